This is an optimization exercise on Yosys and OpenROAD, whose aim is small area, a short achievable clock period and few clock cycles per item, not a production implementation.
RTL that was checked went through simulation tests only; none was proved equivalent to the original.
Runs are listed by start time; runs that overlapped did not see each other's results, and the first one shown may already differ from the original design.
Some runs may be left out. An edit can pass the tests and still lose a function that they never use.
Only the layout flow was run in runs 2 to 6 and 10 to 20; the RTL was not checked for function there.

File: flow/config.mk
export PLATFORM = sky130hd
export DESIGN_NAME = rxp_ctr_de
export DESIGN_NICKNAME = rxp_ctr_de
export VERILOG_FILES = /design/flow/design.v
export SDC_FILE = /design/flow/constraint.sdc
export NUM_CORES = 4
export LEC_CHECK = 0
export CAP_MARGIN = 20
export CORE_MARGIN = 2
export CORE_UTILIZATION = 20
export PLACE_DENSITY = 0.28
export SLEW_MARGIN = 20
File: flow/constraint.sdc
create_clock -name core_clock -period 6.0 [get_ports {clk}]
set_input_delay 1.2000 -clock core_clock [delete_from_list [all_inputs] [get_ports {clk}]]
set_output_delay 1.2000 -clock core_clock [all_outputs]
set_load 0.01 [all_outputs]
File: flow/design.v
module aes_sbox (
  input  wire [7:0] a,
  output reg  [7:0] y
);
  always @(*) begin
    case (a)
      8'h00: y = 8'h63;
      8'h01: y = 8'h7c;
      8'h02: y = 8'h77;
      8'h03: y = 8'h7b;
      8'h04: y = 8'hf2;
      8'h05: y = 8'h6b;
      8'h06: y = 8'h6f;
      8'h07: y = 8'hc5;
      8'h08: y = 8'h30;
      8'h09: y = 8'h01;
      8'h0a: y = 8'h67;
      8'h0b: y = 8'h2b;
      8'h0c: y = 8'hfe;
      8'h0d: y = 8'hd7;
      8'h0e: y = 8'hab;
      8'h0f: y = 8'h76;
      8'h10: y = 8'hca;
      8'h11: y = 8'h82;
      8'h12: y = 8'hc9;
      8'h13: y = 8'h7d;
      8'h14: y = 8'hfa;
      8'h15: y = 8'h59;
      8'h16: y = 8'h47;
      8'h17: y = 8'hf0;
      8'h18: y = 8'had;
      8'h19: y = 8'hd4;
      8'h1a: y = 8'ha2;
      8'h1b: y = 8'haf;
      8'h1c: y = 8'h9c;
      8'h1d: y = 8'ha4;
      8'h1e: y = 8'h72;
      8'h1f: y = 8'hc0;
      8'h20: y = 8'hb7;
      8'h21: y = 8'hfd;
      8'h22: y = 8'h93;
      8'h23: y = 8'h26;
      8'h24: y = 8'h36;
      8'h25: y = 8'h3f;
      8'h26: y = 8'hf7;
      8'h27: y = 8'hcc;
      8'h28: y = 8'h34;
      8'h29: y = 8'ha5;
      8'h2a: y = 8'he5;
      8'h2b: y = 8'hf1;
      8'h2c: y = 8'h71;
      8'h2d: y = 8'hd8;
      8'h2e: y = 8'h31;
      8'h2f: y = 8'h15;
      8'h30: y = 8'h04;
      8'h31: y = 8'hc7;
      8'h32: y = 8'h23;
      8'h33: y = 8'hc3;
      8'h34: y = 8'h18;
      8'h35: y = 8'h96;
      8'h36: y = 8'h05;
      8'h37: y = 8'h9a;
      8'h38: y = 8'h07;
      8'h39: y = 8'h12;
      8'h3a: y = 8'h80;
      8'h3b: y = 8'he2;
      8'h3c: y = 8'heb;
      8'h3d: y = 8'h27;
      8'h3e: y = 8'hb2;
      8'h3f: y = 8'h75;
      8'h40: y = 8'h09;
      8'h41: y = 8'h83;
      8'h42: y = 8'h2c;
      8'h43: y = 8'h1a;
      8'h44: y = 8'h1b;
      8'h45: y = 8'h6e;
      8'h46: y = 8'h5a;
      8'h47: y = 8'ha0;
      8'h48: y = 8'h52;
      8'h49: y = 8'h3b;
      8'h4a: y = 8'hd6;
      8'h4b: y = 8'hb3;
      8'h4c: y = 8'h29;
      8'h4d: y = 8'he3;
      8'h4e: y = 8'h2f;
      8'h4f: y = 8'h84;
      8'h50: y = 8'h53;
      8'h51: y = 8'hd1;
      8'h52: y = 8'h00;
      8'h53: y = 8'hed;
      8'h54: y = 8'h20;
      8'h55: y = 8'hfc;
      8'h56: y = 8'hb1;
      8'h57: y = 8'h5b;
      8'h58: y = 8'h6a;
      8'h59: y = 8'hcb;
      8'h5a: y = 8'hbe;
      8'h5b: y = 8'h39;
      8'h5c: y = 8'h4a;
      8'h5d: y = 8'h4c;
      8'h5e: y = 8'h58;
      8'h5f: y = 8'hcf;
      8'h60: y = 8'hd0;
      8'h61: y = 8'hef;
      8'h62: y = 8'haa;
      8'h63: y = 8'hfb;
      8'h64: y = 8'h43;
      8'h65: y = 8'h4d;
      8'h66: y = 8'h33;
      8'h67: y = 8'h85;
      8'h68: y = 8'h45;
      8'h69: y = 8'hf9;
      8'h6a: y = 8'h02;
      8'h6b: y = 8'h7f;
      8'h6c: y = 8'h50;
      8'h6d: y = 8'h3c;
      8'h6e: y = 8'h9f;
      8'h6f: y = 8'ha8;
      8'h70: y = 8'h51;
      8'h71: y = 8'ha3;
      8'h72: y = 8'h40;
      8'h73: y = 8'h8f;
      8'h74: y = 8'h92;
      8'h75: y = 8'h9d;
      8'h76: y = 8'h38;
      8'h77: y = 8'hf5;
      8'h78: y = 8'hbc;
      8'h79: y = 8'hb6;
      8'h7a: y = 8'hda;
      8'h7b: y = 8'h21;
      8'h7c: y = 8'h10;
      8'h7d: y = 8'hff;
      8'h7e: y = 8'hf3;
      8'h7f: y = 8'hd2;
      8'h80: y = 8'hcd;
      8'h81: y = 8'h0c;
      8'h82: y = 8'h13;
      8'h83: y = 8'hec;
      8'h84: y = 8'h5f;
      8'h85: y = 8'h97;
      8'h86: y = 8'h44;
      8'h87: y = 8'h17;
      8'h88: y = 8'hc4;
      8'h89: y = 8'ha7;
      8'h8a: y = 8'h7e;
      8'h8b: y = 8'h3d;
      8'h8c: y = 8'h64;
      8'h8d: y = 8'h5d;
      8'h8e: y = 8'h19;
      8'h8f: y = 8'h73;
      8'h90: y = 8'h60;
      8'h91: y = 8'h81;
      8'h92: y = 8'h4f;
      8'h93: y = 8'hdc;
      8'h94: y = 8'h22;
      8'h95: y = 8'h2a;
      8'h96: y = 8'h90;
      8'h97: y = 8'h88;
      8'h98: y = 8'h46;
      8'h99: y = 8'hee;
      8'h9a: y = 8'hb8;
      8'h9b: y = 8'h14;
      8'h9c: y = 8'hde;
      8'h9d: y = 8'h5e;
      8'h9e: y = 8'h0b;
      8'h9f: y = 8'hdb;
      8'ha0: y = 8'he0;
      8'ha1: y = 8'h32;
      8'ha2: y = 8'h3a;
      8'ha3: y = 8'h0a;
      8'ha4: y = 8'h49;
      8'ha5: y = 8'h06;
      8'ha6: y = 8'h24;
      8'ha7: y = 8'h5c;
      8'ha8: y = 8'hc2;
      8'ha9: y = 8'hd3;
      8'haa: y = 8'hac;
      8'hab: y = 8'h62;
      8'hac: y = 8'h91;
      8'had: y = 8'h95;
      8'hae: y = 8'he4;
      8'haf: y = 8'h79;
      8'hb0: y = 8'he7;
      8'hb1: y = 8'hc8;
      8'hb2: y = 8'h37;
      8'hb3: y = 8'h6d;
      8'hb4: y = 8'h8d;
      8'hb5: y = 8'hd5;
      8'hb6: y = 8'h4e;
      8'hb7: y = 8'ha9;
      8'hb8: y = 8'h6c;
      8'hb9: y = 8'h56;
      8'hba: y = 8'hf4;
      8'hbb: y = 8'hea;
      8'hbc: y = 8'h65;
      8'hbd: y = 8'h7a;
      8'hbe: y = 8'hae;
      8'hbf: y = 8'h08;
      8'hc0: y = 8'hba;
      8'hc1: y = 8'h78;
      8'hc2: y = 8'h25;
      8'hc3: y = 8'h2e;
      8'hc4: y = 8'h1c;
      8'hc5: y = 8'ha6;
      8'hc6: y = 8'hb4;
      8'hc7: y = 8'hc6;
      8'hc8: y = 8'he8;
      8'hc9: y = 8'hdd;
      8'hca: y = 8'h74;
      8'hcb: y = 8'h1f;
      8'hcc: y = 8'h4b;
      8'hcd: y = 8'hbd;
      8'hce: y = 8'h8b;
      8'hcf: y = 8'h8a;
      8'hd0: y = 8'h70;
      8'hd1: y = 8'h3e;
      8'hd2: y = 8'hb5;
      8'hd3: y = 8'h66;
      8'hd4: y = 8'h48;
      8'hd5: y = 8'h03;
      8'hd6: y = 8'hf6;
      8'hd7: y = 8'h0e;
      8'hd8: y = 8'h61;
      8'hd9: y = 8'h35;
      8'hda: y = 8'h57;
      8'hdb: y = 8'hb9;
      8'hdc: y = 8'h86;
      8'hdd: y = 8'hc1;
      8'hde: y = 8'h1d;
      8'hdf: y = 8'h9e;
      8'he0: y = 8'he1;
      8'he1: y = 8'hf8;
      8'he2: y = 8'h98;
      8'he3: y = 8'h11;
      8'he4: y = 8'h69;
      8'he5: y = 8'hd9;
      8'he6: y = 8'h8e;
      8'he7: y = 8'h94;
      8'he8: y = 8'h9b;
      8'he9: y = 8'h1e;
      8'hea: y = 8'h87;
      8'heb: y = 8'he9;
      8'hec: y = 8'hce;
      8'hed: y = 8'h55;
      8'hee: y = 8'h28;
      8'hef: y = 8'hdf;
      8'hf0: y = 8'h8c;
      8'hf1: y = 8'ha1;
      8'hf2: y = 8'h89;
      8'hf3: y = 8'h0d;
      8'hf4: y = 8'hbf;
      8'hf5: y = 8'he6;
      8'hf6: y = 8'h42;
      8'hf7: y = 8'h68;
      8'hf8: y = 8'h41;
      8'hf9: y = 8'h99;
      8'hfa: y = 8'h2d;
      8'hfb: y = 8'h0f;
      8'hfc: y = 8'hb0;
      8'hfd: y = 8'h54;
      8'hfe: y = 8'hbb;
      8'hff: y = 8'h16;
      default: y = 8'h00;
    endcase
  end
endmodule
module rxp_ctr_de (
  input  wire         clk,
  input  wire         rst_n,
  input  wire         in_valid,
  output wire         in_ready,
  input  wire         in_first,
  input  wire [127:0] in_key,
  input  wire [127:0] in_iv,
  input  wire [127:0] in_data,
  output reg          out_valid,
  output reg  [127:0] out_data
);
  reg         busy;
  reg  [3:0]  round;       
  reg  [7:0]  rcon;        
  reg [127:0] key_r;       
  reg [127:0] ctr_r;       
  reg [127:0] state;       
  reg [127:0] rk;          
  reg [127:0] data_r;      
  assign in_ready = !busy;
  wire         accept  = in_valid && !busy;
  wire [127:0] blk_key = in_first ? in_key : key_r;
  wire [127:0] blk_ctr = in_first ? in_iv  : ctr_r;
  function [7:0] xtime;
    input [7:0] a;
    xtime = {a[6:0], 1'b0} ^ (a[7] ? 8'h1b : 8'h00);
  endfunction
  wire [7:0] s  [0:15];    
  wire [7:0] sb [0:15];    
  wire [7:0] sr [0:15];    
  wire [7:0] mc [0:15];    
  genvar i, c;
  generate
    for (i = 0; i < 16; i = i + 1) begin : g_sub
      assign s[i] = state[127 - 8*i -: 8];
      aes_sbox u_sbox (.a(s[i]), .y(sb[i]));
    end
    for (c = 0; c < 4; c = c + 1) begin : g_shift
      assign sr[4*c + 0] = sb[4*((c + 0) % 4) + 0];
      assign sr[4*c + 1] = sb[4*((c + 1) % 4) + 1];
      assign sr[4*c + 2] = sb[4*((c + 2) % 4) + 2];
      assign sr[4*c + 3] = sb[4*((c + 3) % 4) + 3];
    end
    for (c = 0; c < 4; c = c + 1) begin : g_mix
      wire [7:0] a0 = sr[4*c + 0];
      wire [7:0] a1 = sr[4*c + 1];
      wire [7:0] a2 = sr[4*c + 2];
      wire [7:0] a3 = sr[4*c + 3];
      assign mc[4*c + 0] = xtime(a0) ^ (xtime(a1) ^ a1) ^ a2 ^ a3;
      assign mc[4*c + 1] = a0 ^ xtime(a1) ^ (xtime(a2) ^ a2) ^ a3;
      assign mc[4*c + 2] = a0 ^ a1 ^ xtime(a2) ^ (xtime(a3) ^ a3);
      assign mc[4*c + 3] = (xtime(a0) ^ a0) ^ a1 ^ a2 ^ xtime(a3);
    end
  endgenerate
  wire [127:0] sr_vec, mc_vec;
  generate
    for (i = 0; i < 16; i = i + 1) begin : g_pack
      assign sr_vec[127 - 8*i -: 8] = sr[i];
      assign mc_vec[127 - 8*i -: 8] = mc[i];
    end
  endgenerate
  wire [31:0] w0 = rk[127:96];
  wire [31:0] w1 = rk[95:64];
  wire [31:0] w2 = rk[63:32];
  wire [31:0] w3 = rk[31:0];
  wire [31:0] rot = {w3[23:0], w3[31:24]};
  wire [31:0] sub;
  generate
    for (i = 0; i < 4; i = i + 1) begin : g_ksub
      aes_sbox u_sbox (.a(rot[31 - 8*i -: 8]), .y(sub[31 - 8*i -: 8]));
    end
  endgenerate
  wire [31:0] t  = sub ^ {rcon, 24'h000000};
  wire [31:0] n0 = w0 ^ t;
  wire [31:0] n1 = w1 ^ n0;
  wire [31:0] n2 = w2 ^ n1;
  wire [31:0] n3 = w3 ^ n2;
  wire [127:0] next_rk = {n0, n1, n2, n3};
  wire [127:0] round_out = ((round == 4'd10) ? sr_vec : mc_vec) ^ next_rk;
  always @(posedge clk) begin
    if (!rst_n) begin
      busy      <= 1'b0;
      out_valid <= 1'b0;
      round     <= 4'd0;
    end else begin
      out_valid <= 1'b0;
      if (accept) begin
        key_r  <= blk_key;
        ctr_r  <= blk_ctr + 128'd1;
        state  <= blk_ctr ^ blk_key;
        rk     <= blk_key;
        data_r <= in_data;
        rcon   <= 8'h01;
        round  <= 4'd1;
        busy   <= 1'b1;
      end else if (busy) begin
        rk   <= next_rk;
        rcon <= xtime(rcon);
        if (round == 4'd10) begin
          out_data  <= data_r ^ round_out;
          out_valid <= 1'b1;
          busy      <= 1'b0;
        end else begin
          state <= round_out;
          round <= round + 4'd1;
        end
      end
    end
  end
endmodule
File: flow/run.sh
#!/bin/bash
# synth_recipe.tcl (not shown) runs the flow's synth.tcl, then flattens the netlist and writes it again
# the make line also repeats each setting of config.mk as NAME=value (left out here)
make -C /OpenROAD-flow-scripts/flow DESIGN_CONFIG=/design/flow/config.mk WORK_HOME=/design/flow/orfs CLKGATE_MAP_FILE= SYNTH_SCRIPT=/design/flow/synth_recipe.tcl finish
==> results.yml, run 1 <==
outcome:
  status: "finished clean"
worst_setup_path:
  crit_arrival_ns: 6.54
  slowest_stage: "xnor3_1"
  slowest_delay_ns: 0.71
  cp.required_ns: 6.84
  crit_family: "XOR/XNOR gates"
  worstSetupPathType: "reg2reg"
  critical-path-top-cell-by-count: "buf_4"
  critPathLaunchType: "register"
  worst-path-buf-inv: 3
  cp_max_fo: 7
  critPathCaptureType: "register"
  crit_chain: "xnor3_1, xnor3_1, xnor2_1, a211o_1, nand2_1, buf_4, ha_1, nand2_1, buf_4, o21ai_0, a221oi_1, o21ai_0, a21oi_1, nor4_1, buf_4"
drt:
  vias: 145000
  wl_per_cell_um: 37.0
  drt_iter0_drc: 16700
  dr.pass1.iters: 8
  drc_errors: 0
  drt_wl_total_um: 952000
  vias_per_cell: 5.64
  drtAntennaViolNets: 0
sta:
  max_slew_margin_pct: 15.1
  final_max_slew_viol_count: 0
  tightest_slew_ns: 1.26
  finalCriticalPeriod_ns: 5.70
  fmax_ghz: 0.175
  finalHoldViolCount: 0
  setup_viol_count_final: 0
  period_share_pct: 95.0
  final.setup_skew_ns: 0.109
  rsz0062_at_grt: "no"
finish:
  area_growth_pct: 39.4
  final_design_area_no_fill_um2: 160000
  drive_gt1_share_pct: 23.5
  final_nets: 18700
die:
  die-width_um: 761
  pin_count: 518
  die-area_um2: 580000
  die_h_um: 761
  start_util_pct: 20.0
  core_area_um2: 572000
  core.rowCount: 278
synthesis:
  synthFlopType: "edfxtp_1"
  synth_seq_area_share_pct: 23.2
  netlist_instances: 15300
  ys_ff_latch: 942
  synth_cell_types: 100
  yosys.cell_count.top_type: "nand2_1"
  synth.avg_cell_area_um2: 7.48
  syn_area_um2: 115000
  ys_top_cells_by_count: "nand2_1 (1741), nor2_1 (1402), a21oi_1 (1390), o21ai_0 (1386), clkbuf_1 (1178)"
  async_flop_share_pct: 0
  synth_area_leader_cell: "edfxtp_1"
  synthTopCellsByArea: "edfxtp_1 (20%), a21oi_1 (6.1%), o21ai_0 (6.0%)"
  yosysTopAreaCellShare_pct: 20.3
  synth_edf_count: 776
  synth_fp_nets: 16000
  yosys_warnings: 2
global_route:
  grt_pass1_vias: 142000
  grt_max_degree: 92
  grt-ovfl-total: 0
  antenna_found_initial: 44
  track_usage_pct: 31.3
  grt_first_pass_wirelength_um: 1280000
clock_tree:
  cts_resized: 0
  cts_tree: "built"
  holdBufCountCts: 0
  clkTransAtPathRegs_ns: 0.07
  cts_htree_levels: 4
  cts_max_path_buffers: 4
  cts_buffers: 150
  clk_latency_ns: 0.94
  cts_root_buffer: "clkbuf_16"
  post_cts_buffers: 0
  cts_num_sinks: 942
placed_design:
  dpl_cell_area_um2: 155000
  globalplace.congestion: 0.990
  hpwl_um: 765000
  portBuffers: 517
job:
  drv_cap: 0
min_path:
  hp-class: "reg2reg"
worst reg2reg max path: stages, from the launching register on:
cell,delay (ns)
edfxtp_1,0.42
xnor3_1,0.72
xnor3_1,0.68
xnor2_1,0.65
a211o_1,0.25
nand2_1,0.08
buf_4,0.16
ha_1,0.54
nand2_1,0.13
buf_4,0.21
o21ai_0,0.33
a221oi_1,0.15
o21ai_0,0.23
a21oi_1,0.13
nor4_1,0.66
buf_4,0.28
metrics by stage:
| step | hold WS [ns] | worst slack (ns) | utilization, % | setup TNS (ns) | cells |
|---|---|---|---|---|---|
| 2_1_floorplan | 0.507 | -1.29 | - | -22.60 | 15300 |
| 3_3_place_gp | 0.531 | -0.692 | 27.1 | -6.17 | 25500 |
| 3_5_place_dp | 0.535 | -0.274 | 27.1 | -3.20 | 25500 |
| 4_1_cts | 0.484 | 0.236 | 27.9 | 0 | 25700 |
| 5_1_grt | 0.511 | 0.0556 | 27.9 | 0 | 25700 |
| 6_report | 0.491 | 0.300 | 27.9 | 0 | 25800 |
logic make-up (layout without fill, tap and decap cells):
logic type | count (synthesis) | in the layout | share of synthesized area (%)
compound gates | 5912 | 5912 | 33.8
simple gates | 4909 | 4909 | 19.1
buf+inv | 1710 | 4552 | 5.77
xor+xnor | 1199 | 1199 | 11.6
flops | 942 | 942 | 23.2
mux | 401 | 401 | 3.66
fa+ha+maj | 269 | 269 | 2.93
other cells | 0 | 20 | 0
routing by layer:
metal / global-route usage (%) / routed length, um
met3: 4.33 / 58100
met4: 16.4 / 61200
met5: 0 / 111
met1: 40.3 / 401000
met2: 50.8 / 432000
placed cells by master, fill, tap and decap left out, drive strengths merged, types with 75 or more instances in the layout:
cell type      count
buf             3620
and3              76
inv              150
a221oi           168
and2              97
a22oi             94
nor2            1403
a21oi           1390
o211ai           394
o21ai           1409
nand4            109
o311ai           200
dfxtp            166
clkdlybuf4s50    516
xnor3            142
o31ai             94
nand2b            75
nor4              87
nand2           1741
o22ai            203
a311oi           201
ha               268
mux2             149
a211oi           349
a31oi            392
a2111oi           86
or3               85
o221ai           159
xnor2            651
nor3             495
clkbuf           196
nand3            523
xor2             351
mux2i            252
edfxtp           776
flip-flops by register name (all words and copies together) (netlist names):
name             count
busy                 1
ctr_r              128
data_r             128
g_ksub.u_sbox.y     32
g_mix.a0            32
g_mix.a1            32
g_mix.a2            32
g_mix.a3            32
key_r              128
out_data           128
out_valid            1
rcon                 8
rk                 128
round                4
state              128
area by class of cell:
class | instances | area [um^2]
fill | 62900 | 412000
multi-input combinational | 12700 | 82700
timing repair buffer | 4136 | 35700
sequential | 942 | 26600
tap | 7560 | 9460
clock buffer | 196 | 4030
clock inverter | 74 | 739
inverter | 146 | 571
antenna | 20 | 50.0
worst paths after layout:
kind / startpoint / to / slack (ns) / depth (start not counted)
max reg2reg: rcon[1] / g_ksub[3].u_sbox.y[0] / 0.30 / 15
min reg2reg: data_r[125] / out_data[125] / 0.49 / 1
max: rcon[1] / g_ksub[3].u_sbox.y[0] / 0.30 / 15
min: data_r[125] / out_data[125] / 0.49 / 1
Testbench counts, summed over its fixed seeds: cycles 52,800, items 4,800.
Power of run 1 is not shown: default switching activity piles up to over one toggle a cycle in this logic, so the estimate is an artifact.
==> run 2: changes to the inputs <==
==> flow/design.v (replaced) <==
module aes_sbox (
  input  wire [7:0] a,
  output wire [7:0] y
);
  function [3:0] mul16;
    input [3:0] p, q;
    reg [6:0] t;
    begin
      t = ({7{q[0]}} & {3'b0, p}) ^ ({7{q[1]}} & {2'b0, p, 1'b0}) ^
          ({7{q[2]}} & {1'b0, p, 2'b0}) ^ ({7{q[3]}} & {p, 3'b0});
      mul16 = t[3:0] ^ {t[6:4], 1'b0} ^ {1'b0, t[6:4]};
    end
  endfunction
  function [3:0] inv16;
    input [3:0] p;
    begin
      case (p)
        4'd0: inv16 = 4'd0;
        4'd1: inv16 = 4'd1;
        4'd2: inv16 = 4'd9;
        4'd3: inv16 = 4'd14;
        4'd4: inv16 = 4'd13;
        4'd5: inv16 = 4'd11;
        4'd6: inv16 = 4'd7;
        4'd7: inv16 = 4'd6;
        4'd8: inv16 = 4'd15;
        4'd9: inv16 = 4'd2;
        4'd10: inv16 = 4'd12;
        4'd11: inv16 = 4'd5;
        4'd12: inv16 = 4'd10;
        4'd13: inv16 = 4'd4;
        4'd14: inv16 = 4'd3;
        4'd15: inv16 = 4'd8;
        default: inv16 = 4'd0;
      endcase
    end
  endfunction
  wire [7:0] b;
  assign b[0] = a[0] ^ a[2] ^ a[5] ^ a[7];
  assign b[1] = a[2] ^ a[5] ^ a[6] ^ a[7];
  assign b[2] = a[2];
  assign b[3] = a[3] ^ a[4];
  assign b[4] = a[1] ^ a[5] ^ a[7];
  assign b[5] = a[2] ^ a[3];
  assign b[6] = a[1] ^ a[4] ^ a[6] ^ a[7];
  assign b[7] = a[5] ^ a[7];
  wire [3:0] h = b[7:4], l = b[3:0];
  wire [3:0] sq;
  assign sq[0] = h[2] ^ h[3];
  assign sq[1] = h[0] ^ h[1];
  assign sq[2] = h[1] ^ h[2];
  assign sq[3] = h[0] ^ h[1] ^ h[2];
  wire [3:0] d  = sq ^ mul16(h, l) ^ mul16(l, l);
  wire [3:0] di = inv16(d);
  wire [7:0] c  = {mul16(h, di), mul16(h ^ l, di)};
  assign y[0] = ~(c[0] ^ c[1] ^ c[2] ^ c[3] ^ c[5] ^ c[7]);
  assign y[1] = ~(c[0] ^ c[1] ^ c[4]);
  assign y[2] = (c[0] ^ c[2] ^ c[3] ^ c[5] ^ c[6] ^ c[7]);
  assign y[3] = (c[0] ^ c[1] ^ c[2] ^ c[3] ^ c[6]);
  assign y[4] = (c[0] ^ c[3] ^ c[4]);
  assign y[5] = ~(c[1] ^ c[2] ^ c[5] ^ c[6]);
  assign y[6] = ~(c[4] ^ c[5] ^ c[6]);
  assign y[7] = (c[1] ^ c[2] ^ c[3]);
endmodule
module rxp_ctr_de (
  input  wire         clk,
  input  wire         rst_n,
  input  wire         in_valid,
  output wire         in_ready,
  input  wire         in_first,
  input  wire [127:0] in_key,
  input  wire [127:0] in_iv,
  input  wire [127:0] in_data,
  output reg          out_valid,
  output wire [127:0] out_data
);
  reg  [3:0]  rnd;         
  reg         r1;          
  reg         r9;          
  reg         r10;         
  reg         ld;          
  reg [127:0] key_r;       
  reg [127:0] ctr_r;       
  reg [127:0] state;       
  reg [127:0] rk;          
  reg [127:0] data_r;      
  assign in_ready = r9;
  assign out_data = state;
  wire load  = in_valid && in_first && (r10 || (r1 && !ld));
  wire stall = r1 && (!in_valid || load);
  function [7:0] xtime;
    input [7:0] a;
    xtime = {a[6:0], 1'b0} ^ (a[7] ? 8'h1b : 8'h00);
  endfunction
  wire [127:0] x = (r1 ? ctr_r : state) ^ rk;
  wire [7:0] s  [0:15];    
  wire [7:0] sb [0:15];    
  wire [7:0] sr [0:15];    
  wire [7:0] mc [0:15];    
  genvar i, c;
  generate
    for (i = 0; i < 16; i = i + 1) begin : g_sub
      assign s[i] = x[127 - 8*i -: 8];
      aes_sbox u_sbox (.a(s[i]), .y(sb[i]));
    end
    for (c = 0; c < 4; c = c + 1) begin : g_shift
      assign sr[4*c + 0] = sb[4*((c + 0) % 4) + 0];
      assign sr[4*c + 1] = sb[4*((c + 1) % 4) + 1];
      assign sr[4*c + 2] = sb[4*((c + 2) % 4) + 2];
      assign sr[4*c + 3] = sb[4*((c + 3) % 4) + 3];
    end
    for (c = 0; c < 4; c = c + 1) begin : g_mix
      wire [7:0] a0 = sr[4*c + 0];
      wire [7:0] a1 = sr[4*c + 1];
      wire [7:0] a2 = sr[4*c + 2];
      wire [7:0] a3 = sr[4*c + 3];
      assign mc[4*c + 0] = xtime(a0) ^ (xtime(a1) ^ a1) ^ a2 ^ a3;
      assign mc[4*c + 1] = a0 ^ xtime(a1) ^ (xtime(a2) ^ a2) ^ a3;
      assign mc[4*c + 2] = a0 ^ a1 ^ xtime(a2) ^ (xtime(a3) ^ a3);
      assign mc[4*c + 3] = (xtime(a0) ^ a0) ^ a1 ^ a2 ^ xtime(a3);
    end
  endgenerate
  wire [127:0] sr_vec, mc_vec;
  generate
    for (i = 0; i < 16; i = i + 1) begin : g_pack
      assign sr_vec[127 - 8*i -: 8] = sr[i];
      assign mc_vec[127 - 8*i -: 8] = mc[i];
    end
  endgenerate
  reg [7:0] rcon;
  always @(*) begin
    case (rnd)
      4'd1:    rcon = 8'h01;
      4'd2:    rcon = 8'h02;
      4'd3:    rcon = 8'h04;
      4'd4:    rcon = 8'h08;
      4'd5:    rcon = 8'h10;
      4'd6:    rcon = 8'h20;
      4'd7:    rcon = 8'h40;
      4'd8:    rcon = 8'h80;
      4'd9:    rcon = 8'h1b;
      default: rcon = 8'h36;
    endcase
  end
  wire [31:0] w0 = rk[127:96];
  wire [31:0] w1 = rk[95:64];
  wire [31:0] w2 = rk[63:32];
  wire [31:0] w3 = rk[31:0];
  wire [31:0] rot = {w3[23:0], w3[31:24]};
  wire [31:0] sub;
  generate
    for (i = 0; i < 4; i = i + 1) begin : g_ksub
      aes_sbox u_sbox (.a(rot[31 - 8*i -: 8]), .y(sub[31 - 8*i -: 8]));
    end
  endgenerate
  wire [31:0] t  = sub ^ {rcon, 24'h000000};
  wire [31:0] n0 = t ^ w0;
  wire [31:0] n1 = t ^ (w0 ^ w1);
  wire [31:0] n2 = t ^ (w0 ^ w1 ^ w2);
  wire [31:0] n3 = t ^ (w0 ^ w1 ^ w2 ^ w3);
  wire [127:0] next_rk = {n0, n1, n2, n3};
  always @(posedge clk) begin
    state  <= r10 ? (sr_vec ^ next_rk ^ data_r) : mc_vec;
    data_r <= in_data;
  end
  always @(posedge clk) begin
    if (load) begin
      rk    <= in_key;
      key_r <= in_key;
      ctr_r <= in_iv;
    end else if (r10) begin
      rk    <= key_r;
      ctr_r <= ctr_r + 128'd1;
    end else if (!stall) begin
      rk    <= next_rk;
    end
  end
  always @(posedge clk) begin
    if (!rst_n) begin
      rnd       <= 4'd1;
      r1        <= 1'b1;
      r9        <= 1'b0;
      r10       <= 1'b0;
      ld        <= 1'b0;
      out_valid <= 1'b0;
    end else begin
      out_valid <= r10;
      if (r10) begin
        rnd <= 4'd1;
        r1  <= 1'b1;
        r10 <= 1'b0;
        ld  <= load;
      end else if (load) begin
        ld  <= 1'b1;
      end else if (!stall) begin
        rnd <= rnd + 4'd1;
        r1  <= 1'b0;
        r9  <= (rnd == 4'd8);
        r10 <= r9;
      end
    end
  end
endmodule
==> results.yml, run 2 <==
outcome:
  status: "complete, but fails checks"
  so.violations: "negative setup slack"
synthesis:
  netlist_instances: 7182
  synth_edf_count: 384
  synth_area_leader_cell: "xnor2_1"
  synth.avg_cell_area_um2: 9.35
  async_flop_share_pct: 0
  synthFlopType: "edfxtp_1"
  syn_area_um2: 67100
  ys_ff_latch: 657
  synthTopCellsByArea: "xnor2_1 (19%), edfxtp_1 (17%), xor2_1 (8.2%)"
  ys_top_cells_by_count: "xnor2_1 (1445), nand2_1 (827), xor2_1 (626), nor2_1 (510), edfxtp_1 (384)"
  yosys_warnings: 2
  synth_fp_nets: 7799
  synth_seq_area_share_pct: 25.3
  yosysTopAreaCellShare_pct: 18.9
  yosys.cell_count.top_type: "xnor2_1"
  synth_cell_types: 119
sta:
  finalHoldViolCount: 0
  setup_slack_ns: -0.554
  hold_ws_ns: 0.526
  period_share_pct: 109
  tightest_slew_ns: 1.07
  setup_viol_count_final: 154
  fmax_ghz: 0.153
  max_slew_margin_pct: 28.5
  final.setup_skew_ns: 0.0773
  rsz0062_at_grt: "yes"
  final_max_slew_viol_count: 0
  finalCriticalPeriod_ns: 6.55
finish:
  final_nets: 10700
  multi_input_area_um2: 56800
  drive_gt1_share_pct: 40.7
  final_cell_mix: "buf_4 (2294), xnor2_1 (1053), nand2_1 (805), clkdlybuf4s50_1 (517), nor2_1 (490)"
  seqCellArea_um2: 17000
  final_common_cell: "buf_4"
  area_growth_pct: 64.2
  nFillCells: 34400
clock_tree:
  cts_buffers: 100
  cts_root_buffer: "clkbuf_16"
  clkTransAtPathRegs_ns: 0.06
  cts_tree: "built"
  holdBufCountCts: 0
  cts_num_sinks: 657
  cts_htree_levels: 3
  cts_max_path_buffers: 4
  clk_latency_ns: 0.86
placed_design:
  portBuffers: 517
  globalplace.congestion: 0.855
  hpwl_um: 300000
drt:
  drt_iter0_drc: 3290
  vias_per_cell: 4.23
  dr.pass1.iters: 5
  drt_wl_total_um: 356000
  wl_per_cell_um: 24.5
  drtAntennaViolNets: 0
  drc_errors: 0
  vias: 61600
worst_setup_path:
  critical-path-top-cell-by-count: "buf_4"
  cp_max_fo: 7
  crit_arrival_ns: 7.22
  critPathCaptureType: "register"
  rrSetupSlack_ns: -0.55
  critPathLaunchType: "register"
  worstSetupPathType: "reg2reg"
  slowest_stage: "dfxtp_4"
  slowest_delay_ns: 0.37
  cp.required_ns: 6.66
global_route:
  grt_max_degree: 90
  track_usage_pct: 20.3
  grt_first_pass_wirelength_um: 489000
  grt_pass1_vias: 62600
  grt-ovfl-total: 0
  antenna_found_initial: 22
die:
  pin_count: 518
  die_h_um: 583
  core.rowCount: 212
  start_util_pct: 20.1
  core_area_um2: 334000
  die-area_um2: 340000
  die-width_um: 583
min_path:
  hp-class: "reg2reg"
job:
  drv_cap: 0
[run 2: kinds of logic (layout without fill, tap and decap cells)]
family / Yosys count / after routing / synth area share (%)
xor gates and xnor gates: 2451 / 2451 / 38.6
and+or+nand+nor: 1985 / 1985 / 13.3
DFF: 657 / 657 / 25.3
adders and majority gates: 229 / 229 / 4.27
buffers and inverters: 512 / 3503 / 3.22
AOI/OAI and AO/OA: 948 / 949 / 8.95
other: 0 / 10 / 0
muxes: 400 / 401 / 6.39
[run 2: area by class of cell]
class,count,share of cell area (%)
clock inverter,36,0.316
antenna,10,0.0227
inverter,230,0.821
sequential,657,15.4
tap,4387,4.98
clock buffer,146,2.65
multi-input combinational,6015,51.6
timing repair buffer,3091,24.2
[run 2: final timing paths]
| check | start | endpoint | cells past startpoint |
|---|---|---|---|
| min reg2reg | rnd[1] | rnd[1] | 2 |
| max reg2reg | r1 | state[11] | 32 |
| max | r1 | state[11] | 32 |
| min | rnd[1] | rnd[1] | 2 |
[run 2: critical path: cells and delay by family (launching register included)]
| family | cells | cell delay, ns |
|---|---|---|
| DFF | 1 | 0.37 |
| AOI/OAI and AO/OA | 3 | 0.67 |
| adders and majority gates | 2 | 0.39 |
| xor gates and xnor gates | 11 | 2.07 |
| buffers and inverters | 10 | 1.60 |
| muxes | 3 | 0.58 |
| and+or+nand+nor | 3 | 0.65 |
[run 2: metrics by stage]
| step | utilization [%] | cells | instance area [um^2] | setup slack [ns] | setup TNS [ns] |
|---|---|---|---|---|---|
| CTS | 31.2 | 14400 | 104000 | -0.677 | -69.80 |
| detailed placement | 29.2 | 14100 | 97300 | -1.60 | -113.66 |
| global placement | 29.2 | 14100 | 97300 | -1.67 | -112.86 |
| global route | 33.0 | 14600 | 110000 | -0.822 | -94.53 |
| floorplan | - | 7182 | 70000 | -0.530 | -23.67 |
| finish | 33.0 | 14600 | 110000 | -0.554 | -45.15 |
[run 2: layer usage]
layer,part of all wire (%),global-route usage (%)
met5,0.0062,0
met4,2.7,4.37
met3,2.8,1.78
met2,47,34.1
met1,47,28.0
[run 2: timing repair]
action,4_1_cts,5_1_grt
gates resized for setup,406,753
endpoints found under the hold margin,0,0
setup buffers,129,211
pin swaps,123,324
endpoints found under the setup margin,195,207
gates cloned,0,6
Power of run 2 is left out for the same reason.
==> run 3: changes to the inputs <==
--- a/flow/design.v
+++ b/flow/design.v
@@ -3,63 +3,84 @@
   output wire [7:0] y
 );
-  function [3:0] mul16;
-    input [3:0] p, q;
-    reg [6:0] t;
-    begin
-      t = ({7{q[0]}} & {3'b0, p}) ^ ({7{q[1]}} & {2'b0, p, 1'b0}) ^
-          ({7{q[2]}} & {1'b0, p, 2'b0}) ^ ({7{q[3]}} & {p, 3'b0});
-      mul16 = t[3:0] ^ {t[6:4], 1'b0} ^ {1'b0, t[6:4]};
-    end
-  endfunction
-  function [3:0] inv16;
-    input [3:0] p;
-    begin
-      case (p)
-        4'd0: inv16 = 4'd0;
-        4'd1: inv16 = 4'd1;
-        4'd2: inv16 = 4'd9;
-        4'd3: inv16 = 4'd14;
-        4'd4: inv16 = 4'd13;
-        4'd5: inv16 = 4'd11;
-        4'd6: inv16 = 4'd7;
-        4'd7: inv16 = 4'd6;
-        4'd8: inv16 = 4'd15;
-        4'd9: inv16 = 4'd2;
-        4'd10: inv16 = 4'd12;
-        4'd11: inv16 = 4'd5;
-        4'd12: inv16 = 4'd10;
-        4'd13: inv16 = 4'd4;
-        4'd14: inv16 = 4'd3;
-        4'd15: inv16 = 4'd8;
-        default: inv16 = 4'd0;
-      endcase
-    end
-  endfunction
-  wire [7:0] b;
-  assign b[0] = a[0] ^ a[2] ^ a[5] ^ a[7];
-  assign b[1] = a[2] ^ a[5] ^ a[6] ^ a[7];
-  assign b[2] = a[2];
-  assign b[3] = a[3] ^ a[4];
-  assign b[4] = a[1] ^ a[5] ^ a[7];
-  assign b[5] = a[2] ^ a[3];
-  assign b[6] = a[1] ^ a[4] ^ a[6] ^ a[7];
-  assign b[7] = a[5] ^ a[7];
-  wire [3:0] h = b[7:4], l = b[3:0];
-  wire [3:0] sq;
-  assign sq[0] = h[2] ^ h[3];
-  assign sq[1] = h[0] ^ h[1];
-  assign sq[2] = h[1] ^ h[2];
-  assign sq[3] = h[0] ^ h[1] ^ h[2];
-  wire [3:0] d  = sq ^ mul16(h, l) ^ mul16(l, l);
-  wire [3:0] di = inv16(d);
-  wire [7:0] c  = {mul16(h, di), mul16(h ^ l, di)};
-  assign y[0] = ~(c[0] ^ c[1] ^ c[2] ^ c[3] ^ c[5] ^ c[7]);
-  assign y[1] = ~(c[0] ^ c[1] ^ c[4]);
-  assign y[2] = (c[0] ^ c[2] ^ c[3] ^ c[5] ^ c[6] ^ c[7]);
-  assign y[3] = (c[0] ^ c[1] ^ c[2] ^ c[3] ^ c[6]);
-  assign y[4] = (c[0] ^ c[3] ^ c[4]);
-  assign y[5] = ~(c[1] ^ c[2] ^ c[5] ^ c[6]);
-  assign y[6] = ~(c[4] ^ c[5] ^ c[6]);
-  assign y[7] = (c[1] ^ c[2] ^ c[3]);
+  wire [3:0] d;
+  assign d[0] = ((a[0] ^ a[3] ^ a[4] ^ a[6]) & (a[1] ^ a[2] ^ a[3] ^ a[5] ^ a[7]))
+             ^ ((a[2] ^ a[5] ^ a[6]) & (a[4] ^ a[6]))
+             ^ ((a[5]) & (a[6]))
+             ^ ((a[3]) & (a[7]))
+             ^ (a[0] ^ a[2] ^ a[5]);
+  assign d[1] = ((a[0] ^ a[2] ^ a[6]) & (a[1] ^ a[4] ^ a[5] ^ a[6]))
+             ^ ((a[2] ^ a[3] ^ a[5] ^ a[6]) & (a[4] ^ a[5]))
+             ^ ((a[3]) & (a[5] ^ a[7]))
+             ^ ((a[6]) & (a[7]))
+             ^ (a[1] ^ a[2] ^ a[4] ^ a[6] ^ a[7]);
+  assign d[2] = ((a[0] ^ a[6] ^ a[7]) & (a[2] ^ a[3]))
+             ^ ((a[1] ^ a[5] ^ a[7]) & (a[3] ^ a[4] ^ a[5] ^ a[6] ^ a[7]))
+             ^ ((a[4] ^ a[6]) & (a[5] ^ a[6]))
+             ^ ((a[6]) & (a[7]))
+             ^ (a[1] ^ a[2] ^ a[4] ^ a[6]);
+  assign d[3] = ((a[1] ^ a[3] ^ a[4] ^ a[5] ^ a[6]) & (a[2] ^ a[3] ^ a[4] ^ a[5] ^ a[6] ^ a[7]))
+             ^ ((a[0] ^ a[4] ^ a[6]) & (a[5] ^ a[7]))
+             ^ ((a[4]) & (a[6] ^ a[7]))
+             ^ ((a[3]) & (a[7]))
+             ^ (a[3] ^ a[4] ^ a[5] ^ a[6]);
+  reg [3:0] di;
+  always @(*) begin
+    case (d)
+      4'd0: di = 4'd0;
+      4'd1: di = 4'd1;
+      4'd2: di = 4'd9;
+      4'd3: di = 4'd14;
+      4'd4: di = 4'd13;
+      4'd5: di = 4'd11;
+      4'd6: di = 4'd7;
+      4'd7: di = 4'd6;
+      4'd8: di = 4'd15;
+      4'd9: di = 4'd2;
+      4'd10: di = 4'd12;
+      4'd11: di = 4'd5;
+      4'd12: di = 4'd10;
+      4'd13: di = 4'd4;
+      4'd14: di = 4'd3;
+      4'd15: di = 4'd8;
+      default: di = 4'd0;
+    endcase
+  end
+  wire [7:0] l0;
+  assign l0[0] = a[0] ^ a[2] ^ a[3] ^ a[5];
+  assign l0[1] = a[0] ^ a[2] ^ a[3] ^ a[6];
+  assign l0[2] = a[0] ^ a[1] ^ a[2] ^ a[4];
+  assign l0[3] = a[0] ^ a[1] ^ a[4] ^ a[6];
+  assign l0[4] = a[0] ^ a[2] ^ a[3] ^ a[4];
+  assign l0[5] = a[5] ^ a[6] ^ a[7];
+  assign l0[6] = a[2] ^ a[3] ^ a[4] ^ a[5] ^ a[6];
+  assign l0[7] = a[1] ^ a[2] ^ a[7];
+  wire [7:0] l1;
+  assign l1[0] = a[0] ^ a[4] ^ a[7];
+  assign l1[1] = a[1] ^ a[3] ^ a[5] ^ a[6];
+  assign l1[2] = a[0] ^ a[2] ^ a[3] ^ a[4] ^ a[5] ^ a[6] ^ a[7];
+  assign l1[3] = a[0] ^ a[2] ^ a[3] ^ a[5] ^ a[6] ^ a[7];
+  assign l1[4] = a[2] ^ a[3] ^ a[5] ^ a[6] ^ a[7];
+  assign l1[5] = a[0] ^ a[5] ^ a[7];
+  assign l1[6] = a[1] ^ a[5] ^ a[7];
+  assign l1[7] = a[0] ^ a[3] ^ a[4] ^ a[5];
+  wire [7:0] l2;
+  assign l2[0] = a[2] ^ a[6] ^ a[7];
+  assign l2[1] = a[1] ^ a[3] ^ a[5] ^ a[6] ^ a[7];
+  assign l2[2] = a[0] ^ a[2] ^ a[3] ^ a[6];
+  assign l2[3] = a[1] ^ a[2] ^ a[5] ^ a[6];
+  assign l2[4] = a[0] ^ a[1] ^ a[4] ^ a[6] ^ a[7];
+  assign l2[5] = a[0] ^ a[3] ^ a[4] ^ a[5] ^ a[7];
+  assign l2[6] = a[1] ^ a[4] ^ a[6] ^ a[7];
+  assign l2[7] = a[0] ^ a[1] ^ a[2];
+  wire [7:0] l3;
+  assign l3[0] = a[1] ^ a[3] ^ a[6];
+  assign l3[1] = a[4] ^ a[5] ^ a[7];
+  assign l3[2] = a[1] ^ a[3] ^ a[5] ^ a[6];
+  assign l3[3] = a[3] ^ a[4] ^ a[7];
+  assign l3[4] = a[0] ^ a[1] ^ a[2] ^ a[4] ^ a[5] ^ a[7];
+  assign l3[5] = a[0] ^ a[2] ^ a[3] ^ a[4] ^ a[6];
+  assign l3[6] = a[1];
+  assign l3[7] = a[1] ^ a[2] ^ a[4] ^ a[6] ^ a[7];
+  assign y = ({8{di[0]}} & l0) ^ ({8{di[1]}} & l1) ^ ({8{di[2]}} & l2) ^ ({8{di[3]}} & l3) ^ 8'h63;
 endmodule
 module rxp_ctr_de (
@@ -86,5 +107,5 @@
   reg [127:0] data_r;      
   assign in_ready = r9;
-  assign out_data = state;
+  assign out_data = data_r;
   wire load  = in_valid && in_first && (r10 || (r1 && !ld));
   wire stall = r1 && (!in_valid || load);
@@ -93,5 +114,5 @@
     xtime = {a[6:0], 1'b0} ^ (a[7] ? 8'h1b : 8'h00);
   endfunction
-  wire [127:0] x = (r1 ? ctr_r : state) ^ rk;
+  wire [127:0] x = state ^ rk;
   wire [7:0] s  [0:15];    
   wire [7:0] sb [0:15];    
@@ -160,16 +181,16 @@
   wire [31:0] n3 = t ^ (w0 ^ w1 ^ w2 ^ w3);
   wire [127:0] next_rk = {n0, n1, n2, n3};
+  wire [127:0] ctr_nx = load ? in_iv : r10 ? ctr_r + 128'd1 : ctr_r;
   always @(posedge clk) begin
-    state  <= r10 ? (sr_vec ^ next_rk ^ data_r) : mc_vec;
-    data_r <= in_data;
+    state  <= (r10 || stall) ? ctr_nx : mc_vec;
+    data_r <= r10 ? (sr_vec ^ next_rk ^ data_r) : in_data;
   end
   always @(posedge clk) begin
+    if (load || r10) ctr_r <= ctr_nx;
     if (load) begin
       rk    <= in_key;
       key_r <= in_key;
-      ctr_r <= in_iv;
     end else if (r10) begin
       rk    <= key_r;
-      ctr_r <= ctr_r + 128'd1;
     end else if (!stall) begin
       rk    <= next_rk;
--- a/flow/config.mk
+++ b/flow/config.mk
@@ -8,5 +8,5 @@
 export CAP_MARGIN = 20
 export CORE_MARGIN = 2
-export CORE_UTILIZATION = 20
-export PLACE_DENSITY = 0.28
+export CORE_UTILIZATION = 35
+export PLACE_DENSITY = 0.45
 export SLEW_MARGIN = 20
==> results.yml, run 3 <==
sta:
  final.setup_skew_ns: 0.0500
  rsz0062_at_grt: "yes"
  finalCriticalPeriod_ns: 5.76
  tightest_slew_ns: 1.03
  max_slew_margin_pct: 30.4
  final_max_slew_viol_count: 0
  period_share_pct: 96.1
  setup_slack_ns: 0.236
  fmax_ghz: 0.174
  finalHoldViolCount: 0
  setup_viol_count_final: 0
synthesis:
  ys_ff_latch: 657
  synth_area_leader_cell: "xnor2_1"
  synth_xor_area_share_pct: 40.6
  netlist_instances: 7730
  ys_top_cells_by_count: "xnor2_1 (1779), nand2_1 (742), nor2_1 (706), xor2_1 (590), edfxtp_1 (384)"
  synth.avg_cell_area_um2: 9.10
  syn_area_um2: 70400
  synth_compound_area_share_pct: 10.8
  synthFlopType: "edfxtp_1"
  synth_fp_nets: 8282
  synth.area.mux_share_pct: 5.09
  yosys.area_share.simple_pct: 13.3
  synthAdderAreaFrac_pct: 3.05
  async_flop_share_pct: 0
  yosysTopAreaCellShare_pct: 22.1
  synth_cell_types: 116
  synthTopCellsByArea: "xnor2_1 (22%), edfxtp_1 (16%), dfxtp_1 (7.8%)"
  yosys.cell_count.top_type: "xnor2_1"
  synth_edf_count: 384
  synth_seq_area_share_pct: 24.2
  yosys_warnings: 2
  synth_comb_area_leader: "XOR/XNOR gates"
global_route:
  grt_first_pass_wirelength_um: 425000
  track_usage_pct: 28.7
  grt_pass1_vias: 58000
  grt_max_degree: 153
  antenna_found_initial: 13
  grt-ovfl-total: 0
clock_tree:
  cts_root_buffer: "clkbuf_16"
  clk_latency_ns: 0.78
  cts_buffers: 87
  cts_max_path_buffers: 3
  cts_tree: "built"
  cts_num_sinks: 657
  clkTransAtPathRegs_ns: 0.08
  cts_htree_levels: 3
drt:
  dr.pass1.iters: 6
  drtAntennaViolNets: 0
  wl_per_cell_um: 26.2
  vias: 59200
  vias_per_cell: 5.13
  drt_wl_total_um: 303000
  drt_iter0_drc: 4289
  drc_errors: 0
finish:
  final_common_cell: "xnor2_1"
  final_cell_mix: "xnor2_1 (1753), buf_4 (751), nand2_1 (740), nor2_1 (705), xor2_1 (587)"
  fin_util_pct: 43.6
  area_growth_pct: 23.7
  stdcell_count: 11500
  final_nets: 9355
  drive_gt1_share_pct: 16.1
worst_setup_path:
  cp.required_ns: 6.63
  worstSetupPathType: "reg2reg"
  critPathLaunchType: "register"
  critical-path-top-cell-by-count: "xnor2_1"
  slowest_stage: "xnor2_2"
  crit_arrival_ns: 6.40
  worst-path-buf-inv: 1
  slowest_delay_ns: 0.58
  cp_max_fo: 12
  critPathCaptureType: "register"
  crit_chain: "xnor2_4, inv_1, xnor3_1, xnor3_1, xor2_1, or3_1, and2_1, ha_1, nor2b_1, a211oi_1, or2_4, o21ai_0, nor4b_2, xnor2_2, xnor2_1, xnor2_1, xnor2_1, o21ai_0"
  crit_family: "XOR/XNOR gates"
die:
  core.rowCount: 164
  die-width_um: 452
  die-area_um2: 205000
  core_area_um2: 200000
  pin_count: 518
  start_util_pct: 35.2
  die_h_um: 452
placed_design:
  placed_cells: 11300
  hpwl_um: 249000
  portBuffers: 517
  place_ws_ns: -0.317
  globalplace.congestion: 0.940
job:
  drv_cap: 0
min_path:
  hp-class: "reg2reg"
outcome:
  status: "finished clean"
## run 3: logic make-up after synthesis
family / count (synthesis)
buf+inv: 498
simple gates: 2099
xor+xnor: 2762
flops: 657
fa+ha+maj: 173
compound gates: 1213
mux: 328
## run 3: path summary, 6_finish.rpt
| path | from | endpoint | slack (ns) | cells after the start |
|---|---|---|---|---|
| worst max register to register | rk[37] | state[20] | 0.24 | 18 |
| worst max-delay path | rk[37] | state[20] | 0.24 | 18 |
| worst min register to register | ld | ld | 0.47 | 2 |
| worst min-delay path | ld | ld | 0.47 | 2 |
## run 3: routing by layer
| layer | track usage, % | vias to the layer above | wire length (um) |
|---|---|---|---|
| li1 | - | 28400 | - |
| met2 | 48.3 | 1485 | 145000 |
| met4 | 14.1 | 6 | 16900 |
| met5 | 0 | - | 49 |
| met3 | 2.96 | 377 | 11600 |
| met1 | 36.4 | 28900 | 130000 |
## run 3: cell type report
type	count	area, um^2
Fill cell	20000	113000
Multi-Input combinational cell	6575	51700
Sequential cell	657	17000
Timing Repair Buffer	1299	11400
Tap cell	2656	3320
Clock buffer	127	2470
Inverter	183	699
Clock inverter	37	464
Antenna cell	4	10.0
## run 3: repair_timing
| action | 4_1_cts | 5_1_grt |
|---|---|---|
| endpoints found under the hold margin | 0 | 0 |
| setup endpoints to repair | 12 | 93 |
| setup buffers | 0 | 42 |
| hold buffers | 0 | 0 |
| pin swaps | 1 | 7 |
| gates resized for setup | 5 | 37 |
## run 3: worst reg2reg max path, delay by kind of cell (launching register included)
kind | cells | cell delay (ns)
xor gates and xnor gates | 8 | 2.77
adders and majority gates | 1 | 0.23
and+or+nand+nor | 5 | 1.25
buffers and inverters | 1 | 0.21
DFF | 1 | 0.57
AOI/OAI and AO/OA | 3 | 0.60
## run 3: through the flow
stage / setup TNS, ns / hold WS (ns) / instance area, um^2
floorplan: 0 / 0.440 / 70400
global placement: -1.83 / 0.456 / 83400
detailed placement: -0.947 / 0.465 / 83400
CTS: 0 / 0.473 / 86400
global route: 0 / 0.492 / 87100
finish: 0 / 0.467 / 87100
Power of run 3 is left out for the same reason.
==> run 4: changes to the inputs <==
--- a/flow/config.mk
+++ b/flow/config.mk
@@ -8,5 +8,5 @@
 export CAP_MARGIN = 20
 export CORE_MARGIN = 2
-export CORE_UTILIZATION = 35
-export PLACE_DENSITY = 0.45
+export CORE_UTILIZATION = 50
+export PLACE_DENSITY = 0.6
 export SLEW_MARGIN = 20
==> results.yml, run 4 <==
sta:
  final_max_slew_viol_count: 0
  fmax_ghz: 0.171
  period_share_pct: 97.3
  max_slew_margin_pct: 17.8
  tns_ns: 0
  hold_ws_ns: 0.473
  finalCriticalPeriod_ns: 5.84
  tightest_slew_ns: 1.22
  final.setup_skew_ns: 0.0361
  setup_viol_count_final: 0
  finalHoldViolCount: 0
synthesis:
  synth_xor_area_share_pct: 40.6
  synth_area_leader_cell: "xnor2_1"
  yosysTopAreaCellShare_pct: 22.1
  synth_compound_area_share_pct: 10.8
  yosys_warnings: 2
  synthTopCellsByArea: "xnor2_1 (22%), edfxtp_1 (16%), dfxtp_1 (7.8%)"
  synth.avg_cell_area_um2: 9.10
  ys_top_cells_by_count: "xnor2_1 (1779), nand2_1 (742), nor2_1 (706), xor2_1 (590), edfxtp_1 (384)"
  synthAdderAreaFrac_pct: 3.05
  async_flop_share_pct: 0
  synth_comb_area_leader: "XOR/XNOR gates"
  netlist_instances: 7730
  ys_ff_latch: 657
  synth_edf_count: 384
  synthFlopType: "edfxtp_1"
  yosys.cell_count.top_type: "xnor2_1"
  synth_fp_nets: 8282
  synth_seq_area_share_pct: 24.2
  synth.area.mux_share_pct: 5.09
  yosys.area_share.simple_pct: 13.3
  synth_cell_types: 116
  syn_area_um2: 70400
finish:
  final_common_cell: "xnor2_1"
  final_cell_mix: "xnor2_1 (1757), nand2_1 (739), nor2_1 (705), buf_4 (626), xor2_1 (581)"
  stdcell_count: 10600
  area_growth_pct: 20.6
  drive_gt1_share_pct: 14.8
  final_nets: 9218
drt:
  drc_errors: 0
  drtAntennaViolNets: 0
  drt_wl_total_um: 284000
  routed-wl-met2_um: 125000
  wl_met3_um: 25500
  highest_layer: "met5"
  wl_per_cell_um: 26.8
  dr.pass1.iters: 6
  vias_per_cell: 5.76
  drt_iter0_drc: 6435
  drt-met1-wl_um: 117000
  vias: 61100
min_path:
  hold_start: "ld"
  min_to: "ld"
  hold_depth: 2
  hp-class: "reg2reg"
die:
  pin_count: 518
  core_area_um2: 140000
  die-area_um2: 144000
  die_h_um: 379
  core.rowCount: 137
  start_util_pct: 50.4
  die-width_um: 379
worst_setup_path:
  slowest_stage: "edfxtp_1"
  critPathCaptureType: "register"
  r2r_end: "data_r[6]"
  worstSetupPathType: "reg2reg"
  r2r_cells: 21
  rrSetupSlack_ns: 0.16
  reg2reg_from: "rk[24]"
  crit_chain: "xnor2_2, xnor3_1, xnor2_1, or3_1, and2_1, ha_1, or3_1, o211ai_1, and2_1, a21oi_1, buf_4, xnor3_1, xor2_1, buf_4, xnor2_2, xor2_2, buf_4, xor2_1, xnor2_1, buf_4, mux2_2"
  cp.required_ns: 6.60
  crit_family: "XOR/XNOR gates"
  critPathLaunchType: "register"
  critical-path-top-cell-by-count: "buf_4"
  crit_arrival_ns: 6.44
  slowest_delay_ns: 0.52
  worst-path-buf-inv: 4
  cp_max_fo: 5
global_route:
  grt_max_degree: 120
  grt-ovfl-total: 0
  track_usage_pct: 38.6
  grt_pass1_vias: 57900
  antenna_found_initial: 14
  grt_first_pass_wirelength_um: 403000
clock_tree:
  cts_num_sinks: 657
  cts_htree_levels: 3
  clkTransAtPathRegs_ns: 0.06
  clk_latency_ns: 0.73
  cts_root_buffer: "clkbuf_16"
  cts_buffers: 80
  cts_tree: "built"
  cts_max_path_buffers: 3
placed_design:
  placed_cells: 10400
  portBuffers: 517
  globalplace.congestion: 1.01
  hpwl_um: 231000
job:
  drv_cap: 0
outcome:
  status: "finished clean"
==> run 4: cell counts after synthesis <==
Identical to the previous run, type by type.
==> run 4: how the worst max path moves through the flow <==
| stage | cells after the start | endpoint | slack, ns | startpoint |
|---|---|---|---|---|
| after floorplan | 22 | state[83] | 0.54 | rk[14] |
| after global placement | 20 | rk[3] | -0.69 | rk[29] |
| after detailed placement | 20 | rk[3] | -0.66 | rk[29] |
| after CTS | 19 | state[92] | 0.008 | rk[13] |
| after global routing | 22 | rk[15] | -0.0007 | rk[7] |
| final | 21 | data_r[6] | 0.16 | rk[24] |
==> run 4: logic make-up after synthesis <==
family	after synthesis
xor gates and xnor gates	2762
DFF	657
buffers and inverters	498
and+or+nand+nor	2099
adders and majority gates	173
muxes	328
AOI/OAI and AO/OA	1213
==> run 4: cell type report <==
cell class	instances	area [um^2]
tap	1876	2350
timing repair buffer	1169	10400
clock buffer	119	2370
inverter	183	699
clock inverter	30	350
multi-input combinational	6575	51600
sequential	657	17000
fill	12400	54700
antenna	9	22.5
==> run 4: through the flow <==
step / util, % / area [um^2] / worst slack [ns]
6_report: 60.8 / 84800 / 0.164
5_1_grt: 60.8 / 84800 / -0.000660
4_1_cts: 60.5 / 84400 / 0.00847
3_5_place_dp: 58.5 / 81600 / -0.663
3_3_place_gp: 58.4 / 81500 / -0.689
2_1_floorplan: - / 70400 / 0.540
==> run 4: layer usage <==
layer | vias to the layer above | GRT usage (%)
li1 | 28100 | -
met1 | 29600 | 51.0
met2 | 2845 | 59.7
met3 | 565 | 7.57
met4 | 20 | 19.5
met5 | - | 0
==> run 4: repair_timing <==
item | 4_1_cts | 5_1_grt
setup buffers | 2 | 16
endpoints found under the setup margin | 21 | 107
pin swaps | 1 | 5
resized for setup | 8 | 38
hold buffers | 0 | 0
cloned | 0 | 0
==> run 4: worst min-delay path: stages, from the launching register on <==
cell,delay [ns]
dfxtp_1,0.31
nand2_1,0.05
a21boi_0,0.07
Power of run 4 is left out for the same reason.
==> run 5: changes to the inputs <==
--- a/flow/config.mk
+++ b/flow/config.mk
@@ -8,5 +8,6 @@
 export CAP_MARGIN = 20
 export CORE_MARGIN = 2
-export CORE_UTILIZATION = 50
-export PLACE_DENSITY = 0.6
+export CORE_UTILIZATION = 35
+export PLACE_DENSITY = 0.45
+export SETUP_SLACK_MARGIN = 1.0
 export SLEW_MARGIN = 20
==> results.yml, run 5 <==
outcome:
  status: "finished clean"
synthesis:
  netlist_instances: 7730
  ys_top_cells_by_count: "xnor2_1 (1779), nand2_1 (742), nor2_1 (706), xor2_1 (590), edfxtp_1 (384)"
  synthFlopType: "edfxtp_1"
  synth_fp_nets: 8282
  synth.avg_cell_area_um2: 9.10
  synth_cell_types: 116
  syn_area_um2: 70400
  yosysTopAreaCellShare_pct: 22.1
  synth_edf_count: 384
  synth_seq_area_share_pct: 24.2
  ys_ff_latch: 657
  yosys_warnings: 2
  synthTopCellsByArea: "xnor2_1 (22%), edfxtp_1 (16%), dfxtp_1 (7.8%)"
  synth_area_leader_cell: "xnor2_1"
  async_flop_share_pct: 0
  yosys.cell_count.top_type: "xnor2_1"
worst_setup_path:
  reg2reg_from: "rk[6]"
  critPathLaunchType: "register"
  worstSetupPathType: "reg2reg"
  rrSetupSlack_ns: 0.87
  crit_start: "rk[6]"
  cp.required_ns: 6.48
  crit_arrival_ns: 5.62
  cp_max_fo: 6
  critPathCaptureType: "register"
placed_design:
  globalplace.congestion: 0.970
  hpwl_um: 254000
  placed_cells: 11300
  portBuffers: 517
sta:
  fmax_ghz: 0.195
  tightest_slew_ns: 1.05
  max_slew_margin_pct: 30.0
  setup_viol_count_final: 0
  finalCriticalPeriod_ns: 5.13
  final.setup_skew_ns: 0.0406
  final_max_slew_viol_count: 0
  tns_ns: 0
  finalHoldViolCount: 0
  rsz0062_at_grt: "yes"
  period_share_pct: 85.5
finish:
  drive_gt1_share_pct: 32.7
  area_growth_pct: 46.1
  final_cell_mix: "xnor2_1 (1431), buf_4 (1317), nand2_1 (721), nor2_1 (674), clkdlybuf4s50_1 (517)"
  final_common_cell: "xnor2_1"
  stdcell_count: 12300
  fin_util_pct: 51.4
  final_nets: 10200
  nFillCells: 18600
drt:
  vias_per_cell: 5.16
  drt_wl_total_um: 324000
  wl_per_cell_um: 26.3
  dr.pass1.iters: 5
  drc_errors: 0
  drt_iter0_drc: 4779
  vias: 63600
  drtAntennaViolNets: 0
die:
  start_util_pct: 35.2
  core.rowCount: 164
  die-width_um: 452
  core_area_um2: 200000
  die-area_um2: 205000
  pin_count: 518
  die_h_um: 452
clock_tree:
  cts_buffers: 88
  cts_tree: "built"
  clkTransAtPathRegs_ns: 0.06
  cts_htree_levels: 3
  cts_num_sinks: 657
  clk_latency_ns: 0.75
  cts_max_path_buffers: 3
  cts_root_buffer: "clkbuf_16"
min_path:
  hold_start: "ld"
  hp-class: "reg2reg"
global_route:
  grt_pass1_vias: 60400
  antenna_found_initial: 5
  track_usage_pct: 29.9
  grt_max_degree: 100
  grt_first_pass_wirelength_um: 444000
  grt-ovfl-total: 0
job:
  drv_cap: 0
-- run 5: cell type report --
type | instances | area, um^2 | share of cell area (%)
Antenna cell | 2 | 5.00 | 0.00487
Clock buffer | 136 | 2710 | 2.64
Clock inverter | 30 | 279 | 0.272
Inverter | 183 | 766 | 0.745
Multi-Input combinational cell | 6582 | 60200 | 58.6
Sequential cell | 657 | 17000 | 16.6
Tap cell | 2656 | 3320 | 3.23
Timing Repair Buffer | 2090 | 18500 | 18.0
-- run 5: stage by stage --
step | hold slack [ns] | setup WS, ns | area, um^2
6_report | 0.467 | 0.868 | 103000
2_1_floorplan | 0.440 | 1.00 | 70500
4_1_cts | 0.466 | 0.845 | 92300
3_5_place_dp | 0.459 | -0.356 | 83300
3_3_place_gp | 0.458 | -0.358 | 83300
5_1_grt | 0.485 | 0.716 | 103000
-- run 5: final timing paths --
path | to | depth (start not counted)
worst max-delay path | rk[11] | 20
worst min-delay path | ld | 2
worst max register to register | rk[11] | 20
worst min register to register | ld | 2
-- run 5: kinds of logic after synthesis --
logic type | share of synthesized area, %
AO/OA/AOI/OAI | 10.8
XOR/XNOR | 40.6
adder cells (fa/ha/maj) | 3.05
buffers and inverters | 2.97
flip-flops | 24.2
multiplexers | 5.09
AND/OR/NAND/NOR | 13.3
-- run 5: timing repair --
action	4_1_cts	5_1_grt
hold buffers	0	0
cloned	3	9
setup endpoints to repair	321	288
gates resized for setup	523	1089
setup buffers	330	526
pin swaps	191	569
-- run 5: metal layers --
layer / wire, um / up-vias / global-route usage [%]
li1: - / 29900 / -
met1: 135000 / 31500 / 37.8
met2: 156000 / 1728 / 50.3
met3: 14000 / 457 / 3.17
met4: 20400 / 2 / 15.7
met5: 13 / - / 0
-- run 5: worst max-delay path, stage by stage (launching register included) --
cell and delay, ns:
edfxtp_1 0.44, buf_12 0.17, xor3_2 0.43, or3_4 0.42
and3_4 0.20, o31ai_4 0.26, xnor2_2 0.20, mux4_2 0.67
buf_6 0.19, buf_6 0.12, nor2_4 0.12, xor2_2 0.19
xnor2_2 0.16, xnor2_2 0.14, buf_6 0.18, xor2_4 0.21
xor2_2 0.17, buf_6 0.22, xnor2_4 0.17, o21ai_1 0.08
o21a_1 0.14
Power of run 5 is left out for the same reason.
==> run 6: changes to the inputs <==
--- a/flow/config.mk
+++ b/flow/config.mk
@@ -10,4 +10,4 @@
 export CORE_UTILIZATION = 35
 export PLACE_DENSITY = 0.45
-export SETUP_SLACK_MARGIN = 1.0
+export SETUP_SLACK_MARGIN = 2.0
 export SLEW_MARGIN = 20
==> results.yml, run 6 <==
outcome:
  status: "finished clean"
synthesis:
  synth_comb_area_leader: "XOR/XNOR gates"
  yosysTopAreaCellShare_pct: 22.1
  yosys_warnings: 2
  yosys.cell_count.top_type: "xnor2_1"
  synthAdderAreaFrac_pct: 3.05
  synth.avg_cell_area_um2: 9.10
  yosys.area_share.simple_pct: 13.3
  synthTopCellsByArea: "xnor2_1 (22%), edfxtp_1 (16%), dfxtp_1 (7.8%)"
  async_flop_share_pct: 0
  synth_area_leader_cell: "xnor2_1"
  synth.area.mux_share_pct: 5.09
  synth_xor_area_share_pct: 40.6
  synth_edf_count: 384
  synth_seq_area_share_pct: 24.2
  ys_top_cells_by_count: "xnor2_1 (1779), nand2_1 (742), nor2_1 (706), xor2_1 (590), edfxtp_1 (384)"
  synthFlopType: "edfxtp_1"
  syn_area_um2: 70400
  ys_ff_latch: 657
  synth_cell_types: 116
  synth_compound_area_share_pct: 10.8
  netlist_instances: 7730
  synth_fp_nets: 8282
die:
  start_util_pct: 35.2
  core_area_um2: 200000
  die-width_um: 452
  die_h_um: 452
  pin_count: 518
  core.rowCount: 164
  die-area_um2: 205000
worst_setup_path:
  critical-path-top-cell-by-count: "buf_6"
  worstSetupPathType: "reg2reg"
  crit_chain: "buf_6, buf_6, xnor2_4, xnor3_1, xnor2_2, or3_4, and2_4, ha_4, or3_4, o211ai_1, and2_4, nand2b_4, xnor2_4, xnor2_2, buf_6, xor2_4, xnor2_1, bufbuf_16, xor2_4, xnor2_1, mux2_2"
  crit_arrival_ns: 5.76
  slowest_delay_ns: 0.46
  r2r_cells: 21
  critPathLaunchType: "register"
  slowest_stage: "xnor3_1"
  cp.required_ns: 6.63
  critPathCaptureType: "register"
  cp_max_fo: 6
clock_tree:
  cts_htree_levels: 3
  clkTransAtPathRegs_ns: 0.06
  holdBufCountCts: 0
  clk_latency_ns: 0.76
  cts_num_sinks: 657
  cts_max_path_buffers: 3
  cts_buffers: 88
  cts_root_buffer: "clkbuf_16"
  cts_tree: "built"
drt:
  vias: 65900
  drc_errors: 0
  drt_iter0_drc: 4451
  drt_wl_total_um: 334000
  drtAntennaViolNets: 0
  dr.pass1.iters: 6
  wl_per_cell_um: 26.2
  vias_per_cell: 5.17
finish:
  area_growth_pct: 63.6
  final_nets: 10600
  drive_gt1_share_pct: 43.0
  final_cell_mix: "buf_4 (1332), xnor2_1 (1170), nand2_1 (670), nor2_1 (584), clkdlybuf4s50_1 (517)"
  final_common_cell: "buf_4"
min_path:
  hp-class: "reg2reg"
  hold_depth: 2
global_route:
  grt-ovfl-total: 0
  grt_first_pass_wirelength_um: 444000
  antenna_found_initial: 11
  grt_max_degree: 110
  track_usage_pct: 30.0
  grt_pass1_vias: 60400
sta:
  max_slew_margin_pct: 30.3
  finalHoldViolCount: 0
  period_share_pct: 85.5
  rsz0062_at_grt: "yes"
  fmax_ghz: 0.195
  final_max_slew_viol_count: 0
  finalCriticalPeriod_ns: 5.13
  hold_ws_ns: 0.473
  tns_ns: 0
  tightest_slew_ns: 1.04
  final.setup_skew_ns: 0.0373
  setup_viol_count_final: 0
placed_design:
  hpwl_um: 253000
  globalplace.congestion: 0.955
  portBuffers: 517
job:
  drv_cap: 0
-- run 6: critical path, delay by kind of cell, from the launching register on --
kind	cells	cell delay (ns)
mux	1	0.26
buf+inv	4	0.78
compound gates	1	0.18
fa+ha+maj	1	0.16
simple gates	5	1.43
xor+xnor	9	1.74
flops	1	0.44
-- run 6: final cells by class --
type / count / area, um^2
sequential: 657 / 17000
clock inverter: 34 / 397
tap: 2656 / 3320
clock buffer: 129 / 2610
antenna: 3 / 7.51
multi-input combinational: 6586 / 67500
timing repair buffer: 2483 / 23500
fill: 17300 / 84800
inverter: 183 / 773
-- run 6: metrics by stage --
| stage | std cells | cell area (um^2) | worst slack, ns | utilization [%] |
|---|---|---|---|---|
| after floorplan | 7730 | 72500 | 1.25 | - |
| after global placement | 11300 | 84800 | -0.426 | 42.4 |
| after detailed placement | 11300 | 84800 | -0.496 | 42.4 |
| after CTS | 11800 | 95100 | 0.956 | 47.6 |
| after global routing | 12700 | 115000 | 0.722 | 57.6 |
| final | 12700 | 115000 | 0.872 | 57.6 |
-- run 6: kinds of logic (layout without fill, tap and decap cells) --
logic type | count (synthesis) | count (layout)
buffers and inverters | 498 | 2829
adder cells (fa/ha/maj) | 173 | 173
AND/OR/NAND/NOR | 2099 | 2104
multiplexers | 328 | 330
AO/OA/AOI/OAI | 1213 | 1214
other | 0 | 3
XOR/XNOR | 2762 | 2765
flip-flops | 657 | 657
-- run 6: path summary, 6_finish.rpt --
kind	from	to	slack, ns
min	ld	ld	0.47
min reg2reg	ld	ld	0.47
max reg2reg	rk[26]	data_r[2]	0.87
max	rk[26]	data_r[2]	0.87
-- run 6: metal layers --
metal,vias up,global-route usage (%),routed length [um]
li1,30700,-,-
met1,33000,38.8,139000
met2,1784,51.5,163000
met3,446,2.63,13200
met4,2,11.8,18000
met5,-,0,13
-- run 6: timing repair --
item	CTS	global route
gates resized for setup	597	2335
endpoints found under the setup margin	432	435
setup buffers	396	892
pin swaps	246	988
hold endpoints to repair	0	0
gates cloned	4	16
Power of run 6 is left out for the same reason.
==> run 7: changes to the inputs <==
--- a/flow/design.v
+++ b/flow/design.v
@@ -1,5 +1,5 @@
-module aes_sbox (
+module aes_sbox_d (
   input  wire [7:0] a,
-  output wire [7:0] y
+  output reg  [3:0] di
 );
   wire [3:0] d;
@@ -24,5 +24,4 @@
              ^ ((a[3]) & (a[7]))
              ^ (a[3] ^ a[4] ^ a[5] ^ a[6]);
-  reg [3:0] di;
   always @(*) begin
     case (d)
@@ -46,4 +45,10 @@
     endcase
   end
+endmodule
+module aes_sbox_y (
+  input  wire [7:0] a,
+  input  wire [3:0] di,
+  output wire [7:0] y
+);
   wire [7:0] l0;
   assign l0[0] = a[0] ^ a[2] ^ a[3] ^ a[5];
@@ -94,34 +99,45 @@
   input  wire [127:0] in_data,
   output reg          out_valid,
-  output wire [127:0] out_data
+  output reg  [127:0] out_data
 );
-  reg  [3:0]  rnd;         
-  reg         r1;          
-  reg         r9;          
-  reg         r10;         
-  reg         ld;          
+  reg         va, vb;      
+  reg  [3:0]  ra, rb;      
+  reg         rdy;         
   reg [127:0] key_r;       
   reg [127:0] ctr_r;       
-  reg [127:0] state;       
-  reg [127:0] rk;          
-  reg [127:0] data_r;      
-  assign in_ready = r9;
-  assign out_data = data_r;
-  wire load  = in_valid && in_first && (r10 || (r1 && !ld));
-  wire stall = r1 && (!in_valid || load);
+  reg [127:0] x;           
+  reg [127:0] ka;          
+  reg [127:0] ya;          
+  reg  [63:0] yd;          
+  reg [127:0] kp;          
+  reg  [31:0] kw;          
+  reg  [15:0] kd;          
+  reg [127:0] d0, d1;      
+  assign in_ready = rdy;
+  wire accept = in_valid && rdy;
+  wire [127:0] blk_key = in_first ? in_key : key_r;
+  wire [127:0] blk_ctr = in_first ? in_iv  : ctr_r + 128'd1;
   function [7:0] xtime;
     input [7:0] a;
     xtime = {a[6:0], 1'b0} ^ (a[7] ? 8'h1b : 8'h00);
   endfunction
-  wire [127:0] x = state ^ rk;
-  wire [7:0] s  [0:15];    
+  wire [63:0] xd;
+  wire [15:0] kxd;
+  wire [31:0] rot = {ka[23:0], ka[31:24]};    
+  genvar i, c;
+  generate
+    for (i = 0; i < 16; i = i + 1) begin : g_da
+      aes_sbox_d u_d (.a(x[127 - 8*i -: 8]), .di(xd[63 - 4*i -: 4]));
+    end
+    for (i = 0; i < 4; i = i + 1) begin : g_dk
+      aes_sbox_d u_d (.a(rot[31 - 8*i -: 8]), .di(kxd[15 - 4*i -: 4]));
+    end
+  endgenerate
   wire [7:0] sb [0:15];    
   wire [7:0] sr [0:15];    
   wire [7:0] mc [0:15];    
-  genvar i, c;
-  generate
-    for (i = 0; i < 16; i = i + 1) begin : g_sub
-      assign s[i] = x[127 - 8*i -: 8];
-      aes_sbox u_sbox (.a(s[i]), .y(sb[i]));
+  generate
+    for (i = 0; i < 16; i = i + 1) begin : g_yb
+      aes_sbox_y u_y (.a(ya[127 - 8*i -: 8]), .di(yd[63 - 4*i -: 4]), .y(sb[i]));
     end
     for (c = 0; c < 4; c = c + 1) begin : g_shift
@@ -151,5 +167,5 @@
   reg [7:0] rcon;
   always @(*) begin
-    case (rnd)
+    case (rb)
       4'd1:    rcon = 8'h01;
       4'd2:    rcon = 8'h02;
@@ -164,61 +180,49 @@
     endcase
   end
-  wire [31:0] w0 = rk[127:96];
-  wire [31:0] w1 = rk[95:64];
-  wire [31:0] w2 = rk[63:32];
-  wire [31:0] w3 = rk[31:0];
-  wire [31:0] rot = {w3[23:0], w3[31:24]};
+  wire [31:0] krot = {kw[23:0], kw[31:24]};
   wire [31:0] sub;
   generate
-    for (i = 0; i < 4; i = i + 1) begin : g_ksub
-      aes_sbox u_sbox (.a(rot[31 - 8*i -: 8]), .y(sub[31 - 8*i -: 8]));
+    for (i = 0; i < 4; i = i + 1) begin : g_yk
+      aes_sbox_y u_y (.a(krot[31 - 8*i -: 8]), .di(kd[15 - 4*i -: 4]), .y(sub[31 - 8*i -: 8]));
     end
   endgenerate
   wire [31:0] t  = sub ^ {rcon, 24'h000000};
-  wire [31:0] n0 = t ^ w0;
-  wire [31:0] n1 = t ^ (w0 ^ w1);
-  wire [31:0] n2 = t ^ (w0 ^ w1 ^ w2);
-  wire [31:0] n3 = t ^ (w0 ^ w1 ^ w2 ^ w3);
-  wire [127:0] next_rk = {n0, n1, n2, n3};
-  wire [127:0] ctr_nx = load ? in_iv : r10 ? ctr_r + 128'd1 : ctr_r;
-  always @(posedge clk) begin
-    state  <= (r10 || stall) ? ctr_nx : mc_vec;
-    data_r <= r10 ? (sr_vec ^ next_rk ^ data_r) : in_data;
-  end
-  always @(posedge clk) begin
-    if (load || r10) ctr_r <= ctr_nx;
-    if (load) begin
-      rk    <= in_key;
-      key_r <= in_key;
-    end else if (r10) begin
-      rk    <= key_r;
-    end else if (!stall) begin
-      rk    <= next_rk;
+  wire [127:0] next_rk = kp ^ {t, t, t, t};
+  wire last = vb && (rb == 4'd10);
+  always @(posedge clk) begin
+    ya <= x;
+    yd <= xd;
+    kp <= {ka[127:96], ka[127:96] ^ ka[95:64], ka[127:96] ^ ka[95:64] ^ ka[63:32],
+           ka[127:96] ^ ka[95:64] ^ ka[63:32] ^ ka[31:0]};
+    kw <= ka[31:0];
+    kd <= kxd;
+    x  <= rdy ? (blk_ctr ^ blk_key) : (mc_vec ^ next_rk);
+    ka <= rdy ? blk_key : next_rk;
+    d0 <= rdy ? in_data : d1;
+    d1 <= d0;
+    out_data <= sr_vec ^ next_rk ^ d1;
+  end
+  always @(posedge clk) begin
+    if (accept) begin
+      key_r <= blk_key;
+      ctr_r <= blk_ctr;
     end
   end
   always @(posedge clk) begin
     if (!rst_n) begin
-      rnd       <= 4'd1;
-      r1        <= 1'b1;
-      r9        <= 1'b0;
-      r10       <= 1'b0;
-      ld        <= 1'b0;
+      va        <= 1'b0;
+      vb        <= 1'b0;
+      rdy       <= 1'b1;
       out_valid <= 1'b0;
     end else begin
-      out_valid <= r10;
-      if (r10) begin
-        rnd <= 4'd1;
-        r1  <= 1'b1;
-        r10 <= 1'b0;
-        ld  <= load;
-      end else if (load) begin
-        ld  <= 1'b1;
-      end else if (!stall) begin
-        rnd <= rnd + 4'd1;
-        r1  <= 1'b0;
-        r9  <= (rnd == 4'd8);
-        r10 <= r9;
-      end
-    end
+      vb        <= va;
+      va        <= accept || (vb && !last);
+      rdy       <= !va || (ra == 4'd10);
+      out_valid <= last;
+    end
+  end
+  always @(posedge clk) begin
+    rb <= ra;
+    ra <= rdy ? 4'd1 : rb + 4'd1;
   end
 endmodule
--- a/flow/config.mk
+++ b/flow/config.mk
@@ -10,4 +10,3 @@
 export CORE_UTILIZATION = 35
 export PLACE_DENSITY = 0.45
-export SETUP_SLACK_MARGIN = 2.0
 export SLEW_MARGIN = 20
==> results.yml, run 7 <==
global_route:
  grt_first_pass_wirelength_um: 439000
  grt_pass1_vias: 59700
  grt_max_degree: 136
  antenna_found_initial: 20
  grt-ovfl-total: 0
  track_usage_pct: 24.9
clock_tree:
  cts_root_buffer: "clkbuf_16"
  clk_latency_ns: 0.83
  cts_htree_levels: 4
  cts_buffers: 161
  cts_num_sinks: 1284
  clkTransAtPathRegs_ns: 0.06
  cts_resized: 0
  cts_max_path_buffers: 3
  cts_tree: "built"
  post_cts_buffers: 0
  holdBufCountCts: 0
synthesis:
  synthFlopType: "dfxtp_1"
  ys_top_cells_by_count: "xnor2_1 (1794), dfxtp_1 (1028), xor2_1 (835), nand2_1 (823), nor2_1 (417)"
  synth_edf_count: 256
  synth_comb_area_leader: "XOR/XNOR gates"
  yosysTopAreaCellShare_pct: 24.5
  synth.avg_cell_area_um2: 9.86
  synthAdderAreaFrac_pct: 3.22
  netlist_instances: 8507
  ys_ff_latch: 1284
  yosys.area_share.simple_pct: 9.09
  synth.area.mux_share_pct: 6.52
  synth_fp_nets: 9082
  synth_compound_area_share_pct: 7.29
  yosys.cell_count.top_type: "xnor2_1"
  syn_area_um2: 83900
  async_flop_share_pct: 0
  yosys_warnings: 2
  synth_area_leader_cell: "dfxtp_1"
  synth_xor_area_share_pct: 36.4
  synthTopCellsByArea: "dfxtp_1 (25%), xnor2_1 (19%), edfxtp_1 (9.2%)"
  synth_seq_area_share_pct: 33.7
  synth_cell_types: 94
finish:
  final_common_cell: "xnor2_1"
  final_nets: 9433
  final_cell_mix: "xnor2_1 (1784), dfxtp_1 (1027), xor2_1 (829), nand2_1 (823), clkdlybuf4s50_1 (516)"
  area_growth_pct: 16.8
  drive_gt1_share_pct: 8.32
drt:
  vias: 60900
  vias_per_cell: 5.01
  drtAntennaViolNets: 0
  wl_per_cell_um: 25.6
  drt_wl_total_um: 312000
  drt_iter0_drc: 4887
  dr.pass1.iters: 6
  drc_errors: 0
worst_setup_path:
  critPathLaunchType: "register"
  worstSetupPathType: "reg2reg"
  cp.required_ns: 6.68
  critPathCaptureType: "register"
  cp_max_fo: 12
  crit_arrival_ns: 5.09
die:
  die-area_um2: 244000
  core.rowCount: 179
  die-width_um: 493
  start_util_pct: 35.2
  core_area_um2: 238000
  pin_count: 518
  die_h_um: 493
sta:
  finalCriticalPeriod_ns: 4.40
  hold_ws_ns: 0.316
  max_slew_margin_pct: 14.4
  tightest_slew_ns: 1.27
  fmax_ghz: 0.227
  period_share_pct: 73.4
  final_max_slew_viol_count: 0
  final.setup_skew_ns: 0.0384
  finalHoldViolCount: 0
  rsz0062_at_grt: "no"
  setup_slack_ns: 1.60
  tns_ns: 0
  setup_viol_count_final: 0
job:
  drv_cap: 0
min_path:
  hp-class: "reg2reg"
placed_design:
  place_ws_ns: 1.62
  globalplace.congestion: 0.916
  hpwl_um: 248000
  portBuffers: 517
outcome:
  status: "finished clean"
## run 7: changes by cell type after synthesis, moves of 85 or more
cell / previous run / this run
xnor3_1: 131 / 253
nor2_1: 706 / 417
xnor2_2: 168 / 30
dfxtp_1: 273 / 1028
clkbuf_1: 174 / 330
inv_1: 156 / 278
mux2_2: 131 / 216
xor2_1: 590 / 835
edfxtp_1: 384 / 256
mux2i_1: 181 / 283
## run 7: area by class of cell
cell class              instances  area [um^2]
flip-flops and latches       1284        28300
repair buffers                683         6560
diodes                          5         12.5
clock buffers                 225         4710
clock inverters                67          828
inverters                     283         1060
fillers                     23100       140000
well taps                    3167         3960
multi-input cells            6445        52600
## run 7: per-layer routing
metal | track usage (%) | part of all wire [%]
met1 | 34.6 | 46
met2 | 39.0 | 45
met3 | 3.72 | 5.8
met4 | 8.80 | 3.8
met5 | 0 | 0.0071
## run 7: kinds of logic (layout without fill, tap and decap cells)
logic type	count (synthesis)	count (layout)
buf+inv	778	1258
xor+xnor	2969	2969
mux	508	508
flops	1284	1284
fa+ha+maj	223	223
simple gates	1746	1746
compound gates	999	999
other cells	0	5
## run 7: per-stage QoR
stage | cells | utilization, % | cell area [um^2]
final | 12200 | 41.2 | 98000
after global routing | 12200 | 41.2 | 98000
after CTS | 12200 | 41.1 | 98000
after detailed placement | 11900 | 38.8 | 92400
after global placement | 11900 | 38.8 | 92300
after floorplan | 8507 | - | 83900
## run 7: path summary, 6_finish.rpt
kind | end | slack, ns | depth (start not counted) | startpoint
setup / recovery | x[89] | 1.60 | 9 | kw[23]
hold / removal | d1[114] | 0.32 | 0 | d0[114]
setup reg to reg | x[89] | 1.60 | 9 | kw[23]
hold reg to reg | d1[114] | 0.32 | 0 | d0[114]
## run 7: worst max-delay path: stages (launching register included)
cell	delay [ns]
dfxtp_1	0.72
xnor2_2	0.28
or2_2	0.34
a21oi_1	0.17
xor3_1	0.25
xnor2_1	0.89
xor2_1	0.77
xnor3_1	0.55
xnor2_1	0.17
mux2i_1	0.11
Testbench counts for the RTL of run 7, summed over its fixed seeds: cycles 48,016, items 4,800.
Power of run 7 is left out for the same reason.
==> run 8: changes to the inputs <==
--- a/flow/config.mk
+++ b/flow/config.mk
@@ -6,4 +6,5 @@
 export NUM_CORES = 4
 export LEC_CHECK = 0
+export ABC_AREA = 1
 export CAP_MARGIN = 20
 export CORE_MARGIN = 2
==> results.yml, run 8 <==
worst_setup_path:
  critical-path-top-cell-by-count: "nand2_1"
  r2r_cells: 13
  slowest_stage: "nor4_1"
  reg2reg_from: "ctr_r[0]"
  worstSetupPathType: "reg2reg"
  worst-path-buf-inv: 0
  crit_start: "ctr_r[0]"
  cp.required_ns: 6.74
  crit_family: "simple AND/OR/NAND/NOR gates"
  crit_chain: "ha_1, nand3_1, nor2_1, nand3_1, nor2_1, nand4_1, nor4_1, nand2_1, xor2_1, nand2_1, nand2_1, o21ai_0, nand2_1"
  critPathLaunchType: "register"
  slowest_delay_ns: 0.80
  crit_arrival_ns: 4.96
  cp_max_fo: 5
  critPathCaptureType: "register"
  cp_num_cells: 13
global_route:
  grt_pass1_vias: 88000
  track_usage_pct: 32.6
  antenna_found_initial: 63
  grt-ovfl-total: 0
  grt_first_pass_wirelength_um: 650000
  grt_max_degree: 143
synthesis:
  synth_area_leader_cell: "nand2_1"
  synth_cell_types: 53
  yosys_warnings: 2
  netlist_instances: 15300
  syn_area_um2: 95500
  synth_edf_count: 256
  yosysTopAreaCellShare_pct: 23.9
  synth_seq_area_share_pct: 29.6
  synthFlopType: "dfxtp_1"
  yosys.cell_count.top_type: "nand2_1"
  synth_fp_nets: 15800
  async_flop_share_pct: 0
  synthTopCellsByArea: "nand2_1 (24%), dfxtp_1 (22%), xor2_1 (9.3%)"
  synth.avg_cell_area_um2: 6.26
  ys_ff_latch: 1284
  ys_top_cells_by_count: "nand2_1 (6088), inv_1 (1740), nand3_1 (1732), dfxtp_1 (1028), xor2_1 (1010)"
min_path:
  hold_depth: 0
  hp-class: "reg2reg"
  hold_start: "d0[125]"
clock_tree:
  cts_tree: "built"
  holdBufCountCts: 0
  cts_buffers: 166
  cts_root_buffer: "clkbuf_16"
  clk_latency_ns: 0.90
  cts_max_path_buffers: 4
  post_cts_buffers: 0
  cts_resized: 0
  clkTransAtPathRegs_ns: 0.06
  cts_htree_levels: 4
  cts_num_sinks: 1284
die:
  die-width_um: 526
  start_util_pct: 35.2
  core.rowCount: 191
  pin_count: 518
  die-area_um2: 277000
  core_area_um2: 271000
  die_h_um: 526
outcome:
  status: "finished clean"
finish:
  area_growth_pct: 14.6
  final_cell_mix: "nand2_1 (6088), inv_1 (1738), nand3_1 (1732), dfxtp_1 (1027), xor2_1 (1009)"
  nFillCells: 29500
  final_common_cell: "nand2_1"
  final_nets: 16200
  drive_gt1_share_pct: 3.41
drt:
  drc_errors: 0
  drt_iter0_drc: 10500
  drtAntennaViolNets: 0
  wl_per_cell_um: 24.3
  vias: 98800
  drt_wl_total_um: 469000
  dr.pass1.iters: 6
  vias_per_cell: 5.12
job:
  drv_cap: 0
sta:
  setup_viol_count_final: 0
  period_share_pct: 70.4
  tightest_slew_ns: 1.35
  rsz0062_at_grt: "no"
  finalCriticalPeriod_ns: 4.22
  final.setup_skew_ns: 0.0658
  max_slew_margin_pct: 8.76
  fmax_ghz: 0.237
  tns_ns: 0
  finalHoldViolCount: 0
  final_max_slew_viol_count: 0
placed_design:
  globalplace.congestion: 1.03
  portBuffers: 517
  hpwl_um: 392000
==> run 8: worst paths after layout <==
check	to	slack [ns]
max reg2reg	x[86]	1.78
min reg2reg	d1[125]	0.30
min	d1[125]	0.30
max	x[86]	1.78
==> run 8: layout make-up <==
class	instances	area (um^2)	share of cell area, %
flip-flops and latches	1284	28300	25.8
clock buffers	232	4790	4.38
clock inverters	66	709	0.648
well taps	3570	4470	4.08
repair buffers	573	5680	5.19
multi-input cells	11800	58800	53.8
inverters	1759	6620	6.05
diodes	20	50.0	0.0457
==> run 8: worst reg2reg max path, delay by kind of cell, from the launching register on <==
family / cells / cell delay, ns
AND/OR/NAND/NOR: 10 / 2.81
AO/OA/AOI/OAI: 1 / 0.40
XOR/XNOR: 1 / 0.23
flip-flops: 1 / 0.38
adder cells (fa/ha/maj): 1 / 0.29
==> run 8: logic make-up after synthesis <==
logic type	count (synthesis)	share of synthesized area, %
AND/OR/NAND/NOR	9066	39.3
buffers and inverters	2156	8.80
XOR/XNOR	1512	14.0
flip-flops	1284	29.6
AO/OA/AOI/OAI	1040	5.65
adder cells (fa/ha/maj)	187	2.45
multiplexers	15	0.157
==> run 8: metal layers <==
metal / vias to the layer above / wire (um) / track usage, %
li1: 48500 / - / -
met1: 45900 / 217000 / 46.9
met2: 3838 / 191000 / 47.2
met3: 602 / 38400 / 5.47
met4: 14 / 23600 / 14.3
met5: - / 95 / 0
==> run 8: per-stage QoR <==
step | cell area [um^2] | hold slack [ns] | setup WS (ns) | utilization, % | instances
6_report | 109000 | 0.305 | 1.78 | 40.4 | 19300
4_1_cts | 109000 | 0.314 | 1.92 | 40.4 | 19300
3_3_place_gp | 104000 | 0.310 | 1.92 | 38.3 | 19000
3_5_place_dp | 104000 | 0.312 | 1.92 | 38.3 | 19000
5_1_grt | 109000 | 0.327 | 1.48 | 40.4 | 19300
2_1_floorplan | 95500 | 0.310 | 0.488 | - | 15300
Power of run 8 is left out for the same reason.
==> run 9: changes to the inputs <==
--- a/flow/config.mk
+++ b/flow/config.mk
@@ -6,8 +6,8 @@
 export NUM_CORES = 4
 export LEC_CHECK = 0
-export ABC_AREA = 1
 export CAP_MARGIN = 20
 export CORE_MARGIN = 2
 export CORE_UTILIZATION = 35
 export PLACE_DENSITY = 0.45
+export SETUP_SLACK_MARGIN = 3.0
 export SLEW_MARGIN = 20
==> results.yml, run 9 <==
min_path:
  min_to: "d1[86]"
  hold_depth: 0
  hold_start: "d0[86]"
  hp-class: "reg2reg"
worst_setup_path:
  critPathCaptureType: "register"
  rrSetupSlack_ns: 2.88
  cp.required_ns: 6.67
  critPathLaunchType: "register"
  cp_max_fo: 4
  r2r_end: "x[83]"
  reg2reg_from: "ctr_r[40]"
  crit_arrival_ns: 3.79
  r2r_cells: 13
  worstSetupPathType: "reg2reg"
drt:
  vias: 64700
  drc_errors: 0
  dr.pass1.iters: 6
  vias_per_cell: 5.03
  drtAntennaViolNets: 0
  wl_per_cell_um: 25.7
  drt_wl_total_um: 330000
  drt_iter0_drc: 5596
finish:
  area_growth_pct: 34.1
  final_nets: 10100
  nFillCells: 21900
  final_common_cell: "xnor2_1"
  final_cell_mix: "xnor2_1 (1402), nand2_1 (813), buf_4 (746), dfxtp_1 (731), xor2_1 (654)"
  drive_gt1_share_pct: 26.7
  final_design_area_no_fill_um2: 112000
sta:
  finalHoldViolCount: 0
  fmax_ghz: 0.320
  setup_viol_count_final: 0
  final_max_slew_viol_count: 0
  rsz0062_at_grt: "yes"
  hold_ws_ns: 0.316
  final.setup_skew_ns: 0.0597
  tns_ns: 0
  setup_slack_ns: 2.88
  max_slew_margin_pct: 29.6
  finalCriticalPeriod_ns: 3.12
  tightest_slew_ns: 1.03
  period_share_pct: 52.1
job:
  drv_cap: 0
clock_tree:
  clkTransAtPathRegs_ns: 0.06
  cts_root_buffer: "clkbuf_16"
  clk_latency_ns: 0.84
  holdBufCountCts: 0
  cts_max_path_buffers: 3
  cts_htree_levels: 4
  cts_tree: "built"
  cts_buffers: 157
  cts_num_sinks: 1284
synthesis:
  synthAdderAreaFrac_pct: 3.22
  synthTopCellsByArea: "dfxtp_1 (25%), xnor2_1 (19%), edfxtp_1 (9.2%)"
  yosys.area_share.simple_pct: 9.09
  synthFlopType: "dfxtp_1"
  synth_fp_nets: 9082
  async_flop_share_pct: 0
  synth_edf_count: 256
  synth_cell_types: 94
  synth_compound_area_share_pct: 7.29
  ys_ff_latch: 1284
  yosys_warnings: 2
  yosysTopAreaCellShare_pct: 24.5
  synth_seq_area_share_pct: 33.7
  netlist_instances: 8507
  synth_comb_area_leader: "XOR/XNOR gates"
  synth_xor_area_share_pct: 36.4
  synth_area_leader_cell: "dfxtp_1"
  synth.avg_cell_area_um2: 9.86
  syn_area_um2: 83900
  yosys.cell_count.top_type: "xnor2_1"
  ys_top_cells_by_count: "xnor2_1 (1794), dfxtp_1 (1028), xor2_1 (835), nand2_1 (823), nor2_1 (417)"
  synth.area.mux_share_pct: 6.52
die:
  pin_count: 518
  start_util_pct: 35.2
  die-width_um: 493
  die_h_um: 493
  core_area_um2: 238000
  die-area_um2: 244000
  core.rowCount: 179
global_route:
  grt_max_degree: 142
  grt_pass1_vias: 61900
  grt_first_pass_wirelength_um: 457000
  grt-ovfl-total: 0
  track_usage_pct: 26.0
  antenna_found_initial: 26
outcome:
  status: "finished clean"
placed_design:
  globalplace.congestion: 0.917
  place_ws_ns: 1.81
  hpwl_um: 250000
  portBuffers: 517
  dpl_cell_area_um2: 92400
## run 9: worst max-delay path, cell delays in order (launching register included)
cell and delay, ns:
edfxtp_1 0.40, clkinvlp_4 0.24, nor4_4 0.40, nand4_4 0.13, buf_12 0.17, buf_12 0.13, buf_8 0.12, nor4_4 0.41
buf_4 0.19, nand2_2 0.06, xor2_1 0.14, o21ai_1 0.21, xnor2_1 0.21, a21oi_2 0.11
## run 9: repair_timing
action / CTS / global route
setup endpoints to repair: 548 / 263
endpoints found under the hold margin: 0 / 0
setup buffers: 299 / 397
gates cloned: 2 / 2
gates resized for setup: 1154 / 587
pin swaps: 280 / 345
## run 9: area by class of cell
class	instances	area (um^2)	share of cell area [%]
clock buffers	218	4520	4.02
diodes	10	25.0	0.0223
multi-input cells	6446	60300	53.6
well taps	3167	3960	3.52
flip-flops and latches	1284	29000	25.8
repair buffers	1380	12600	11.2
clock inverters	73	917	0.815
inverters	283	1080	0.961
## run 9: kinds of logic after synthesis
family,Yosys count
buffers and inverters,778
adders and majority gates,223
and+or+nand+nor,1746
AOI/OAI and AO/OA,999
xor gates and xnor gates,2969
DFF,1284
muxes,508
## run 9: how the worst max path moves through the flow
stage	startpoint	to	slack (ns)
finish	ctr_r[40]	x[83]	2.88
global route	ctr_r[2]	x[77]	2.79
CTS	ctr_r[28]	x[44]	2.87
detailed placement	kw[23]	x[57]	1.81
global placement	kw[4]	x[12]	1.49
floorplan	in_valid	ctr_r[0]	2.56
## run 9: per-stage QoR
step           util (%)  std cells
5_1_grt            47.2      12900
3_3_place_gp       38.8      11900
6_report           47.2      12900
4_1_cts            44.6      12500
3_5_place_dp       38.8      11900
2_1_floorplan         -       8507
## run 9: layer usage
layer,wire length (um),track usage [%],vias up
met4,14300,9.70,4
li1,-,-,30300
met3,20100,3.47,456
met5,27,0,-
met2,147000,40.3,2108
met1,149000,36.6,31800
Power of run 9 is left out for the same reason.
==> run 10: changes to the inputs <==
--- a/flow/design.v
+++ b/flow/design.v
@@ -105,5 +105,5 @@
   reg         rdy;         
   reg [127:0] key_r;       
-  reg [127:0] ctr_r;       
+  reg [127:0] ctr_n;       
   reg [127:0] x;           
   reg [127:0] ka;          
@@ -117,5 +117,5 @@
   wire accept = in_valid && rdy;
   wire [127:0] blk_key = in_first ? in_key : key_r;
-  wire [127:0] blk_ctr = in_first ? in_iv  : ctr_r + 128'd1;
+  wire [127:0] blk_ctr = in_first ? in_iv  : ctr_n;
   function [7:0] xtime;
     input [7:0] a;
@@ -206,5 +206,5 @@
     if (accept) begin
       key_r <= blk_key;
-      ctr_r <= blk_ctr;
+      ctr_n <= blk_ctr + 128'd1;
     end
   end
--- a/flow/config.mk
+++ b/flow/config.mk
@@ -8,6 +8,6 @@
 export CAP_MARGIN = 20
 export CORE_MARGIN = 2
-export CORE_UTILIZATION = 35
-export PLACE_DENSITY = 0.45
-export SETUP_SLACK_MARGIN = 3.0
+export CORE_UTILIZATION = 50
+export PLACE_DENSITY = 0.6
+export SETUP_SLACK_MARGIN = 3.2
 export SLEW_MARGIN = 20
==> results.yml, run 10 <==
die:
  die-width_um: 416
  pin_count: 518
  die-area_um2: 173000
  start_util_pct: 50.3
  die_h_um: 416
  core.rowCount: 151
  core_area_um2: 169000
sta:
  period_share_pct: 57.9
  rsz0062_at_grt: "yes"
  finalCriticalPeriod_ns: 3.47
  fmax_ghz: 0.288
  final.setup_skew_ns: 0.0462
  tns_ns: 0
  max_slew_margin_pct: 26.7
  setup_viol_count_final: 0
  finalHoldViolCount: 0
  final_max_slew_viol_count: 0
  tightest_slew_ns: 1.07
synthesis:
  synth_seq_area_share_pct: 33.3
  yosys.cell_count.top_type: "xnor2_1"
  synth_edf_count: 256
  yosys_warnings: 2
  netlist_instances: 8469
  yosysTopAreaCellShare_pct: 24.2
  ys_ff_latch: 1284
  syn_area_um2: 85000
  async_flop_share_pct: 0
  synthTopCellsByArea: "dfxtp_1 (24%), xnor2_1 (18%), edfxtp_1 (9.0%)"
  ys_top_cells_by_count: "xnor2_1 (1764), dfxtp_1 (1028), xor2_1 (865), nand2_1 (686), nor2_1 (444)"
  synth_fp_nets: 9044
  synth.avg_cell_area_um2: 10.0
  synthFlopType: "dfxtp_1"
  synth_area_leader_cell: "dfxtp_1"
  synth_cell_types: 102
global_route:
  grt_max_degree: 163
  antenna_found_initial: 25
  busiest_layer: "met2"
  track_usage_pct: 35.8
  grt_pass1_vias: 65500
  grt-ovfl-total: 0
  use_met3_pct: 6.56
  use_met1_pct: 45.9
  grt_use_met2_pct: 56.4
  grt_first_pass_wirelength_um: 452000
worst_setup_path:
  cp.required_ns: 6.56
  slowest_stage: "a222oi_1"
  critical-path-top-cell-by-count: "buf_16"
  rrSetupSlack_ns: 2.71
  crit_chain: "buf_16, buf_16, nand3b_1, a222oi_1, nand4bb_1, or3b_4, or2_4, nor3_4, nand2_2, or3_1, xor2_1"
  r2r_cells: 12
  cp_max_fo: 6
  reg2reg_from: "kw[2]"
  slowest_delay_ns: 0.51
  cp_num_cells: 11
  critPathCaptureType: "register"
  critPathLaunchType: "input port"
  cp-endpoint: "ctr_n[123]"
  crit_arrival_ns: 4.03
  crit_family: "simple AND/OR/NAND/NOR gates"
  r2r_end: "x[43]"
  worst-path-buf-inv: 2
  worstSetupPathType: "in2reg"
  crit_start: "in_first"
finish:
  nFillCells: 11900
  final_nets: 10500
  drive_gt1_share_pct: 33.7
  final_cell_mix: "xnor2_1 (1217), buf_4 (878), dfxtp_1 (716), nand2_1 (649), xor2_1 (646)"
  final_common_cell: "xnor2_1"
  area_growth_pct: 42.0
drt:
  dr.pass1.iters: 6
  drtAntennaViolNets: 0
  vias_per_cell: 5.52
  drc_errors: 0
  vias: 67900
  drt_wl_total_um: 325000
  drt_iter0_drc: 5998
  wl_per_cell_um: 26.4
clock_tree:
  cts_tree: "built"
  cts_root_buffer: "clkbuf_16"
  cts_htree_levels: 4
  cts_max_path_buffers: 3
  cts_buffers: 150
  clk_latency_ns: 0.85
  clkTransAtPathRegs_ns: 0.06
  cts_num_sinks: 1284
  holdBufCountCts: 0
job:
  drv_cap: 0
placed_design:
  hpwl_um: 230000
  portBuffers: 517
  globalplace.congestion: 0.989
min_path:
  hp-class: "reg2reg"
outcome:
  status: "finished clean"
[run 10: cell types whose count changed after synthesis, moves of 39 or more]
| cell | previous run | this run |
|---|---|---|
| o21ai_0 | 371 | 263 |
| mux2i_1 | 283 | 417 |
| clkbuf_1 | 330 | 291 |
| nand2_1 | 823 | 686 |
[run 10: repair_timing]
| action | in CTS | in global routing |
|---|---|---|
| resized for setup | 1985 | 757 |
| pin swaps | 560 | 454 |
| cloned | 9 | 2 |
| setup endpoints to repair | 654 | 359 |
| setup buffers | 747 | 369 |
[run 10: layout make-up]
class	count	area, um^2	area share [%]
diodes	17	42.5	0.0352
flip-flops and latches	1284	29100	24.1
clock buffers	206	4360	3.61
clock inverters	73	1040	0.866
repair buffers	1803	17300	14.3
well taps	2218	2780	2.30
multi-input cells	6418	65000	53.8
inverters	283	1060	0.880
[run 10: metrics by stage]
step | instance area [um^2] | std cells | setup WS (ns) | util (%) | hold slack [ns]
2_1_floorplan | 85200 | 8469 | 1.04 | - | 0.310
3_3_place_gp | 92300 | 10900 | 0.775 | 54.6 | 0.310
3_5_place_dp | 92400 | 10900 | 0.737 | 54.6 | 0.312
4_1_cts | 114000 | 11900 | 2.67 | 67.1 | 0.315
5_1_grt | 121000 | 12300 | 2.46 | 71.4 | 0.318
6_report | 121000 | 12300 | 2.53 | 71.4 | 0.301
[run 10: per-layer routing]
layer,up-vias,share of wire [%],routed length (um)
met5,-,0,0
met4,0,7.1,23100
met3,725,7.8,25300
met2,2732,46,149000
met1,33400,39,128000
li1,31000,-,-
[run 10: worst min path at each step]
stage,from,endpoint,slack [ns],cells after the start
floorplan,d0[0],d1[0],0.31,0
global placement,d0[51],d1[51],0.31,0
detailed placement,d0[2],d1[2],0.31,0
CTS,d0[34],d1[34],0.31,0
global route,d0[34],d1[34],0.32,0
finish,d0[10],d1[10],0.30,0
[run 10: cell families (layout without fill, tap and decap cells)]
kind of cell	after synthesis	in the layout	share of synthesized area (%)
compound gates	927	927	6.88
simple gates	1663	1663	8.98
other cells	0	17	0
flops	1284	1284	33.3
xor+xnor	2977	2977	36.1
mux	632	632	7.88
fa+ha+maj	219	219	3.13
buf+inv	767	2365	3.77
Power of run 10 is left out for the same reason.
==> run 11: changes to the inputs <==
--- a/flow/design.v
+++ b/flow/design.v
@@ -206,5 +206,5 @@
     if (accept) begin
       key_r <= blk_key;
-      ctr_n <= blk_ctr + 128'd1;
+      ctr_n <= in_first ? in_iv + 128'd1 : ctr_n + 128'd1;
     end
   end
--- a/flow/config.mk
+++ b/flow/config.mk
@@ -8,6 +8,6 @@
 export CAP_MARGIN = 20
 export CORE_MARGIN = 2
-export CORE_UTILIZATION = 50
-export PLACE_DENSITY = 0.6
-export SETUP_SLACK_MARGIN = 3.2
+export CORE_UTILIZATION = 35
+export PLACE_DENSITY = 0.45
+export SETUP_SLACK_MARGIN = 3.0
 export SLEW_MARGIN = 20
==> results.yml, run 11 <==
finish:
  nFillCells: 21900
  area_growth_pct: 38.3
  multi_input_area_um2: 62900
  fin_util_pct: 48.8
  final_cell_mix: "xnor2_1 (1332), buf_4 (823), dfxtp_1 (745), xor2_1 (672), nand2_1 (660)"
  final_nets: 10300
  drive_gt1_share_pct: 30.0
  final_common_cell: "xnor2_1"
  seqCellArea_um2: 29000
worst_setup_path:
  critPathCaptureType: "register"
  reg2reg_from: "ya[50]"
  rrSetupSlack_ns: 2.77
  worstSetupPathType: "in2reg"
  crit_chain: "buf_16, buf_12, nand3b_1, a221oi_4, nand2_2, or3_4, or4_4, nor3_4, nand2_4, nor3b_2, xnor2_1"
  crit_start: "in_first"
  slowest_stage: "or4_4"
  slowest_delay_ns: 0.61
  crit_arrival_ns: 4.18
  r2r_end: "x[83]"
  r2r_cells: 10
  critPathLaunchType: "input port"
  cp_max_fo: 6
  cp.required_ns: 6.59
  cp-endpoint: "ctr_n[110]"
die:
  die-area_um2: 247000
  core.rowCount: 180
  pin_count: 518
  die_h_um: 497
  die-width_um: 497
  core_area_um2: 241000
  start_util_pct: 35.3
synthesis:
  synth_area_leader_cell: "dfxtp_1"
  synth_cell_types: 102
  async_flop_share_pct: 0
  yosys.cell_count.top_type: "xnor2_1"
  synth.avg_cell_area_um2: 10.0
  ys_top_cells_by_count: "xnor2_1 (1764), dfxtp_1 (1028), xor2_1 (865), nand2_1 (685), nor2_1 (444)"
  synth_edf_count: 256
  syn_area_um2: 85000
  netlist_instances: 8469
  synthFlopType: "dfxtp_1"
  yosys_warnings: 2
  synthTopCellsByArea: "dfxtp_1 (24%), xnor2_1 (18%), edfxtp_1 (9.0%)"
  ys_ff_latch: 1284
  yosysTopAreaCellShare_pct: 24.2
  synth_fp_nets: 9044
  synth_seq_area_share_pct: 33.3
global_route:
  use_met1_pct: 36.8
  grt_first_pass_wirelength_um: 465000
  antenna_found_initial: 28
  grt-ovfl-total: 0
  track_usage_pct: 26.3
  grt_use_met2_pct: 40.8
  busiest_layer: "met2"
  grt_pass1_vias: 62500
  grt_max_degree: 160
  use_met3_pct: 3.81
min_path:
  hp-class: "reg2reg"
  hold_start: "d0[116]"
  hold_depth: 0
placed_design:
  globalplace.congestion: 0.925
  hpwl_um: 253000
  portBuffers: 517
sta:
  max_slew_margin_pct: 21.9
  tightest_slew_ns: 1.14
  finalHoldViolCount: 0
  fmax_ghz: 0.278
  period_share_pct: 59.9
  tns_ns: 0
  finalCriticalPeriod_ns: 3.59
  final_max_slew_viol_count: 0
  final.setup_skew_ns: 0.0513
  setup_viol_count_final: 0
  rsz0062_at_grt: "yes"
clock_tree:
  cts_tree: "built"
  clk_latency_ns: 0.87
  clkTransAtPathRegs_ns: 0.06
  cts_num_sinks: 1284
  holdBufCountCts: 0
  cts_max_path_buffers: 3
  cts_htree_levels: 4
  cts_buffers: 156
  cts_root_buffer: "clkbuf_16"
drt:
  vias_per_cell: 5.04
  drt_wl_total_um: 338000
  drt_iter0_drc: 5450
  drc_errors: 0
  vias: 65800
  wl_per_cell_um: 25.9
  drtAntennaViolNets: 0
  dr.pass1.iters: 8
job:
  drv_cap: 0
outcome:
  status: "finished clean"
-- run 11: critical path, delay by kind of cell --
family,cells,cell delay [ns]
and+or+nand+nor,7,2.13
AOI/OAI and AO/OA,1,0.42
buffers and inverters,2,0.30
xor gates and xnor gates,1,0.08
-- run 11: how the worst min path moves through the flow --
| stage | endpoint |
|---|---|
| finish | d1[116] |
| CTS | d1[116] |
| floorplan | d1[0] |
| detailed placement | d1[40] |
| global route | d1[56] |
| global placement | d1[73] |
-- run 11: per-stage QoR --
stage	hold slack (ns)	cell area [um^2]	instances	setup slack (ns)
after detailed placement	0.312	93800	11900	0.632
after CTS	0.315	110000	12600	2.57
after floorplan	0.310	85200	8469	1.10
after global placement	0.310	93800	11900	0.617
final	0.315	117000	13100	2.41
after global routing	0.322	117000	13100	2.41
-- run 11: final cells by class --
cell class	count	share of cell area, %
Clock inverter	59	0.606
Multi-Input combinational cell	6418	53.5
Antenna cell	7	0.0149
Tap cell	3185	3.39
Inverter	283	0.904
Sequential cell	1284	24.7
Timing Repair Buffer	1595	13.0
Clock buffer	228	3.86
-- run 11: cells by family (layout without fill, tap and decap cells) --
family | after synthesis | count (layout) | share of synthesized area, %
other cells | 0 | 7 | 0
mux | 632 | 632 | 7.88
simple gates | 1663 | 1663 | 8.98
flops | 1284 | 1284 | 33.3
fa+ha+maj | 219 | 219 | 3.13
compound gates | 927 | 927 | 6.88
xor+xnor | 2977 | 2977 | 36.1
buf+inv | 767 | 2165 | 3.76
-- run 11: layer usage --
| layer | part of all wire (%) | vias up |
|---|---|---|
| met5 | 0.013 | - |
| met4 | 4.4 | 6 |
| met3 | 5.8 | 449 |
| met2 | 45 | 2119 |
| met1 | 45 | 32600 |
| li1 | - | 30600 |
-- run 11: what timing repair did --
| item | 4_1_cts | 5_1_grt |
|---|---|---|
| endpoints found under the hold margin | 0 | 0 |
| endpoints found under the setup margin | 515 | 300 |
| cloned | 11 | 0 |
| setup buffers | 457 | 420 |
| pin swaps | 315 | 428 |
| gates resized for setup | 1380 | 742 |
Power of run 11 is left out for the same reason.
==> run 12: changes to the inputs <==
--- a/flow/config.mk
+++ b/flow/config.mk
@@ -10,4 +10,4 @@
 export CORE_UTILIZATION = 35
 export PLACE_DENSITY = 0.45
-export SETUP_SLACK_MARGIN = 3.0
+export SETUP_SLACK_MARGIN = 3.3
 export SLEW_MARGIN = 20
==> results.yml, run 12 <==
sta:
  final.setup_skew_ns: 0.0498
  hold_ws_ns: 0.313
  setup_viol_count_final: 0
  setup_slack_ns: 2.43
  finalHoldViolCount: 0
  tightest_slew_ns: 1.21
  finalCriticalPeriod_ns: 3.57
  rsz0062_at_grt: "yes"
  tns_ns: 0
  final_max_slew_viol_count: 0
  period_share_pct: 59.5
  max_slew_margin_pct: 16.9
  fmax_ghz: 0.280
synthesis:
  yosysTopAreaCellShare_pct: 24.2
  yosys_warnings: 2
  synth.avg_cell_area_um2: 10.0
  synth_seq_area_share_pct: 33.3
  synth_area_leader_cell: "dfxtp_1"
  ys_top_cells_by_count: "xnor2_1 (1764), dfxtp_1 (1028), xor2_1 (865), nand2_1 (685), nor2_1 (444)"
  synth_fp_nets: 9044
  synth_cell_types: 102
  synthTopCellsByArea: "dfxtp_1 (24%), xnor2_1 (18%), edfxtp_1 (9.0%)"
  synthFlopType: "dfxtp_1"
  async_flop_share_pct: 0
  ys_ff_latch: 1284
  netlist_instances: 8469
  synth_edf_count: 256
  yosys.cell_count.top_type: "xnor2_1"
  syn_area_um2: 85000
clock_tree:
  holdBufCountCts: 0
  clkTransAtPathRegs_ns: 0.06
  cts_max_path_buffers: 3
  cts_num_sinks: 1284
  cts_tree: "built"
  cts_htree_levels: 4
  cts_buffers: 156
  clk_latency_ns: 0.87
  cts_root_buffer: "clkbuf_16"
finish:
  area_growth_pct: 47.5
  nFillCells: 21200
  final_nets: 10700
  final_common_cell: "xnor2_1"
  drive_gt1_share_pct: 37.4
  final_cell_mix: "xnor2_1 (1158), buf_4 (951), dfxtp_1 (669), nand2_1 (642), xor2_1 (619)"
placed_design:
  place_ws_ns: 0.632
  portBuffers: 517
  globalplace.congestion: 0.925
  hpwl_um: 253000
drt:
  dr.pass1.iters: 6
  drtAntennaViolNets: 0
  vias_per_cell: 5.03
  drt_iter0_drc: 5170
  drc_errors: 0
  wl_per_cell_um: 25.9
  drt_wl_total_um: 348000
  vias: 67700
die:
  die_h_um: 497
  die-width_um: 497
  die-area_um2: 247000
  core_area_um2: 241000
  start_util_pct: 35.3
  pin_count: 518
  core.rowCount: 180
worst_setup_path:
  r2r_cells: 12
  worstSetupPathType: "in2reg"
  reg2reg_from: "kw[10]"
  cp_num_cells: 12
  critPathLaunchType: "input port"
  cp.required_ns: 6.61
  critPathCaptureType: "register"
  crit_chain: "buf_16, buf_12, nand3b_1, a221oi_4, nand2_2, or3_4, or4_4, nor4b_4, buf_6, nand3_2, xor2_1, mux2i_1"
  worst-path-buf-inv: 3
  rrSetupSlack_ns: 2.77
  slowest_stage: "or4_4"
  crit_family: "simple AND/OR/NAND/NOR gates"
  cp_max_fo: 7
  crit_arrival_ns: 4.18
  r2r_end: "x[83]"
  crit_start: "in_first"
  slowest_delay_ns: 0.61
global_route:
  antenna_found_initial: 28
  track_usage_pct: 27.1
  grt_max_degree: 160
  grt-ovfl-total: 0
  grt_pass1_vias: 65000
  grt_first_pass_wirelength_um: 480000
min_path:
  min_to: "d1[97]"
  hp-class: "reg2reg"
  hold_start: "d0[97]"
  hold_depth: 0
job:
  drv_cap: 0
outcome:
  status: "finished clean"
## run 12: cell counts after synthesis
Identical to the previous run, type by type.
## run 12: worst max-delay path by stage
stage                 end  slack (ns)
6_report       ctr_n[112]        2.43
5_1_grt        ctr_n[112]        2.39
4_1_cts         ctr_n[93]        2.57
3_5_place_dp    ctr_n[73]        0.63
3_3_place_gp   ctr_n[112]        0.62
2_1_floorplan  ctr_n[112]        1.10
## run 12: cells by family (layout without fill, tap and decap cells)
kind of cell	after synthesis	count (layout)	synth area share (%)
XOR/XNOR	2977	2977	36.1
AND/OR/NAND/NOR	1663	1663	8.98
flip-flops	1284	1284	33.3
AO/OA/AOI/OAI	927	927	6.88
buffers and inverters	767	2555	3.76
multiplexers	632	632	7.88
adder cells (fa/ha/maj)	219	219	3.13
other	0	11	0
## run 12: through the flow
step                cells  utilization, %  area, um^2
floorplan            8469               -       85200
global placement    11900            38.9       93800
detailed placement  11900            38.9       93800
CTS                 13000            48.5      117000
global route        13400            52.0      125000
finish              13500            52.0      125000
## run 12: repair_timing
item	CTS	global route
gates cloned	12	0
endpoints found under the setup margin	730	456
pin swaps	609	495
resized for setup	2371	921
setup buffers	832	434
## run 12: routing by layer
layer / share of wire [%] / track usage, %
met1: 44 / 37.8
met2: 45 / 41.8
met3: 6.6 / 4.00
met4: 4.7 / 10.9
met5: 0.0078 / 0
## run 12: cell type report
class / count / area (um^2) / area share [%]
timing repair buffer: 1985 / 19400 / 15.5
tap: 3185 / 3990 / 3.18
antenna: 11 / 27.5 / 0.0220
multi-input combinational: 6418 / 66300 / 52.9
sequential: 1284 / 29300 / 23.4
inverter: 283 / 1070 / 0.857
clock inverter: 59 / 712 / 0.568
clock buffer: 228 / 4530 / 3.62
Power of run 12 is left out for the same reason.
==> run 13: changes to the inputs <==
--- a/flow/design.v
+++ b/flow/design.v
@@ -104,4 +104,5 @@
   reg  [3:0]  ra, rb;      
   reg         rdy;         
+  reg         rdy_o;       
   reg [127:0] key_r;       
   reg [127:0] ctr_n;       
@@ -114,6 +115,6 @@
   reg  [15:0] kd;          
   reg [127:0] d0, d1;      
-  assign in_ready = rdy;
-  wire accept = in_valid && rdy;
+  assign in_ready = rdy_o;
+  wire accept = in_valid && rdy_o;
   wire [127:0] blk_key = in_first ? in_key : key_r;
   wire [127:0] blk_ctr = in_first ? in_iv  : ctr_n;
@@ -121,4 +122,19 @@
     input [7:0] a;
     xtime = {a[6:0], 1'b0} ^ (a[7] ? 8'h1b : 8'h00);
+  endfunction
+  function [127:0] inc128;
+    input [127:0] v;
+    reg   [15:0]  ones;
+    reg   [15:0]  cin;
+    integer k, j;
+    begin
+      for (k = 0; k < 16; k = k + 1)
+        ones[k] = &v[8*k +: 8];
+      for (k = 0; k < 16; k = k + 1)
+        cin[k] = &(ones | ~({16{1'b1}} >> (16 - k)));
+      for (k = 0; k < 16; k = k + 1)
+        for (j = 0; j < 8; j = j + 1)
+          inc128[8*k + j] = v[8*k + j] ^ (cin[k] & (&(v[8*k +: 8] | ~(8'hff >> (8 - j)))));
+    end
   endfunction
   wire [63:0] xd;
@@ -206,5 +222,5 @@
     if (accept) begin
       key_r <= blk_key;
-      ctr_n <= in_first ? in_iv + 128'd1 : ctr_n + 128'd1;
+      ctr_n <= in_first ? inc128(in_iv) : inc128(ctr_n);
     end
   end
@@ -214,4 +230,5 @@
       vb        <= 1'b0;
       rdy       <= 1'b1;
+      rdy_o     <= 1'b0;
       out_valid <= 1'b0;
     end else begin
@@ -219,4 +236,5 @@
       va        <= accept || (vb && !last);
       rdy       <= !va || (ra == 4'd10);
+      rdy_o     <= !va || (ra == 4'd10);
       out_valid <= last;
     end
--- a/flow/config.mk
+++ b/flow/config.mk
@@ -10,4 +10,4 @@
 export CORE_UTILIZATION = 35
 export PLACE_DENSITY = 0.45
-export SETUP_SLACK_MARGIN = 3.3
+export SETUP_SLACK_MARGIN = 3.0
 export SLEW_MARGIN = 20
==> results.yml, run 13 <==
synthesis:
  synth.avg_cell_area_um2: 9.79
  yosys.cell_count.top_type: "xnor2_1"
  yosys_warnings: 2
  synth_edf_count: 256
  syn_area_um2: 86700
  synth_area_leader_cell: "dfxtp_1"
  async_flop_share_pct: 0
  synthTopCellsByArea: "dfxtp_1 (24%), xnor2_1 (17%), xor2_1 (9.8%)"
  yosysTopAreaCellShare_pct: 23.8
  synth_fp_nets: 9465
  ys_top_cells_by_count: "xnor2_1 (1731), dfxtp_1 (1029), xor2_1 (969), nand2_1 (844), nor2_1 (461)"
  ys_ff_latch: 1285
  netlist_instances: 8855
  synth_seq_area_share_pct: 32.6
  synthFlopType: "dfxtp_1"
  synth_cell_types: 84
finish:
  multi_input_area_um2: 63000
  nFillCells: 22900
  drive_gt1_share_pct: 27.5
  fin_util_pct: 47.2
  area_growth_pct: 34.1
  final_nets: 10600
  seqCellArea_um2: 29000
  stdcell_count: 13500
  final_cell_mix: "xnor2_1 (1355), buf_4 (856), nand2_1 (830), xor2_1 (790), dfxtp_1 (752)"
  final_common_cell: "xnor2_1"
global_route:
  grt_max_degree: 147
  grt-ovfl-total: 0
  track_usage_pct: 25.2
  grt_first_pass_wirelength_um: 459000
  antenna_found_initial: 61
  grt_pass1_vias: 63200
drt:
  drt_iter0_drc: 5219
  dr.pass1.iters: 6
  drc_errors: 0
  vias_per_cell: 4.96
  drt_wl_total_um: 330000
  vias: 66800
  wl_per_cell_um: 24.4
  drtAntennaViolNets: 0
worst_setup_path:
  crit_family: "simple AND/OR/NAND/NOR gates"
  slowest_stage: "or4_4"
  crit_arrival_ns: 3.85
  worst-path-buf-inv: 2
  reg2reg_from: "kw[26]"
  critPathLaunchType: "input port"
  slowest_delay_ns: 0.64
  cp.required_ns: 6.58
  r2r_end: "x[101]"
  critPathCaptureType: "register"
  worstSetupPathType: "in2reg"
  r2r_cells: 12
  crit_start: "in_iv[31]"
  cp-endpoint: "ctr_n[120]"
  rrSetupSlack_ns: 2.85
  cp_num_cells: 11
  crit_chain: "clkbuf_2, nand4_1, nor4_4, nand4_4, or4_4, nor4_4, buf_4, and3_4, and3_4, ha_4, mux2_4"
  cp_max_fo: 5
clock_tree:
  clkTransAtPathRegs_ns: 0.06
  cts_htree_levels: 4
  cts_num_sinks: 1285
  cts_max_path_buffers: 3
  holdBufCountCts: 0
  cts_root_buffer: "clkbuf_16"
  cts_tree: "built"
  clk_latency_ns: 0.84
  cts_buffers: 162
sta:
  final_max_slew_viol_count: 0
  fmax_ghz: 0.306
  setup_viol_count_final: 0
  final.setup_skew_ns: 0.0370
  period_share_pct: 54.5
  finalCriticalPeriod_ns: 3.27
  tightest_slew_ns: 1.18
  rsz0062_at_grt: "yes"
  tns_ns: 0
  max_slew_margin_pct: 19.2
  finalHoldViolCount: 0
die:
  core_area_um2: 246000
  die-width_um: 502
  pin_count: 518
  die-area_um2: 252000
  start_util_pct: 35.2
  die_h_um: 502
  core.rowCount: 182
outcome:
  status: "finished clean"
placed_design:
  placed_cells: 12400
  globalplace.congestion: 0.907
  portBuffers: 517
  hpwl_um: 254000
min_path:
  hp-class: "reg2reg"
  hold_depth: 0
job:
  drv_cap: 0
-- run 13: changes by cell type in the layout (fill, tap and decap cells not counted), moves of 83 or more --
cell | before | now
dfxtp_1 | 669 | 752
xnor2_1 | 1158 | 1355
xnor2_4 | 218 | 124
xor2_1 | 619 | 790
o21ai_0 | 163 | 253
nand2_1 | 642 | 830
buf_6 | 351 | 78
buf_4 | 951 | 856
xnor2_2 | 430 | 304
-- run 13: layout make-up --
cell class              instances  share of cell area, %
clock inverters                74                  0.760
multi-input cells            6776                   54.2
repair buffers               1509                   11.6
clock buffers                 226                   3.98
inverters                     294                  0.959
flip-flops and latches       1285                   25.0
diodes                         14                 0.0301
well taps                    3312                   3.57
-- run 13: cells by family (layout without fill, tap and decap cells) --
family,count (synthesis),in the layout,synth area share (%)
buf+inv,794,2103,3.74
mux,637,637,7.78
flops,1285,1285,32.6
xor+xnor,3042,3042,35.8
simple gates,1883,1883,9.76
compound gates,952,952,6.59
other cells,0,14,0
fa+ha+maj,262,262,3.67
-- run 13: what timing repair did --
item / 4_1_cts / 5_1_grt
pin swaps: 270 / 375
setup buffers: 365 / 437
resized for setup: 1280 / 713
setup endpoints to repair: 468 / 266
-- run 13: how the worst min path moves through the flow --
stage	start	to	slack [ns]
final	d0[74]	d1[74]	0.32
after CTS	d0[74]	d1[74]	0.32
after floorplan	d0[0]	d1[0]	0.31
after global placement	d0[45]	d1[45]	0.31
after global routing	d0[64]	d1[64]	0.32
after detailed placement	d0[51]	d1[51]	0.31
-- run 13: metrics by stage --
step                hold WS [ns]  cell area (um^2)  worst slack (ns)
floorplan                  0.310             86900              2.18
global placement           0.310             95600              1.16
detailed placement         0.312             95600              1.15
CTS                        0.320            109000              2.68
global route               0.322            116000              2.69
finish                     0.315            116000              2.73
-- run 13: routing by layer --
metal  up-vias  track usage [%]  part of all wire (%)
met3       438             4.57                   6.6
met5         -                0                  0.14
met2      1909             38.3                    44
met4        68             6.87                   3.0
li1      31700                -                     -
met1     32700             36.5                    47
Power of run 13 is left out for the same reason.
==> run 14: changes to the inputs <==
--- a/flow/config.mk
+++ b/flow/config.mk
@@ -10,4 +10,4 @@
 export CORE_UTILIZATION = 35
 export PLACE_DENSITY = 0.45
-export SETUP_SLACK_MARGIN = 3.0
+export SETUP_SLACK_MARGIN = 3.3
 export SLEW_MARGIN = 20
==> results.yml, run 14 <==
finish:
  final_nets: 11100
  area_growth_pct: 46.1
  drive_gt1_share_pct: 36.4
  final_common_cell: "xnor2_1"
  final_cell_mix: "xnor2_1 (1147), buf_4 (1010), nand2_1 (795), dfxtp_1 (701), xor2_1 (696)"
  final_design_area_no_fill_um2: 127000
  fin_util_pct: 51.4
die:
  die-width_um: 502
  pin_count: 518
  die_h_um: 502
  core.rowCount: 182
  die-area_um2: 252000
  core_area_um2: 246000
  start_util_pct: 35.2
worst_setup_path:
  cp_max_fo: 4
  crit_arrival_ns: 3.98
  worstSetupPathType: "in2reg"
  critPathCaptureType: "register"
  r2r_cells: 12
  r2r_end: "x[65]"
  critPathLaunchType: "input port"
  cp.required_ns: 6.56
  reg2reg_from: "kw[25]"
  rrSetupSlack_ns: 2.87
synthesis:
  synth_fp_nets: 9465
  synth_edf_count: 256
  ys_top_cells_by_count: "xnor2_1 (1731), dfxtp_1 (1029), xor2_1 (969), nand2_1 (844), nor2_1 (461)"
  synthTopCellsByArea: "dfxtp_1 (24%), xnor2_1 (17%), xor2_1 (9.8%)"
  syn_area_um2: 86700
  yosys_warnings: 2
  yosysTopAreaCellShare_pct: 23.8
  synth_cell_types: 84
  yosys.cell_count.top_type: "xnor2_1"
  synth.avg_cell_area_um2: 9.79
  ys_ff_latch: 1285
  synth_seq_area_share_pct: 32.6
  async_flop_share_pct: 0
  netlist_instances: 8855
  synthFlopType: "dfxtp_1"
  synth_area_leader_cell: "dfxtp_1"
drt:
  drt_iter0_drc: 5140
  dr.pass1.iters: 7
  drt_wl_total_um: 345000
  drc_errors: 0
  vias_per_cell: 4.97
  vias: 69400
  wl_per_cell_um: 24.7
  drtAntennaViolNets: 0
sta:
  tns_ns: 0
  max_slew_margin_pct: 18.1
  rsz0062_at_grt: "yes"
  fmax_ghz: 0.292
  final_max_slew_viol_count: 0
  setup_slack_ns: 2.58
  finalCriticalPeriod_ns: 3.42
  final.setup_skew_ns: 0.0402
  period_share_pct: 57.1
  finalHoldViolCount: 0
  setup_viol_count_final: 0
  tightest_slew_ns: 1.19
min_path:
  min_to: "d1[94]"
  hold_depth: 0
  hold_start: "d0[94]"
  hp-class: "reg2reg"
clock_tree:
  cts_max_path_buffers: 3
  cts_htree_levels: 4
  cts_buffers: 159
  clkTransAtPathRegs_ns: 0.07
  clk_latency_ns: 0.81
  cts_num_sinks: 1285
  cts_tree: "built"
  cts_root_buffer: "clkbuf_16"
  holdBufCountCts: 0
placed_design:
  globalplace.congestion: 0.911
  place_ws_ns: 0.867
  portBuffers: 517
  hpwl_um: 254000
  dpl_cell_area_um2: 96300
global_route:
  grt_max_degree: 147
  grt_first_pass_wirelength_um: 479000
  track_usage_pct: 26.3
  grt_pass1_vias: 66500
  grt-ovfl-total: 0
  antenna_found_initial: 43
job:
  drv_cap: 0
outcome:
  status: "finished clean"
[run 14: what timing repair did]
item | CTS | global route
endpoints found under the setup margin | 699 | 414
setup buffers | 860 | 421
pin swaps | 626 | 605
gates resized for setup | 2205 | 972
[run 14: area by class of cell]
| cell class | instances | area (um^2) |
|---|---|---|
| Antenna cell | 9 | 22.5 |
| Clock buffer | 221 | 4700 |
| Clock inverter | 76 | 803 |
| Fill cell | 21900 | 120000 |
| Inverter | 294 | 1110 |
| Multi-Input combinational cell | 6776 | 67900 |
| Sequential cell | 1285 | 29300 |
| Tap cell | 3312 | 4140 |
| Timing Repair Buffer | 1986 | 18700 |
[run 14: metal layers]
metal  GRT usage [%]  part of all wire [%]
met1            36.9                    45
met2            40.2                    44
met3            5.35                   6.9
met4            8.60                   3.8
met5               0                  0.10
[run 14: cell families (layout without fill, tap and decap cells)]
family	after synthesis	after routing	share of synthesized area [%]
XOR/XNOR	3042	3042	35.8
AND/OR/NAND/NOR	1883	1883	9.76
flip-flops	1285	1285	32.6
AO/OA/AOI/OAI	952	952	6.59
buffers and inverters	794	2577	3.74
multiplexers	637	637	7.78
adder cells (fa/ha/maj)	262	262	3.67
other	0	9	0
[run 14: per-stage QoR]
| stage | std cells | hold WS, ns |
|---|---|---|
| after floorplan | 8855 | 0.310 |
| after global placement | 12400 | 0.310 |
| after detailed placement | 12400 | 0.312 |
| after CTS | 13500 | 0.319 |
| after global routing | 14000 | 0.322 |
| final | 14000 | 0.313 |
[run 14: critical path: stages]
cell and delay, ns:
dlygate4sd2_1 0.29, nand3_2 0.15, nor4_4 0.35, nand4_4 0.22, or4_4 0.62, nor4_4 0.28
and3_4 0.24, and3_4 0.18, ha_4 0.19, mux2_4 0.25
[run 14: worst max-delay path by stage]
| stage | startpoint | end | slack (ns) | depth (start not counted) |
|---|---|---|---|---|
| 6_report | in_iv[37] | ctr_n[120] | 2.58 | 10 |
| 5_1_grt | in_iv[101] | ctr_n[120] | 2.54 | 9 |
| 4_1_cts | in_iv[1] | ctr_n[120] | 2.56 | 12 |
| 3_5_place_dp | in_iv[6] | ctr_n[120] | 0.87 | 10 |
| 3_3_place_gp | in_iv[6] | ctr_n[120] | 0.90 | 10 |
| 2_1_floorplan | in_iv[5] | ctr_n[120] | 2.18 | 10 |
Power of run 14 is left out for the same reason.
==> run 15: changes to the inputs <==
--- a/flow/design.v
+++ b/flow/design.v
@@ -125,17 +125,11 @@
   function [127:0] inc128;
     input [127:0] v;
-    reg   [15:0]  ones;
-    reg   [15:0]  cin;
-    integer k, j;
+    integer k;
     begin
-      for (k = 0; k < 16; k = k + 1)
-        ones[k] = &v[8*k +: 8];
-      for (k = 0; k < 16; k = k + 1)
-        cin[k] = &(ones | ~({16{1'b1}} >> (16 - k)));
-      for (k = 0; k < 16; k = k + 1)
-        for (j = 0; j < 8; j = j + 1)
-          inc128[8*k + j] = v[8*k + j] ^ (cin[k] & (&(v[8*k +: 8] | ~(8'hff >> (8 - j)))));
+      for (k = 0; k < 128; k = k + 1)
+        inc128[k] = v[k] ^ (&(v | ~({128{1'b1}} >> (128 - k))));
     end
   endfunction
+  wire [127:0] xk = x ^ ka;                   
   wire [63:0] xd;
   wire [15:0] kxd;
@@ -144,5 +138,5 @@
   generate
     for (i = 0; i < 16; i = i + 1) begin : g_da
-      aes_sbox_d u_d (.a(x[127 - 8*i -: 8]), .di(xd[63 - 4*i -: 4]));
+      aes_sbox_d u_d (.a(xk[127 - 8*i -: 8]), .di(xd[63 - 4*i -: 4]));
     end
     for (i = 0; i < 4; i = i + 1) begin : g_dk
@@ -207,5 +201,5 @@
   wire last = vb && (rb == 4'd10);
   always @(posedge clk) begin
-    ya <= x;
+    ya <= xk;
     yd <= xd;
     kp <= {ka[127:96], ka[127:96] ^ ka[95:64], ka[127:96] ^ ka[95:64] ^ ka[63:32],
@@ -213,5 +207,5 @@
     kw <= ka[31:0];
     kd <= kxd;
-    x  <= rdy ? (blk_ctr ^ blk_key) : (mc_vec ^ next_rk);
+    x  <= rdy ? blk_ctr : mc_vec;
     ka <= rdy ? blk_key : next_rk;
     d0 <= rdy ? in_data : d1;
@@ -220,6 +214,7 @@
   end
   always @(posedge clk) begin
+    if (accept && in_first)
+      key_r <= in_key;
     if (accept) begin
-      key_r <= blk_key;
       ctr_n <= in_first ? inc128(in_iv) : inc128(ctr_n);
     end
--- a/flow/config.mk
+++ b/flow/config.mk
@@ -10,4 +10,4 @@
 export CORE_UTILIZATION = 35
 export PLACE_DENSITY = 0.45
-export SETUP_SLACK_MARGIN = 3.3
+export SETUP_SLACK_MARGIN = 3.0
 export SLEW_MARGIN = 20
==> results.yml, run 15 <==
die:
  core.rowCount: 180
  core_area_um2: 241000
  die-width_um: 496
  die-area_um2: 246000
  start_util_pct: 35.2
  pin_count: 518
  die_h_um: 496
sta:
  final.setup_skew_ns: 0.0495
  tightest_slew_ns: 1.09
  tns_ns: 0
  fmax_ghz: 0.296
  final_max_slew_viol_count: 0
  max_slew_margin_pct: 27.3
  setup_slack_ns: 2.62
  finalCriticalPeriod_ns: 3.38
  setup_viol_count_final: 0
  rsz0062_at_grt: "yes"
  period_share_pct: 56.3
  finalHoldViolCount: 0
synthesis:
  yosys.cell_count.top_type: "xnor2_1"
  yosys_warnings: 2
  synth_comb_area_leader: "XOR/XNOR gates"
  syn_area_um2: 84700
  synth.avg_cell_area_um2: 9.74
  netlist_instances: 8696
  synth_compound_area_share_pct: 7.45
  yosysTopAreaCellShare_pct: 24.3
  ys_ff_latch: 1285
  synth_fp_nets: 9284
  yosys.area_share.simple_pct: 9.57
  synthFlopType: "dfxtp_1"
  synth_xor_area_share_pct: 34.9
  ys_top_cells_by_count: "xnor2_1 (1880), dfxtp_1 (1029), xor2_1 (868), nand2_1 (757), nor2_1 (478)"
  synth_area_leader_cell: "dfxtp_1"
  synth_seq_area_share_pct: 33.4
  synth_edf_count: 256
  synthTopCellsByArea: "dfxtp_1 (24%), xnor2_1 (19%), edfxtp_1 (9.1%)"
  synth.area.mux_share_pct: 8.30
  synth_cell_types: 84
  synthAdderAreaFrac_pct: 3.22
  async_flop_share_pct: 0
clock_tree:
  cts_htree_levels: 4
  cts_num_sinks: 1285
  cts_tree: "built"
  cts_root_buffer: "clkbuf_16"
  clkTransAtPathRegs_ns: 0.07
  cts_buffers: 159
  cts_max_path_buffers: 3
  clk_latency_ns: 0.84
  holdBufCountCts: 0
placed_design:
  place_ws_ns: 1.14
  hpwl_um: 248000
  dpl_cell_area_um2: 94200
  globalplace.congestion: 0.911
  portBuffers: 517
finish:
  final_cell_mix: "xnor2_1 (1430), dfxtp_1 (767), nand2_1 (738), buf_4 (683), xor2_1 (675)"
  final_nets: 10300
  final_design_area_no_fill_um2: 115000
  final_common_cell: "xnor2_1"
  drive_gt1_share_pct: 27.2
  area_growth_pct: 35.5
worst_setup_path:
  critical-path-top-cell-by-count: "nand4_1"
  critPathLaunchType: "register"
  crit_start: "ctr_n[0]"
  reg2reg_from: "ctr_n[0]"
  worst-path-buf-inv: 3
  crit_family: "simple AND/OR/NAND/NOR gates"
  slowest_delay_ns: 0.41
  cp_max_fo: 7
  crit_chain: "ha_4, nand3_4, nor3_1, buf_4, nand4_1, buf_6, nor4_2, buf_4, nand4_1, nor3_4, nand4_1, o211a_1, a211o_1"
  slowest_stage: "edfxtp_1"
  critPathCaptureType: "register"
  crit_arrival_ns: 3.95
  cp.required_ns: 6.57
  worstSetupPathType: "reg2reg"
drt:
  drt_wl_total_um: 324000
  drt_iter0_drc: 4829
  dr.pass1.iters: 7
  vias: 65600
  drc_errors: 0
  vias_per_cell: 5.01
  wl_per_cell_um: 24.7
  drtAntennaViolNets: 0
job:
  drv_cap: 0
global_route:
  grt_pass1_vias: 62800
  grt_first_pass_wirelength_um: 453000
  grt_max_degree: 120
  track_usage_pct: 25.4
  grt-ovfl-total: 0
  antenna_found_initial: 69
min_path:
  hp-class: "reg2reg"
  hold_start: "d0[113]"
outcome:
  status: "finished clean"
==> run 15: changes by cell type in the layout (fill, tap and decap cells not counted), sizes merged, moves of 48 or more <==
cell,delta
clkdlybuf4s50,+88
nand2,-87
xnor2,+119
xnor3,-53
xor2,-112
mux2,+62
dlygate4sd2,-48
buf,-680
mux2i,-55
==> run 15: logic make-up (layout without fill, tap and decap cells) <==
logic type	after synthesis	after routing
AOI/OAI and AO/OA	1036	1036
xor gates and xnor gates	2996	2996
adders and majority gates	222	222
buffers and inverters	686	1875
DFF	1285	1285
muxes	650	650
other	0	34
and+or+nand+nor	1821	1821
==> run 15: path summary, 6_finish.rpt <==
kind,to,slack [ns],depth (start not counted)
max,ctr_n[127],2.62,13
min,d1[113],0.32,0
max reg2reg,ctr_n[127],2.62,13
min reg2reg,d1[113],0.32,0
==> run 15: repair_timing <==
action                     in CTS  in global routing
setup buffers                 312                351
cloned                          0                  0
setup endpoints to repair     522                385
gates resized for setup      1195                710
pin swaps                     210                273
==> run 15: final cells by class <==
| type | count | area (um^2) |
|---|---|---|
| fill | 22400 | 126000 |
| multi-input combinational | 6725 | 63000 |
| sequential | 1285 | 28900 |
| timing repair buffer | 1305 | 11900 |
| clock buffer | 208 | 4520 |
| tap | 3185 | 3990 |
| clock inverter | 90 | 1200 |
| inverter | 272 | 1080 |
| antenna | 34 | 85.1 |
==> run 15: metal layers <==
layer  GRT usage (%)  part of all wire, %
met5               0                0.050
met1            35.4                   45
met4            8.49                  4.0
met3            3.76                  5.5
met2            40.1                   45
==> run 15: metrics by stage <==
stage | utilization [%] | hold WS, ns | std cells
final | 47.7 | 0.319 | 13100
after global routing | 47.7 | 0.324 | 13100
after CTS | 45.1 | 0.318 | 12700
after detailed placement | 39.2 | 0.312 | 12100
after global placement | 39.2 | 0.310 | 12100
after floorplan | - | 0.310 | 8696
Power of run 15 is left out for the same reason.
==> run 16: changes to the inputs <==
--- a/flow/config.mk
+++ b/flow/config.mk
@@ -10,4 +10,4 @@
 export CORE_UTILIZATION = 35
 export PLACE_DENSITY = 0.45
-export SETUP_SLACK_MARGIN = 3.0
+export SETUP_SLACK_MARGIN = 2.7
 export SLEW_MARGIN = 20
==> results.yml, run 16 <==
outcome:
  status: "complete, but fails checks"
  so.violations: "antenna violations"
worst_setup_path:
  crit_start: "in_iv[101]"
  worst-path-buf-inv: 2
  crit_arrival_ns: 3.90
  worstSetupPathType: "in2reg"
  cp.required_ns: 6.61
  critPathLaunchType: "input port"
  reg2reg_from: "ctr_n[28]"
  crit_family: "simple AND/OR/NAND/NOR gates"
  critPathCaptureType: "register"
  cp_max_fo: 6
  crit_chain: "clkdlybuf4s50_1, and4_2, and4_1, nand3_2, nor4_4, buf_4, and3_4, nand3_1, xnor2_1, mux2_2"
  slowest_stage: "clkdlybuf4s50_1"
  slowest_delay_ns: 0.67
sta:
  fmax_ghz: 0.304
  period_share_pct: 54.8
  tns_ns: 0
  finalCriticalPeriod_ns: 3.29
  hold_ws_ns: 0.313
  final_max_slew_viol_count: 0
  setup_viol_count_final: 0
  final.setup_skew_ns: 0.0502
  setup_slack_ns: 2.71
  max_slew_margin_pct: 24.7
  rsz0062_at_grt: "yes"
  tightest_slew_ns: 1.13
  finalHoldViolCount: 0
finish:
  nFillCells: 23100
  area_growth_pct: 25.5
  final_cell_mix: "xnor2_1 (1590), dfxtp_1 (884), nand2_1 (746), xor2_1 (745), nor2_1 (469)"
  final_common_cell: "xnor2_1"
  drive_gt1_share_pct: 18.1
  multi_input_area_um2: 58900
  fin_util_pct: 44.2
  final_nets: 9920
  seqCellArea_um2: 28500
clock_tree:
  clkTransAtPathRegs_ns: 0.07
  cts_root_buffer: "clkbuf_16"
  holdBufCountCts: 0
  cts_num_sinks: 1285
  cts_max_path_buffers: 3
  cts_tree: "built"
  cts_htree_levels: 4
  cts_buffers: 162
  clk_latency_ns: 0.86
synthesis:
  synth_cell_types: 84
  synth_edf_count: 256
  synthTopCellsByArea: "dfxtp_1 (24%), xnor2_1 (19%), edfxtp_1 (9.1%)"
  synthAdderAreaFrac_pct: 3.22
  netlist_instances: 8696
  yosys_warnings: 2
  synthFlopType: "dfxtp_1"
  synth_seq_area_share_pct: 33.4
  ys_ff_latch: 1285
  synth_fp_nets: 9284
  synth.area.mux_share_pct: 8.30
  syn_area_um2: 84700
  synth_compound_area_share_pct: 7.45
  async_flop_share_pct: 0
  yosysTopAreaCellShare_pct: 24.3
  synth.avg_cell_area_um2: 9.74
  synth_comb_area_leader: "XOR/XNOR gates"
  synth_xor_area_share_pct: 34.9
  synth_area_leader_cell: "dfxtp_1"
  ys_top_cells_by_count: "xnor2_1 (1880), dfxtp_1 (1029), xor2_1 (868), nand2_1 (757), nor2_1 (478)"
  yosys.area_share.simple_pct: 9.57
  yosys.cell_count.top_type: "xnor2_1"
drt:
  drtAntennaViolNets: 1
  drt_wl_total_um: 319000
  wl_per_cell_um: 25.2
  vias_per_cell: 5.02
  dr.pass1.iters: 8
  vias: 63800
  drt_iter0_drc: 4777
  drc_errors: 0
die:
  core.rowCount: 180
  die-area_um2: 246000
  pin_count: 518
  core_area_um2: 241000
  die_h_um: 496
  start_util_pct: 35.2
  die-width_um: 496
placed_design:
  place_ws_ns: 0.978
  hpwl_um: 250000
  globalplace.congestion: 0.902
  portBuffers: 517
global_route:
  grt-ovfl-total: 0
  antenna_found_initial: 55
  grt_pass1_vias: 61800
  grt_max_degree: 138
  track_usage_pct: 25.2
  grt_first_pass_wirelength_um: 449000
job:
  drv_cap: 0
min_path:
  hp-class: "reg2reg"
  hold_start: "d0[6]"
==> run 16: cell counts after synthesis <==
No cell type changed its count.
==> run 16: kinds of logic (layout without fill, tap and decap cells) <==
logic type               count (synthesis)  count (layout)
AO/OA/AOI/OAI                         1036            1036
XOR/XNOR                              2996            2996
adder cells (fa/ha/maj)                222             222
buffers and inverters                  686            1463
flip-flops                            1285            1285
multiplexers                           650             650
other                                    0              33
AND/OR/NAND/NOR                       1821            1821
==> run 16: per-stage QoR <==
step	instances	cell area [um^2]
floorplan	8696	85000
global placement	12100	93900
detailed placement	12100	93900
CTS	12500	103000
global route	12700	106000
finish	12700	106000
==> run 16: final timing paths <==
check	end	slack (ns)	depth (start not counted)
max	ctr_n[126]	2.71	10
min	d1[6]	0.31	0
max reg2reg	ctr_n[127]	2.73	10
min reg2reg	d1[6]	0.31	0
==> run 16: layout make-up <==
| class | instances | area share, % |
|---|---|---|
| Sequential cell | 1285 | 26.8 |
| Clock inverter | 83 | 0.966 |
| Antenna cell | 33 | 0.0777 |
| Timing Repair Buffer | 886 | 7.65 |
| Clock buffer | 222 | 4.31 |
| Inverter | 272 | 0.990 |
| Tap cell | 3185 | 3.75 |
| Multi-Input combinational cell | 6725 | 55.4 |
==> run 16: what timing repair did <==
item | 4_1_cts | 5_1_grt
setup endpoints to repair | 387 | 276
cloned | 0 | 0
gates resized for setup | 607 | 349
hold endpoints to repair | 0 | 0
pin swaps | 63 | 91
setup buffers | 67 | 150
==> run 16: per-layer routing <==
layer / track usage, % / vias up / part of all wire, %
met2: 39.7 / 1803 / 45
met1: 34.8 / 31100 / 45
li1: - / 30400 / -
met5: 0 / - / 0.059
met3: 3.78 / 415 / 5.5
met4: 9.47 / 30 / 3.8
Power of run 16 is left out for the same reason.
==> run 17: changes to the inputs <==
--- a/flow/config.mk
+++ b/flow/config.mk
@@ -9,4 +9,5 @@
 export CORE_MARGIN = 2
 export CORE_UTILIZATION = 35
+export GPL_TIMING_DRIVEN = 0
 export PLACE_DENSITY = 0.45
 export SETUP_SLACK_MARGIN = 2.7
==> results.yml, run 17 <==
global_route:
  grt-ovfl-total: 0
  grt_pass1_vias: 64400
  antenna_found_initial: 96
  grt_first_pass_wirelength_um: 488000
  grt_max_degree: 47
  track_usage_pct: 28.0
worst_setup_path:
  critPathCaptureType: "register"
  critPathLaunchType: "register"
  worstSetupPathType: "reg2reg"
  crit_chain: "clkbuf_2, clkbuf_4, clkbuf_2, buf_16, clkbuf_4, clkbuf_1, nand2_1, o21ai_0"
  crit_start: "rdy"
  cp.required_ns: 6.74
  crit_family: "buffers and inverters"
  reg2reg_from: "rdy"
  cp_max_fo: 10
  slowest_delay_ns: 0.60
  crit_arrival_ns: 4.08
  worst-path-buf-inv: 6
  slowest_stage: "clkbuf_1"
sta:
  finalHoldViolCount: 0
  final.setup_skew_ns: 0.0336
  max_slew_margin_pct: 11.4
  final_max_slew_viol_count: 0
  finalCriticalPeriod_ns: 3.34
  period_share_pct: 55.6
  fmax_ghz: 0.300
  setup_viol_count_final: 0
  tightest_slew_ns: 1.33
  rsz0062_at_grt: "yes"
synthesis:
  synth_cell_types: 84
  synthFlopType: "dfxtp_1"
  synth_area_leader_cell: "dfxtp_1"
  netlist_instances: 8696
  synth_fp_nets: 9284
  ys_ff_latch: 1285
  synth_seq_area_share_pct: 33.4
  async_flop_share_pct: 0
  ys_top_cells_by_count: "xnor2_1 (1880), dfxtp_1 (1029), xor2_1 (868), nand2_1 (757), nor2_1 (478)"
  yosys_warnings: 2
  synth.avg_cell_area_um2: 9.74
  synth_edf_count: 256
  synthTopCellsByArea: "dfxtp_1 (24%), xnor2_1 (19%), edfxtp_1 (9.1%)"
  syn_area_um2: 84700
  yosys.cell_count.top_type: "xnor2_1"
  yosysTopAreaCellShare_pct: 24.3
placed_design:
  hpwl_um: 279000
  globalplace.congestion: 0.953
  portBuffers: 515
clock_tree:
  cts_htree_levels: 4
  cts_max_path_buffers: 3
  clkTransAtPathRegs_ns: 0.07
  cts_num_sinks: 1285
  cts_root_buffer: "clkbuf_16"
  cts_buffers: 160
  cts_tree: "built"
  clk_latency_ns: 0.84
outcome:
  status: "finished clean"
drt:
  drtAntennaViolNets: 0
  drt_wl_total_um: 354000
  dr.pass1.iters: 6
  drt_iter0_drc: 5544
  drc_errors: 0
  wl_per_cell_um: 27.0
  vias_per_cell: 5.09
  vias: 66900
finish:
  area_growth_pct: 30.8
  drive_gt1_share_pct: 21.0
  fin_util_pct: 46.1
  final_cell_mix: "xnor2_1 (1485), dfxtp_1 (1001), nand2_1 (749), xor2_1 (705), nor2_1 (468)"
  final_nets: 10400
  final_common_cell: "xnor2_1"
min_path:
  hold_start: "d0[49]"
  hp-class: "reg2reg"
die:
  die-area_um2: 246000
  core.rowCount: 180
  start_util_pct: 35.2
  core_area_um2: 241000
  die_h_um: 496
  die-width_um: 496
  pin_count: 518
job:
  drv_cap: 0
-- run 17: cell counts after synthesis --
Identical to the previous run, type by type.
-- run 17: final cells by class --
class / instances / area, um^2
Clock inverter: 78 / 851
Buffer: 414 / 2080
Fill cell: 22800 / 130000
Sequential cell: 1285 / 28300
Clock buffer: 220 / 4630
Inverter: 272 / 1050
Multi-Input combinational cell: 6725 / 61000
Tap cell: 3185 / 3990
Timing Repair Buffer: 913 / 8680
Antenna cell: 54 / 135
-- run 17: path summary, 6_finish.rpt --
| path | endpoint | slack [ns] | cells after the start |
|---|---|---|---|
| worst max register to register | x[77] | 2.66 | 8 |
| worst min-delay path | d1[49] | 0.32 | 0 |
| worst min register to register | d1[49] | 0.32 | 0 |
| worst max-delay path | x[77] | 2.66 | 8 |
-- run 17: stage by stage --
step	setup TNS, ns	worst slack [ns]	hold slack, ns	cell area (um^2)	cells
after floorplan	0	2.50	0.310	85000	8696
after global placement	-0.0155	-0.0155	0.310	94100	12400
after detailed placement	0	1.00	0.312	95500	12400
after CTS	0	2.65	0.321	107000	12900
after global routing	0	2.61	0.328	111000	13100
final	0	2.66	0.321	111000	13100
-- run 17: logic make-up (layout without fill, tap and decap cells) --
family / count (synthesis) / in the layout / share of synthesized area (%)
AND/OR/NAND/NOR: 1821 / 1821 / 9.57
multiplexers: 650 / 650 / 8.30
AO/OA/AOI/OAI: 1036 / 1036 / 7.45
flip-flops: 1285 / 1285 / 33.4
adder cells (fa/ha/maj): 222 / 222 / 3.22
buffers and inverters: 686 / 1897 / 3.12
other: 0 / 54 / 0
XOR/XNOR: 2996 / 2996 / 34.9
-- run 17: what timing repair did --
item / in CTS / in global routing
resized for setup: 947 / 469
cloned: 0 / 0
pin swaps: 132 / 134
hold buffers: 0 / 0
setup buffers: 179 / 169
setup endpoints to repair: 636 / 299
-- run 17: metal layers --
layer  up-vias  track usage (%)  part of all wire (%)
met4        32             14.3                   5.6
li1      31300                -                     -
met5         -                0                 0.057
met3       570             4.64                   6.2
met1     32800             38.3                    44
met2      2198             42.5                    44
-- run 17: worst reg2reg max path, cell delays in order, from the launching register on --
cell	delay (ns)
dfxtp_1	0.31
clkbuf_2	0.41
clkbuf_4	0.46
clkbuf_2	0.42
buf_16	0.21
clkbuf_4	0.46
clkbuf_1	0.60
nand2_1	0.26
o21ai_0	0.13
Power of run 17 is left out for the same reason.
==> run 18: changes to the inputs <==
--- a/flow/config.mk
+++ b/flow/config.mk
@@ -9,6 +9,5 @@
 export CORE_MARGIN = 2
 export CORE_UTILIZATION = 35
-export GPL_TIMING_DRIVEN = 0
 export PLACE_DENSITY = 0.45
-export SETUP_SLACK_MARGIN = 2.7
+export SETUP_SLACK_MARGIN = 2.4
 export SLEW_MARGIN = 20
==> results.yml, run 18 <==
outcome:
  status: "finished clean"
placed_design:
  globalplace.congestion: 0.910
  portBuffers: 517
  placed_cells: 12100
  dpl_cell_area_um2: 93900
  hpwl_um: 251000
worst_setup_path:
  worstSetupPathType: "in2reg"
  slowest_stage: "or4_4"
  cp_num_cells: 11
  slowest_delay_ns: 0.58
  crit_chain: "dlygate4sd2_1, nand2_1, nor3_2, nand4_1, or4_4, nor4_4, buf_4, and3_4, nand3_1, xnor2_1, mux2_2"
  crit_family: "simple AND/OR/NAND/NOR gates"
  worst-path-buf-inv: 2
  crit_arrival_ns: 4.15
  critPathCaptureType: "register"
  critPathLaunchType: "input port"
  cp_max_fo: 5
  cp.required_ns: 6.58
  r2r_cells: 9
finish:
  final_design_area_no_fill_um2: 103000
  area_growth_pct: 21.1
  nFillCells: 23200
  final_cell_mix: "xnor2_1 (1690), dfxtp_1 (964), xor2_1 (799), nand2_1 (756), clkdlybuf4s50_1 (497)"
  final_common_cell: "xnor2_1"
  fin_util_pct: 42.6
  drive_gt1_share_pct: 13.0
  stdcell_count: 12500
  final_nets: 9755
synthesis:
  synth_cell_types: 84
  synth_edf_count: 256
  yosys_warnings: 2
  synth_area_leader_cell: "dfxtp_1"
  netlist_instances: 8696
  yosysTopAreaCellShare_pct: 24.3
  synth.avg_cell_area_um2: 9.74
  ys_top_cells_by_count: "xnor2_1 (1880), dfxtp_1 (1029), xor2_1 (868), nand2_1 (757), nor2_1 (478)"
  synth_fp_nets: 9284
  yosys.cell_count.top_type: "xnor2_1"
  synthTopCellsByArea: "dfxtp_1 (24%), xnor2_1 (19%), edfxtp_1 (9.1%)"
  syn_area_um2: 84700
  synth_seq_area_share_pct: 33.4
  async_flop_share_pct: 0
  ys_ff_latch: 1285
  synthFlopType: "dfxtp_1"
drt:
  drt_iter0_drc: 5291
  drc_errors: 0
  vias_per_cell: 5.04
  vias: 63000
  drt_wl_total_um: 316000
  routed-wl-met2_um: 139000
  wl_met3_um: 17900
  drt-met1-wl_um: 146000
  dr.pass1.iters: 5
  wl_per_cell_um: 25.3
  highest_layer: "met5"
  drtAntennaViolNets: 0
sta:
  rsz0062_at_grt: "yes"
  fmax_ghz: 0.281
  max_slew_margin_pct: 12.7
  finalHoldViolCount: 0
  setup_viol_count_final: 0
  final_max_slew_viol_count: 0
  final.setup_skew_ns: 0.0616
  period_share_pct: 59.4
  finalCriticalPeriod_ns: 3.56
  tightest_slew_ns: 1.30
  tns_ns: 0
min_path:
  hold_depth: 0
  hp-class: "reg2reg"
clock_tree:
  cts_max_path_buffers: 3
  holdBufCountCts: 0
  cts_htree_levels: 4
  cts_tree: "built"
  cts_num_sinks: 1285
  clk_latency_ns: 0.85
  cts_root_buffer: "clkbuf_16"
  cts_buffers: 155
  clkTransAtPathRegs_ns: 0.06
die:
  pin_count: 518
  start_util_pct: 35.2
  core_area_um2: 241000
  die-width_um: 496
  die-area_um2: 246000
  die_h_um: 496
  core.rowCount: 180
global_route:
  antenna_found_initial: 62
  track_usage_pct: 25.0
  grt-ovfl-total: 0
  grt_max_degree: 111
  grt_pass1_vias: 60800
  grt_first_pass_wirelength_um: 445000
job:
  drv_cap: 0
==> run 18: changes by cell type in the layout (fill, tap and decap cells not counted), sizes merged, moves of 17 or more <==
cell and delta:
clkdlybuf4s15 -17, dlygate4sd2 -31, buf -283, diode -26
clkbuf -342, clkdlybuf4s50 +70
==> run 18: cell type report <==
cell class	instances	area, um^2	area share, %
repair buffers	728	6930	6.76
multi-input cells	6725	56700	55.3
clock buffers	225	4560	4.45
diodes	28	70.1	0.0683
inverters	272	1040	1.01
flip-flops and latches	1285	28400	27.7
clock inverters	63	831	0.810
well taps	3185	3990	3.89
==> run 18: metal layers <==
metal	GRT usage, %	vias to the layer above
li1	-	30000
met1	35.0	30700
met2	38.2	1881
met3	3.84	448
met4	10.3	14
met5	0	-
==> run 18: what timing repair did <==
action,4_1_cts,5_1_grt
setup buffers,14,35
endpoints found under the setup margin,247,209
gates resized for setup,230,224
pin swaps,14,23
==> run 18: worst paths after layout <==
check | to | slack (ns) | from
max | ctr_n[126] | 2.44 | in_iv[41]
min | d1[4] | 0.32 | d0[4]
max reg2reg | x[3] | 2.47 | ya[32]
min reg2reg | d1[4] | 0.32 | d0[4]
==> run 18: cells by family after synthesis <==
| kind of cell | count (synthesis) | synth area share, % |
|---|---|---|
| xor+xnor | 2996 | 34.9 |
| simple gates | 1821 | 9.57 |
| flops | 1285 | 33.4 |
| compound gates | 1036 | 7.45 |
| buf+inv | 686 | 3.12 |
| mux | 650 | 8.30 |
| fa+ha+maj | 222 | 3.22 |
==> run 18: metrics by stage <==
stage	setup slack [ns]	hold WS [ns]
6_report	2.44	0.316
5_1_grt	2.32	0.318
4_1_cts	2.34	0.316
3_5_place_dp	0.893	0.312
3_3_place_gp	0.852	0.310
2_1_floorplan	2.23	0.310
Power of run 18 is left out for the same reason.
==> run 19: changes to the inputs <==
--- a/flow/design.v
+++ b/flow/design.v
@@ -111,6 +111,5 @@
   reg [127:0] ya;          
   reg  [63:0] yd;          
-  reg [127:0] kp;          
-  reg  [31:0] kw;          
+  reg [127:0] kb;          
   reg  [15:0] kd;          
   reg [127:0] d0, d1;      
@@ -190,5 +189,9 @@
     endcase
   end
-  wire [31:0] krot = {kw[23:0], kw[31:24]};
+  wire [31:0] w0 = kb[127:96];
+  wire [31:0] w1 = kb[95:64];
+  wire [31:0] w2 = kb[63:32];
+  wire [31:0] w3 = kb[31:0];
+  wire [31:0] krot = {w3[23:0], w3[31:24]};
   wire [31:0] sub;
   generate
@@ -198,12 +201,14 @@
   endgenerate
   wire [31:0] t  = sub ^ {rcon, 24'h000000};
-  wire [127:0] next_rk = kp ^ {t, t, t, t};
+  wire [31:0] n0 = t ^ w0;
+  wire [31:0] n1 = t ^ (w0 ^ w1);
+  wire [31:0] n2 = t ^ (w0 ^ w1 ^ w2);
+  wire [31:0] n3 = t ^ (w0 ^ w1 ^ w2 ^ w3);
+  wire [127:0] next_rk = {n0, n1, n2, n3};
   wire last = vb && (rb == 4'd10);
   always @(posedge clk) begin
     ya <= xk;
     yd <= xd;
-    kp <= {ka[127:96], ka[127:96] ^ ka[95:64], ka[127:96] ^ ka[95:64] ^ ka[63:32],
-           ka[127:96] ^ ka[95:64] ^ ka[63:32] ^ ka[31:0]};
-    kw <= ka[31:0];
+    kb <= ka;
     kd <= kxd;
     x  <= rdy ? blk_ctr : mc_vec;
@@ -217,5 +222,5 @@
       key_r <= in_key;
     if (accept) begin
-      ctr_n <= in_first ? inc128(in_iv) : inc128(ctr_n);
+      ctr_n <= inc128(blk_ctr);
     end
   end
--- a/flow/config.mk
+++ b/flow/config.mk
@@ -10,4 +10,4 @@
 export CORE_UTILIZATION = 35
 export PLACE_DENSITY = 0.45
-export SETUP_SLACK_MARGIN = 2.4
+export SETUP_SLACK_MARGIN = 3.0
 export SLEW_MARGIN = 20
==> results.yml, run 19 <==
sta:
  finalHoldViolCount: 0
  max_slew_margin_pct: 20.4
  setup_viol_count_final: 0
  final_max_slew_viol_count: 0
  final.setup_skew_ns: 0.0433
  finalCriticalPeriod_ns: 4.12
  tightest_slew_ns: 1.19
  setup_slack_ns: 1.88
  rsz0062_at_grt: "yes"
  fmax_ghz: 0.243
  hold_ws_ns: 0.318
  period_share_pct: 68.7
  tns_ns: 0
drt:
  dr.pass1.iters: 6
  wl_per_cell_um: 25.6
  drtAntennaViolNets: 0
  drt_wl_total_um: 320000
  vias: 62700
  drt_iter0_drc: 4618
  drc_errors: 0
  vias_per_cell: 5.00
synthesis:
  synth_cell_types: 89
  synthTopCellsByArea: "dfxtp_1 (25%), xnor2_1 (20%), edfxtp_1 (9.6%)"
  syn_area_um2: 79900
  ys_top_cells_by_count: "xnor2_1 (1814), dfxtp_1 (997), nand2_1 (663), xor2_1 (652), nor2_1 (439)"
  synth_seq_area_share_pct: 34.6
  synth_area_leader_cell: "dfxtp_1"
  synth_fp_nets: 8522
  synth_compound_area_share_pct: 7.36
  netlist_instances: 7941
  yosysTopAreaCellShare_pct: 25.0
  ys_ff_latch: 1253
  yosys.area_share.simple_pct: 8.63
  async_flop_share_pct: 0
  yosys.cell_count.top_type: "xnor2_1"
  synth.avg_cell_area_um2: 10.1
  synthAdderAreaFrac_pct: 3.36
  synth_edf_count: 256
  yosys_warnings: 2
  synth_xor_area_share_pct: 34.8
  synthFlopType: "dfxtp_1"
  synth_comb_area_leader: "XOR/XNOR gates"
  synth.area.mux_share_pct: 8.17
placed_design:
  place_ws_ns: 0.380
  hpwl_um: 233000
  globalplace.congestion: 0.905
  portBuffers: 517
finish:
  area_growth_pct: 43.0
  multi_input_area_um2: 59900
  fin_util_pct: 50.3
  seqCellArea_um2: 28300
  final_nets: 9968
  nFillCells: 20300
  final_cell_mix: "xnor2_1 (1322), buf_4 (879), dfxtp_1 (752), nand2_1 (644), clkdlybuf4s50_1 (472)"
  drive_gt1_share_pct: 31.9
  final_common_cell: "xnor2_1"
clock_tree:
  cts_htree_levels: 4
  clk_latency_ns: 0.84
  cts_num_sinks: 1253
  cts_max_path_buffers: 3
  cts_tree: "built"
  clkTransAtPathRegs_ns: 0.06
  cts_root_buffer: "clkbuf_16"
  holdBufCountCts: 0
  cts_buffers: 155
worst_setup_path:
  reg2reg_from: "ctr_n[7]"
  critPathCaptureType: "register"
  r2r_end: "ctr_n[7]"
  cp-endpoint: "ctr_n[102]"
  cp_max_fo: 10
  r2r_cells: 27
  crit_start: "in_first"
  cp.required_ns: 6.56
  crit_arrival_ns: 4.68
  rrSetupSlack_ns: 2.16
  critPathLaunchType: "input port"
  worstSetupPathType: "in2reg"
global_route:
  grt_max_degree: 135
  grt_pass1_vias: 60000
  grt_first_pass_wirelength_um: 440000
  grt-ovfl-total: 0
  track_usage_pct: 26.4
  antenna_found_initial: 25
job:
  drv_cap: 0
die:
  pin_count: 518
  die-width_um: 482
  core_area_um2: 227000
  die_h_um: 482
  core.rowCount: 175
  die-area_um2: 232000
  start_util_pct: 35.2
min_path:
  hold_start: "d0[76]"
  hp-class: "reg2reg"
outcome:
  status: "finished clean"
[run 19: changes by cell type in the layout (fill, tap and decap cells not counted), moves of 150 or more]
cell | previous run | this run
buf_4 | 200 | 879
buf_6 | 1 | 166
dfxtp_1 | 964 | 752
xnor2_1 | 1690 | 1322
xnor2_2 | 166 | 316
xor2_1 | 799 | 441
[run 19: worst min path at each step]
stage               endpoint  slack (ns)  cells past startpoint
finish                d1[76]        0.32                      0
global route          d1[14]        0.32                      0
CTS                   d1[65]        0.32                      0
detailed placement   d1[102]        0.31                      0
global placement      d1[57]        0.31                      0
floorplan              d1[0]        0.31                      0
[run 19: routing by layer]
| metal | up-vias | wire (um) | track usage, % |
|---|---|---|---|
| li1 | 29400 | - | - |
| met1 | 31000 | 146000 | 37.0 |
| met2 | 1927 | 144000 | 41.0 |
| met3 | 385 | 20000 | 4.65 |
| met4 | 14 | 11000 | 8.22 |
| met5 | - | 117 | 0 |
[run 19: kinds of logic (layout without fill, tap and decap cells)]
| logic type | Yosys count | count (layout) |
|---|---|---|
| xor gates and xnor gates | 2737 | 2738 |
| buffers and inverters | 642 | 2219 |
| adders and majority gates | 220 | 220 |
| AOI/OAI and AO/OA | 939 | 939 |
| muxes | 606 | 606 |
| other | 0 | 9 |
| and+or+nand+nor | 1544 | 1545 |
| DFF | 1253 | 1253 |
[run 19: layout make-up]
type                       instances  share of cell area [%]
antenna                            9                  0.0197
clock buffer                     214                    3.97
clock inverter                    76                   0.646
inverter                         254                   0.876
multi-input combinational       6048                    52.4
sequential                      1253                    24.8
tap                             3009                    3.30
timing repair buffer            1675                    14.0
[run 19: what timing repair did]
action                                  4_1_cts  5_1_grt
setup buffers                               436      522
gates cloned                                 12        3
pin swaps                                   265      408
gates resized for setup                    1433      721
endpoints found under the setup margin      555      492
[run 19: metrics by stage]
stage	std cells	cell area [um^2]
after detailed placement	11300	89100
after global routing	12500	114000
after global placement	11300	89000
after floorplan	7941	80200
final	12500	114000
after CTS	12000	106000
[run 19: worst max-delay path: stages]
cell and delay (ns):
buf_16 0.13, buf_6 0.12, buf_12 0.12, buf_16 0.15
mux2i_1 0.15, buf_4 0.14, or4_4 0.55, or4_4 0.47
or4_4 0.65, nand3b_4 0.25, or3_4 0.41, nor4_4 0.19
xnor2_1 0.10
Power of run 19 is left out for the same reason.
==> run 20: changes to the inputs <==
--- a/flow/config.mk
+++ b/flow/config.mk
@@ -10,4 +10,4 @@
 export CORE_UTILIZATION = 35
 export PLACE_DENSITY = 0.45
-export SETUP_SLACK_MARGIN = 3.0
+export SETUP_SLACK_MARGIN = 2.7
 export SLEW_MARGIN = 20
==> results.yml, run 20 <==
placed_design:
  globalplace.congestion: 0.919
  hpwl_um: 233000
  portBuffers: 517
synthesis:
  synthAdderAreaFrac_pct: 3.36
  synth_fp_nets: 8522
  yosys_warnings: 2
  synthFlopType: "dfxtp_1"
  synth.avg_cell_area_um2: 10.1
  yosys.cell_count.top_type: "xnor2_1"
  syn_area_um2: 79900
  synth_area_leader_cell: "dfxtp_1"
  synth_seq_area_share_pct: 34.6
  synth_comb_area_leader: "XOR/XNOR gates"
  synth_cell_types: 89
  synthTopCellsByArea: "dfxtp_1 (25%), xnor2_1 (20%), edfxtp_1 (9.6%)"
  ys_ff_latch: 1253
  netlist_instances: 7941
  ys_top_cells_by_count: "xnor2_1 (1814), dfxtp_1 (997), nand2_1 (663), xor2_1 (652), nor2_1 (439)"
  synth_xor_area_share_pct: 34.8
  yosys.area_share.simple_pct: 8.63
  synth.area.mux_share_pct: 8.17
  async_flop_share_pct: 0
  yosysTopAreaCellShare_pct: 25.0
  synth_compound_area_share_pct: 7.36
  synth_edf_count: 256
job:
  drv_cap: 0
clock_tree:
  cts_buffers: 152
  holdBufCountCts: 0
  cts_root_buffer: "clkbuf_16"
  cts_max_path_buffers: 3
  clk_latency_ns: 0.82
  clkTransAtPathRegs_ns: 0.06
  cts_tree: "built"
  cts_htree_levels: 4
  cts_num_sinks: 1253
sta:
  finalHoldViolCount: 0
  period_share_pct: 73.3
  setup_viol_count_final: 0
  rsz0062_at_grt: "yes"
  final.setup_skew_ns: 0.0304
  tightest_slew_ns: 1.17
  tns_ns: 0
  max_slew_margin_pct: 21.7
  final_max_slew_viol_count: 0
  fmax_ghz: 0.227
  finalCriticalPeriod_ns: 4.40
drt:
  drt_iter0_drc: 4791
  drc_errors: 0
  drt_wl_total_um: 305000
  vias_per_cell: 5.02
  wl_per_cell_um: 25.7
  drtAntennaViolNets: 0
  vias: 59500
  dr.pass1.iters: 5
worst_setup_path:
  critPathCaptureType: "register"
  worst-path-buf-inv: 10
  slowest_stage: "or4b_4"
  critical-path-top-cell-by-count: "buf_6"
  crit_chain: "clkdlybuf4s50_1, and3_4, o21ai_4, or4b_4, buf_6, buf_6, buf_6, buf_6, buf_6, buf_6, buf_6, buf_6, nor3_4, buf_6, nand4_1, or2_4, or3_4, nor3_4, xnor2_1"
  worstSetupPathType: "in2reg"
  critPathLaunchType: "input port"
  slowest_delay_ns: 0.60
  crit_family: "simple AND/OR/NAND/NOR gates"
  cp_max_fo: 4
  cp.required_ns: 6.55
  crit_arrival_ns: 4.95
die:
  core.rowCount: 175
  die_h_um: 482
  die-area_um2: 232000
  core_area_um2: 227000
  start_util_pct: 35.2
  die-width_um: 482
  pin_count: 518
global_route:
  grt_first_pass_wirelength_um: 423000
  grt_pass1_vias: 57400
  track_usage_pct: 25.4
  antenna_found_initial: 22
  grt_max_degree: 89
  grt-ovfl-total: 0
min_path:
  hp-class: "reg2reg"
finish:
  drive_gt1_share_pct: 20.6
  final_common_cell: "xnor2_1"
  area_growth_pct: 29.0
  final_nets: 9302
  nFillCells: 21400
  final_cell_mix: "xnor2_1 (1515), dfxtp_1 (843), nand2_1 (647), xor2_1 (520), clkdlybuf4s50_1 (503)"
  fin_util_pct: 45.4
outcome:
  status: "finished clean"
run 20: cell counts after synthesis:
Identical to the previous run, type by type.
run 20: kinds of logic (layout without fill, tap and decap cells):
| group | count (synthesis) | after routing |
|---|---|---|
| AND/OR/NAND/NOR | 1544 | 1544 |
| XOR/XNOR | 2737 | 2737 |
| other | 0 | 6 |
| flip-flops | 1253 | 1253 |
| multiplexers | 606 | 606 |
| adder cells (fa/ha/maj) | 220 | 220 |
| buffers and inverters | 642 | 1552 |
| AO/OA/AOI/OAI | 939 | 939 |
run 20: worst paths after layout:
kind             from         end  slack (ns)  cells past startpoint
max          in_iv[3]  ctr_n[113]        1.60                     19
min            d0[63]      d1[63]        0.31                      0
max reg2reg  ctr_n[4]  ctr_n[113]        1.91                     18
min reg2reg    d0[63]      d1[63]        0.31                      0
run 20: through the flow:
stage | setup WS, ns | hold slack (ns) | cells | cell area (um^2)
3_5_place_dp | 0.350 | 0.312 | 11300 | 89000
6_report | 1.60 | 0.313 | 11900 | 103000
2_1_floorplan | -0.0842 | 0.310 | 7941 | 80200
3_3_place_gp | 0.392 | 0.310 | 11300 | 88900
4_1_cts | 1.66 | 0.312 | 11700 | 99500
5_1_grt | 1.61 | 0.319 | 11900 | 103000
run 20: timing repair:
item | in CTS | in global routing
setup buffers | 128 | 188
gates cloned | 4 | 1
resized for setup | 739 | 401
setup endpoints to repair | 469 | 305
pin swaps | 80 | 129
run 20: final cells by class:
cell class	instances	area, um^2	area share, %
timing repair buffer	1014	9760	9.48
inverter	254	977	0.948
clock inverter	70	727	0.705
sequential	1253	27900	27.1
multi-input combinational	6046	55500	53.9
antenna	6	15.0	0.0146
tap	3009	3760	3.65
clock buffer	214	4330	4.21
run 20: metal layers:
layer / track usage (%) / vias to the layer above / part of all wire [%]
met4: 5.57 / 2 / 2.5
met1: 36.2 / 29300 / 47
met3: 4.20 / 289 / 6.1
li1: - / 28100 / -
met2: 39.9 / 1790 / 45
met5: 0 / - / 0.0023
Power of run 20 is left out for the same reason.
==> run 21: changes to the inputs <==
--- a/flow/design.v
+++ b/flow/design.v
@@ -106,5 +106,5 @@
   reg         rdy_o;       
   reg [127:0] key_r;       
-  reg [127:0] ctr_n;       
+  reg [127:0] ctr_r;       
   reg [127:0] x;           
   reg [127:0] ka;          
@@ -116,10 +116,4 @@
   assign in_ready = rdy_o;
   wire accept = in_valid && rdy_o;
-  wire [127:0] blk_key = in_first ? in_key : key_r;
-  wire [127:0] blk_ctr = in_first ? in_iv  : ctr_n;
-  function [7:0] xtime;
-    input [7:0] a;
-    xtime = {a[6:0], 1'b0} ^ (a[7] ? 8'h1b : 8'h00);
-  endfunction
   function [127:0] inc128;
     input [127:0] v;
@@ -129,4 +123,10 @@
         inc128[k] = v[k] ^ (&(v | ~({128{1'b1}} >> (128 - k))));
     end
+  endfunction
+  wire [127:0] blk_key = in_first ? in_key : key_r;
+  wire [127:0] blk_ctr = in_first ? in_iv  : inc128(ctr_r);
+  function [7:0] xtime;
+    input [7:0] a;
+    xtime = {a[6:0], 1'b0} ^ (a[7] ? 8'h1b : 8'h00);
   endfunction
   wire [127:0] xk = x ^ ka;                   
@@ -222,5 +222,5 @@
       key_r <= in_key;
     if (accept) begin
-      ctr_n <= inc128(blk_ctr);
+      ctr_r <= blk_ctr;
     end
   end
--- a/flow/config.mk
+++ b/flow/config.mk
@@ -10,4 +10,4 @@
 export CORE_UTILIZATION = 35
 export PLACE_DENSITY = 0.45
-export SETUP_SLACK_MARGIN = 2.7
+export SETUP_SLACK_MARGIN = 3.0
 export SLEW_MARGIN = 20
==> results.yml, run 21 <==
outcome:
  status: "finished clean"
placed_design:
  globalplace.congestion: 0.892
  hpwl_um: 229000
  portBuffers: 517
worst_setup_path:
  worstSetupPathType: "reg2reg"
  crit_start: "ya[72]"
  cp.required_ns: 6.67
  critPathCaptureType: "register"
  crit_arrival_ns: 3.71
  reg2reg_from: "ya[72]"
  slowest_delay_ns: 0.49
  worst-path-buf-inv: 2
  critical-path-top-cell-by-count: "buf_4"
  crit_chain: "xnor3_2, buf_4, xnor3_1, nand2_1, nand3_1, o31a_1, xnor2_2, buf_4, xor2_4, xnor2_1, mux2_2"
  slowest_stage: "dfxtp_2"
  critPathLaunchType: "register"
  crit_family: "XOR/XNOR gates"
  cp_max_fo: 6
finish:
  final_cell_mix: "xnor2_1 (1347), nand2_1 (802), dfxtp_1 (748), buf_4 (656), xor2_1 (521)"
  drive_gt1_share_pct: 26.6
  nFillCells: 20900
  final_nets: 9684
  final_common_cell: "xnor2_1"
  area_growth_pct: 35.5
die:
  core_area_um2: 227000
  die-area_um2: 232000
  core.rowCount: 175
  start_util_pct: 35.2
  die_h_um: 482
  die-width_um: 482
  pin_count: 518
drt:
  drt_iter0_drc: 4482
  drtAntennaViolNets: 0
  drt_wl_total_um: 302000
  vias_per_cell: 4.95
  drc_errors: 0
  vias: 60600
  wl_per_cell_um: 24.7
  dr.pass1.iters: 6
global_route:
  grt-ovfl-total: 0
  grt_max_degree: 118
  antenna_found_initial: 19
  grt_pass1_vias: 58800
  track_usage_pct: 25.3
  grt_first_pass_wirelength_um: 426000
sta:
  finalCriticalPeriod_ns: 3.04
  rsz0062_at_grt: "yes"
  setup_viol_count_final: 0
  final.setup_skew_ns: 0.0388
  final_max_slew_viol_count: 0
  fmax_ghz: 0.328
  max_slew_margin_pct: 29.1
  period_share_pct: 50.7
  finalHoldViolCount: 0
  tightest_slew_ns: 1.06
  tns_ns: 0
synthesis:
  synthTopCellsByArea: "dfxtp_1 (25%), xnor2_1 (19%), edfxtp_1 (9.6%)"
  ys_ff_latch: 1253
  synth_cell_types: 92
  ys_top_cells_by_count: "xnor2_1 (1734), dfxtp_1 (997), nand2_1 (810), xor2_1 (704), nor2_1 (398)"
  yosys.cell_count.top_type: "xnor2_1"
  synth_seq_area_share_pct: 34.6
  yosysTopAreaCellShare_pct: 25.0
  syn_area_um2: 79900
  synth_fp_nets: 8647
  async_flop_share_pct: 0
  synth_edf_count: 256
  synthFlopType: "dfxtp_1"
  netlist_instances: 8066
  synth_area_leader_cell: "dfxtp_1"
  yosys_warnings: 2
  synth.avg_cell_area_um2: 9.91
clock_tree:
  cts_htree_levels: 4
  cts_num_sinks: 1253
  cts_root_buffer: "clkbuf_16"
  cts_buffers: 154
  clkTransAtPathRegs_ns: 0.06
  cts_tree: "built"
  clk_latency_ns: 0.83
  cts_max_path_buffers: 3
min_path:
  hold_start: "d0[43]"
  hp-class: "reg2reg"
job:
  drv_cap: 0
## run 21: changes by cell type after synthesis, sizes merged, moves of 41 or more
cell / delta
buf: +103
clkbuf: -98
xnor3: -45
nand2: +147
xor2: +85
o21ai: +141
mux2i: -137
nor2: -41
## run 21: per-stage QoR
| step | setup WS, ns | cells | hold slack, ns | utilization (%) | instance area [um^2] |
|---|---|---|---|---|---|
| after floorplan | 2.05 | 8066 | 0.310 | - | 80300 |
| final | 2.96 | 12200 | 0.317 | 47.7 | 108000 |
| after global routing | 2.88 | 12200 | 0.320 | 47.6 | 108000 |
| after CTS | 2.92 | 12000 | 0.309 | 45.4 | 103000 |
| after global placement | 0.0147 | 11300 | 0.310 | 38.9 | 88300 |
| after detailed placement | 0.635 | 11300 | 0.312 | 38.9 | 88500 |
## run 21: what timing repair did
item	4_1_cts	5_1_grt
pin swaps	241	245
cloned	0	1
endpoints found under the hold margin	0	0
setup buffers	370	285
resized for setup	1025	527
setup endpoints to repair	526	317
hold buffers	0	0
## run 21: kinds of logic after synthesis
kind of cell / count (synthesis) / share of synthesized area, %
xor gates and xnor gates: 2772 / 35.4
and+or+nand+nor: 1682 / 9.22
DFF: 1253 / 34.6
AOI/OAI and AO/OA: 985 / 7.39
buffers and inverters: 664 / 3.37
muxes: 485 / 6.60
adders and majority gates: 225 / 3.42
## run 21: path summary, 6_finish.rpt
kind,end,slack (ns),depth (start not counted)
min,d1[43],0.32,0
max,x[2],2.96,11
max reg2reg,x[2],2.96,11
min reg2reg,d1[43],0.32,0
## run 21: final cells by class
class                   count  area (um^2)  share of cell area (%)
diodes                      8         20.0                  0.0185
flip-flops and latches   1253        28300                    26.1
repair buffers           1273        11700                    10.8
well taps                3009         3760                    3.48
multi-input cells        6150        58000                    53.6
clock buffers             219         4610                    4.26
clock inverters            64          803                   0.742
inverters                 271         1070                   0.985
## run 21: per-layer routing
| layer | global-route usage (%) | part of all wire (%) |
|---|---|---|
| met5 | 0 | 0.013 |
| met4 | 6.64 | 3.0 |
| met3 | 2.90 | 4.9 |
| met2 | 41.5 | 47 |
| met1 | 35.1 | 46 |
Testbench counts for the RTL of run 21, summed over its fixed seeds: cycles 48,016, items 4,800.
Power of run 21 is left out for the same reason.
==> run 22: changes to the inputs <==
--- a/flow/config.mk
+++ b/flow/config.mk
@@ -10,4 +10,4 @@
 export CORE_UTILIZATION = 35
 export PLACE_DENSITY = 0.45
-export SETUP_SLACK_MARGIN = 3.0
+export SETUP_SLACK_MARGIN = 2.7
 export SLEW_MARGIN = 20
==> results.yml, run 22 <==
outcome:
  status: "finished clean"
placed_design:
  globalplace.congestion: 0.899
  hpwl_um: 227000
  portBuffers: 517
  placed_cells: 11300
  place_ws_ns: 0.766
drt:
  vias: 58300
  wl_per_cell_um: 24.8
  drtAntennaViolNets: 0
  dr.pass1.iters: 5
  drt_iter0_drc: 4413
  drc_errors: 0
  drt_wl_total_um: 292000
  vias_per_cell: 4.95
finish:
  area_growth_pct: 25.4
  seqCellArea_um2: 27900
  drive_gt1_share_pct: 17.5
  final_nets: 9231
  fin_util_pct: 44.1
  multi_input_area_um2: 54400
  final_cell_mix: "xnor2_1 (1498), dfxtp_1 (858), nand2_1 (808), xor2_1 (587), clkdlybuf4s50_1 (516)"
  nFillCells: 21700
  final_common_cell: "xnor2_1"
  stdcell_count: 11800
worst_setup_path:
  crit_start: "ya[104]"
  critical-path-top-cell-by-count: "xor2_2"
  crit_chain: "xnor2_4, xor2_1, nand2_1, xnor3_1, xor2_2, xor2_2, xnor2_1"
  slowest_stage: "xnor2_1"
  cp_max_fo: 10
  slowest_delay_ns: 0.74
  reg2reg_from: "ya[104]"
  critPathLaunchType: "register"
  crit_arrival_ns: 3.91
  r2r_cells: 7
  worstSetupPathType: "reg2reg"
  cp.required_ns: 6.63
  critPathCaptureType: "register"
min_path:
  hp-class: "reg2reg"
  hold_start: "d0[104]"
  hold_depth: 0
clock_tree:
  cts_tree: "built"
  clk_latency_ns: 0.82
  clkTransAtPathRegs_ns: 0.06
  holdBufCountCts: 0
  cts_htree_levels: 4
  cts_root_buffer: "clkbuf_16"
  cts_max_path_buffers: 3
  cts_num_sinks: 1253
  cts_buffers: 154
synthesis:
  synth.avg_cell_area_um2: 9.91
  synth_edf_count: 256
  yosysTopAreaCellShare_pct: 25.0
  synth_area_leader_cell: "dfxtp_1"
  netlist_instances: 8066
  synth_seq_area_share_pct: 34.6
  synthFlopType: "dfxtp_1"
  synth_cell_types: 92
  yosys_warnings: 2
  async_flop_share_pct: 0
  synthTopCellsByArea: "dfxtp_1 (25%), xnor2_1 (19%), edfxtp_1 (9.6%)"
  syn_area_um2: 79900
  synth_fp_nets: 8647
  yosys.cell_count.top_type: "xnor2_1"
  ys_ff_latch: 1253
  ys_top_cells_by_count: "xnor2_1 (1734), dfxtp_1 (997), nand2_1 (810), xor2_1 (704), nor2_1 (398)"
sta:
  setup_viol_count_final: 0
  finalHoldViolCount: 0
  period_share_pct: 54.8
  tns_ns: 0
  tightest_slew_ns: 1.08
  setup_slack_ns: 2.71
  rsz0062_at_grt: "yes"
  final_max_slew_viol_count: 0
  fmax_ghz: 0.304
  final.setup_skew_ns: 0.0368
  max_slew_margin_pct: 27.9
  finalCriticalPeriod_ns: 3.29
global_route:
  grt_max_degree: 136
  grt-ovfl-total: 0
  antenna_found_initial: 10
  grt_pass1_vias: 56900
  use_met3_pct: 3.26
  track_usage_pct: 24.5
  grt_use_met2_pct: 38.3
  grt_first_pass_wirelength_um: 412000
  busiest_layer: "met2"
  use_met1_pct: 34.6
job:
  drv_cap: 0
die:
  core_area_um2: 227000
  pin_count: 518
  core.rowCount: 175
  die-width_um: 482
  start_util_pct: 35.2
  die-area_um2: 232000
  die_h_um: 482
-- run 22: cell counts after synthesis --
No cell type changed its count.
-- run 22: final timing paths --
check,endpoint,slack (ns)
max,out_data[43],2.71
min,d1[104],0.32
max reg2reg,out_data[43],2.71
min reg2reg,d1[104],0.32
-- run 22: worst max-delay path, delay by kind of cell (launching register included) --
family	cells	cell delay [ns]
simple gates	1	0.09
flops	1	0.47
xor+xnor	6	2.53
-- run 22: per-stage QoR --
stage	instance area, um^2	hold WS, ns
2_1_floorplan	80000	0.310
3_3_place_gp	88100	0.310
3_5_place_dp	88200	0.312
4_1_cts	97600	0.317
5_1_grt	100000	0.328
6_report	100000	0.316
-- run 22: cell families after synthesis --
family | Yosys count | synth area share, %
xor gates and xnor gates | 2772 | 35.4
and+or+nand+nor | 1682 | 9.22
DFF | 1253 | 34.6
AOI/OAI and AO/OA | 985 | 7.39
buffers and inverters | 664 | 3.37
muxes | 485 | 6.60
adders and majority gates | 225 | 3.42
-- run 22: routing by layer --
metal / wire length [um] / part of all wire (%) / vias to the layer above
met2: 131000 / 45 / 1575
met5: 0 / 0 / -
met3: 14400 / 4.9 / 302
met1: 136000 / 47 / 28600
li1: - / - / 27900
met4: 10100 / 3.4 / 0
-- run 22: layout make-up --
type,count,area share [%]
clock inverter,69,0.895
inverter,271,1.04
multi-input combinational,6149,54.3
sequential,1253,27.8
antenna,4,0.00999
timing repair buffer,821,7.73
clock buffer,214,4.49
tap,3009,3.76
-- run 22: repair_timing --
action / CTS / global route
endpoints found under the setup margin: 441 / 244
pin swaps: 63 / 69
gates cloned: 0 / 0
setup buffers: 88 / 119
resized for setup: 506 / 265
Power of run 22 is left out for the same reason.
==> run 23: changes to the inputs <==
--- a/flow/config.mk
+++ b/flow/config.mk
@@ -10,4 +10,5 @@
 export CORE_UTILIZATION = 35
 export PLACE_DENSITY = 0.45
-export SETUP_SLACK_MARGIN = 2.7
+export SETUP_SLACK_MARGIN = 3.0
 export SLEW_MARGIN = 20
+export TNS_END_PERCENT = 0
==> results.yml, run 23 <==
outcome:
  status: "finished clean"
worst_setup_path:
  worstSetupPathType: "reg2reg"
  cp.required_ns: 6.62
  reg2reg_from: "ya[57]"
  crit_chain: "xnor3_1, xnor2_1, nand2_1, xnor2_1, xnor2_2, buf_12, xnor2_1, xnor2_2"
  r2r_end: "out_data[57]"
  crit_start: "ya[57]"
  r2r_cells: 8
  critical-path-top-cell-by-count: "xnor2_1"
  crit_arrival_ns: 3.90
  cp_max_fo: 10
  slowest_stage: "xnor2_1"
  cp_num_cells: 8
  worst-path-buf-inv: 1
  critPathLaunchType: "register"
  cp-endpoint: "out_data[57]"
  critPathCaptureType: "register"
  slowest_delay_ns: 0.66
  crit_family: "XOR/XNOR gates"
  rrSetupSlack_ns: 2.72
finish:
  area_growth_pct: 25.3
  final_design_area_no_fill_um2: 100000
  final_common_cell: "xnor2_1"
  final_cell_mix: "xnor2_1 (1493), dfxtp_1 (859), nand2_1 (809), xor2_1 (589), clkdlybuf4s50_1 (515)"
  nFillCells: 21600
  stdcell_count: 11800
  drive_gt1_share_pct: 17.3
  final_nets: 9212
sta:
  final_max_slew_viol_count: 0
  setup_viol_count_final: 0
  finalCriticalPeriod_ns: 3.28
  finalHoldViolCount: 0
  rsz0062_at_grt: "yes"
  max_slew_margin_pct: 33.3
  fmax_ghz: 0.305
  hold_ws_ns: 0.319
  period_share_pct: 54.6
  tns_ns: 0
  final.setup_skew_ns: 0.0404
  tightest_slew_ns: 0.994
drt:
  drtAntennaViolNets: 0
  dr.pass1.iters: 6
  drt_wl_total_um: 292000
  drt_iter0_drc: 3847
  drc_errors: 0
  wl_per_cell_um: 24.8
  vias: 58400
  vias_per_cell: 4.96
placed_design:
  hpwl_um: 226000
  globalplace.congestion: 0.903
  portBuffers: 517
  dpl_cell_area_um2: 88200
  placed_cells: 11300
synthesis:
  synthFlopType: "dfxtp_1"
  synth_seq_area_share_pct: 34.6
  synth_area_leader_cell: "dfxtp_1"
  synth_cell_types: 92
  synth_edf_count: 256
  synth_fp_nets: 8647
  ys_ff_latch: 1253
  yosys.cell_count.top_type: "xnor2_1"
  ys_top_cells_by_count: "xnor2_1 (1734), dfxtp_1 (997), nand2_1 (810), xor2_1 (704), nor2_1 (398)"
  synth.avg_cell_area_um2: 9.91
  netlist_instances: 8066
  syn_area_um2: 79900
  yosys_warnings: 2
  yosysTopAreaCellShare_pct: 25.0
  synthTopCellsByArea: "dfxtp_1 (25%), xnor2_1 (19%), edfxtp_1 (9.6%)"
  async_flop_share_pct: 0
global_route:
  track_usage_pct: 24.5
  grt_pass1_vias: 57400
  antenna_found_initial: 13
  grt_max_degree: 134
  grt_first_pass_wirelength_um: 414000
  grt-ovfl-total: 0
die:
  core.rowCount: 175
  die-width_um: 482
  die-area_um2: 232000
  start_util_pct: 35.2
  core_area_um2: 227000
  pin_count: 518
  die_h_um: 482
clock_tree:
  clk_latency_ns: 0.84
  cts_num_sinks: 1253
  cts_htree_levels: 4
  holdBufCountCts: 0
  clkTransAtPathRegs_ns: 0.07
  cts_max_path_buffers: 3
  cts_tree: "built"
  cts_root_buffer: "clkbuf_16"
  cts_buffers: 154
min_path:
  hold_start: "d0[40]"
  hp-class: "reg2reg"
job:
  drv_cap: 0
==> run 23: cell counts after synthesis <==
Identical to the previous run, type by type.
==> run 23: cell type report <==
cell class / instances / area [um^2] / share of cell area (%)
Clock inverter: 76 / 908 / 0.907
Antenna cell: 2 / 5.00 / 0.00500
Clock buffer: 211 / 4400 / 4.39
Tap cell: 3009 / 3760 / 3.76
Inverter: 271 / 1050 / 1.05
Multi-Input combinational cell: 6149 / 54400 / 54.4
Timing Repair Buffer: 802 / 7670 / 7.66
Sequential cell: 1253 / 27900 / 27.9
==> run 23: timing repair <==
item,4_1_cts,5_1_grt
gates cloned,0,0
hold endpoints to repair,0,0
resized for setup,629,147
endpoints found under the setup margin,519,437
pin swaps,78,39
setup buffers,124,62
==> run 23: worst min path at each step <==
stage	to	slack [ns]	depth (start not counted)
global placement	d1[55]	0.31	0
detailed placement	d1[104]	0.31	0
floorplan	d1[0]	0.31	0
finish	d1[40]	0.32	0
global route	d1[22]	0.33	0
CTS	d1[22]	0.31	0
==> run 23: metal layers <==
layer | up-vias | track usage [%] | wire length, um
li1 | 27900 | - | -
met1 | 28700 | 34.6 | 135000
met2 | 1582 | 39.0 | 132000
met3 | 291 | 3.06 | 14500
met4 | 8 | 7.33 | 9030
met5 | - | 0 | 55
==> run 23: per-stage QoR <==
stage	util (%)	setup WS, ns
2_1_floorplan	-	2.05
3_3_place_gp	38.7	0.430
3_5_place_dp	38.8	0.827
4_1_cts	43.4	2.79
5_1_grt	44.0	2.67
6_report	44.0	2.72
==> run 23: cell families (layout without fill, tap and decap cells) <==
| logic type | Yosys count | count (layout) | share of synthesized area (%) |
|---|---|---|---|
| xor gates and xnor gates | 2772 | 2772 | 35.4 |
| and+or+nand+nor | 1682 | 1682 | 9.22 |
| DFF | 1253 | 1253 | 34.6 |
| AOI/OAI and AO/OA | 985 | 985 | 7.39 |
| buffers and inverters | 664 | 1360 | 3.37 |
| muxes | 485 | 485 | 6.60 |
| adders and majority gates | 225 | 225 | 3.42 |
| other | 0 | 2 | 0 |
==> run 23: worst register-to-register path, cell delays in order, from the launching register on <==
cell and delay [ns]:
dfxtp_1 0.65, xnor3_1 0.58, xnor2_1 0.22, nand2_1 0.10, xnor2_1 0.28, xnor2_2 0.12, buf_12 0.15, xnor2_1 0.67
xnor2_2 0.31
Power of run 23 is left out for the same reason.
==> run 24: changes to the inputs <==
--- a/flow/config.mk
+++ b/flow/config.mk
@@ -10,5 +10,5 @@
 export CORE_UTILIZATION = 35
 export PLACE_DENSITY = 0.45
-export SETUP_SLACK_MARGIN = 3.0
+export SETUP_SLACK_MARGIN = 3.2
 export SLEW_MARGIN = 20
 export TNS_END_PERCENT = 0
==> results.yml, run 24 <==
global_route:
  grt_pass1_vias: 58000
  antenna_found_initial: 18
  track_usage_pct: 24.7
  grt_first_pass_wirelength_um: 418000
  grt_max_degree: 134
  grt-ovfl-total: 0
clock_tree:
  cts_buffers: 154
  cts_tree: "built"
  cts_htree_levels: 4
  holdBufCountCts: 0
  clk_latency_ns: 0.84
  cts_num_sinks: 1253
  cts_root_buffer: "clkbuf_16"
  clkTransAtPathRegs_ns: 0.06
  cts_max_path_buffers: 3
die:
  die-width_um: 482
  core.rowCount: 175
  start_util_pct: 35.2
  core_area_um2: 227000
  die_h_um: 482
  die-area_um2: 232000
  pin_count: 518
sta:
  period_share_pct: 52.6
  tns_ns: 0
  finalCriticalPeriod_ns: 3.16
  tightest_slew_ns: 0.981
  setup_viol_count_final: 0
  finalHoldViolCount: 0
  final.setup_skew_ns: 0.0342
  rsz0062_at_grt: "yes"
  final_max_slew_viol_count: 0
  fmax_ghz: 0.317
  max_slew_margin_pct: 32.7
synthesis:
  synth_cell_types: 92
  synth.avg_cell_area_um2: 9.91
  synth.area.mux_share_pct: 6.60
  synth_fp_nets: 8647
  ys_ff_latch: 1253
  syn_area_um2: 79900
  synthAdderAreaFrac_pct: 3.42
  yosys_warnings: 2
  yosysTopAreaCellShare_pct: 25.0
  synth_area_leader_cell: "dfxtp_1"
  synth_edf_count: 256
  netlist_instances: 8066
  synth_compound_area_share_pct: 7.39
  ys_top_cells_by_count: "xnor2_1 (1734), dfxtp_1 (997), nand2_1 (810), xor2_1 (704), nor2_1 (398)"
  synth_comb_area_leader: "XOR/XNOR gates"
  synthTopCellsByArea: "dfxtp_1 (25%), xnor2_1 (19%), edfxtp_1 (9.6%)"
  synthFlopType: "dfxtp_1"
  yosys.cell_count.top_type: "xnor2_1"
  async_flop_share_pct: 0
  yosys.area_share.simple_pct: 9.22
  synth_xor_area_share_pct: 35.4
  synth_seq_area_share_pct: 34.6
drt:
  vias: 58800
  drt_iter0_drc: 4176
  wl_per_cell_um: 24.8
  vias_per_cell: 4.96
  drtAntennaViolNets: 0
  drc_errors: 0
  dr.pass1.iters: 5
  drt_wl_total_um: 294000
worst_setup_path:
  crit_chain: "xor2_4, xnor2_1, nor2_1, xnor2_1, xnor3_1, xnor2_1, xor2_2, xor2_2, a21oi_1"
  slowest_stage: "dfxtp_1"
  r2r_cells: 9
  reg2reg_from: "ya[10]"
  r2r_end: "x[67]"
  critPathCaptureType: "register"
  slowest_delay_ns: 0.58
  critPathLaunchType: "register"
  worstSetupPathType: "reg2reg"
  crit_family: "XOR/XNOR gates"
  critical-path-top-cell-by-count: "xnor2_1"
  crit_arrival_ns: 3.85
  cp.required_ns: 6.69
  rrSetupSlack_ns: 2.84
  cp_max_fo: 5
  worst-path-buf-inv: 0
finish:
  stdcell_count: 11900
  nFillCells: 21500
  fin_util_pct: 44.7
  final_common_cell: "xnor2_1"
  area_growth_pct: 27.1
  seqCellArea_um2: 28000
  final_nets: 9286
  final_cell_mix: "xnor2_1 (1464), dfxtp_1 (829), nand2_1 (810), xor2_1 (580), clkdlybuf4s50_1 (508)"
  multi_input_area_um2: 55100
  drive_gt1_share_pct: 18.8
placed_design:
  placed_cells: 11300
  portBuffers: 517
  hpwl_um: 226000
  globalplace.congestion: 0.903
min_path:
  min_to: "d1[40]"
  hold_depth: 0
  hold_start: "d0[40]"
  hp-class: "reg2reg"
outcome:
  status: "finished clean"
job:
  drv_cap: 0
run 24: cell families after synthesis:
logic type               Yosys count
multiplexers                     485
adder cells (fa/ha/maj)          225
buffers and inverters            664
AND/OR/NAND/NOR                 1682
flip-flops                      1253
XOR/XNOR                        2772
AO/OA/AOI/OAI                    985
run 24: what timing repair did:
action / CTS / global route
setup buffers: 226 / 34
setup endpoints to repair: 714 / 634
pin swaps: 153 / 21
gates resized for setup: 854 / 63
run 24: through the flow:
| stage | hold WS (ns) | cell area (um^2) | setup slack, ns |
|---|---|---|---|
| global placement | 0.310 | 88100 | 0.430 |
| global route | 0.327 | 102000 | 2.76 |
| floorplan | 0.310 | 80000 | 2.05 |
| CTS | 0.313 | 101000 | 2.93 |
| finish | 0.318 | 102000 | 2.84 |
| detailed placement | 0.312 | 88200 | 0.827 |
run 24: worst register-to-register path, cell delays in order, from the launching register on:
cell and delay (ns):
dfxtp_1 0.58, xor2_4 0.30, xnor2_1 0.17, nor2_1 0.07
xnor2_1 0.21, xnor3_1 0.57, xnor2_1 0.34, xor2_2 0.32
xor2_2 0.34, a21oi_1 0.12
run 24: per-layer routing:
layer / routed length (um) / global-route usage (%) / vias to the layer above / share of wire [%]
met5: 41 / 0 / - / 0.014
met4: 9070 / 7.34 / 6 / 3.1
met3: 13600 / 3.03 / 285 / 4.6
met2: 134000 / 39.5 / 1492 / 46
met1: 137000 / 34.8 / 29000 / 47
li1: - / - / 28000 / -
run 24: worst max path at each step:
| stage | from | to | cells past startpoint |
|---|---|---|---|
| 2_1_floorplan | in_first | key_r[0] | 5 |
| 6_report | ya[10] | x[67] | 9 |
| 3_5_place_dp | kb[7] | ka[14] | 9 |
| 3_3_place_gp | kb[0] | out_data[15] | 9 |
| 5_1_grt | ka[4] | yd[3] | 11 |
| 4_1_cts | ya[73] | x[19] | 9 |
run 24: area by class of cell:
type                    count  share of cell area, %
diodes                      6                 0.0148
well taps                3009                   3.71
flip-flops and latches   1253                   27.5
multi-input cells        6149                   54.2
repair buffers            876                   8.24
clock buffers             211                   4.33
clock inverters            76                  0.894
inverters                 271                   1.04
Power of run 24 is left out for the same reason.
==> run 25: changes to the inputs <==
--- a/flow/config.mk
+++ b/flow/config.mk
@@ -10,5 +10,5 @@
 export CORE_UTILIZATION = 35
 export PLACE_DENSITY = 0.45
-export SETUP_SLACK_MARGIN = 3.2
+export SETUP_SLACK_MARGIN = 3.8
 export SLEW_MARGIN = 20
 export TNS_END_PERCENT = 0
==> results.yml, run 25 <==
sta:
  final_max_slew_viol_count: 0
  finalCriticalPeriod_ns: 3.13
  tightest_slew_ns: 0.980
  tns_ns: 0
  setup_viol_count_final: 0
  finalHoldViolCount: 0
  fmax_ghz: 0.320
  rsz0062_at_grt: "yes"
  period_share_pct: 52.1
  max_slew_margin_pct: 32.8
  final.setup_skew_ns: 0.0392
synthesis:
  synth_edf_count: 256
  synthTopCellsByArea: "dfxtp_1 (25%), xnor2_1 (19%), edfxtp_1 (9.6%)"
  netlist_instances: 8066
  yosysTopAreaCellShare_pct: 25.0
  synth_cell_types: 92
  synth_area_leader_cell: "dfxtp_1"
  synthFlopType: "dfxtp_1"
  ys_ff_latch: 1253
  synth_fp_nets: 8647
  yosys_warnings: 2
  syn_area_um2: 79900
  synth.avg_cell_area_um2: 9.91
  synth_seq_area_share_pct: 34.6
  yosys.cell_count.top_type: "xnor2_1"
  async_flop_share_pct: 0
  ys_top_cells_by_count: "xnor2_1 (1734), dfxtp_1 (997), nand2_1 (810), xor2_1 (704), nor2_1 (398)"
worst_setup_path:
  worstSetupPathType: "reg2reg"
  critical-path-top-cell-by-count: "xnor3_2"
  critPathLaunchType: "register"
  rrSetupSlack_ns: 2.87
  cp.required_ns: 6.67
  cp_max_fo: 6
  critPathCaptureType: "register"
  slowest_delay_ns: 0.59
  crit_arrival_ns: 3.79
  slowest_stage: "xnor3_2"
  crit_chain: "xnor3_2, xor2_1, nor2_1, xnor3_2, buf_4, xnor2_1, xnor3_1, xnor2_2, o21ai_0"
clock_tree:
  cts_max_path_buffers: 3
  cts_root_buffer: "clkbuf_16"
  cts_tree: "built"
  cts_num_sinks: 1253
  clkTransAtPathRegs_ns: 0.07
  clk_latency_ns: 0.84
  cts_buffers: 154
  cts_htree_levels: 4
die:
  die-width_um: 482
  start_util_pct: 35.2
  core.rowCount: 175
  core_area_um2: 227000
  die_h_um: 482
  pin_count: 518
  die-area_um2: 232000
finish:
  nFillCells: 21500
  drive_gt1_share_pct: 20.2
  area_growth_pct: 28.4
  final_common_cell: "xnor2_1"
  stdcell_count: 11900
  final_design_area_no_fill_um2: 103000
  seqCellArea_um2: 28000
  final_nets: 9363
  multi_input_area_um2: 55400
  final_cell_mix: "xnor2_1 (1450), nand2_1 (810), dfxtp_1 (807), xor2_1 (575), clkdlybuf4s50_1 (489)"
placed_design:
  dpl_cell_area_um2: 88200
  placed_cells: 11300
  globalplace.congestion: 0.903
  portBuffers: 517
  hpwl_um: 226000
min_path:
  hp-class: "reg2reg"
drt:
  dr.pass1.iters: 6
  drtAntennaViolNets: 0
  drc_errors: 0
  vias_per_cell: 4.96
  wl_per_cell_um: 24.7
  drt_wl_total_um: 295000
  vias: 59200
  drt_iter0_drc: 4080
outcome:
  status: "finished clean"
global_route:
  antenna_found_initial: 16
  grt_first_pass_wirelength_um: 420000
  grt_pass1_vias: 58500
  grt-ovfl-total: 0
  track_usage_pct: 24.8
  grt_max_degree: 134
job:
  drv_cap: 0
[run 25: worst paths after layout]
path                              from     end  cells after the start
worst max register to register  ya[52]   x[91]                      9
worst max-delay path            ya[52]   x[91]                      9
worst min-delay path            d0[40]  d1[40]                      0
worst min register to register  d0[40]  d1[40]                      0
[run 25: timing repair]
action / CTS / global route
hold buffers: 0 / 0
hold endpoints to repair: 0 / 0
cloned: 1 / 0
resized for setup: 1000 / 34
endpoints found under the setup margin: 905 / 944
pin swaps: 198 / 25
setup buffers: 296 / 40
[run 25: cell type report]
class,instances,area share [%]
Tap cell,3009,3.67
Antenna cell,9,0.0219
Inverter,271,1.02
Timing Repair Buffer,952,8.76
Clock inverter,76,0.885
Multi-Input combinational cell,6150,54.0
Clock buffer,211,4.28
Sequential cell,1253,27.3
[run 25: cell families after synthesis]
| family | share of synthesized area, % |
|---|---|
| simple gates | 9.22 |
| mux | 6.60 |
| flops | 34.6 |
| fa+ha+maj | 3.42 |
| xor+xnor | 35.4 |
| compound gates | 7.39 |
| buf+inv | 3.37 |
[run 25: through the flow]
| stage | setup WS, ns | hold slack (ns) | util, % |
|---|---|---|---|
| final | 2.87 | 0.316 | 45.1 |
| after global routing | 2.80 | 0.327 | 45.1 |
| after CTS | 2.99 | 0.313 | 44.9 |
| after detailed placement | 0.827 | 0.312 | 38.8 |
| after global placement | 0.430 | 0.310 | 38.7 |
| after floorplan | 2.05 | 0.310 | - |
[run 25: layer usage]
metal | routed length, um | track usage [%] | vias up
met5 | 12 | 0 | -
met4 | 9040 | 7.51 | 2
met3 | 14100 | 2.88 | 301
met2 | 134000 | 39.6 | 1525
met1 | 137000 | 35.1 | 29200
li1 | - | - | 28200
[run 25: worst max-delay path: cells and delay by family, from the launching register on]
kind            cells  cell delay, ns
compound gates      1            0.12
flops               1            0.49
xor+xnor            6            2.01
simple gates        1            0.12
buf+inv             1            0.22
Power of run 25 is left out for the same reason.
==> run 26: changes to the inputs <==
--- a/flow/config.mk
+++ b/flow/config.mk
@@ -10,5 +10,5 @@
 export CORE_UTILIZATION = 35
 export PLACE_DENSITY = 0.45
-export SETUP_SLACK_MARGIN = 3.8
+export SETUP_SLACK_MARGIN = 3.5
 export SLEW_MARGIN = 20
 export TNS_END_PERCENT = 0
==> results.yml, run 26 <==
worst_setup_path:
  critPathLaunchType: "register"
  slowest_stage: "xnor3_2"
  slowest_delay_ns: 0.59
  crit_chain: "xnor3_2, xor2_1, nor2_1, xnor3_2, buf_4, xnor2_1, xnor3_1, xnor2_2, o21ai_0"
  crit_family: "XOR/XNOR gates"
  critical-path-top-cell-by-count: "xnor3_2"
  cp_max_fo: 6
  critPathCaptureType: "register"
  worstSetupPathType: "reg2reg"
  cp.required_ns: 6.67
  crit_arrival_ns: 3.79
  worst-path-buf-inv: 1
die:
  die_h_um: 482
  core_area_um2: 227000
  die-width_um: 482
  start_util_pct: 35.2
  pin_count: 518
  die-area_um2: 232000
  core.rowCount: 175
finish:
  final_nets: 9363
  final_cell_mix: "xnor2_1 (1450), nand2_1 (810), dfxtp_1 (807), xor2_1 (575), clkdlybuf4s50_1 (489)"
  drive_gt1_share_pct: 20.2
  fin_util_pct: 45.1
  final_common_cell: "xnor2_1"
  area_growth_pct: 28.4
  final_design_area_no_fill_um2: 103000
placed_design:
  portBuffers: 517
  hpwl_um: 226000
  dpl_cell_area_um2: 88200
  globalplace.congestion: 0.903
outcome:
  status: "finished clean"
global_route:
  busiest_layer: "met2"
  use_met3_pct: 2.88
  grt_max_degree: 134
  use_met1_pct: 35.1
  grt-ovfl-total: 0
  track_usage_pct: 24.8
  grt_use_met2_pct: 39.6
  grt_pass1_vias: 58500
  antenna_found_initial: 16
  grt_first_pass_wirelength_um: 420000
synthesis:
  synth_fp_nets: 8647
  synth.avg_cell_area_um2: 9.91
  synth_area_leader_cell: "dfxtp_1"
  syn_area_um2: 79900
  synth_seq_area_share_pct: 34.6
  synth_edf_count: 256
  synthTopCellsByArea: "dfxtp_1 (25%), xnor2_1 (19%), edfxtp_1 (9.6%)"
  ys_top_cells_by_count: "xnor2_1 (1734), dfxtp_1 (997), nand2_1 (810), xor2_1 (704), nor2_1 (398)"
  yosysTopAreaCellShare_pct: 25.0
  yosys_warnings: 2
  yosys.cell_count.top_type: "xnor2_1"
  netlist_instances: 8066
  synthFlopType: "dfxtp_1"
  synth_cell_types: 92
  ys_ff_latch: 1253
  async_flop_share_pct: 0
drt:
  wl_per_cell_um: 24.7
  dr.pass1.iters: 6
  drt_iter0_drc: 4080
  vias: 59200
  drc_errors: 0
  drtAntennaViolNets: 0
  drt_wl_total_um: 295000
  vias_per_cell: 4.96
clock_tree:
  cts_max_path_buffers: 3
  cts_tree: "built"
  clkTransAtPathRegs_ns: 0.07
  cts_num_sinks: 1253
  cts_root_buffer: "clkbuf_16"
  cts_htree_levels: 4
  clk_latency_ns: 0.84
  cts_buffers: 154
sta:
  max_slew_margin_pct: 32.8
  tns_ns: 0
  fmax_ghz: 0.320
  finalHoldViolCount: 0
  tightest_slew_ns: 0.980
  rsz0062_at_grt: "yes"
  hold_ws_ns: 0.316
  final_max_slew_viol_count: 0
  setup_viol_count_final: 0
  finalCriticalPeriod_ns: 3.13
  final.setup_skew_ns: 0.0392
  period_share_pct: 52.1
job:
  drv_cap: 0
min_path:
  hp-class: "reg2reg"
## run 26: cell counts in the layout (fill, tap and decap cells not counted)
No cell type changed its count.
## run 26: final cells by class
type | instances | area (um^2)
Fill cell | 21500 | 125000
Multi-Input combinational cell | 6150 | 55400
Sequential cell | 1253 | 28000
Timing Repair Buffer | 952 | 8990
Clock buffer | 211 | 4400
Tap cell | 3009 | 3760
Inverter | 271 | 1050
Clock inverter | 76 | 908
Antenna cell | 9 | 22.5
## run 26: cell families after synthesis
family                   count (synthesis)  share of synthesized area, %
XOR/XNOR                              2772                          35.4
adder cells (fa/ha/maj)                225                          3.42
multiplexers                           485                          6.60
flip-flops                            1253                          34.6
buffers and inverters                  664                          3.37
AND/OR/NAND/NOR                       1682                          9.22
AO/OA/AOI/OAI                          985                          7.39
## run 26: worst reg2reg max path, cell delays in order, from the launching register on
cell and delay, ns:
dfxtp_2 0.49, xnor3_2 0.41, xor2_1 0.15, nor2_1 0.12
xnor3_2 0.59, buf_4 0.23, xnor2_1 0.28, xnor3_1 0.32
xnor2_2 0.26, o21ai_0 0.12
## run 26: what timing repair did
action	4_1_cts	5_1_grt
setup buffers	296	40
pin swaps	198	25
resized for setup	1000	34
gates cloned	1	0
setup endpoints to repair	806	799
hold buffers	0	0
## run 26: per-layer routing
layer / vias up / share of wire (%)
li1: 28200 / -
met5: - / 0.0041
met2: 1525 / 46
met3: 301 / 4.8
met4: 2 / 3.1
met1: 29200 / 47
## run 26: through the flow
step                      cells  setup WS (ns)
final                     11900           2.87
after CTS                 11900           2.99
after detailed placement  11300          0.827
after global routing      11900           2.80
after global placement    11300          0.430
after floorplan            8066           2.05
## run 26: path summary, 6_finish.rpt
path	to	cells after the start	slack (ns)	start
worst max-delay path	x[91]	9	2.87	ya[52]
worst max register to register	x[91]	9	2.87	ya[52]
worst min-delay path	d1[40]	0	0.32	d0[40]
worst min register to register	d1[40]	0	0.32	d0[40]
Power of run 26 is left out for the same reason.
==> run 27: changes to the inputs <==
--- a/flow/config.mk
+++ b/flow/config.mk
@@ -8,6 +8,6 @@
 export CAP_MARGIN = 20
 export CORE_MARGIN = 2
-export CORE_UTILIZATION = 35
-export PLACE_DENSITY = 0.45
+export CORE_UTILIZATION = 45
+export PLACE_DENSITY = 0.55
 export SETUP_SLACK_MARGIN = 3.5
 export SLEW_MARGIN = 20
==> results.yml, run 27 <==
worst_setup_path:
  cp.required_ns: 6.67
  slowest_delay_ns: 0.67
  cp_max_fo: 6
  rrSetupSlack_ns: 2.84
  worst-path-buf-inv: 1
  slowest_stage: "or4_4"
  critPathCaptureType: "register"
  r2r_cells: 11
  reg2reg_from: "ctr_r[1]"
  critPathLaunchType: "register"
  worstSetupPathType: "reg2reg"
  r2r_end: "x[58]"
  crit_chain: "ha_4, nand3_4, or4_4, or4_4, nor3_4, buf_4, nand4_1, xor2_1, o21ai_1, nand2_1, o21ai_1"
  crit_family: "simple AND/OR/NAND/NOR gates"
  crit_arrival_ns: 3.82
synthesis:
  yosys.cell_count.top_type: "xnor2_1"
  synth.avg_cell_area_um2: 9.91
  netlist_instances: 8066
  synth_cell_types: 92
  synth_seq_area_share_pct: 34.6
  syn_area_um2: 79900
  synthFlopType: "dfxtp_1"
  synth_fp_nets: 8647
  ys_ff_latch: 1253
  ys_top_cells_by_count: "xnor2_1 (1734), dfxtp_1 (997), nand2_1 (810), xor2_1 (704), nor2_1 (398)"
  yosys_warnings: 2
  synth_area_leader_cell: "dfxtp_1"
  synthTopCellsByArea: "dfxtp_1 (25%), xnor2_1 (19%), edfxtp_1 (9.6%)"
  async_flop_share_pct: 0
  yosysTopAreaCellShare_pct: 25.0
  synth_edf_count: 256
die:
  core.rowCount: 154
  pin_count: 518
  die-area_um2: 181000
  core_area_um2: 176000
  die_h_um: 425
  start_util_pct: 45.3
  die-width_um: 425
placed_design:
  hpwl_um: 214000
  dpl_cell_area_um2: 87200
  place_ws_ns: 0.765
  globalplace.congestion: 0.938
  portBuffers: 517
clock_tree:
  cts_num_sinks: 1253
  clkTransAtPathRegs_ns: 0.06
  cts_tree: "built"
  clk_latency_ns: 0.80
  cts_buffers: 146
  cts_max_path_buffers: 3
  cts_root_buffer: "clkbuf_16"
  cts_htree_levels: 4
sta:
  period_share_pct: 52.6
  final_max_slew_viol_count: 0
  setup_slack_ns: 2.84
  finalCriticalPeriod_ns: 3.16
  rsz0062_at_grt: "yes"
  finalHoldViolCount: 0
  hold_ws_ns: 0.312
  setup_viol_count_final: 0
  tns_ns: 0
  fmax_ghz: 0.317
  final.setup_skew_ns: 0.0361
  max_slew_margin_pct: 23.6
  tightest_slew_ns: 1.15
drt:
  vias_per_cell: 5.30
  dr.pass1.iters: 5
  drtAntennaViolNets: 0
  vias: 59000
  drc_errors: 0
  drt_wl_total_um: 279000
  drt_iter0_drc: 4657
  wl_per_cell_um: 25.0
finish:
  final_nets: 9239
  multi_input_area_um2: 55000
  final_cell_mix: "xnor2_1 (1469), dfxtp_1 (820), nand2_1 (810), xor2_1 (579), clkdlybuf4s50_1 (510)"
  final_common_cell: "xnor2_1"
  seqCellArea_um2: 28000
  drive_gt1_share_pct: 18.5
  final_design_area_no_fill_um2: 100000
  nFillCells: 15200
  area_growth_pct: 25.1
global_route:
  track_usage_pct: 30.2
  antenna_found_initial: 11
  grt_first_pass_wirelength_um: 400000
  grt-ovfl-total: 0
  grt_max_degree: 162
  grt_pass1_vias: 57800
min_path:
  hp-class: "reg2reg"
  min_to: "d1[15]"
  hold_depth: 0
  hold_start: "d0[15]"
job:
  drv_cap: 0
outcome:
  status: "finished clean"
[run 27: layer usage]
layer | GRT usage, % | wire [um] | vias to the layer above
met2 | 48.8 | 129000 | 1786
met3 | 3.72 | 14700 | 420
met1 | 40.3 | 121000 | 28900
met4 | 13.4 | 13700 | 4
li1 | - | - | 27900
met5 | 0 | 24 | -
[run 27: final cells by class]
| class | count | area share, % |
|---|---|---|
| diodes | 5 | 0.0125 |
| clock buffers | 211 | 4.36 |
| clock inverters | 56 | 0.623 |
| inverters | 271 | 1.04 |
| multi-input cells | 6149 | 55.0 |
| flip-flops and latches | 1253 | 28.0 |
| well taps | 2340 | 2.93 |
| repair buffers | 837 | 8.06 |
[run 27: worst max path at each step]
stage	start	to	cells past startpoint
6_report	ctr_r[1]	x[58]	11
5_1_grt	ctr_r[0]	x[73]	12
4_1_cts	ctr_r[1]	x[74]	12
3_5_place_dp	kb[25]	out_data[4]	9
3_3_place_gp	kb[25]	out_data[4]	9
2_1_floorplan	in_first	key_r[0]	5
[run 27: what timing repair did]
action | CTS | global route
pin swaps | 159 | 9
cloned | 1 | 0
hold buffers | 0 | 0
gates resized for setup | 898 | 22
setup buffers | 217 | 13
endpoints found under the setup margin | 872 | 844
[run 27: logic make-up after synthesis]
logic type      synth area share [%]
buf+inv                         3.37
xor+xnor                        35.4
flops                           34.6
simple gates                    9.22
mux                             6.60
compound gates                  7.39
fa+ha+maj                       3.42
[run 27: metrics by stage]
step | std cells | utilization (%)
6_report | 11100 | 56.7
5_1_grt | 11100 | 56.7
4_1_cts | 11100 | 56.6
3_5_place_dp | 10600 | 49.5
3_3_place_gp | 10600 | 49.4
2_1_floorplan | 8066 | -
Power of run 27 is left out for the same reason.
==> run 28: changes to the inputs <==
--- a/flow/config.mk
+++ b/flow/config.mk
@@ -8,6 +8,6 @@
 export CAP_MARGIN = 20
 export CORE_MARGIN = 2
-export CORE_UTILIZATION = 45
-export PLACE_DENSITY = 0.55
+export CORE_UTILIZATION = 55
+export PLACE_DENSITY = 0.65
 export SETUP_SLACK_MARGIN = 3.5
 export SLEW_MARGIN = 20
==> results.yml, run 28 <==
die:
  die-area_um2: 148000
  core.rowCount: 139
  core_area_um2: 144000
  start_util_pct: 55.5
  die_h_um: 385
  die-width_um: 385
  pin_count: 518
clock_tree:
  cts_htree_levels: 4
  holdBufCountCts: 0
  clkTransAtPathRegs_ns: 0.07
  cts_max_path_buffers: 3
  cts_root_buffer: "clkbuf_16"
  clk_latency_ns: 0.81
  cts_buffers: 142
  cts_num_sinks: 1253
  cts_tree: "built"
drt:
  drt_wl_total_um: 265000
  drt_iter0_drc: 5580
  drtAntennaViolNets: 0
  drc_errors: 0
  wl_per_cell_um: 24.8
  dr.pass1.iters: 6
  vias: 60500
  vias_per_cell: 5.64
placed_design:
  placed_cells: 10200
  globalplace.congestion: 0.947
  portBuffers: 517
  hpwl_um: 201000
sta:
  rsz0062_at_grt: "yes"
  final_max_slew_viol_count: 0
  period_share_pct: 52.4
  tightest_slew_ns: 1.04
  fmax_ghz: 0.318
  finalHoldViolCount: 0
  tns_ns: 0
  max_slew_margin_pct: 30.7
  hold_ws_ns: 0.311
  final.setup_skew_ns: 0.0326
  setup_viol_count_final: 0
  finalCriticalPeriod_ns: 3.15
synthesis:
  synth_area_leader_cell: "dfxtp_1"
  syn_area_um2: 79900
  synth.avg_cell_area_um2: 9.91
  synthTopCellsByArea: "dfxtp_1 (25%), xnor2_1 (19%), edfxtp_1 (9.6%)"
  async_flop_share_pct: 0
  synthFlopType: "dfxtp_1"
  netlist_instances: 8066
  synth_fp_nets: 8647
  synth_cell_types: 92
  ys_ff_latch: 1253
  yosysTopAreaCellShare_pct: 25.0
  yosys.cell_count.top_type: "xnor2_1"
  yosys_warnings: 2
  ys_top_cells_by_count: "xnor2_1 (1734), dfxtp_1 (997), nand2_1 (810), xor2_1 (704), nor2_1 (398)"
  synth_seq_area_share_pct: 34.6
  synth_edf_count: 256
global_route:
  grt_pass1_vias: 58200
  grt_first_pass_wirelength_um: 383000
  antenna_found_initial: 13
  grt-ovfl-total: 0
  grt_max_degree: 163
  track_usage_pct: 34.9
finish:
  stdcell_count: 10700
  drive_gt1_share_pct: 18.8
  final_nets: 9267
  nFillCells: 11000
  final_common_cell: "xnor2_1"
  final_cell_mix: "xnor2_1 (1461), dfxtp_1 (833), nand2_1 (810), xor2_1 (569), clkdlybuf4s50_1 (516)"
  multi_input_area_um2: 55100
  seqCellArea_um2: 27900
  area_growth_pct: 24.5
worst_setup_path:
  cp_max_fo: 5
  cp.required_ns: 6.62
  slowest_stage: "xnor3_1"
  rrSetupSlack_ns: 2.85
  worstSetupPathType: "reg2reg"
  crit_family: "XOR/XNOR gates"
  worst-path-buf-inv: 1
  critPathLaunchType: "register"
  critPathCaptureType: "register"
  crit_arrival_ns: 3.77
  crit_chain: "xnor3_1, xnor2_1, nand2_1, xnor2_1, xnor2_1, buf_4, xnor2_1, xnor2_1, xor2_1, o22ai_1"
  critical-path-top-cell-by-count: "xnor2_1"
  slowest_delay_ns: 0.56
job:
  drv_cap: 0
min_path:
  hp-class: "reg2reg"
outcome:
  status: "finished clean"
## run 28: cell type report
type                       instances  share of cell area, %
tap                             1903                   2.39
inverter                         271                   1.05
clock inverter                    59                  0.575
timing repair buffer             869                   8.29
antenna                            7                 0.0176
clock buffer                     203                   4.22
multi-input combinational       6149                   55.4
sequential                      1253                   28.1
## run 28: metrics by stage
stage	cell area [um^2]	utilization (%)	worst slack [ns]
2_1_floorplan	80000	-	2.05
3_3_place_gp	86500	60.1	1.03
3_5_place_dp	86500	60.1	1.25
4_1_cts	97900	68.0	2.94
5_1_grt	99500	69.1	2.75
6_report	99500	69.1	2.85
## run 28: cell families (layout without fill, tap and decap cells)
kind of cell / count (synthesis) / in the layout / synth area share [%]
AO/OA/AOI/OAI: 985 / 985 / 7.39
XOR/XNOR: 2772 / 2772 / 35.4
adder cells (fa/ha/maj): 225 / 225 / 3.42
buffers and inverters: 664 / 1402 / 3.37
flip-flops: 1253 / 1253 / 34.6
multiplexers: 485 / 485 / 6.60
other: 0 / 7 / 0
AND/OR/NAND/NOR: 1682 / 1682 / 9.22
## run 28: per-layer routing
layer | wire length (um) | global-route usage (%)
met1 | 112000 | 47.8
met5 | 30 | 0
met4 | 12800 | 15.4
met3 | 19200 | 4.94
met2 | 121000 | 55.0
## run 28: worst register-to-register path, cell delays in order, from the launching register on
cell and delay (ns):
dfxtp_1 0.52, xnor3_1 0.57, xnor2_1 0.20, nand2_1 0.09, xnor2_1 0.15, xnor2_1 0.12
buf_4 0.20, xnor2_1 0.41, xnor2_1 0.14, xor2_1 0.16, o22ai_1 0.42
## run 28: final timing paths
kind / from / to / cells past startpoint
max: ya[2] / x[120] / 10
min: d0[65] / d1[65] / 0
max reg2reg: ya[2] / x[120] / 10
min reg2reg: d0[65] / d1[65] / 0
## run 28: timing repair
item                       in CTS  in global routing
setup endpoints to repair     698                700
hold endpoints to repair        0                  0
setup buffers                 184                 97
gates cloned                    0                  0
gates resized for setup       772                137
pin swaps                     143                 55
Power of run 28 is left out for the same reason.
==> run 29: changes to the inputs <==
--- a/flow/config.mk
+++ b/flow/config.mk
@@ -6,9 +6,9 @@
 export NUM_CORES = 4
 export LEC_CHECK = 0
-export CAP_MARGIN = 20
+export CAP_MARGIN = 0
 export CORE_MARGIN = 2
-export CORE_UTILIZATION = 55
-export PLACE_DENSITY = 0.65
+export CORE_UTILIZATION = 45
+export PLACE_DENSITY = 0.55
 export SETUP_SLACK_MARGIN = 3.5
-export SLEW_MARGIN = 20
+export SLEW_MARGIN = 0
 export TNS_END_PERCENT = 0
==> results.yml, run 29 <==
drt:
  drt_wl_total_um: 280000
  drtAntennaViolNets: 0
  vias: 59000
  highest_layer: "met5"
  drt-met1-wl_um: 120000
  drc_errors: 0
  drt_iter0_drc: 4712
  wl_per_cell_um: 25.1
  dr.pass1.iters: 6
  vias_per_cell: 5.28
  wl_met3_um: 15400
  routed-wl-met2_um: 130000
clock_tree:
  cts_buffers: 147
  clkTransAtPathRegs_ns: 0.06
  cts_htree_levels: 4
  cts_root_buffer: "clkbuf_16"
  holdBufCountCts: 0
  cts_tree: "built"
  cts_max_path_buffers: 3
  clk_latency_ns: 0.81
  cts_num_sinks: 1253
worst_setup_path:
  critPathLaunchType: "register"
  reg2reg_from: "ka[22]"
  crit_arrival_ns: 3.78
  critPathCaptureType: "register"
  worstSetupPathType: "reg2reg"
  cp.required_ns: 6.68
  cp_max_fo: 9
  crit_start: "ka[22]"
sta:
  setup_viol_count_final: 0
  finalHoldViolCount: 0
  fmax_ghz: 0.322
  tightest_slew_ns: 1.16
  period_share_pct: 51.7
  max_slew_margin_pct: 22.3
  tns_ns: 0
  rsz0062_at_grt: "yes"
  final.setup_skew_ns: 0.0352
  finalCriticalPeriod_ns: 3.10
  final_max_slew_viol_count: 0
die:
  start_util_pct: 45.3
  core.rowCount: 154
  core_area_um2: 176000
  die-width_um: 425
  pin_count: 518
  die-area_um2: 181000
  die_h_um: 425
placed_design:
  placed_cells: 10600
  hpwl_um: 214000
  globalplace.congestion: 0.938
  portBuffers: 517
  dpl_cell_area_um2: 87200
min_path:
  hp-class: "reg2reg"
  hold_start: "d0[96]"
global_route:
  antenna_found_initial: 12
  track_usage_pct: 30.3
  grt_max_degree: 162
  grt-ovfl-total: 0
  grt_first_pass_wirelength_um: 402000
  grt_pass1_vias: 58200
synthesis:
  synth.avg_cell_area_um2: 9.91
  yosysTopAreaCellShare_pct: 25.0
  synth_compound_area_share_pct: 7.39
  synthTopCellsByArea: "dfxtp_1 (25%), xnor2_1 (19%), edfxtp_1 (9.6%)"
  netlist_instances: 8066
  synth_area_leader_cell: "dfxtp_1"
  async_flop_share_pct: 0
  synth_fp_nets: 8647
  synthFlopType: "dfxtp_1"
  yosys.cell_count.top_type: "xnor2_1"
  ys_top_cells_by_count: "xnor2_1 (1734), dfxtp_1 (997), nand2_1 (810), xor2_1 (704), nor2_1 (398)"
  yosys.area_share.simple_pct: 9.22
  synthAdderAreaFrac_pct: 3.42
  synth_edf_count: 256
  synth_comb_area_leader: "XOR/XNOR gates"
  syn_area_um2: 79900
  synth_xor_area_share_pct: 35.4
  synth_cell_types: 92
  yosys_warnings: 2
  synth_seq_area_share_pct: 34.6
  ys_ff_latch: 1253
  synth.area.mux_share_pct: 6.60
finish:
  final_nets: 9281
  final_cell_mix: "xnor2_1 (1454), nand2_1 (809), dfxtp_1 (801), xor2_1 (572), clkdlybuf4s50_1 (497)"
  stdcell_count: 11200
  area_growth_pct: 26.0
  fin_util_pct: 57.1
  final_design_area_no_fill_um2: 101000
  drive_gt1_share_pct: 19.3
  final_common_cell: "xnor2_1"
outcome:
  status: "finished clean"
job:
  drv_cap: 0
## run 29: cell count changes in the layout (fill, tap and decap cells not counted), sizes merged
cell / previous run / this run
clkinvlp: 3 / 8
clkbuf: 203 / 220
buf: 353 / 362
dlygate4sd2: 0 / 19
inv: 268 / 265
bufinv: 5 / 9
clkinv: 54 / 39
diode: 7 / 6
clkdlybuf4s50: 516 / 497
## run 29: worst max-delay path: stages, from the launching register on
cell and delay, ns:
dfxtp_4 0.41, xnor2_4 0.45, xnor2_4 0.14, xnor2_2 0.24, or3b_1 0.38, a21oi_1 0.16, a211oi_2 0.08, xnor2_2 0.18
buf_4 0.16, buf_4 0.14, ha_1 0.18, nor2b_1 0.10, nor3_1 0.05, a211oi_1 0.27
## run 29: area by class of cell
type | instances | area [um^2]
fill | 15200 | 75600
multi-input combinational | 6149 | 55400
sequential | 1253 | 28100
timing repair buffer | 878 | 8430
clock buffer | 220 | 4320
tap | 2340 | 2930
inverter | 271 | 1050
clock inverter | 50 | 583
antenna | 6 | 15.0
## run 29: through the flow
stage / hold slack, ns / setup WS [ns]
final: 0.318 / 2.90
after global routing: 0.325 / 2.77
after CTS: 0.314 / 3.00
after detailed placement: 0.312 / 0.767
after global placement: 0.310 / 0.769
after floorplan: 0.310 / 2.05
## run 29: timing repair
action	CTS	global route
resized for setup	997	33
setup endpoints to repair	874	848
pin swaps	185	15
setup buffers	257	17
## run 29: logic make-up (layout without fill, tap and decap cells)
group	Yosys count	count (layout)
XOR/XNOR	2772	2772
AND/OR/NAND/NOR	1682	1682
flip-flops	1253	1253
AO/OA/AOI/OAI	985	985
buffers and inverters	664	1419
multiplexers	485	485
adder cells (fa/ha/maj)	225	225
other	0	6
## run 29: worst paths after layout
kind                  to  slack (ns)  cells past startpoint
setup reg to reg  yd[10]        2.90                     13
hold reg to reg   d1[96]        0.32                      0
setup / recovery  yd[10]        2.90                     13
hold / removal    d1[96]        0.32                      0
## run 29: per-layer routing
layer / up-vias / global-route usage (%)
li1: 28000 / -
met1: 28900 / 40.4
met2: 1746 / 49.2
met3: 416 / 3.78
met4: 4 / 13.9
met5: - / 0
Power of run 29 is left out for the same reason.
==> run 30: changes to the inputs <==
--- a/flow/config.mk
+++ b/flow/config.mk
@@ -9,4 +9,5 @@
 export CORE_MARGIN = 2
 export CORE_UTILIZATION = 45
+export CTS_BUF_LIST = sky130_fd_sc_hd__clkbuf_4 sky130_fd_sc_hd__clkbuf_8
 export PLACE_DENSITY = 0.55
 export SETUP_SLACK_MARGIN = 3.5
==> results.yml, run 30 <==
die:
  pin_count: 518
  die-width_um: 425
  core.rowCount: 154
  start_util_pct: 45.3
  die-area_um2: 181000
  core_area_um2: 176000
  die_h_um: 425
placed_design:
  portBuffers: 517
  hpwl_um: 214000
  globalplace.congestion: 0.938
sta:
  fmax_ghz: 0.323
  finalHoldViolCount: 0
  max_slew_margin_pct: 24.0
  final.setup_skew_ns: 0.0578
  period_share_pct: 51.5
  tightest_slew_ns: 1.14
  setup_viol_count_final: 0
  final_max_slew_viol_count: 0
  finalCriticalPeriod_ns: 3.09
  tns_ns: 0
  rsz0062_at_grt: "yes"
synthesis:
  synth_comb_area_leader: "XOR/XNOR gates"
  synth_fp_nets: 8647
  synthAdderAreaFrac_pct: 3.42
  synthTopCellsByArea: "dfxtp_1 (25%), xnor2_1 (19%), edfxtp_1 (9.6%)"
  synth.avg_cell_area_um2: 9.91
  yosys_warnings: 2
  ys_top_cells_by_count: "xnor2_1 (1734), dfxtp_1 (997), nand2_1 (810), xor2_1 (704), nor2_1 (398)"
  yosys.cell_count.top_type: "xnor2_1"
  synthFlopType: "dfxtp_1"
  netlist_instances: 8066
  synth_area_leader_cell: "dfxtp_1"
  ys_ff_latch: 1253
  synth_seq_area_share_pct: 34.6
  synth_cell_types: 92
  yosys.area_share.simple_pct: 9.22
  synth.area.mux_share_pct: 6.60
  yosysTopAreaCellShare_pct: 25.0
  async_flop_share_pct: 0
  synth_xor_area_share_pct: 35.4
  synth_compound_area_share_pct: 7.39
  synth_edf_count: 256
  syn_area_um2: 79900
drt:
  wl_per_cell_um: 24.8
  vias: 59400
  drtAntennaViolNets: 0
  drc_errors: 0
  drt_iter0_drc: 4614
  dr.pass1.iters: 6
  vias_per_cell: 5.26
  drt_wl_total_um: 281000
finish:
  area_growth_pct: 26.0
  nFillCells: 15400
  final_nets: 9335
  final_cell_mix: "xnor2_1 (1454), nand2_1 (809), dfxtp_1 (802), xor2_1 (573), nor2_1 (394)"
  final_common_cell: "xnor2_1"
  multi_input_area_um2: 55400
  seqCellArea_um2: 28000
  drive_gt1_share_pct: 20.9
global_route:
  antenna_found_initial: 15
  track_usage_pct: 30.4
  grt_max_degree: 162
  grt_first_pass_wirelength_um: 404000
  grt_pass1_vias: 58700
  grt-ovfl-total: 0
clock_tree:
  clkTransAtPathRegs_ns: 0.07
  clk_latency_ns: 0.98
  holdBufCountCts: 0
  cts_max_path_buffers: 3
  cts_htree_levels: 4
  cts_tree: "built"
  cts_buffers: 217
  cts_num_sinks: 1253
  cts_root_buffer: "clkbuf_8"
worst_setup_path:
  r2r_end: "yd[54]"
  crit_arrival_ns: 3.95
  worstSetupPathType: "reg2reg"
  critPathLaunchType: "register"
  rrSetupSlack_ns: 2.91
  critPathCaptureType: "register"
  cp.required_ns: 6.86
  cp_max_fo: 8
  r2r_cells: 11
  reg2reg_from: "x[110]"
min_path:
  hp-class: "reg2reg"
  hold_depth: 0
  hold_start: "d0[8]"
  min_to: "d1[8]"
job:
  drv_cap: 0
outcome:
  status: "finished clean"
==> run 30: cell counts after synthesis <==
Identical to the previous run, type by type.
==> run 30: per-stage QoR <==
step           hold slack, ns  instance area (um^2)  setup slack [ns]  utilization, %  std cells
6_report                0.311                101000              2.91            57.1      11300
2_1_floorplan           0.310                 80000              2.05               -       8066
3_5_place_dp            0.312                 87200             0.767            49.5      10600
5_1_grt                 0.308                101000              2.78            57.1      11300
3_3_place_gp            0.310                 87200             0.769            49.4      10600
4_1_cts                 0.308                100000              3.00            57.0      11300
==> run 30: worst max-delay path by stage <==
stage,startpoint,end,slack [ns],cells after the start
final,x[110],yd[54],2.91,11
after floorplan,in_first,key_r[0],2.05,5
after detailed placement,kb[25],out_data[4],0.77,9
after CTS,ctr_r[0],x[77],3.00,11
after global routing,ctr_r[0],x[73],2.78,12
after global placement,kb[25],out_data[4],0.77,9
==> run 30: timing repair <==
item | CTS | global route
pin swaps | 199 | 6
hold endpoints to repair | 0 | 0
setup buffers | 252 | 6
resized for setup | 1123 | 22
endpoints found under the setup margin | 714 | 800
==> run 30: worst max-delay path, cell delays in order, from the launching register on <==
cell and delay, ns:
dfxtp_1 0.39, xnor2_4 0.34, inv_1 0.24, ha_1 0.25
xor2_1 0.17, xnor2_1 0.20, xnor2_1 0.13, xnor2_2 0.35
inv_1 0.20, ha_1 0.22, mux2_2 0.26, a221oi_1 0.24
==> run 30: cells by family (layout without fill, tap and decap cells) <==
family          count (synthesis)  in the layout
compound gates                985            985
xor+xnor                     2772           2772
fa+ha+maj                     225            225
buf+inv                       664           1546
flops                        1253           1253
mux                           485            485
other cells                     0              7
simple gates                 1682           1682
==> run 30: area by class of cell <==
cell class              instances  share of cell area [%]
diodes                          7                  0.0174
clock inverters                86                   0.917
clock buffers                 327                    4.10
inverters                     271                    1.04
flip-flops and latches       1253                    27.9
well taps                    2340                    2.91
multi-input cells            6149                    55.0
repair buffers                862                    8.12
==> run 30: layer usage <==
metal | vias up | routed length (um) | GRT usage (%)
met1 | 29000 | 121000 | 40.4
met2 | 1767 | 131000 | 49.5
met4 | 6 | 13500 | 13.4
met3 | 418 | 14900 | 4.11
met5 | - | 29 | 0
li1 | 28200 | - | -
Power of run 30 is left out for the same reason.
==> run 31: changes to the inputs <==
--- a/flow/config.mk
+++ b/flow/config.mk
@@ -9,6 +9,5 @@
 export CORE_MARGIN = 2
 export CORE_UTILIZATION = 45
-export CTS_BUF_LIST = sky130_fd_sc_hd__clkbuf_4 sky130_fd_sc_hd__clkbuf_8
-export PLACE_DENSITY = 0.55
+export PLACE_DENSITY = 0.65
 export SETUP_SLACK_MARGIN = 3.5
 export SLEW_MARGIN = 0
==> results.yml, run 31 <==
die:
  die-width_um: 425
  core.rowCount: 154
  core_area_um2: 176000
  die-area_um2: 181000
  die_h_um: 425
  start_util_pct: 45.3
  pin_count: 518
finish:
  nFillCells: 14800
  area_growth_pct: 26.3
  multi_input_area_um2: 55600
  final_cell_mix: "xnor2_1 (1452), dfxtp_1 (808), nand2_1 (807), xor2_1 (563), clkdlybuf4s50_1 (502)"
  final_nets: 9287
  drive_gt1_share_pct: 19.7
  seqCellArea_um2: 28000
  final_common_cell: "xnor2_1"
sta:
  final.setup_skew_ns: 0.0402
  period_share_pct: 51.5
  tightest_slew_ns: 1.18
  rsz0062_at_grt: "yes"
  finalHoldViolCount: 0
  max_slew_margin_pct: 21.4
  fmax_ghz: 0.324
  tns_ns: 0
  setup_viol_count_final: 0
  finalCriticalPeriod_ns: 3.09
  final_max_slew_viol_count: 0
drt:
  drt_iter0_drc: 5177
  dr.pass1.iters: 5
  vias: 60100
  vias_per_cell: 5.38
  routed-wl-met2_um: 125000
  wl_per_cell_um: 24.6
  drt_wl_total_um: 275000
  drc_errors: 0
  drt-met1-wl_um: 111000
  drtAntennaViolNets: 0
  wl_met3_um: 18200
  highest_layer: "met5"
synthesis:
  ys_top_cells_by_count: "xnor2_1 (1734), dfxtp_1 (997), nand2_1 (810), xor2_1 (704), nor2_1 (398)"
  synth_seq_area_share_pct: 34.6
  netlist_instances: 8066
  synthFlopType: "dfxtp_1"
  synth_edf_count: 256
  async_flop_share_pct: 0
  synth_fp_nets: 8647
  yosys.cell_count.top_type: "xnor2_1"
  yosys_warnings: 2
  yosysTopAreaCellShare_pct: 25.0
  synth.avg_cell_area_um2: 9.91
  synth_area_leader_cell: "dfxtp_1"
  synth_cell_types: 92
  ys_ff_latch: 1253
  syn_area_um2: 79900
  synthTopCellsByArea: "dfxtp_1 (25%), xnor2_1 (19%), edfxtp_1 (9.6%)"
clock_tree:
  cts_htree_levels: 4
  holdBufCountCts: 0
  clkTransAtPathRegs_ns: 0.06
  cts_tree: "built"
  cts_buffers: 144
  cts_max_path_buffers: 3
  cts_root_buffer: "clkbuf_16"
  clk_latency_ns: 0.82
  cts_num_sinks: 1253
placed_design:
  portBuffers: 517
  globalplace.congestion: 0.961
  hpwl_um: 207000
worst_setup_path:
  crit_arrival_ns: 3.74
  r2r_cells: 9
  cp.required_ns: 6.65
  cp_max_fo: 10
  critical-path-top-cell-by-count: "xnor2_1"
  critPathCaptureType: "register"
  slowest_delay_ns: 0.57
  rrSetupSlack_ns: 2.91
  reg2reg_from: "ya[71]"
  slowest_stage: "xnor3_1"
  worstSetupPathType: "reg2reg"
  crit_chain: "xnor3_1, xnor2_1, nand2_1, xor2_2, xnor2_4, xnor3_1, xnor2_1, xnor2_1, o21ai_1"
  critPathLaunchType: "register"
  r2r_end: "x[43]"
global_route:
  antenna_found_initial: 13
  grt_pass1_vias: 59100
  grt_max_degree: 170
  track_usage_pct: 29.6
  grt_first_pass_wirelength_um: 395000
  grt-ovfl-total: 0
min_path:
  min_to: "d1[30]"
  hold_depth: 0
  hp-class: "reg2reg"
  hold_start: "d0[30]"
job:
  drv_cap: 0
outcome:
  status: "finished clean"
[run 31: cell count changes in the layout (fill, tap and decap cells not counted), sizes merged]
| cell | before | now |
|---|---|---|
| clkdlybuf4s15 | 1 | 0 |
| inv | 267 | 276 |
| clkinvlp | 7 | 9 |
| clkinv | 67 | 47 |
| diode | 7 | 9 |
| clkdlybuf4s50 | 386 | 502 |
| bufinv | 16 | 8 |
| dlygate4sd2 | 129 | 14 |
| buf | 346 | 371 |
| clkbuf | 327 | 200 |
[run 31: how the worst max path moves through the flow]
| stage | from | end | cells past startpoint |
|---|---|---|---|
| after floorplan | in_first | key_r[0] | 5 |
| after global placement | kb[7] | out_data[14] | 9 |
| after detailed placement | kb[7] | out_data[14] | 9 |
| after CTS | ctr_r[0] | x[77] | 11 |
| after global routing | ka[117] | yd[59] | 13 |
| final | ya[71] | x[43] | 9 |
[run 31: worst max-delay path, delay by kind of cell, from the launching register on]
kind,cells,cell delay [ns]
XOR/XNOR,7,2.22
AND/OR/NAND/NOR,1,0.10
AO/OA/AOI/OAI,1,0.12
flip-flops,1,0.50
[run 31: kinds of logic after synthesis]
logic type / after synthesis / synth area share, %
compound gates: 985 / 7.39
flops: 1253 / 34.6
xor+xnor: 2772 / 35.4
simple gates: 1682 / 9.22
fa+ha+maj: 225 / 3.42
mux: 485 / 6.60
buf+inv: 664 / 3.37
[run 31: metal layers]
metal  global-route usage, %  vias to the layer above
met5                       0                        -
met4                    18.3                        4
met3                    4.33                      550
met2                    46.8                     2153
met1                    38.0                    29400
li1                        -                    28000
[run 31: layout make-up]
type,instances,share of cell area (%)
multi-input cells,6149,55.0
flip-flops and latches,1253,27.7
repair buffers,887,8.30
clock buffers,200,4.21
well taps,2340,2.90
inverters,271,1.04
clock inverters,69,0.784
diodes,9,0.0223
[run 31: repair_timing]
| action | CTS | global route |
|---|---|---|
| gates resized for setup | 954 | 82 |
| pin swaps | 181 | 44 |
| setup endpoints to repair | 809 | 793 |
| setup buffers | 241 | 60 |
[run 31: through the flow]
stage                     utilization [%]  std cells  cell area, um^2  setup WS (ns)  hold WS, ns
after floorplan                         -       8066            80000           2.05        0.310
after global placement               49.4      10600            87000          0.870        0.310
after detailed placement             49.4      10600            87000          0.941        0.312
after CTS                            56.7      11100           100000           2.99        0.324
after global routing                 57.3      11200           101000           2.82        0.328
final                                57.3      11200           101000           2.91        0.323
Power of run 31 is left out for the same reason.
==> run 32: changes to the inputs <==
--- a/flow/config.mk
+++ b/flow/config.mk
@@ -9,5 +9,5 @@
 export CORE_MARGIN = 2
 export CORE_UTILIZATION = 45
-export PLACE_DENSITY = 0.65
+export PLACE_DENSITY = 0.5
 export SETUP_SLACK_MARGIN = 3.5
 export SLEW_MARGIN = 0
==> results.yml, run 32 <==
outcome:
  status: "finished clean"
min_path:
  hold_depth: 0
  hp-class: "reg2reg"
global_route:
  grt-ovfl-total: 0
  grt_first_pass_wirelength_um: 406000
  track_usage_pct: 30.6
  grt_max_degree: 128
  antenna_found_initial: 15
  grt_pass1_vias: 58500
finish:
  area_growth_pct: 27.7
  final_cell_mix: "xnor2_1 (1446), nand2_1 (808), dfxtp_1 (791), xor2_1 (558), clkdlybuf4s50_1 (471)"
  nFillCells: 15300
  fin_util_pct: 57.9
  final_nets: 9355
  final_common_cell: "xnor2_1"
  drive_gt1_share_pct: 20.8
clock_tree:
  cts_num_sinks: 1253
  clkTransAtPathRegs_ns: 0.06
  cts_root_buffer: "clkbuf_16"
  cts_htree_levels: 4
  cts_tree: "built"
  holdBufCountCts: 0
  cts_buffers: 150
  cts_max_path_buffers: 3
  clk_latency_ns: 0.81
synthesis:
  ys_ff_latch: 1253
  synth_fp_nets: 8647
  netlist_instances: 8066
  synthTopCellsByArea: "dfxtp_1 (25%), xnor2_1 (19%), edfxtp_1 (9.6%)"
  yosysTopAreaCellShare_pct: 25.0
  async_flop_share_pct: 0
  yosys.cell_count.top_type: "xnor2_1"
  synth.avg_cell_area_um2: 9.91
  synth_cell_types: 92
  synth_seq_area_share_pct: 34.6
  syn_area_um2: 79900
  synth_area_leader_cell: "dfxtp_1"
  yosys_warnings: 2
  synthFlopType: "dfxtp_1"
  ys_top_cells_by_count: "xnor2_1 (1734), dfxtp_1 (997), nand2_1 (810), xor2_1 (704), nor2_1 (398)"
  synth_edf_count: 256
worst_setup_path:
  critPathCaptureType: "register"
  rrSetupSlack_ns: 2.94
  r2r_cells: 8
  worstSetupPathType: "reg2reg"
  cp.required_ns: 6.65
  critPathLaunchType: "register"
  cp_max_fo: 6
  crit_arrival_ns: 3.70
die:
  core.rowCount: 154
  die-area_um2: 181000
  core_area_um2: 176000
  die_h_um: 425
  start_util_pct: 45.3
  pin_count: 518
  die-width_um: 425
placed_design:
  place_ws_ns: 0.930
  portBuffers: 517
  hpwl_um: 215000
  globalplace.congestion: 0.920
drt:
  highest_layer: "met5"
  vias: 59100
  vias_per_cell: 5.26
  drt-met1-wl_um: 123000
  wl_per_cell_um: 25.0
  drt_wl_total_um: 281000
  drc_errors: 0
  wl_met3_um: 13900
  routed-wl-met2_um: 131000
  dr.pass1.iters: 5
  drt_iter0_drc: 4457
  drtAntennaViolNets: 0
sta:
  period_share_pct: 50.9
  hold_ws_ns: 0.322
  finalCriticalPeriod_ns: 3.06
  finalHoldViolCount: 0
  fmax_ghz: 0.327
  rsz0062_at_grt: "yes"
  tightest_slew_ns: 1.42
  final.setup_skew_ns: 0.0357
  max_slew_margin_pct: 5.00
  tns_ns: 0
  final_max_slew_viol_count: 0
  setup_slack_ns: 2.94
  setup_viol_count_final: 0
job:
  drv_cap: 0
[run 32: cell counts after synthesis]
Identical to the previous run, type by type.
[run 32: timing repair]
item                       4_1_cts  5_1_grt
setup buffers                  314       15
pin swaps                      218       16
setup endpoints to repair      738      767
resized for setup             1125       27
[run 32: layer usage]
layer | vias to the layer above | GRT usage (%)
li1 | 28100 | -
met1 | 29000 | 41.3
met2 | 1600 | 49.8
met3 | 372 | 3.52
met4 | 2 | 12.7
met5 | - | 0
[run 32: worst paths after layout]
kind / start / end
setup / recovery: ya[92] / x[67]
hold / removal: d0[58] / d1[58]
setup reg to reg: ya[92] / x[67]
hold reg to reg: d0[58] / d1[58]
[run 32: logic make-up (layout without fill, tap and decap cells)]
group           Yosys count  in the layout  share of synthesized area [%]
simple gates           1682           1682                           9.22
other cells               0              8                              0
flops                  1253           1253                           34.6
fa+ha+maj               225            225                           3.42
mux                     485            485                           6.60
buf+inv                 664           1498                           3.37
compound gates          985            985                           7.39
xor+xnor               2772           2772                           35.4
[run 32: cell type report]
class                      instances  area (um^2)  share of cell area, %
multi-input combinational       6149        55900                   54.7
sequential                      1253        28100                   27.5
timing repair buffer             949         8970                   8.80
clock buffer                     207         4390                   4.30
tap                             2340         2930                   2.87
inverter                         271         1050                   1.03
clock inverter                    71          739                  0.725
antenna                            8         20.0                 0.0196
[run 32: critical path, stage by stage (launching register included)]
cell,delay (ns)
dfxtp_2,0.48
xor2_2,0.20
or3_1,0.34
a31oi_1,0.23
xnor3_4,0.52
xnor2_1,0.42
xor2_4,0.25
xor2_2,0.33
a21oi_1,0.11
[run 32: through the flow]
step,instances,cell area (um^2)
floorplan,8066,80000
detailed placement,10600,87300
global route,11200,102000
CTS,11200,102000
global placement,10600,87300
finish,11200,102000
Power of run 32 is left out for the same reason.

-- separate check: timing with driven ports --
Ports are ideal in the flow. The routed layouts listed here were re-timed in OpenROAD.
Step 1, drivers: a clkbuf_16 drives clk and a buf_2 each remaining input, both assumed.
Step 2, shift: input delay + t, output delay - t, t = (earliest + latest rising clock arrival at the registers) / 2. This alone moves slack from input paths to output paths.
a / b / c = ideal / step 1 / step 2; a / b = the first two.
run	t, ns	setup WS [ns]	clock arrival spread, ns	worst data-port slew with drivers (ns)	pins driven straight from the clock port
run 1	1.003	0.300 / 0.300 / -0.503	0.109 / 0.110	0.10	1
run 2	0.913	-0.554 / -0.554 / -0.554	0.080 / 0.081	0.15	1
run 3	0.837	0.236 / 0.236 / 0.236	0.052 / 0.052	0.21	1
run 4	0.795	0.164 / 0.164 / 0.164	0.036 / 0.036	0.22	1
run 5	0.829	0.868 / 0.868 / 0.868	0.041 / 0.041	0.12	1
run 6	0.829	0.872 / 0.872 / 0.872	0.038 / 0.037	0.26	1
run 7	0.914	1.596 / 1.596 / 1.596	0.043 / 0.042	0.15	1
run 8	0.969	1.775 / 1.775 / 1.775	0.067 / 0.067	0.12	1
run 9	0.904	2.875 / 2.875 / 2.298	0.060 / 0.060	0.22	1
run 10	0.922	2.527 / 2.242 / 1.320	0.050 / 0.050	0.46	1
run 11	0.943	2.409 / 2.144 / 1.202	0.051 / 0.051	0.48	1
run 12	0.949	2.430 / 2.148 / 1.199	0.051 / 0.051	0.50	1
run 13	0.927	2.729 / 2.669 / 1.741	0.041 / 0.041	0.18	1
run 14	0.895	2.577 / 2.520 / 1.625	0.045 / 0.045	0.23	1
run 15	0.913	2.623 / 2.623 / 1.731	0.052 / 0.052	0.25	1
run 16	0.943	2.710 / 2.656 / 1.713	0.062 / 0.063	0.20	1
run 17	0.920	2.664 / 2.632 / 1.712	0.037 / 0.036	0.27	1
run 18	0.921	2.437 / 2.435 / 1.514	0.063 / 0.063	0.21	1
run 19	0.916	1.880 / 1.717 / 0.801	0.046 / 0.046	0.32	1
run 20	0.897	1.599 / 1.420 / 0.523	0.037 / 0.037	0.35	1
run 21	0.905	2.955 / 2.955 / 2.203	0.041 / 0.041	0.11	1
run 22	0.892	2.714 / 2.681 / 2.271	0.042 / 0.042	0.11	1
run 23	0.911	2.722 / 2.722 / 2.180	0.044 / 0.044	0.12	1
run 24	0.913	2.841 / 2.841 / 2.175	0.039 / 0.039	0.12	1
run 25	0.916	2.874 / 2.874 / 2.190	0.043 / 0.043	0.11	1
run 26	0.916	2.874 / 2.874 / 2.190	0.043 / 0.043	0.11	1
run 27	0.880	2.843 / 2.843 / 2.304	0.036 / 0.036	0.15	1
run 28	0.879	2.853 / 2.853 / 2.482	0.034 / 0.034	0.12	1
run 29	0.879	2.895 / 2.895 / 2.378	0.036 / 0.035	0.12	1
run 30	1.035	2.908 / 2.908 / 2.334	0.062 / 0.062	0.13	1
run 31	0.892	2.910 / 2.910 / 2.293	0.042 / 0.042	0.13	1
run 32	0.883	2.945 / 2.945 / 2.325	0.041 / 0.041	0.13	1
With both steps, setup timing fails in run 1, where it was met with ideal ports. The setup slack of run 12, which loses most, moves by -0.282 ns with the drivers and by -1.231 ns with both steps.
